From an optimization exercise on the open Yosys and OpenROAD flow, aimed at small area, a short achievable clock period and few clock cycles; shortcuts taken in it are not production practice. The RTL was checked by simulation tests, not by an equivalence proof against the original design. Order is by start time. A run may have started before the one above it ended, and the first run may already hold edits. Not every run is shown, and edits may drop behaviour that the tests do not exercise. No activity file was given, so power comes from the tool's default toggle rates.

==> design/flow/design.v <==
module scanout_ctrl #(
    parameter PW = 320,      
    parameter PH = 240       
) (
    input             clk,
    input             rst,
    input             alloc_ok,
    input             cmd_valid,
    input      [31:0] cmd_word,
    output            cmd_ready,
    output reg        cmd_done,
    input             evt_valid,
    input      [31:0] evt_word,
    output            evt_ready,
    output reg        evt_done,
    input      [4:0]  reg_addr,
    output reg [31:0] reg_rdata,
    output            fb_rd,
    output            fb_sel,
    output     [25:0] fb_addr,
    input      [15:0] fb_rdata,
    output            lb_we,
    output            lb_sel,
    output     [12:0] lb_addr,
    output     [15:0] lb_wdata,
    output            flush_valid,
    output            flush_sel,
    output     [12:0] flush_x0,
    output     [12:0] flush_x1,
    output            frame_ready,
    output            buf_ack,
    output            front,
    output            busy,
    output     [6:0]  bl_pct
);
    localparam [3:0] OK = 4'd0, ERR_CONFIG = 4'd1, ERR_NOMEM = 4'd2,
                     ERR_UNSUPPORTED = 4'd3, ERR_STATE = 4'd4;
    localparam [2:0] S_IDLE  = 3'd0,
                     S_RD    = 3'd1,    
                     S_WR    = 3'd2,    
                     S_BLANK = 3'd3,    
                     S_FLUSH = 3'd4,    
                     S_FILL  = 3'd5,    
                     S_FFLSH = 3'd6;    
    reg [12:0] lw, lh;
    reg [1:0]  scale;
    reg        rot, policy;
    reg signed [31:0] g_off_x, g_off_y, g_start, g_incr, g_vspan;
    reg signed [31:0] g_lwidth, g_lbase, g_stride, g_dst, g_lpf;
    reg signed [31:0] cur_src;
    reg        [31:0] cur_cnt;
    reg        inited, en, gvalid, frontb, fr, ack, urf;
    reg [1:0]  lastb, pend, fbvalid;
    reg [3:0]  res_code;
    reg        res_val;
    reg [6:0]  bl;
    reg [2:0]  state;
    reg        pub_f;           
    reg        l_buf;           
    reg        l_frame;         
    reg [25:0] src_ptr;         
    reg [12:0] dst_ptr;         
    reg [31:0] j_cnt;           
    reg [1:0]  r_cnt;           
    reg [15:0] pix_q;           
    reg [12:0] fl_x0, fl_x1;
    reg        fill_cmd;        
    reg        geo_err;
    reg signed [31:0] geo_off_x, geo_off_y, geo_start, geo_incr, geo_vspan;
    reg signed [31:0] geo_lwidth, geo_lbase, geo_stride, geo_dst, geo_lpf;
    reg [12:0] gw, gh;
    reg [1:0]  gs;
    reg        grot;
    reg [12:0] along_line, along_scan;
    reg signed [17:0] diff_line, diff_scan, off_line, off_scan;
    reg [17:0] skip_line, skip_scan;
    reg [14:0] prod_line, prod_scan;
    reg [12:0] pw_div, ph_div;
    always @* begin
        along_line = grot ? gh : gw;
        along_scan = grot ? gw : gh;
        pw_div = (gs == 2'd0) ? 13'd0 : PW / gs;
        ph_div = (gs == 2'd0) ? 13'd0 : PH / gs;
        geo_err = (gw == 13'd0) || (gh == 13'd0) || (gs == 2'd0) ||
                  (pw_div == 13'd0) || (ph_div == 13'd0);
        prod_line = along_line * gs;
        prod_scan = along_scan * gs;
        diff_line = $signed({5'd0, PW[12:0]}) - $signed({3'd0, prod_line});
        diff_scan = $signed({5'd0, PH[12:0]}) - $signed({3'd0, prod_scan});
        off_line  = diff_line / 2;
        off_scan  = diff_scan / 2;
        skip_line = (off_line < 0 && gs != 2'd0) ? (-off_line) / gs : 18'd0;
        skip_scan = (off_scan < 0 && gs != 2'd0) ? (-off_scan) / gs : 18'd0;
        geo_lwidth = (prod_line > PW) ? pw_div : along_line;
        geo_dst    = (off_line > 0) ? off_line : 0;
        geo_lpf    = ph_div;
        if (!grot) begin
            geo_off_x  = off_line;
            geo_off_y  = off_scan;
            geo_start  = skip_scan * gw + skip_line;
            geo_incr   = gw;
            geo_vspan  = gw * gh;
            geo_lbase  = 0;
            geo_stride = 1;
        end else begin
            geo_off_x  = off_scan;
            geo_off_y  = off_line;
            geo_start  = skip_scan;
            geo_incr   = 1;
            geo_vspan  = gw;
            geo_lbase  = (gh - 13'd1 - skip_line) * gw;
            geo_stride = -$signed({19'd0, gw});
        end
    end
    wire [3:0] c_op = cmd_word[3:0];
    reg        c_legal;
    always @* begin
        case (c_op)
            4'h1: c_legal = (cmd_word[31] == 1'b0);
            4'h2, 4'h4, 4'h5, 4'h6, 4'h8, 4'h9, 4'hB:
                  c_legal = (cmd_word[31:4] == 28'd0);
            4'h3: c_legal = (cmd_word[31:7] == 25'd0);
            4'h7: c_legal = (cmd_word[31:5] == 27'd0);
            4'hA: c_legal = (cmd_word[31:12] == 20'd0);
            default: c_legal = 1'b0;
        endcase
    end
    always @* begin
        if (c_op == 4'h1) begin
            gw = cmd_word[17:5];
            gh = cmd_word[30:18];
        end else begin
            gw = lw;
            gh = lh;
        end
        gs   = scale;
        grot = rot;
    end
    wire evt_line = ((evt_word & 32'hFFFFFFCF) == 32'h0000000F);
    wire held_go = (state == S_IDLE) && (pend != 2'd0) && fr;
    assign cmd_ready = (state == S_IDLE) && (pend == 2'd0);
    assign evt_ready = (state == S_IDLE) && !held_go;
    wire signed [31:0] line_src = evt_word[5] ? (g_start + g_incr) : cur_src;
    wire line_copy = fbvalid[frontb] && (line_src >= 0) && (line_src < g_vspan);
    wire signed [31:0] line_addr = g_lbase + line_src;
    wire signed [31:0] nxt_src = cur_src + g_incr;
    wire        [31:0] nxt_cnt = cur_cnt + 32'd1;
    assign fb_rd    = (state == S_RD);
    assign fb_sel   = l_frame;
    assign fb_addr  = src_ptr;
    assign lb_we    = (state == S_WR) || (state == S_BLANK) || (state == S_FILL);
    assign lb_sel   = l_buf;
    assign lb_addr  = dst_ptr;
    assign lb_wdata = (state == S_WR) ? ((r_cnt == 2'd0) ? fb_rdata : pix_q) : 16'h0000;
    assign flush_valid = (state == S_FLUSH) || (state == S_FFLSH);
    assign flush_sel   = l_buf;
    assign flush_x0    = fl_x0;
    assign flush_x1    = fl_x1;
    assign frame_ready = fr;
    assign buf_ack     = ack;
    assign front       = frontb;
    assign busy        = (pend != 2'd0);
    assign bl_pct      = bl;
    task set_result(input [3:0] code, input val);
        begin
            res_code <= code;
            res_val  <= val;
        end
    endtask
    task load_geometry;
        begin
            g_off_x  <= geo_off_x;
            g_off_y  <= geo_off_y;
            g_start  <= geo_start;
            g_incr   <= geo_incr;
            g_vspan  <= geo_vspan;
            g_lwidth <= geo_lwidth;
            g_lbase  <= geo_lbase;
            g_stride <= geo_stride;
            g_dst    <= geo_dst;
            g_lpf    <= geo_lpf;
            cur_src  <= geo_start;
            cur_cnt  <= 32'd0;
            urf      <= 1'b0;
        end
    endtask
    task start_fill;
        begin
            state    <= S_FILL;
            l_buf    <= 1'b0;
            dst_ptr  <= 13'd0;
            fl_x0    <= 13'd0;
            fl_x1    <= PW[12:0];
            fill_cmd <= 1'b1;
        end
    endtask
    always @(posedge clk) begin
        if (rst) begin
            lw <= 13'd0; lh <= 13'd0;
            scale <= 2'd1; rot <= 1'b0; policy <= 1'b0;
            g_off_x <= 0; g_off_y <= 0; g_start <= 0; g_incr <= 0; g_vspan <= 0;
            g_lwidth <= 0; g_lbase <= 0; g_stride <= 0; g_dst <= 0; g_lpf <= 0;
            cur_src <= 0; cur_cnt <= 0;
            inited <= 1'b0; en <= 1'b0; gvalid <= 1'b0; frontb <= 1'b0;
            fr <= 1'b0; ack <= 1'b0; urf <= 1'b0;
            lastb <= 2'd0; pend <= 2'd0; fbvalid <= 2'd0;
            res_code <= 4'd0; res_val <= 1'b0; bl <= 7'd0;
            state <= S_IDLE;
            cmd_done <= 1'b0; evt_done <= 1'b0;
            pub_f <= 1'b0; l_buf <= 1'b0; l_frame <= 1'b0;
            src_ptr <= 26'd0; dst_ptr <= 13'd0; j_cnt <= 32'd0; r_cnt <= 2'd0;
            pix_q <= 16'd0; fl_x0 <= 13'd0; fl_x1 <= 13'd0; fill_cmd <= 1'b0;
        end else begin
            cmd_done <= 1'b0;
            evt_done <= 1'b0;
            case (state)
            S_IDLE: begin
                if (held_go) begin
                    if (pend == 2'd1) begin
                        fr <= 1'b0;
                        set_result(OK, 1'b1);
                    end else begin
                        frontb <= pub_f;
                        fr     <= 1'b0;
                        ack    <= 1'b1;
                        set_result(OK, 1'b1);
                    end
                    pend     <= 2'd0;
                    cmd_done <= 1'b1;
                end else if (evt_valid && evt_ready) begin
                    if (!evt_line || !inited || !en) begin
                        evt_done <= 1'b1;         
                    end else begin
                        l_buf   <= evt_word[4];
                        l_frame <= frontb;
                        if (evt_word[5]) begin
                            cur_src <= g_start + g_incr;
                            cur_cnt <= 32'd1;
                            urf     <= 1'b1;
                        end
                        if (line_copy) begin
                            src_ptr <= line_addr[25:0];
                            dst_ptr <= g_dst[12:0];
                            j_cnt   <= g_lwidth;
                            r_cnt   <= 2'd0;
                            fl_x0   <= g_dst[12:0];
                            fl_x1   <= g_dst[12:0] + g_lwidth[12:0] * scale;
                            state   <= S_RD;
                        end else begin
                            dst_ptr <= 13'd0;
                            fl_x0   <= 13'd0;
                            fl_x1   <= PW[12:0];
                            state   <= S_BLANK;
                        end
                    end
                end else if (cmd_valid && cmd_ready) begin
                    cmd_done <= 1'b1;
                    if (!c_legal) begin
                        set_result(ERR_UNSUPPORTED, 1'b0);
                    end else begin
                        case (c_op)
                        4'h1: begin  
                            if (inited)
                                set_result(ERR_STATE, 1'b0);
                            else if (geo_err)
                                set_result(ERR_CONFIG, 1'b0);
                            else if (!alloc_ok)
                                set_result(ERR_NOMEM, 1'b0);
                            else begin
                                lw     <= cmd_word[17:5];
                                lh     <= cmd_word[30:18];
                                policy <= cmd_word[4];
                                load_geometry;
                                gvalid  <= 1'b1;
                                frontb  <= 1'b0;
                                fbvalid <= 2'b11;
                                lastb   <= 2'd0;
                                fr      <= 1'b1;
                                ack     <= 1'b1;
                                inited  <= 1'b1;
                                set_result(OK, 1'b0);
                                cmd_done <= 1'b0;
                                start_fill;
                            end
                        end
                        4'h2: begin  
                            if (!inited || en)
                                set_result(ERR_STATE, 1'b0);
                            else if (geo_err) begin
                                gvalid <= 1'b0;
                                set_result(ERR_CONFIG, 1'b0);
                            end else begin
                                load_geometry;
                                gvalid <= 1'b1;
                                set_result(OK, 1'b0);
                                cmd_done <= 1'b0;
                                start_fill;
                            end
                        end
                        4'h3: begin  
                            if (en)
                                set_result(ERR_STATE, 1'b0);
                            else begin
                                scale  <= cmd_word[5:4];
                                rot    <= cmd_word[6];
                                gvalid <= 1'b0;
                                set_result(OK, 1'b0);
                            end
                        end
                        4'h4: begin  
                            if (!inited || !gvalid)
                                set_result(ERR_STATE, 1'b0);
                            else begin
                                if (!en) begin
                                    en      <= 1'b1;
                                    cur_src <= g_start;
                                    cur_cnt <= 32'd0;
                                    urf     <= 1'b0;
                                end
                                set_result(OK, 1'b0);
                            end
                        end
                        4'h5: begin  
                            en <= 1'b0;
                            set_result(OK, 1'b0);
                        end
                        4'h6: begin  
                            if (!inited)
                                set_result(ERR_STATE, 1'b0);
                            else
                                set_result(OK, ~frontb);
                        end
                        4'h7: begin  
                            if (!inited || (cmd_word[4] != ~frontb))
                                set_result(ERR_STATE, 1'b0);
                            else if (policy && !fr) begin
                                pend     <= 2'd2;     
                                pub_f    <= cmd_word[4];
                                cmd_done <= 1'b0;
                            end else begin
                                frontb <= cmd_word[4];
                                fr     <= 1'b0;
                                ack    <= 1'b1;
                                set_result(OK, fr);
                            end
                        end
                        4'h8: begin  
                            if (!inited)
                                set_result(ERR_STATE, 1'b0);
                            else if (!fr) begin
                                pend     <= 2'd1;     
                                cmd_done <= 1'b0;
                            end else begin
                                fr <= 1'b0;
                                set_result(OK, 1'b1);
                            end
                        end
                        4'h9: begin  
                            if (!inited)
                                set_result(ERR_STATE, 1'b0);
                            else begin
                                fr <= 1'b0;
                                set_result(OK, fr);
                            end
                        end
                        4'hA: begin  
                            if (cmd_word[11:4] <= 8'd100)
                                bl <= cmd_word[10:4];
                            set_result(OK, 1'b0);
                        end
                        4'hB: begin  
                            if (!inited || en)
                                set_result(ERR_STATE, 1'b0);
                            else begin
                                inited <= 1'b0; gvalid <= 1'b0; frontb <= 1'b0;
                                fr <= 1'b0; ack <= 1'b0; urf <= 1'b0;
                                lastb <= 2'd0; fbvalid <= 2'b00;
                                lw <= 13'd0; lh <= 13'd0; policy <= 1'b0;
                                g_off_x <= 0; g_off_y <= 0; g_start <= 0; g_incr <= 0;
                                g_vspan <= 0; g_lwidth <= 0; g_lbase <= 0;
                                g_stride <= 0; g_dst <= 0; g_lpf <= 0;
                                cur_src <= 0; cur_cnt <= 0;
                                set_result(OK, 1'b0);
                            end
                        end
                        default: set_result(ERR_UNSUPPORTED, 1'b0);
                        endcase
                    end
                end
            end
            S_RD: begin
                state <= S_WR;
                r_cnt <= 2'd0;
            end
            S_WR: begin
                if (r_cnt == 2'd0)
                    pix_q <= fb_rdata;
                dst_ptr <= dst_ptr + 13'd1;
                if (r_cnt == scale - 2'd1) begin
                    r_cnt   <= 2'd0;
                    src_ptr <= src_ptr + g_stride[25:0];
                    j_cnt   <= j_cnt - 32'd1;
                    state   <= (j_cnt == 32'd1) ? S_FLUSH : S_RD;
                end else begin
                    r_cnt <= r_cnt + 2'd1;
                end
            end
            S_BLANK: begin
                dst_ptr <= dst_ptr + 13'd1;
                if (dst_ptr == PW - 1)
                    state <= S_FLUSH;
            end
            S_FLUSH: begin
                if (nxt_cnt >= g_lpf) begin
                    cur_src <= g_start;
                    cur_cnt <= 32'd0;
                    urf     <= 1'b0;
                    if (!policy) begin
                        fr    <= 1'b1;
                        lastb <= 2'd2;
                    end else if (ack) begin
                        ack   <= 1'b0;
                        fr    <= 1'b1;
                        lastb <= 2'd2;
                    end else begin
                        lastb <= 2'd3;
                    end
                end else begin
                    cur_src <= nxt_src;
                    cur_cnt <= nxt_cnt;
                end
                state    <= S_IDLE;
                evt_done <= 1'b1;
            end
            S_FILL: begin
                dst_ptr <= dst_ptr + 13'd1;
                if (dst_ptr == PW - 1)
                    state <= S_FFLSH;
            end
            S_FFLSH: begin
                dst_ptr <= 13'd0;
                if (l_buf == 1'b0) begin
                    l_buf <= 1'b1;
                    state <= S_FILL;
                end else begin
                    state    <= S_IDLE;
                    cmd_done <= fill_cmd;
                end
            end
            default: state <= S_IDLE;
            endcase
        end
    end
    wire [31:0] status_word = {17'd0, fbvalid, pend, lastb, 2'b00, urf, ack, fr,
                               frontb, gvalid, en, inited};
    always @* begin
        case (reg_addr)
            5'h01: reg_rdata = {27'd0, res_val, res_code};
            5'h02: reg_rdata = status_word;
            5'h03: reg_rdata = {3'd0, lh, 3'd0, lw};
            5'h04: reg_rdata = {3'd0, PH[12:0], 3'd0, PW[12:0]};
            5'h05: reg_rdata = {28'd0, policy, rot, scale};
            5'h06: reg_rdata = g_off_x;
            5'h07: reg_rdata = g_off_y;
            5'h08: reg_rdata = g_start;
            5'h09: reg_rdata = g_incr;
            5'h0A: reg_rdata = g_vspan;
            5'h0B: reg_rdata = g_lwidth;
            5'h0C: reg_rdata = g_lbase;
            5'h0D: reg_rdata = g_stride;
            5'h0E: reg_rdata = g_dst;
            5'h0F: reg_rdata = g_lpf;
            5'h10: reg_rdata = cur_src;
            5'h11: reg_rdata = cur_cnt;
            5'h12: reg_rdata = {25'd0, bl};
            default: reg_rdata = 32'd0;
        endcase
    end
endmodule
==> design/flow/run.sh <==
#!/bin/bash
# synth_recipe.tcl (not shown) runs the flow's synth.tcl, then flattens the netlist and writes it again
# the make line also repeats each setting of config.mk as NAME=value (left out here)
make -C /OpenROAD-flow-scripts/flow DESIGN_CONFIG=/design/flow/config.mk WORK_HOME=/design/flow/orfs CLKGATE_MAP_FILE= SYNTH_SCRIPT=/design/flow/synth_recipe.tcl finish
==> design/flow/config.mk <==
export PLATFORM = sky130hd
export DESIGN_NAME = scanout_ctrl
export DESIGN_NICKNAME = scanout_ctrl
export VERILOG_FILES = /design/flow/design.v
export SDC_FILE = /design/flow/constraint.sdc
export NUM_CORES = 4
export LEC_CHECK = 0
export CAP_MARGIN = 40
export CORE_MARGIN = 2
export CORE_UTILIZATION = 40
export SLEW_MARGIN = 40
==> design/flow/constraint.sdc <==
create_clock -name core_clock -period 60.0 [get_ports {clk}]
set_input_delay 12.0000 -clock core_clock [delete_from_list [all_inputs] [get_ports {clk}]]
set_output_delay 12.0000 -clock core_clock [all_outputs]
set_load 0.01 [all_outputs]
==> impl_metrics.json, run 1 <==
{
  "seq_area_um2": 8830,
  "avgSynthCellArea_um2": 7.54,
  "vias": 67500,
  "drc": 0,
  "path_class": "input port to register",
  "dp.final_hpwl_mm": 221,
  "rows": 150,
  "die_w_um": 414,
  "path_clk_slew_ps": 60,
  "cp_slowest_cell": "or4_4",
  "final_area_um2": 74700,
  "io_pins": 224,
  "max_stage_delay_ps": 670,
  "grt_pass1_vias": 64700,
  "min_period_ps": 57060,
  "synth_cells": 8902,
  "drive_gt1_share_pct": 7.35,
  "drt_iter0_drc": 7727,
  "final_cell_mix": "1084 x nand2_1, 1066 x nor2_1, 938 x inv_1, 588 x fa_1, 563 x a21oi_1",
  "cp_max_fo": 28,
  "synth_area_leaders": "fa_1 18%, dfxtp_1 13%, ha_1 9.5%, nand2_1 6.1%, nor2_1 6.0%",
  "ant_nets": 0,
  "overflow": 0,
  "maxSlewHeadroom_pct": 32.5,
  "yosys_most_used_dff": "dfxtp_1",
  "final_util_pct": 44.7,
  "multi_input_comb_area_um2": 53800,
  "grt_pass1_wl_mm": 415,
  "cts_tree": "done",
  "placed_area_um2": 72600,
  "fillerInstances": 16800,
  "end_kind": "register",
  "track_usage_pct": 31.8,
  "clock_tree.root_cell": "clkbuf_16",
  "startpoint_type": "input port",
  "final.setup_skew_ps": 35.9,
  "ys_ff_latch": 441,
  "ir_drop_mv": 0.0510,
  "power_density_nw_per_um2": 32.4,
  "critPathRequiredTime_ps": 60480,
  "dieArea_um2": 171000,
  "yosysSeqAreaShare_pct": 13.1,
  "tightest_slew_ps": 1010,
  "dr.pass1.iters": 8,
  "power.total_mw": 2.42,
  "wl_mm": 279,
  "hp-class": "register to register",
  "synth_top_area_share_pct": 17.5,
  "vias_per_cell": 6.01,
  "fp.coreArea_um2": 167000,
  "synth_enable_flop_cells": 0,
  "leakage_nw": 31.7,
  "io_buffers": 223,
  "maxCapViolations": 0,
  "worstPathArrival_ps": 57540,
  "async_reset_ff_share_pct": 0,
  "ys_types": 141,
  "cts_sinks": 441,
  "gp_congestion": 1.02,
  "worstSkewPairLatency_ps": 640,
  "crit_top_cell": "ha_1",
  "final_common_cell": "nand2_1",
  "clk_path_buf_depth": 3,
  "nets": 10200,
  "rsz0062_at_grt": "false",
  "fin_crit_sh_pct": 95.1,
  "cts_inserted_buffers": 47,
  "synth_area_leader_cell": "fa_1",
  "netlist_area_um2": 67200,
  "report.final.hold_viol_count": 0,
  "antenna_found_initial": 20,
  "wl_per_cell_um": 24.9,
  "status": "finished clean",
  "dieHeight_um": 414,
  "grt_max_degree": 133,
  "max_clock_freq_mhz": 17.5,
  "area_delta_synth_final_pct": 11.2,
  "start_util_pct": 40.2,
  "setup_viol": 0,
  "slew_violations": 0,
  "yosys_warnings": 1,
  "holdBufCountCts": 0,
  "htree_levels": 2
}
## worst max-delay path, delay by kind of cell
kind / cells / cell delay (ps)
AO/OA/AOI/OAI: 84 / 16410
XOR/XNOR: 1 / 90
multiplexers: 8 / 2420
buffers and inverters: 12 / 1460
AND/OR/NAND/NOR: 61 / 14960
adder cells (fa/ha/maj): 29 / 10020
## stage by stage
stage	worst slack (ps)	std cells	hold slack [ps]	TNS [ps]
3_3_place_gp	643	11100	437	0
4_1_cts	0.00711	11200	453	0
6_report	2940	11200	452	0
2_1_floorplan	3680	8902	426	0
5_1_grt	2.95	11200	470	0
3_5_place_dp	-495	11100	445	-908
## logic make-up (layout without fill, tap and decap cells)
| logic type | after synthesis | in the layout | synth area share, % |
|---|---|---|---|
| mux | 144 | 144 | 2.22 |
| fa+ha+maj | 1098 | 1098 | 27.0 |
| compound gates | 2012 | 2012 | 20.6 |
| simple gates | 3355 | 3355 | 23.0 |
| other cells | 0 | 6 | 0 |
| xor+xnor | 470 | 470 | 6.17 |
| buf+inv | 1382 | 1496 | 7.83 |
| flops | 441 | 441 | 13.1 |
## area by class of cell
| type | count | share of cell area (%) |
|---|---|---|
| repair buffers | 467 | 5.57 |
| diodes | 6 | 0.0201 |
| well taps | 2204 | 3.69 |
| clock buffers | 61 | 1.77 |
| flip-flops and latches | 441 | 11.8 |
| inverters | 942 | 4.73 |
| clock inverters | 26 | 0.343 |
| multi-input cells | 7079 | 72.0 |
## metal layers
layer,part of all wire [%],track usage [%],routed length [um]
met1,41,41.5,115000
met2,43,49.0,120000
met3,9.9,7.96,27700
met4,5.7,15.1,15800
met5,0.067,0,186
## flip-flops by register name, indices dropped and copies added, names as in the netlist, 7 cells and up
name	flops
dst_ptr	13
lh	13
g_lbase	32
g_off_x	18
bl	7
g_stride	25
src_ptr	26
g_incr	13
fl_x0	13
j_cnt	32
g_off_y	18
g_start	32
lw	13
g_vspan	26
cur_src	32
g_dst	18
pix_q	16
g_lwidth	13
cur_cnt	32
fl_x1	13
## what timing repair did
item,4_1_cts,5_1_grt
endpoints found under the setup margin,0,44
gates resized for setup,0,79
setup buffers,0,7
## final timing paths
| check | start | end | slack, ps | depth (start not counted) |
|---|---|---|---|---|
| min reg2reg | pix_q[4]$_SDFFE_PP0P_ | pix_q[4]$_SDFFE_PP0P_ | 450 | 2 |
| max reg2reg | rot$_SDFFE_PP0P_ | g_lbase[31]$_SDFFE_PP0P_ | 14620 | 193 |
| min | pix_q[4]$_SDFFE_PP0P_ | pix_q[4]$_SDFFE_PP0P_ | 450 | 2 |
| max | cmd_word[1] | g_lbase[31]$_SDFFE_PP0P_ | 2940 | 195 |
## power breakdown
group	leakage (nW)	switching (mW)	total [mW]	internal, mW
Clock	0.761	0.145	0.315	0.170
Sequential	3.56	0.0323	0.350	0.318
Combinational	27.4	1.16	1.75	0.594
Total	31.7	1.34	2.42	1.08
## cells in the mapped netlist (26+ instances only)
cell          n
xnor2_1     317
ha_1        508
nor4_1       52
nor3_1      247
a221oi_1     63
a211oi_1     80
o21bai_1    115
or3_1        61
o211ai_1    100
a31oi_1      53
buf_1        42
a311oi_1     29
o2111ai_1    26
nor2_1     1080
clkbuf_1    363
dfxtp_1     441
buf_2        26
nand4_1      69
nand2_1    1095
and2_1       96
o31ai_1      47
a21o_1       71
o21ai_1      34
xor2_1      150
fa_1        588
and3_1       81
or2_2        59
a22oi_1     169
a22o_1       35
nor2b_1      50
nand3_1     214
a21oi_1     584
mux2i_1     112
o21a_1       59
o21ai_0     241
nand2b_1     80
inv_1       940
Testbench counts, summed over its fixed seeds: cycles 2,191,002.
==> run 2: changes to the inputs <==
==> design/flow/design.v (replaced) <==
module scanout_ctrl #(
    parameter PW = 320,      
    parameter PH = 240       
) (
    input             clk,
    input             rst,
    input             alloc_ok,
    input             cmd_valid,
    input      [31:0] cmd_word,
    output            cmd_ready,
    output reg        cmd_done,
    input             evt_valid,
    input      [31:0] evt_word,
    output            evt_ready,
    output reg        evt_done,
    input      [4:0]  reg_addr,
    output reg [31:0] reg_rdata,
    output            fb_rd,
    output            fb_sel,
    output     [25:0] fb_addr,
    input      [15:0] fb_rdata,
    output            lb_we,
    output            lb_sel,
    output     [12:0] lb_addr,
    output     [15:0] lb_wdata,
    output            flush_valid,
    output            flush_sel,
    output     [12:0] flush_x0,
    output     [12:0] flush_x1,
    output            frame_ready,
    output            buf_ack,
    output            front,
    output            busy,
    output     [6:0]  bl_pct
);
    localparam [2:0] OK = 3'd0, ERR_CONFIG = 3'd1, ERR_NOMEM = 3'd2,
                     ERR_UNSUPPORTED = 3'd3, ERR_STATE = 3'd4;
    localparam [3:0] S_IDLE  = 4'd0,
                     S_UR    = 4'd1,    
                     S_LSTRT = 4'd2,    
                     S_LOOP  = 4'd4,    
                     S_FLUSH = 4'd5,    
                     S_GK    = 4'd6,    
                     S_GSUB  = 4'd7,    
                     S_GRND  = 4'd8,    
                     S_GLOOP = 4'd9,    
                     S_MULK  = 4'd10,   
                     S_MUL   = 4'd11,   
                     S_SUB1  = 4'd12,   
                     S_PLOAD = 4'd13;   
    reg [12:0] lw, lh;
    reg [1:0]  scale;
    reg        rot, policy;
    reg        inited, en, gvalid, frontb, fr, ack, urf;
    reg [1:0]  lastb, pend;
    reg [2:0]  res_code;
    reg        res_val;
    reg [6:0]  bl;
    reg        g_rot;
    reg [1:0]  g_scale;
    reg signed [14:0] off_x, off_y;
    reg        crop;             
    reg [25:0] g_start;
    reg [25:0] g_p;              
    reg [25:0] cur_src;
    reg [7:0]  cur_cnt;
    reg [3:0]  state;
    reg [1:0]  gph;              
    reg        l_buf;
    reg        lcopy;            
    reg        fillm;            
    reg [1:0]  clean;            
    reg [25:0] ptr;              
    reg [8:0]  dst;
    reg [8:0]  jc;               
    reg [1:0]  rc;               
    reg        wr;               
    function [26:0] radd26;              
        input [25:0] a, b;
        input        ci;
        integer i;
        reg c;
        begin
            c = ci;
            for (i = 0; i < 26; i = i + 1) begin
                radd26[i] = a[i] ^ b[i] ^ c;
                c = (a[i] & b[i]) | (c & (a[i] ^ b[i]));
            end
            radd26[26] = c;
        end
    endfunction
    function [8:0] rinc9;                
        input [8:0] a;
        integer i;
        reg c;
        begin
            c = 1'b1;
            for (i = 0; i < 9; i = i + 1) begin
                rinc9[i] = a[i] ^ c;
                c = a[i] & c;
            end
        end
    endfunction
    function [8:0] rdec9;                
        input [8:0] a;
        integer i;
        reg b;
        begin
            b = 1'b1;
            for (i = 0; i < 9; i = i + 1) begin
                rdec9[i] = a[i] ^ b;
                b = ~a[i] & b;
            end
        end
    endfunction
    wire               R      = g_rot;
    wire [1:0]         S      = g_scale;
    wire signed [14:0] off_l  = R ? off_y : off_x;
    wire [8:0]         dst0   = off_l[14] ? 9'd0 : off_l[8:0];
    wire [12:0]        a_line = R ? lh : lw;
    reg  [8:0]         lwidth;
    reg  [7:0]         lpf;
    always @* begin
        case (S)
            2'd1:    begin lwidth = 9'd320; lpf = 8'd240; end
            2'd2:    begin lwidth = 9'd160; lpf = 8'd120; end
            default: begin lwidth = 9'd106; lpf = 8'd80;  end
        endcase
        if (!crop) lwidth = a_line[8:0];
    end
    wire        last_line = (cur_cnt == lpf - 8'd1);
    wire [25:0] vspan     = R ? {13'd0, lw} : g_p;
    wire [26:0] cmp_x     = radd26(cur_src, ~vspan, 1'b1);
    wire        in_range  = !cmp_x[26];               
    wire [3:0] c_op = cmd_word[3:0];
    reg        c_legal;
    always @* begin
        case (c_op)
            4'h1: c_legal = (cmd_word[31] == 1'b0);
            4'h2, 4'h4, 4'h5, 4'h6, 4'h8, 4'h9, 4'hB:
                  c_legal = (cmd_word[31:4] == 28'd0);
            4'h3: c_legal = (cmd_word[31:7] == 25'd0);
            4'h7: c_legal = (cmd_word[31:5] == 27'd0);
            4'hA: c_legal = (cmd_word[31:12] == 20'd0);
            default: c_legal = 1'b0;
        endcase
    end
    wire evt_line = ((evt_word & 32'hFFFFFFCF) == 32'h0000000F);
    wire st_idle  = (state == S_IDLE);
    wire st_ur    = (state == S_UR);
    wire st_lstrt = (state == S_LSTRT);
    wire st_loop  = (state == S_LOOP);
    wire st_flush = (state == S_FLUSH);
    wire st_gk    = (state == S_GK);
    wire st_gsub  = (state == S_GSUB);
    wire st_grnd  = (state == S_GRND);
    wire st_gloop = (state == S_GLOOP);
    wire st_mulk  = (state == S_MULK);
    wire st_mul   = (state == S_MUL);
    wire st_sub1  = (state == S_SUB1);
    wire st_pload = (state == S_PLOAD);
    assign cmd_ready = st_idle && (pend == 2'd0);
    assign evt_ready = st_idle;
    wire evt_go  = st_idle && evt_valid;
    wire cmd_go  = st_idle && !evt_valid && cmd_valid && (pend == 2'd0);
    wire ln_ok   = evt_line && inited && en;
    wire ln_go   = evt_go && ln_ok && !evt_word[5];
    wire ur_go   = evt_go && ln_ok && evt_word[5];
    wire ln_strt = ln_go || st_lstrt;
    wire ln_buf  = st_idle ? evt_word[4] : l_buf;
    wire ln_cln  = ln_buf ? clean[1] : clean[0];
    wire op_init  = cmd_go && c_legal && (c_op == 4'h1);
    wire op_recmp = cmd_go && c_legal && (c_op == 4'h2);
    wire op_xform = cmd_go && c_legal && (c_op == 4'h3);
    wire op_en    = cmd_go && c_legal && (c_op == 4'h4);
    wire op_dis   = cmd_go && c_legal && (c_op == 4'h5);
    wire op_pub   = cmd_go && c_legal && (c_op == 4'h7);
    wire op_wait  = cmd_go && c_legal && (c_op == 4'h8);
    wire op_poll  = cmd_go && c_legal && (c_op == 4'h9);
    wire op_bl    = cmd_go && c_legal && (c_op == 4'hA);
    wire op_tear  = cmd_go && c_legal && (c_op == 4'hB);
    wire init_cfg_bad = (cmd_word[17:5] == 13'd0) || (cmd_word[30:18] == 13'd0) ||
                        (scale == 2'd0);
    wire init_ok  = op_init && !inited && !init_cfg_bad && alloc_ok;
    wire recmp_ok = op_recmp && inited && !en && (scale != 2'd0);
    wire geo_go   = init_ok || recmp_ok;
    wire en_go    = op_en && gvalid && inited && !en;
    wire pub_ok   = op_pub && inited && (cmd_word[4] != frontb);
    wire pub_hold = pub_ok && policy && !fr;
    wire wait_hold = op_wait && inited && !fr;
    wire        side_l = (gph == 2'd0) ? !R : (gph == 2'd2);
    wire        use_h  = ~(side_l ^ R);
    wire        a_from_cur = st_idle || st_lstrt;            
    wire        a_zero     = st_gk || st_mulk;
    wire [25:0] a_a  = a_from_cur ? cur_src : (a_zero ? 26'd0 : ptr);
    wire        nx_h = st_mulk || (st_gsub && use_h);        
    wire [12:0] nx   = nx_h ? ~lh : ~lw;
    wire        b_p   = a_from_cur && R;
    wire        b_nx  = st_gsub || st_mulk || (st_loop && R);
    wire        b_2s  = st_gloop;
    wire        b_k   = st_gk;
    wire [25:0] a_b  = ({26{b_p}}  & g_p) |
                       ({26{b_nx}} & {13'h1FFF, nx}) |
                       ({26{b_2s}} & {23'd0, S, 1'b0}) |
                       ({26{b_k}}  & (side_l ? PW : PH));
    wire        a_ci = st_loop || st_gsub || st_mul || (st_grnd && ptr[15]);
    wire [26:0] sum_a_x = radd26(a_a, a_b, a_ci);
    wire [25:0] sum_a   = sum_a_x[25:0];
    wire        a_le0   = sum_a[15] || (sum_a[15:0] == 16'd0);
    wire        mul_go   = st_mul && sum_a[15];            
    wire        mul_end  = st_mul && !sum_a[15];
    wire        fill_go  = st_pload;
    wire        b_from_start = st_idle || st_pload || (st_flush && last_line);
    wire        b_zero   = st_gk || st_mulk;
    wire [25:0] b_a  = b_from_start ? g_start : (b_zero ? 26'd0 : cur_src);
    wire        incr_on  = st_ur || (st_flush && !last_line);
    wire        bb_w     = (incr_on && !R) || (st_gloop && gph == 2'd1) || mul_go;
    wire        bb_nw    = (st_gloop && gph == 2'd2) || st_sub1;
    wire [25:0] b_b  = ({26{bb_w}} & {13'd0, lw}) | ({26{bb_nw}} & {13'h1FFF, ~lw});
    wire        b_ci = (incr_on && R) || bb_nw || (st_gloop && gph == 2'd0);
    wire [26:0] sum_b_x = radd26(b_a, b_b, b_ci);
    wire [25:0] sum_b   = sum_b_x[25:0];
    wire rd_more = (jc != 9'd0);
    wire step    = fillm || (rc == S - 2'd1);
    assign fb_rd    = st_loop && lcopy && rd_more;
    assign fb_sel   = frontb;
    assign fb_addr  = ptr;
    assign lb_we    = st_loop && wr;
    assign lb_sel   = l_buf;
    assign lb_addr  = {4'd0, dst};
    assign lb_wdata = lcopy ? fb_rdata : 16'h0000;
    assign flush_valid = st_flush;
    assign flush_sel   = l_buf;
    assign flush_x0    = lcopy ? {4'd0, dst0} : 13'd0;
    assign flush_x1    = lcopy ? {4'd0, dst} : PW[12:0];
    assign frame_ready = fr & inited;
    assign buf_ack     = ack & inited;
    assign front       = frontb & inited;
    assign busy        = (pend != 2'd0);
    assign bl_pct      = bl;
    wire ptr_en = ln_strt || (st_loop && rd_more && step) || st_gk || st_gsub ||
                  (st_gloop && a_le0) || st_mulk || mul_go;
    always @(posedge clk)
        if (ptr_en) ptr <= sum_a;
    wire line_end = st_flush && !fillm;
    wire cur_en = (st_idle && (en_go || ur_go)) || st_ur || line_end ||
                  (st_gk && gph == 2'd0) || (st_gloop && a_le0) || st_mulk ||
                  mul_go || fill_go || st_sub1;
    always @(posedge clk)
        if (cur_en) cur_src <= sum_b;
    always @(posedge clk) begin
        if (st_gloop && !a_le0 && gph != 2'd2 && (R || gph == 2'd1))
            g_start <= cur_src;
        if (fill_go)
            g_p <= cur_src;
        if (st_grnd && (side_l ^ R))
            off_x <= sum_a[15:1];
        if (st_grnd && !(side_l ^ R))
            off_y <= sum_a[15:1];
        if (st_grnd && side_l)
            crop <= ptr[15];
        if (init_ok) begin
            lw     <= cmd_word[17:5];
            lh     <= cmd_word[30:18];
            policy <= cmd_word[4];
        end
        if (geo_go) begin
            g_rot   <= rot;
            g_scale <= scale;
        end
    end
    wire fill_nx = st_flush && fillm && !l_buf;      
    always @(posedge clk) begin
        if (ln_strt || fill_go || fill_nx) begin
            dst <= ln_strt ? dst0 : 9'd0;
            jc  <= ln_strt ? lwidth : PW[8:0];
            rc  <= 2'd0;
            wr  <= 1'b0;
        end else if (st_loop) begin
            wr <= rd_more;
            if (rd_more) begin
                rc <= step ? 2'd0 : rc + 2'd1;
                if (step) jc <= rdec9(jc);
            end
            if (wr) dst <= rinc9(dst);
        end else if (st_gk) begin
            rc <= 2'd0;
        end else if (st_gsub) begin
            rc <= rc + 2'd1;
        end
        if (ln_strt) lcopy <= in_range;
        else if (fill_go) lcopy <= 1'b0;
        if (evt_go) l_buf <= evt_word[4];
        else if (fill_go) l_buf <= 1'b0;
        else if (fill_nx) l_buf <= 1'b1;
        if (geo_go) gph <= 2'd0;
        else if (st_gloop && !a_le0 && gph == 2'd0 && !R) gph <= 2'd1;
        else if (mul_end && R) gph <= 2'd2;
        if (geo_go) fillm <= 1'b1;
        else if (st_flush && l_buf) fillm <= 1'b0;
    end
    always @(posedge clk) begin
        if (rst) begin
            state <= S_IDLE;
            clean <= 2'b00;
        end else begin
            case (state)
            S_IDLE: begin
                if (ln_go)
                    state <= in_range ? S_LOOP : (ln_cln ? S_FLUSH : S_LOOP);
                else if (ur_go)
                    state <= S_UR;
                else if (geo_go)
                    state <= S_GK;
            end
            S_UR:    state <= S_LSTRT;
            S_LSTRT: state <= in_range ? S_LOOP : (ln_cln ? S_FLUSH : S_LOOP);
            S_LOOP:  if (!rd_more && wr) state <= S_FLUSH;
            S_FLUSH: begin
                if (fill_nx)
                    state <= clean[1] ? S_FLUSH : S_LOOP;
                else
                    state <= S_IDLE;
            end
            S_GK:    state <= S_GSUB;
            S_GSUB:  if (rc == S - 2'd1) state <= S_GRND;
            S_GRND:  state <= S_GLOOP;
            S_GLOOP: if (!a_le0) begin
                         if (gph == 2'd2) state <= S_SUB1;
                         else if (R || gph == 2'd1) state <= S_MULK;
                         else state <= S_GK;
                     end
            S_MULK:  state <= S_MUL;
            S_MUL:   if (!sum_a[15]) state <= R ? S_GK : S_PLOAD;
            S_SUB1:  state <= S_PLOAD;
            S_PLOAD: state <= clean[0] ? S_FLUSH : S_LOOP;
            default: state <= S_IDLE;
            endcase
            if (ln_strt) begin
                if (ln_buf) clean[1] <= !in_range;
                else        clean[0] <= !in_range;
            end else if (st_flush && fillm && l_buf) begin
                clean <= 2'b11;
            end
        end
    end
    wire wrap     = line_end && last_line;
    wire fr_set   = wrap && (!policy || ack);
    wire rel      = fr_set && (pend != 2'd0);       
    always @(posedge clk) begin
        if (rst) begin
            scale <= 2'd1; rot <= 1'b0;
            inited <= 1'b0; en <= 1'b0; pend <= 2'd0;
            res_code <= 3'd0; res_val <= 1'b0; bl <= 7'd0;
            cmd_done <= 1'b0; evt_done <= 1'b0;
        end else begin
            cmd_done <= (cmd_go && !geo_go && !pub_hold && !wait_hold) ||
                        (st_flush && fillm && l_buf) || rel;
            evt_done <= (evt_go && !ln_ok) || line_end;
            if (cmd_go && !pub_hold && !wait_hold) begin
                res_val  <= 1'b0;
                if (!c_legal)
                    res_code <= ERR_UNSUPPORTED;
                else begin
                    res_code <= OK;
                    case (c_op)
                    4'h1: if (inited) res_code <= ERR_STATE;
                          else if (init_cfg_bad) res_code <= ERR_CONFIG;
                          else if (!alloc_ok) res_code <= ERR_NOMEM;
                    4'h2: if (!inited || en) res_code <= ERR_STATE;
                          else if (scale == 2'd0) res_code <= ERR_CONFIG;
                    4'h3: if (en) res_code <= ERR_STATE;
                    4'h4: if (!inited || !gvalid) res_code <= ERR_STATE;
                    4'h6: if (!inited) res_code <= ERR_STATE;
                          else res_val <= ~frontb;
                    4'h7: if (!pub_ok) res_code <= ERR_STATE;
                          else res_val <= fr;
                    4'h8: if (!inited) res_code <= ERR_STATE;
                          else res_val <= 1'b1;
                    4'h9: if (!inited) res_code <= ERR_STATE;
                          else res_val <= fr;
                    4'hB: if (!inited || en) res_code <= ERR_STATE;
                    default: ;
                    endcase
                end
            end
            if (rel) begin
                res_code <= OK;
                res_val  <= 1'b1;
            end
            if (op_xform && !en) begin
                scale <= cmd_word[5:4];
                rot   <= cmd_word[6];
            end
            if (init_ok) inited <= 1'b1;
            else if (op_tear && inited && !en) inited <= 1'b0;
            if (en_go) en <= 1'b1;
            else if (op_dis) en <= 1'b0;
            if (pub_hold) pend <= 2'd2;
            else if (wait_hold) pend <= 2'd1;
            else if (rel) pend <= 2'd0;
            if (op_bl && cmd_word[11:4] <= 8'd100) bl <= cmd_word[10:4];
        end
    end
    always @(posedge clk) begin
        if (init_ok || recmp_ok) gvalid <= 1'b1;
        else if ((op_recmp && inited && !en && scale == 2'd0) || (op_xform && !en))
            gvalid <= 1'b0;
        if (init_ok) frontb <= 1'b0;
        else if ((pub_ok && !pub_hold) || (rel && pend == 2'd2)) frontb <= ~frontb;
        if (init_ok || fr_set) fr <= 1'b1;
        if ((pub_ok && !pub_hold) || (op_wait && inited && fr) ||
            (op_poll && inited) || rel)
            fr <= 1'b0;
        if (init_ok) ack <= 1'b1;
        else if ((pub_ok && !pub_hold) || (rel && pend == 2'd2)) ack <= 1'b1;
        else if (fr_set && policy) ack <= 1'b0;
        if (init_ok) lastb <= 2'd0;
        else if (wrap) lastb <= fr_set ? 2'd2 : 2'd3;
        if (geo_go || en_go || wrap) begin
            cur_cnt <= 8'd0;
            urf     <= 1'b0;
        end else if (ur_go) begin
            cur_cnt <= 8'd1;
            urf     <= 1'b1;
        end else if (line_end) begin
            cur_cnt <= cur_cnt + 8'd1;
        end
    end
    wire [31:0] status_word = {17'd0, inited, inited, pend, lastb, 2'b00, urf, ack, fr,
                               frontb, gvalid, en, inited};
    wire [12:0] neg_lw = ~lw + 13'd1;
    always @* begin
        reg_rdata = 32'd0;
        case (reg_addr)
            5'h01: reg_rdata = {27'd0, res_val, 1'b0, res_code};
            5'h02: if (inited) reg_rdata = status_word;
            5'h03: if (inited) reg_rdata = {3'd0, lh, 3'd0, lw};
            5'h04: reg_rdata = {3'd0, PH[12:0], 3'd0, PW[12:0]};
            5'h05: reg_rdata = {28'd0, policy & inited, rot, scale};
            5'h06: if (inited) reg_rdata = {{17{off_x[14]}}, off_x};
            5'h07: if (inited) reg_rdata = {{17{off_y[14]}}, off_y};
            5'h08: if (inited) reg_rdata = {6'd0, g_start};
            5'h09: if (inited) reg_rdata = R ? 32'd1 : {19'd0, lw};
            5'h0A: if (inited) reg_rdata = {6'd0, vspan};
            5'h0B: if (inited) reg_rdata = {23'd0, lwidth};
            5'h0C: if (inited && R) reg_rdata = {6'd0, g_p};
            5'h0D: if (inited) reg_rdata = R ? {19'h7FFFF, neg_lw} : 32'd1;
            5'h0E: if (inited) reg_rdata = {23'd0, dst0};
            5'h0F: if (inited) reg_rdata = {24'd0, lpf};
            5'h10: if (inited) reg_rdata = {6'd0, cur_src};
            5'h11: if (inited) reg_rdata = {24'd0, cur_cnt};
            5'h12: reg_rdata = {25'd0, bl};
            default: reg_rdata = 32'd0;
        endcase
    end
endmodule
==> run 2 against run 1 <==
Against the previous run:
- via count down 80%
- power decreased by 77%
- global-route usage fell by 3.9 points
- clock power decreased by 47%
- first-iteration DRC count down 77%
- critical path depth shrank 188
- cell area fell by 75%
- sequential power shrank 38%
- critical endpoint is now reg_rdata[18]
==> impl_metrics.json, run 2 <==
{
  "startpoint_type": "input port",
  "power_density_nw_per_um2": 29.6,
  "io_pins": 224,
  "busiest_layer": "met1",
  "worst-r2r-setup-slack_ps": 41150,
  "path_clk_slew_ps": 60,
  "clock_tree.root_cell": "clkbuf_16",
  "report.final.hold_viol_count": 0,
  "yosysSeqAreaShare_pct": 42.8,
  "synth_area_leaders": "edfxtp_1 37%, fa_1 6.6%, dfxtp_1 6.2%, mux2i_1 4.6%, ha_1 3.6%",
  "max_clock_freq_mhz": 36.3,
  "status": "finished clean",
  "worstSkewPairLatency_ps": 560,
  "fin_crit_sh_pct": 45.9,
  "cts_inserted_buffers": 27,
  "cts_sinks": 232,
  "clk_path_buf_depth": 3,
  "cp_slowest_cell": "clkdlybuf4s50_1",
  "p_sw_mw": 0.178,
  "synth_area_leader_cell": "edfxtp_1",
  "yosys_warnings": 1,
  "post-synth-top-count-cell": "edfxtp_1",
  "met2_usage_pct": 40.9,
  "grt_pass1_vias": 12500,
  "worst-path-buf-inv": 2,
  "area_delta_synth_final_pct": 23.0,
  "synth_cells": 1495,
  "critPathRequiredTime_ps": 48000,
  "drc": 0,
  "htree_levels": 1,
  "ys_ff_latch": 232,
  "max_stage_delay_ps": 860,
  "crit_path_cell_trace": "clkdlybuf4s50_1, nand2b_1, or3_1, o22ai_2, a221oi_1, o21ai_0, clkdlybuf4s50_1",
  "final_cell_mix": "211 x clkdlybuf4s50_1, 185 x edfxtp_1, 123 x nand2_1, 94 x a21oi_1, 89 x nor2_1",
  "ir_drop_mv": 0.0186,
  "setup_viol": 0,
  "yosys_most_used_dff": "edfxtp_1",
  "synth_enable_flop_cells": 185,
  "maxSlewHeadroom_pct": 44.7,
  "p_int_mw": 0.375,
  "ant_nets": 0,
  "combPwrFrac_pct": 30.4,
  "async_reset_ff_share_pct": 0,
  "leakage_nw": 6.95,
  "grt_max_degree": 53,
  "dp.final_hpwl_mm": 43.3,
  "die_w_um": 199,
  "path_class": "input port to output port",
  "min_period_ps": 27530,
  "final_common_cell": "clkdlybuf4s50_1",
  "nets": 1845,
  "fp.coreArea_um2": 37500,
  "gp_congestion": 1.00,
  "drive_gt1_share_pct": 7.49,
  "cts_tree": "done",
  "dieHeight_um": 199,
  "seq_power_share_pct": 39.2,
  "io_buffers": 211,
  "wl_per_cell_um": 25.4,
  "crit_top_cell": "clkdlybuf4s50_1",
  "slew_violations": 0,
  "antenna_found_initial": 0,
  "final_util_pct": 49.8,
  "dr.pass1.iters": 10,
  "cts_resized": 0,
  "tightest_slew_ps": 827,
  "p_sw_share_pct": 32.2,
  "avgSynthCellArea_um2": 10.2,
  "maxCapViolations": 0,
  "ys_types": 91,
  "holdBufCountCts": 0,
  "worstPathArrival_ps": 15530,
  "rows": 71,
  "use_met3_pct": 4.27,
  "setup_tns_ps": 0,
  "end_kind": "output port",
  "cts_setup_buffers": 0,
  "hp-class": "register to register",
  "track_usage_pct": 27.9,
  "start_util_pct": 40.5,
  "path_delay_family": "buffers and inverters",
  "vias": 13300,
  "synth_commonest_cells": "185 x edfxtp_1, 123 x nand2_1, 96 x a21oi_1",
  "drt_iter0_drc": 1765,
  "wl_mm": 55.7,
  "grt_pass1_wl_mm": 81.7,
  "final.setup_skew_ps": 31.6,
  "dieArea_um2": 39500,
  "cp_max_fo": 16,
  "netlist_area_um2": 15200,
  "synth_top_area_share_pct": 36.6,
  "met1_usage_pct": 42.3,
  "vias_per_cell": 6.06,
  "overflow": 0,
  "rsz0062_at_grt": "false",
  "clock_power_share_pct": 30.4
}
==> run 2: metal layers <==
| layer | vias to the layer above | wire (um) |
|---|---|---|
| met3 | 71 | 5390 |
| li1 | 5934 | - |
| met1 | 6588 | 25100 |
| met4 | 0 | 1700 |
| met2 | 694 | 23500 |
| met5 | - | 0 |
==> run 2: final timing paths <==
check                                               from                        to  cells past startpoint
worst max-delay path                         reg_addr[1]             reg_rdata[18]                      7
worst min-delay path            res_code[1]$_SDFFE_PP0P_  res_code[1]$_SDFFE_PP0P_                      2
worst max register to register     state[2]$_SDFFE_PP0P_     cur_src[25]$_DFFE_PP_                     57
worst min register to register  res_code[1]$_SDFFE_PP0P_  res_code[1]$_SDFFE_PP0P_                      2
==> run 2: final cells by class <==
type | instances | area (um^2)
antenna | 1 | 2.50
multi-input combinational | 1085 | 8030
clock inverter | 14 | 180
clock buffer | 36 | 709
inverter | 76 | 285
timing repair buffer | 239 | 2320
tap | 511 | 639
sequential | 232 | 6500
fill | 3442 | 18800
==> run 2: power groups by stage <==
stage / logic [mW] / registers [mW] / clock network, mW
2_1_floorplan: 0.100 / 0.217 / 0
3_3_place_gp: 0.164 / 0.219 / 0
3_5_place_dp: 0.167 / 0.220 / 0
4_1_cts: 0.168 / 0.216 / 0.171
5_1_grt: 0.187 / 0.219 / 0.178
6_report: 0.168 / 0.216 / 0.168
==> run 2: kinds of logic (layout without fill, tap and decap cells) <==
| family | count (synthesis) | in the layout | share of synthesized area (%) |
|---|---|---|---|
| buf+inv | 189 | 365 | 5.24 |
| compound gates | 351 | 351 | 16.5 |
| simple gates | 517 | 517 | 18.0 |
| flops | 232 | 232 | 42.8 |
| fa+ha+maj | 94 | 94 | 10.2 |
| xor+xnor | 26 | 26 | 1.50 |
| other cells | 1 | 13 | 0.0247 |
| mux | 85 | 85 | 5.73 |
==> run 2: tightest hold or removal path, cell delays in order (launching register included) <==
cell and delay [ps]:
dfxtp_1 310, nand2_1 50, mux2i_1 50
==> run 2: per-stage QoR <==
stage | setup slack (ps) | hold slack [ps] | cell area [um^2] | power, mW | cells
finish | 32470 | 460 | 18700 | 0.552 | 2194
detailed placement | 32570 | 455 | 17800 | 0.387 | 2143
CTS | 32550 | 463 | 18600 | 0.555 | 2193
global route | 32390 | 489 | 18700 | 0.583 | 2193
floorplan | 34300 | 431 | 15200 | 0.317 | 1506
global placement | 32290 | 460 | 17700 | 0.383 | 2142
Testbench counts for the RTL of run 2, summed over its fixed seeds: cycles 1,314,632.
==> run 3: changes to the inputs <==
--- a/design/flow/design.v
+++ b/design/flow/design.v
@@ -38,6 +38,8 @@
     localparam [3:0] S_IDLE  = 4'd0,
                      S_UR    = 4'd1,    
                      S_LSTRT = 4'd2,    
+                     S_UR0   = 4'd3,    
+                     S_ENA   = 4'd14,   
                      S_LOOP  = 4'd4,    
                      S_FLUSH = 4'd5,    
                      S_GK    = 4'd6,    
@@ -148,6 +150,8 @@
     wire evt_line = ((evt_word & 32'hFFFFFFCF) == 32'h0000000F);
     wire st_idle  = (state == S_IDLE);
     wire st_ur    = (state == S_UR);
+    wire st_ur0   = (state == S_UR0);
+    wire st_ena   = (state == S_ENA);
     wire st_lstrt = (state == S_LSTRT);
     wire st_loop  = (state == S_LOOP);
     wire st_flush = (state == S_FLUSH);
@@ -196,28 +200,30 @@
     wire        nx_h = st_mulk || (st_gsub && use_h);        
     wire [12:0] nx   = nx_h ? ~lh : ~lw;
     wire        b_p   = a_from_cur && R;
-    wire        b_nx  = st_gsub || st_mulk || (st_loop && R);
+    wire        adv   = st_loop && step;                 
+    wire        b_nx  = st_gsub || st_mulk || (adv && R);
     wire        b_2s  = st_gloop;
     wire        b_k   = st_gk;
     wire [25:0] a_b  = ({26{b_p}}  & g_p) |
                        ({26{b_nx}} & {13'h1FFF, nx}) |
                        ({26{b_2s}} & {23'd0, S, 1'b0}) |
                        ({26{b_k}}  & (side_l ? PW : PH));
-    wire        a_ci = st_loop || st_gsub || st_mul || (st_grnd && ptr[15]);
+    wire        a_ci = adv || st_gsub || st_mul || (st_grnd && ptr[15]);
     wire [26:0] sum_a_x = radd26(a_a, a_b, a_ci);
     wire [25:0] sum_a   = sum_a_x[25:0];
-    wire        a_le0   = sum_a[15] || (sum_a[15:0] == 16'd0);
+    wire        a_le1   = sum_a[15] || (sum_a[15:1] == 15'd0);
     wire        mul_go   = st_mul && sum_a[15];            
     wire        mul_end  = st_mul && !sum_a[15];
+    wire        gl_go    = st_gloop && a_le1;
     wire        fill_go  = st_pload;
-    wire        b_from_start = st_idle || st_pload || (st_flush && last_line);
-    wire        b_zero   = st_gk || st_mulk;
+    wire        b_from_start = st_ena || st_ur0 || st_pload || (st_flush && !fillm && last_line);
+    wire        b_zero   = (st_gk && gph == 2'd0) || st_mulk;
     wire [25:0] b_a  = b_from_start ? g_start : (b_zero ? 26'd0 : cur_src);
-    wire        incr_on  = st_ur || (st_flush && !last_line);
-    wire        bb_w     = (incr_on && !R) || (st_gloop && gph == 2'd1) || mul_go;
-    wire        bb_nw    = (st_gloop && gph == 2'd2) || st_sub1;
+    wire        incr_on  = st_ur || (st_flush && !fillm && !last_line);
+    wire        bb_w     = (incr_on && !R) || (gl_go && gph == 2'd1) || mul_go;
+    wire        bb_nw    = (gl_go && gph == 2'd2) || st_sub1;
     wire [25:0] b_b  = ({26{bb_w}} & {13'd0, lw}) | ({26{bb_nw}} & {13'h1FFF, ~lw});
-    wire        b_ci = (incr_on && R) || bb_nw || (st_gloop && gph == 2'd0);
+    wire        b_ci = (incr_on && R) || bb_nw || (gl_go && gph == 2'd0);
     wire [26:0] sum_b_x = radd26(b_a, b_b, b_ci);
     wire [25:0] sum_b   = sum_b_x[25:0];
     wire rd_more = (jc != 9'd0);
@@ -238,18 +244,13 @@
     assign front       = frontb & inited;
     assign busy        = (pend != 2'd0);
     assign bl_pct      = bl;
-    wire ptr_en = ln_strt || (st_loop && rd_more && step) || st_gk || st_gsub ||
-                  (st_gloop && a_le0) || st_mulk || mul_go;
-    always @(posedge clk)
-        if (ptr_en) ptr <= sum_a;
     wire line_end = st_flush && !fillm;
-    wire cur_en = (st_idle && (en_go || ur_go)) || st_ur || line_end ||
-                  (st_gk && gph == 2'd0) || (st_gloop && a_le0) || st_mulk ||
-                  mul_go || fill_go || st_sub1;
-    always @(posedge clk)
-        if (cur_en) cur_src <= sum_b;
     always @(posedge clk) begin
-        if (st_gloop && !a_le0 && gph != 2'd2 && (R || gph == 2'd1))
+        ptr     <= sum_a;
+        cur_src <= sum_b;
+    end
+    always @(posedge clk) begin
+        if (st_gloop && !a_le1 && gph != 2'd2 && (R || gph == 2'd1))
             g_start <= cur_src;
         if (fill_go)
             g_p <= cur_src;
@@ -294,7 +295,7 @@
         else if (fill_go) l_buf <= 1'b0;
         else if (fill_nx) l_buf <= 1'b1;
         if (geo_go) gph <= 2'd0;
-        else if (st_gloop && !a_le0 && gph == 2'd0 && !R) gph <= 2'd1;
+        else if (st_gloop && !a_le1 && gph == 2'd0 && !R) gph <= 2'd1;
         else if (mul_end && R) gph <= 2'd2;
         if (geo_go) fillm <= 1'b1;
         else if (st_flush && l_buf) fillm <= 1'b0;
@@ -309,11 +310,15 @@
                 if (ln_go)
                     state <= in_range ? S_LOOP : (ln_cln ? S_FLUSH : S_LOOP);
                 else if (ur_go)
-                    state <= S_UR;
+                    state <= S_UR0;
+                else if (en_go)
+                    state <= S_ENA;
                 else if (geo_go)
                     state <= S_GK;
             end
+            S_UR0:   state <= S_UR;
             S_UR:    state <= S_LSTRT;
+            S_ENA:   state <= S_IDLE;
             S_LSTRT: state <= in_range ? S_LOOP : (ln_cln ? S_FLUSH : S_LOOP);
             S_LOOP:  if (!rd_more && wr) state <= S_FLUSH;
             S_FLUSH: begin
@@ -325,7 +330,7 @@
             S_GK:    state <= S_GSUB;
             S_GSUB:  if (rc == S - 2'd1) state <= S_GRND;
             S_GRND:  state <= S_GLOOP;
-            S_GLOOP: if (!a_le0) begin
+            S_GLOOP: if (!a_le1) begin
                          if (gph == 2'd2) state <= S_SUB1;
                          else if (R || gph == 2'd1) state <= S_MULK;
                          else state <= S_GK;
@@ -354,7 +359,7 @@
             res_code <= 3'd0; res_val <= 1'b0; bl <= 7'd0;
             cmd_done <= 1'b0; evt_done <= 1'b0;
         end else begin
-            cmd_done <= (cmd_go && !geo_go && !pub_hold && !wait_hold) ||
+            cmd_done <= (cmd_go && !geo_go && !en_go && !pub_hold && !wait_hold) || st_ena ||
                         (st_flush && fillm && l_buf) || rel;
             evt_done <= (evt_go && !ln_ok) || line_end;
             if (cmd_go && !pub_hold && !wait_hold) begin
@@ -429,29 +434,60 @@
     end
     wire [31:0] status_word = {17'd0, inited, inited, pend, lastb, 2'b00, urf, ack, fr,
                                frontb, gvalid, en, inited};
-    wire [12:0] neg_lw = ~lw + 13'd1;
+    reg  [12:0] neg_lw;                  
+    integer k;
+    reg c_n;
     always @* begin
-        reg_rdata = 32'd0;
-        case (reg_addr)
-            5'h01: reg_rdata = {27'd0, res_val, 1'b0, res_code};
-            5'h02: if (inited) reg_rdata = status_word;
-            5'h03: if (inited) reg_rdata = {3'd0, lh, 3'd0, lw};
-            5'h04: reg_rdata = {3'd0, PH[12:0], 3'd0, PW[12:0]};
-            5'h05: reg_rdata = {28'd0, policy & inited, rot, scale};
-            5'h06: if (inited) reg_rdata = {{17{off_x[14]}}, off_x};
-            5'h07: if (inited) reg_rdata = {{17{off_y[14]}}, off_y};
-            5'h08: if (inited) reg_rdata = {6'd0, g_start};
-            5'h09: if (inited) reg_rdata = R ? 32'd1 : {19'd0, lw};
-            5'h0A: if (inited) reg_rdata = {6'd0, vspan};
-            5'h0B: if (inited) reg_rdata = {23'd0, lwidth};
-            5'h0C: if (inited && R) reg_rdata = {6'd0, g_p};
-            5'h0D: if (inited) reg_rdata = R ? {19'h7FFFF, neg_lw} : 32'd1;
-            5'h0E: if (inited) reg_rdata = {23'd0, dst0};
-            5'h0F: if (inited) reg_rdata = {24'd0, lpf};
-            5'h10: if (inited) reg_rdata = {6'd0, cur_src};
-            5'h11: if (inited) reg_rdata = {24'd0, cur_cnt};
-            5'h12: reg_rdata = {25'd0, bl};
-            default: reg_rdata = 32'd0;
-        endcase
+        c_n = 1'b1;
+        for (k = 0; k < 13; k = k + 1) begin
+            neg_lw[k] = ~lw[k] ^ c_n;
+            c_n = ~lw[k] & c_n;
+        end
+    end
+    wire [18:0] dec;
+    genvar gk;
+    generate
+        for (gk = 0; gk < 19; gk = gk + 1) begin : g_dec
+            assign dec[gk] = (reg_addr == gk);
+        end
+    endgenerate
+    wire gi        = inited;
+    wire sel_res   = dec[1];
+    wire sel_st    = dec[2] & gi;
+    wire sel_cfg   = dec[3] & gi;
+    wire sel_pan   = dec[4];
+    wire sel_xf    = dec[5];
+    wire sel_ox    = dec[6] & gi;
+    wire sel_oy    = dec[7] & gi;
+    wire sel_start = dec[8] & gi;
+    wire sel_lw    = gi & ((dec[9] & !R) | (dec[10] & R));
+    wire sel_one   = gi & ((dec[9] & R) | (dec[13] & !R));
+    wire sel_p     = gi & ((dec[10] & !R) | (dec[12] & R));
+    wire sel_lwid  = dec[11] & gi;
+    wire sel_neg   = dec[13] & gi & R;
+    wire sel_dst   = dec[14] & gi;
+    wire sel_lpf   = dec[15] & gi;
+    wire sel_cur   = dec[16] & gi;
+    wire sel_cnt   = dec[17] & gi;
+    wire sel_bl    = dec[18];
+    always @* begin
+        reg_rdata = ({32{sel_res}}   & {27'd0, res_val, 1'b0, res_code}) |
+                    ({32{sel_st}}    & status_word) |
+                    ({32{sel_cfg}}   & {3'd0, lh, 3'd0, lw}) |
+                    ({32{sel_pan}}   & {3'd0, PH[12:0], 3'd0, PW[12:0]}) |
+                    ({32{sel_xf}}    & {28'd0, policy & gi, rot, scale}) |
+                    ({32{sel_ox}}    & {{17{off_x[14]}}, off_x}) |
+                    ({32{sel_oy}}    & {{17{off_y[14]}}, off_y}) |
+                    ({32{sel_start}} & {6'd0, g_start}) |
+                    ({32{sel_lw}}    & {19'd0, lw}) |
+                    ({32{sel_one}}   & 32'd1) |
+                    ({32{sel_p}}     & {6'd0, g_p}) |
+                    ({32{sel_lwid}}  & {23'd0, lwidth}) |
+                    ({32{sel_neg}}   & {19'h7FFFF, neg_lw}) |
+                    ({32{sel_dst}}   & {23'd0, dst0}) |
+                    ({32{sel_lpf}}   & {24'd0, lpf}) |
+                    ({32{sel_cur}}   & {6'd0, cur_src}) |
+                    ({32{sel_cnt}}   & {24'd0, cur_cnt}) |
+                    ({32{sel_bl}}    & {25'd0, bl});
     end
 endmodule
--- a/design/flow/config.mk
+++ b/design/flow/config.mk
@@ -5,6 +5,7 @@
 export SDC_FILE = /design/flow/constraint.sdc
 export NUM_CORES = 4
 export LEC_CHECK = 0
+export ABC_AREA = 1
 export CAP_MARGIN = 40
 export CORE_MARGIN = 2
 export CORE_UTILIZATION = 40
==> run 3 against run 2 <==
Against the previous run:
- first-iteration DRC count decreased by 6.1%
- sequential share of layout area is 0.96 points lower
- fmax fell by 0.63%
- count of clock-buffer cells in the layout is 5 lower
- largest power group unchanged
- via count shrank 0.36%
- synthesized cell count grew 14%
- cell area down 5.4%
- register-to-register slack got worse by 3400 ps
- utilization grew 1.5 points
- critical endpoint is now reg_rdata[1]
- global-route usage up 1.6 points
- critical path type unchanged
==> impl_metrics.json, run 3 <==
{
  "cts_sinks": 232,
  "track_usage_pct": 29.5,
  "wl_per_cell_um": 22.7,
  "rsz0062_at_grt": "false",
  "dr.pass1.iters": 6,
  "synth_commonest_cells": "357 x nand2_1, 265 x inv_1, 161 x nor2_1",
  "nets": 2099,
  "tightest_slew_ps": 822,
  "drive_gt1_share_pct": 5.45,
  "cts_tree": "done",
  "path_clk_slew_ps": 60,
  "setup_ws_ps": 32290,
  "drc": 0,
  "hold_path.startpoint": "res_code[1]$_SDFFE_PP0P_",
  "synth_area_leaders": "edfxtp_1 29%, dfxtp_1 14%, nand2_1 9.6%, fa_1 7.2%, inv_1 7.1%",
  "worstSkewPairLatency_ps": 560,
  "min_period_ps": 27710,
  "clock_tree.root_cell": "clkbuf_16",
  "gp_congestion": 1.01,
  "final.setup_skew_ps": 19.8,
  "maxCapViolations": 0,
  "critPathLaunch": "reg_addr[2]",
  "status": "finished clean",
  "ys_ff_latch": 232,
  "end_kind": "output port",
  "avgSynthCellArea_um2": 8.25,
  "htree_levels": 1,
  "final_common_cell": "nand2_1",
  "grt_pass1_vias": 12700,
  "synth_compound_area_share_pct": 15.6,
  "final_cell_mix": "357 x nand2_1, 264 x inv_1, 211 x clkdlybuf4s50_1, 157 x nor2_1, 133 x edfxtp_1",
  "io_buffers": 211,
  "critPathRequiredTime_ps": 48000,
  "worstPathArrival_ps": 15710,
  "io_pins": 224,
  "cts_resized": 0,
  "grt_pass1_wl_mm": 79.8,
  "vias_per_cell": 5.56,
  "fillerInstances": 3312,
  "fin_crit_sh_pct": 46.2,
  "leakage_nw": 7.24,
  "max_clock_freq_mhz": 36.1,
  "power_density_nw_per_um2": 33.2,
  "clk_path_buf_depth": 3,
  "yosys_warnings": 1,
  "cp_max_fo": 8,
  "startpoint_type": "input port",
  "dp.final_hpwl_mm": 40.8,
  "area_delta_synth_final_pct": 26.2,
  "post-synth-top-count-cell": "nand2_1",
  "ys_types": 58,
  "r2r-start": "g_scale[0]$_DFFE_PP_",
  "maxSlewHeadroom_pct": 44.8,
  "yosys_most_used_dff": "edfxtp_1",
  "power.total_mw": 0.586,
  "cts_inserted_buffers": 27,
  "wl_mm": 54.1,
  "yosysSeqAreaShare_pct": 42.7,
  "hp-class": "register to register",
  "start_util_pct": 40.6,
  "holdBufCountCts": 0,
  "setup_viol": 0,
  "synth_mux_area_share_pct": 0.0715,
  "fp.coreArea_um2": 34500,
  "overflow": 0,
  "netlist_area_um2": 14000,
  "synth_area_leader_cell": "edfxtp_1",
  "path_class": "input port to output port",
  "synth_comb_area_leader": "simple AND/OR/NAND/NOR gates",
  "ir_drop_mv": 0.0235,
  "antenna_found_initial": 0,
  "antenna_cells": 0,
  "vias": 13200,
  "synth_top_area_share_pct": 28.5,
  "drt_iter0_drc": 1658,
  "dieArea_um2": 36500,
  "dp_slack_ps": 32510,
  "setup_tns_ps": 0,
  "dieHeight_um": 191,
  "slew_violations": 0,
  "async_reset_ff_share_pct": 0,
  "synthAdderAreaFrac_pct": 12.0,
  "synth_xor_area_share_pct": 1.06,
  "die_w_um": 191,
  "grt_max_degree": 54,
  "synth_cells": 1697,
  "ant_nets": 0,
  "synth-simple-area-share_pct": 19.1,
  "report.final.hold_viol_count": 0,
  "cts_setup_buffers": 0,
  "synth_enable_flop_cells": 133,
  "rows": 68,
  "worst-r2r-setup-slack_ps": 37780
}
## run 3: worst max-delay path: stages
cell and delay (ps):
clkdlybuf4s50_1 480, nor2_1 610, inv_1 240, nor2_1 670
inv_1 360, o21ai_0 270, a221oi_1 90, o21a_1 130
o2111ai_1 200, clkdlybuf4s50_1 640
## run 3: cells by family after synthesis
| logic type | count (synthesis) |
|---|---|
| AND/OR/NAND/NOR | 644 |
| AO/OA/AOI/OAI | 360 |
| XOR/XNOR | 17 |
| buffers and inverters | 338 |
| adder cells (fa/ha/maj) | 104 |
| multiplexers | 1 |
| flip-flops | 232 |
| other | 1 |
## run 3: layout make-up
cell class	instances	area [um^2]	share of cell area, %
clock inverter	19	274	1.55
tap	455	569	3.22
clock buffer	31	733	4.15
timing repair buffer	235	2290	13.0
multi-input combinational	1138	6800	38.5
inverter	271	1020	5.76
sequential	232	5980	33.8
## run 3: report_power, final
group | leakage [nW] | total [mW] | internal [mW] | switching [mW]
Sequential | 2.03 | 0.230 | 0.205 | 0.0255
Combinational | 4.72 | 0.169 | 0.0732 | 0.0955
Clock | 0.482 | 0.187 | 0.114 | 0.0726
Total | 7.24 | 0.586 | 0.392 | 0.194
## run 3: worst paths after layout
path                               to  depth (start not counted)
max                      reg_rdata[1]                         10
min          res_code[1]$_SDFFE_PP0P_                          2
max reg2reg       cur_src[25]$_DFF_P_                         62
min reg2reg  res_code[1]$_SDFFE_PP0P_                          2
## run 3: through the flow
| stage | instance area, um^2 | instances | utilization, % | hold slack [ps] |
|---|---|---|---|---|
| global route | 17700 | 2381 | 51.2 | 496 |
| floorplan | 14000 | 1708 | - | 422 |
| detailed placement | 16600 | 2331 | 48.3 | 464 |
| CTS | 17700 | 2381 | 51.2 | 481 |
| global placement | 16600 | 2331 | 48.3 | 457 |
| finish | 17700 | 2381 | 51.2 | 484 |
## run 3: per-layer routing
layer,part of all wire (%),GRT usage (%),up-vias
li1,-,-,6092
met1,41,39.5,6226
met2,43,45.1,768
met3,11,6.33,153
met4,5.6,14.5,0
met5,0,0,-
Testbench counts for the RTL of run 3, summed over its fixed seeds: cycles 1,314,648.
==> run 4: changes to the inputs <==
--- a/design/flow/config.mk
+++ b/design/flow/config.mk
@@ -5,7 +5,6 @@
 export SDC_FILE = /design/flow/constraint.sdc
 export NUM_CORES = 4
 export LEC_CHECK = 0
-export ABC_AREA = 1
 export CAP_MARGIN = 40
 export CORE_MARGIN = 2
 export CORE_UTILIZATION = 40
==> run 4 against run 3 <==
Against the previous run:
- global-route usage fell by 1.9 points
- critical path depth is 2 higher
- sequential power fell by 12%
- register-to-register slack improved by 580 ps
- still clean on timing, DRC and antenna
- largest cell class unchanged
==> impl_metrics.json, run 4 <==
{
  "grt_max_degree": 55,
  "synth_mux_area_share_pct": 5.07,
  "htree_levels": 1,
  "antenna_cells": 0,
  "r2r-start": "g_scale[0]$_DFFE_PP_",
  "ys_types": 91,
  "grt_pass1_wl_mm": 75.6,
  "drive_gt1_share_pct": 8.31,
  "synth-simple-area-share_pct": 17.9,
  "cp_slowest_cell": "clkdlybuf4s50_1",
  "synth_xor_area_share_pct": 1.30,
  "synth_compound_area_share_pct": 16.3,
  "max_clock_freq_mhz": 36.7,
  "leakage_nw": 6.83,
  "hold_depth": 2,
  "io_pins": 224,
  "start_util_pct": 40.8,
  "yosys_most_used_dff": "edfxtp_1",
  "dieHeight_um": 192,
  "io_buffers": 211,
  "max_stage_delay_ps": 620,
  "cts_setup_buffers": 0,
  "maxSlewHeadroom_pct": 38.8,
  "die_w_um": 192,
  "dp_slack_ps": 32790,
  "min_period_ps": 27240,
  "critPathRequiredTime_ps": 48000,
  "slew_violations": 0,
  "area_delta_synth_final_pct": 25.0,
  "grt_pass1_vias": 12000,
  "synth_cells": 1408,
  "cp_max_fo": 15,
  "yosysSeqAreaShare_pct": 42.3,
  "post-place-cells": 2019,
  "netlist_area_um2": 14100,
  "report.final.hold_viol_count": 0,
  "setup_ws_ps": 32760,
  "drt_iter0_drc": 1484,
  "final_common_cell": "clkdlybuf4s50_1",
  "path_clk_slew_ps": 60,
  "critPathLaunch": "reg_addr[0]",
  "worstSkewPairLatency_ps": 550,
  "ant_nets": 0,
  "ys_ff_latch": 232,
  "cts_inserted_buffers": 27,
  "path_delay_family": "buffers and inverters",
  "status": "finished clean",
  "power_density_nw_per_um2": 25.4,
  "antenna_found_initial": 0,
  "setup_tns_ps": 0,
  "async_reset_ff_share_pct": 0,
  "dp.final_hpwl_mm": 38.6,
  "gp_congestion": 0.947,
  "hp-class": "register to register",
  "startpoint_type": "input port",
  "drc": 0,
  "dieArea_um2": 36800,
  "synth_area_leader_cell": "edfxtp_1",
  "fin_crit_sh_pct": 45.4,
  "nets": 1787,
  "final_cell_mix": "211 x clkdlybuf4s50_1, 151 x nand2_1, 133 x edfxtp_1, 99 x dfxtp_1, 93 x nor2_1",
  "yosys_warnings": 1,
  "rsz0062_at_grt": "false",
  "vias_per_cell": 6.06,
  "hold_path.startpoint": "lastb[1]$_SDFFE_PP0P_",
  "holdBufCountCts": 0,
  "post-synth-top-count-cell": "nand2_1",
  "worstPathArrival_ps": 15240,
  "cts_tree": "done",
  "stdcell_count": 2068,
  "synth_comb_area_leader": "simple AND/OR/NAND/NOR gates",
  "end_kind": "output port",
  "crit_cells": 12,
  "synth_area_leaders": "edfxtp_1 28%, dfxtp_1 14%, fa_1 7.1%, ha_1 4.8%, mux2i_1 4.8%",
  "cts_sinks": 232,
  "worst-path-buf-inv": 5,
  "clock_tree.root_cell": "clkbuf_16",
  "cts_resized": 0,
  "maxCapViolations": 0,
  "synth_commonest_cells": "151 x nand2_1, 133 x edfxtp_1, 99 x dfxtp_1",
  "overflow": 0,
  "clk_path_buf_depth": 3,
  "ir_drop_mv": 0.0208,
  "synth_top_area_share_pct": 28.3,
  "tightest_slew_ps": 913,
  "fp.coreArea_um2": 34600,
  "setup_viol": 0,
  "synthAdderAreaFrac_pct": 11.9,
  "wl_mm": 51.5,
  "vias": 12500,
  "track_usage_pct": 27.6,
  "synth_enable_flop_cells": 133,
  "crit_path_cell_trace": "clkdlybuf4s50_1, nand2b_1, or3b_2, nor2_1, buf_4, a22oi_1, nor2b_1, buf_4, inv_1, nor2_1, nand3_1, clkdlybuf4s50_1",
  "avgSynthCellArea_um2": 10.0,
  "wl_per_cell_um": 24.9,
  "rows": 68,
  "path_class": "input port to output port",
  "r2r_cells": 61,
  "dr.pass1.iters": 8,
  "final.setup_skew_ps": 12.5
}
[run 4: cell types whose count changed after synthesis, sizes merged, moves of 27 or more]
cell	before	now
a22oi	4	50
a222oi	0	28
nand2b	0	27
inv	268	67
nor2	163	104
and2	0	34
nand2	360	151
mux2i	1	67
a21oi	112	57
o21ai	120	33
[run 4: worst paths after layout]
path,to,slack [ps]
max,reg_rdata[22],32760
min,lastb[1]$_SDFFE_PP0P_,510
max reg2reg,cur_src[25]$_DFF_P_,38360
min reg2reg,lastb[1]$_SDFFE_PP0P_,510
[run 4: per-layer routing]
metal | part of all wire, % | global-route usage (%) | up-vias
met4 | 4.2 | 10.2 | 0
met2 | 44 | 42.4 | 727
li1 | - | - | 5589
met1 | 42 | 38.3 | 6110
met5 | 0 | 0 | -
met3 | 9.8 | 5.68 | 104
[run 4: metrics by stage]
stage                     area (um^2)  hold WS, ps  total power, mW  utilization (%)
final                           17600          509            0.448             50.9
after global routing            17600          517            0.464             50.9
after CTS                       17600          502            0.450             50.9
after global placement          16600          476            0.273             48.1
after detailed placement        16700          481            0.276             48.2
after floorplan                 14200          431            0.236                -
[run 4: layout make-up]
cell class              count  area [um^2]
well taps                 455          569
clock buffers              34          752
fillers                  3146        17000
flip-flops and latches    232         5980
inverters                  70          264
clock inverters            15          185
repair buffers            241         2340
multi-input cells        1021         7550
[run 4: cell families after synthesis]
kind of cell | count (synthesis)
adder cells (fa/ha/maj) | 104
XOR/XNOR | 21
buffers and inverters | 166
AND/OR/NAND/NOR | 507
multiplexers | 71
other | 1
flip-flops | 232
AO/OA/AOI/OAI | 306
[run 4: worst reg2reg max path, delay by kind of cell, from the launching register on]
family          cells  cell delay, ps
fa+ha+maj          42           18010
simple gates        4             470
buf+inv             7            1000
xor+xnor            3             510
mux                 1             140
compound gates      4             850
flops               1             580
[run 4: report_power, final]
part | switching, mW | internal [mW] | leakage (nW) | total (mW)
Combinational | 0.0360 | 0.0342 | 4.35 | 0.0701
Clock | 0.0694 | 0.105 | 0.457 | 0.175
Sequential | 0.0178 | 0.185 | 2.03 | 0.203
==> run 5: changes to the inputs <==
==> design/flow/flow/run.sh (new file) <==
#!/bin/bash
set -o pipefail
export BUFFER_PORTS_ARGS="-buffer_cell sky130_fd_sc_hd__buf_2"
bash standard.sh > standard_flow.log 2>&1
==> design/flow/standard.sh (new file) <==
#!/bin/bash
# synth_recipe.tcl (not shown) runs the flow's synth.tcl, then flattens the netlist and writes it again
# the make line also repeats each setting of config.mk as NAME=value (left out here)
make -C /OpenROAD-flow-scripts/flow DESIGN_CONFIG=/design/flow/config.mk WORK_HOME=/design/flow/orfs CLKGATE_MAP_FILE= SYNTH_SCRIPT=/design/flow/synth_recipe.tcl "${@:-finish}"
--- a/design/flow/config.mk
+++ b/design/flow/config.mk
@@ -5,6 +5,7 @@
 export SDC_FILE = /design/flow/constraint.sdc
 export NUM_CORES = 4
 export LEC_CHECK = 0
+export ABC_AREA = 1
 export CAP_MARGIN = 40
 export CORE_MARGIN = 2
 export CORE_UTILIZATION = 40
removed: design/flow/run.sh
==> run 5 against run 4 <==
Against the previous run:
- largest cell class unchanged
- largest power group unchanged
- via count up 5.8%
- still clean on timing, DRC and antenna
- hold slack lost 36 ps
- fmax up 1.8%
- register-to-register slack got worse by 1200 ps
- global-route usage is 1.1 points higher
- die area decreased by 0.84%
- cell area fell by 6.4%
==> impl_metrics.json, run 5 <==
{
  "overflow": 0,
  "dieArea_um2": 36500,
  "final.setup_skew_ps": 15.2,
  "cts_setup_buffers": 0,
  "ant_nets": 0,
  "dieHeight_um": 191,
  "synth_mux_area_share_pct": 0.0715,
  "synth_area_leaders": "edfxtp_1 29%, dfxtp_1 14%, nand2_1 9.6%, fa_1 7.2%, inv_1 7.1%",
  "critPathRequiredTime_ps": 48000,
  "r2r_cells": 59,
  "die_w_um": 191,
  "fin_crit_sh_pct": 44.6,
  "ys_types": 58,
  "netlist_area_um2": 14000,
  "cts_resized": 0,
  "grt_pass1_wl_mm": 77.7,
  "post-synth-top-count-cell": "nand2_1",
  "holdBufCountCts": 0,
  "stdcell_count": 2382,
  "ir_drop_mv": 0.0233,
  "fillerInstances": 3448,
  "hp-class": "register to register",
  "cp_max_fo": 8,
  "avgSynthCellArea_um2": 8.25,
  "crit_path_cell_trace": "buf_2, nor2_1, inv_1, nor3_1, nor2_1, nor2_1, inv_1, o2111ai_1, buf_2",
  "report.final.hold_viol_count": 0,
  "end_kind": "output port",
  "drt_iter0_drc": 1365,
  "synth_area_leader_cell": "edfxtp_1",
  "synth_enable_flop_cells": 133,
  "fp.coreArea_um2": 34500,
  "post-place-cells": 2330,
  "rsz0062_at_grt": "false",
  "maxCapViolations": 0,
  "worstSkewPairLatency_ps": 550,
  "grt_max_degree": 57,
  "setup_tns_ps": 0,
  "async_reset_ff_share_pct": 0,
  "htree_levels": 1,
  "io_buffers": 211,
  "vias": 13300,
  "start_util_pct": 40.6,
  "synth_xor_area_share_pct": 1.06,
  "status": "finished clean",
  "final_cell_mix": "357 x nand2_1, 264 x inv_1, 211 x buf_2, 157 x nor2_1, 133 x edfxtp_1",
  "synth_comb_area_leader": "simple AND/OR/NAND/NOR gates",
  "synthAdderAreaFrac_pct": 12.0,
  "crit_top_cell": "nor2_1",
  "final_util_pct": 47.9,
  "clock_tree.root_cell": "clkbuf_16",
  "drc": 0,
  "drive_gt1_share_pct": 16.1,
  "maxSlewHeadroom_pct": 44.8,
  "placed_area_um2": 15600,
  "tightest_slew_ps": 826,
  "leakage_nw": 7.33,
  "clk_path_buf_depth": 3,
  "grt_pass1_vias": 12500,
  "yosysSeqAreaShare_pct": 42.7,
  "min_period_ps": 26770,
  "synth-simple-area-share_pct": 19.1,
  "wl_per_cell_um": 22.2,
  "vias_per_cell": 5.57,
  "cp_slowest_cell": "nor2_1",
  "power_density_nw_per_um2": 33.2,
  "max_clock_freq_mhz": 37.3,
  "rr_endpoint": "cur_src[25]$_DFF_P_",
  "setup_viol": 0,
  "final_common_cell": "nand2_1",
  "synth_commonest_cells": "357 x nand2_1, 265 x inv_1, 161 x nor2_1",
  "rows": 68,
  "worst-path-buf-inv": 4,
  "dr.pass1.iters": 6,
  "final_area_um2": 16500,
  "wl_mm": 52.9,
  "cts_tree": "done",
  "max_stage_delay_ps": 510,
  "ys_ff_latch": 232,
  "hold_path.startpoint": "rot$_SDFFE_PP0P_",
  "synth_compound_area_share_pct": 15.6,
  "nets": 2098,
  "r2r-start": "g_rot$_DFFE_PP_",
  "hold_depth": 0,
  "dp.final_hpwl_mm": 39.9,
  "cts_inserted_buffers": 27,
  "slew_violations": 0,
  "holdWs_ps": 474,
  "path_delay_family": "simple AND/OR/NAND/NOR gates",
  "critPathLaunch": "reg_addr[2]",
  "antenna_found_initial": 1,
  "worstPathArrival_ps": 14770,
  "yosys_warnings": 1,
  "track_usage_pct": 28.7,
  "path_class": "input port to output port",
  "io_pins": 224,
  "synth_top_area_share_pct": 28.5,
  "startpoint_type": "input port",
  "cts_sinks": 232,
  "area_delta_synth_final_pct": 17.9,
  "worst-r2r-setup-slack_ps": 37190,
  "yosys_most_used_dff": "edfxtp_1",
  "synth_cells": 1697,
  "holdPathEnd": "g_rot$_DFFE_PP_",
  "gp_congestion": 0.970,
  "path_clk_slew_ps": 60
}
-- run 5: power breakdown --
group | internal [mW] | total [mW] | switching, mW | leakage, nW
combinational | 0.0527 | 0.147 | 0.0948 | 4.86
sequential | 0.205 | 0.229 | 0.0248 | 2.03
clock | 0.101 | 0.171 | 0.0702 | 0.434
total | 0.359 | 0.548 | 0.190 | 7.33
-- run 5: worst reg2reg max path: cells and delay by family, from the launching register on --
family	cells	cell delay, ps
AND/OR/NAND/NOR	1	250
buffers and inverters	10	2960
flip-flops	1	320
AO/OA/AOI/OAI	5	880
adder cells (fa/ha/maj)	41	18050
XOR/XNOR	2	280
-- run 5: cell type report --
type	instances	area [um^2]	area share (%)
multi-input combinational	1138	6800	41.2
sequential	232	5980	36.2
timing repair buffer	234	1230	7.44
inverter	271	1020	6.16
clock buffer	33	708	4.29
tap	455	569	3.45
clock inverter	17	199	1.21
antenna	2	5.00	0.0303
-- run 5: how the worst max path moves through the flow --
| stage | to | slack, ps | depth (start not counted) |
|---|---|---|---|
| 2_1_floorplan | reg_rdata[0] | 34620 | 7 |
| 6_report | reg_rdata[1] | 33230 | 9 |
| 3_3_place_gp | reg_rdata[1] | 33430 | 10 |
| 3_5_place_dp | reg_rdata[1] | 33410 | 10 |
| 5_1_grt | reg_rdata[9] | 33230 | 11 |
| 4_1_cts | reg_rdata[1] | 33410 | 10 |
-- run 5: logic make-up (layout without fill, tap and decap cells) --
family,count (synthesis),count (layout)
flip-flops,232,232
AND/OR/NAND/NOR,644,644
adder cells (fa/ha/maj),104,104
other,1,14
buffers and inverters,338,555
multiplexers,1,1
XOR/XNOR,17,17
AO/OA/AOI/OAI,360,360
-- run 5: through the flow --
step | total power [mW] | worst slack (ps)
detailed placement | 0.378 | 33410
global placement | 0.373 | 33430
CTS | 0.549 | 33410
global route | 0.577 | 33230
floorplan | 0.315 | 34620
finish | 0.548 | 33230
-- run 5: per-layer routing --
layer / GRT usage [%] / wire (um)
met5: 0 / 0
met4: 12.0 / 2480
met3: 5.53 / 5440
met2: 45.3 / 23300
met1: 38.6 / 21700
==> run 6: changes to the inputs <==
--- a/design/flow/design.v
+++ b/design/flow/design.v
@@ -117,9 +117,10 @@
     endfunction
     wire               R      = g_rot;
     wire [1:0]         S      = g_scale;
+    wire               xsel;
+    wire [12:0]        xw     = xsel ? lh : lw;
     wire signed [14:0] off_l  = R ? off_y : off_x;
     wire [8:0]         dst0   = off_l[14] ? 9'd0 : off_l[8:0];
-    wire [12:0]        a_line = R ? lh : lw;
     reg  [8:0]         lwidth;
     reg  [7:0]         lpf;
     always @* begin
@@ -128,7 +129,7 @@
             2'd2:    begin lwidth = 9'd160; lpf = 8'd120; end
             default: begin lwidth = 9'd106; lpf = 8'd80;  end
         endcase
-        if (!crop) lwidth = a_line[8:0];
+        if (!crop) lwidth = xw[8:0];
     end
     wire        last_line = (cur_cnt == lpf - 8'd1);
     wire [25:0] vspan     = R ? {13'd0, lw} : g_p;
@@ -196,9 +197,9 @@
     wire        use_h  = ~(side_l ^ R);
     wire        a_from_cur = st_idle || st_lstrt;            
     wire        a_zero     = st_gk || st_mulk;
+    assign      xsel = (a_from_cur && R) || st_mulk || (st_gsub && use_h);
     wire [25:0] a_a  = a_from_cur ? cur_src : (a_zero ? 26'd0 : ptr);
-    wire        nx_h = st_mulk || (st_gsub && use_h);        
-    wire [12:0] nx   = nx_h ? ~lh : ~lw;
+    wire [12:0] nx   = ~xw;
     wire        b_p   = a_from_cur && R;
     wire        adv   = st_loop && step;                 
     wire        b_nx  = st_gsub || st_mulk || (adv && R);
==> design/flow/flow/run.sh (replaced) <==
#!/bin/bash
set -o pipefail
export BUFFER_PORTS_ARGS="-buffer_cell sky130_fd_sc_hd__buf_1"
bash standard.sh SETUP_SLACK_MARGIN=34 finish > standard_flow.log 2>&1
==> run 6 against run 5 <==
Against the previous run:
- still clean on timing, DRC and antenna
- via count increased by 1.1%
- hold slack improved by 14 ps
- global-route usage down 0.063 points
- sequential power up 3%
- critical path depth up 5
- synthesized cell count is the same
- first-iteration DRC count up 13%
- combinational power increased by 37%
==> impl_metrics.json, run 6 <==
{
  "dieHeight_um": 191,
  "cp_max_fo": 9,
  "antenna_found_initial": 1,
  "cp_slowest_cell": "buf_8",
  "io_buffers": 211,
  "report.final.hold_viol_count": 0,
  "worstPathArrival_ps": 13960,
  "drc": 0,
  "overflow": 0,
  "ir_drop_mv": 0.0235,
  "placed_area_um2": 15300,
  "drt_iter0_drc": 1542,
  "ys_ff_latch": 232,
  "slew_violations": 0,
  "ant_nets": 0,
  "cts_sinks": 232,
  "track_usage_pct": 28.6,
  "end_kind": "output port",
  "status": "finished clean",
  "synth_area_leader_cell": "edfxtp_1",
  "vias": 13400,
  "synth_cells": 1697,
  "synth_commonest_cells": "332 x nand2_1, 295 x inv_1, 170 x nor2_1",
  "setup_tns_ps": 0,
  "cts_inserted_buffers": 27,
  "die_w_um": 191,
  "gp_congestion": 1.03,
  "dp.final_hpwl_mm": 39.6,
  "yosys_warnings": 1,
  "clk_path_buf_depth": 3,
  "avgSynthCellArea_um2": 8.21,
  "wl_per_cell_um": 21.9,
  "power.total_mw": 0.603,
  "holdBufCountCts": 0,
  "post-place-cells": 2332,
  "min_period_ps": 25960,
  "stdcell_count": 2402,
  "path_clk_slew_ps": 60,
  "ys_types": 49,
  "area_delta_synth_final_pct": 18.0,
  "tightest_slew_ps": 789,
  "critPathRequiredTime_ps": 48000,
  "hp-class": "register to register",
  "startpoint_type": "input port",
  "fin_crit_sh_pct": 43.3,
  "synth_top_area_share_pct": 28.7,
  "grt_pass1_vias": 12600,
  "post-synth-top-count-cell": "nand2_1",
  "wl_mm": 52.6,
  "max_stage_delay_ps": 190,
  "max_clock_freq_mhz": 38.5,
  "maxCapViolations": 0,
  "setup_ws_ps": 34040,
  "fillerInstances": 3421,
  "rsz0062_at_grt": "true",
  "crit_cells": 14,
  "final.setup_skew_ps": 13.0,
  "maxSlewHeadroom_pct": 47.4,
  "vias_per_cell": 5.58,
  "r2r_cells": 67,
  "nets": 2120,
  "leakage_nw": 6.94,
  "clock_tree.root_cell": "clkbuf_16",
  "crit_path_cell_trace": "buf_1, inv_1, nor2_1, inv_1, nor2_1, inv_1, nor2_4, buf_8, clkinvlp_4, buf_4, o22ai_1, a211oi_1, nand3_1, buf_1",
  "yosysSeqAreaShare_pct": 42.9,
  "crit_top_cell": "inv_1",
  "rows": 68,
  "final_area_um2": 16400,
  "power_density_nw_per_um2": 36.7,
  "dr.pass1.iters": 6,
  "fp.coreArea_um2": 34500,
  "async_reset_ff_share_pct": 0,
  "hold_depth": 2,
  "grt_pass1_wl_mm": 77.5,
  "final_common_cell": "nand2_1",
  "cts_tree": "done",
  "drive_gt1_share_pct": 6.99,
  "final_cell_mix": "329 x nand2_1, 286 x inv_1, 208 x buf_1, 159 x nor2_1, 133 x edfxtp_1",
  "worst-path-buf-inv": 8,
  "grt_max_degree": 53,
  "start_util_pct": 40.5,
  "netlist_area_um2": 13900,
  "final_util_pct": 47.7,
  "htree_levels": 1,
  "dp_slack_ps": 32800,
  "path_delay_family": "buffers and inverters",
  "synth_area_leaders": "edfxtp_1 29%, dfxtp_1 14%, nand2_1 8.9%, inv_1 7.9%, fa_1 7.2%",
  "synth_enable_flop_cells": 133,
  "holdWs_ps": 488,
  "io_pins": 224,
  "setup_viol": 0,
  "dieArea_um2": 36400,
  "worstSkewPairLatency_ps": 550,
  "yosys_most_used_dff": "edfxtp_1",
  "path_class": "input port to output port"
}
[run 6: layer usage]
layer | vias up | GRT usage [%] | part of all wire, %
met5 | - | 0 | 0
met4 | 0 | 12.3 | 4.6
met3 | 146 | 4.95 | 9.5
met2 | 732 | 46.1 | 45
met1 | 6402 | 38.0 | 41
li1 | 6123 | - | -
[run 6: final timing paths]
check / start / end / slack (ps)
setup / recovery: reg_addr[1] / reg_rdata[2] / 34040
hold / removal: pend[0]$_SDFFE_PP0P_ / pend[0]$_SDFFE_PP0P_ / 490
setup reg to reg: state[2]$_SDFFE_PP0P_ / cur_src[25]$_DFF_P_ / 37620
hold reg to reg: pend[0]$_SDFFE_PP0P_ / pend[0]$_SDFFE_PP0P_ / 490
[run 6: tightest hold or removal path: stages, from the launching register on]
cell and delay, ps:
dfxtp_1 320, nand2_1 60, a21oi_1 60
[run 6: cell type report]
class / count / area [um^2] / area share (%)
multi-input cells: 1112 / 6730 / 40.9
clock inverters: 21 / 205 / 1.25
well taps: 455 / 569 / 3.46
repair buffers: 256 / 1140 / 6.95
flip-flops and latches: 232 / 5980 / 36.3
diodes: 1 / 2.50 / 0.0152
clock buffers: 28 / 679 / 4.13
inverters: 297 / 1140 / 6.95
[run 6: logic make-up after synthesis]
family,Yosys count,share of synthesized area [%]
muxes,1,0.0718
xor gates and xnor gates,16,1.01
and+or+nand+nor,631,18.6
other,1,0.0269
buffers and inverters,364,10.2
DFF,232,42.9
adders and majority gates,104,12.0
AOI/OAI and AO/OA,348,15.2
[run 6: repair_timing]
action,4_1_cts,5_1_grt
endpoints found under the hold margin,0,0
setup buffers,8,11
cloned,0,0
setup endpoints to repair,23,26
resized for setup,22,19
pin swaps,1,6
[run 6: where the power goes]
group	switching (mW)	internal [mW]	leakage (nW)	total [mW]
clock network	0.0680	0.0988	0.440	0.167
logic	0.136	0.0654	4.48	0.201
registers	0.0242	0.211	2.02	0.235
Testbench counts for the RTL of run 6, summed over its fixed seeds: cycles 1,314,648.
==> run 7: changes to the inputs <==
==> design/flow/flow/run.sh (replaced) <==
#!/bin/bash
set -o pipefail
export BUFFER_PORTS_ARGS="-buffer_cell sky130_fd_sc_hd__buf_1"
bash standard.sh > standard_flow.log 2>&1
--- a/design/flow/config.mk
+++ b/design/flow/config.mk
@@ -9,4 +9,6 @@
 export CAP_MARGIN = 40
 export CORE_MARGIN = 2
 export CORE_UTILIZATION = 40
+export CTS_CLUSTER_DIAMETER = 150
+export CTS_CLUSTER_SIZE = 30
 export SLEW_MARGIN = 40
==> run 7 against run 6 <==
Against the previous run:
- synthesized cell count unchanged
- still clean on timing, DRC and antenna
- highest routed layer unchanged
- fmax shrank 3.9%
- combinational power barely moved
- utilization shrank 2.4 points
- critical path depth down 2
- largest cell class unchanged
- clock skew rose by 7.7 ps
- cell area shrank 5.1%
==> impl_metrics.json, run 7 <==
{
  "status": "finished clean",
  "final.setup_skew_ps": 20.7,
  "ys_types": 49,
  "cts_inserted_buffers": 11,
  "hp-class": "register to register",
  "synth_xor_area_share_pct": 1.01,
  "end_kind": "output port",
  "clk_path_buf_depth": 3,
  "slew_violations": 0,
  "cts_tree": "done",
  "synth_top_area_share_pct": 28.7,
  "cts_resized": 0,
  "drive_gt1_share_pct": 3.17,
  "die_w_um": 191,
  "wl_per_cell_um": 22.0,
  "async_reset_ff_share_pct": 0,
  "synth_mux_area_share_pct": 0.0718,
  "cp_slowest_cell": "clkinv_1",
  "final_cell_mix": "332 x nand2_1, 294 x inv_1, 211 x buf_1, 163 x nor2_1, 133 x edfxtp_1",
  "synth_area_leaders": "edfxtp_1 29%, dfxtp_1 14%, nand2_1 8.9%, inv_1 7.9%, fa_1 7.2%",
  "avgSynthCellArea_um2": 8.21,
  "r2r-start": "state[2]$_SDFFE_PP0P_",
  "grt_pass1_vias": 12300,
  "seq_area_um2": 5980,
  "htree_levels": 1,
  "grt_pass1_wl_mm": 76.5,
  "fin_crit_sh_pct": 45.0,
  "worstPathArrival_ps": 15010,
  "synth_enable_flop_cells": 133,
  "antenna_found_initial": 1,
  "synth_comb_area_leader": "simple AND/OR/NAND/NOR gates",
  "critPathLaunch": "reg_addr[3]",
  "io_buffers": 211,
  "synth_area_leader_cell": "edfxtp_1",
  "synth_compound_area_share_pct": 15.2,
  "tightest_slew_ps": 812,
  "max_clock_freq_mhz": 37.0,
  "drt_iter0_drc": 1493,
  "rows": 68,
  "crit_top_cell": "buf_1",
  "cp_max_fo": 17,
  "holdWs_ps": 488,
  "fillerInstances": 3473,
  "io_pins": 224,
  "clock_tree.root_cell": "clkbuf_16",
  "netlist_area_um2": 13900,
  "post-synth-top-count-cell": "nand2_1",
  "maxCapViolations": 0,
  "synth_commonest_cells": "332 x nand2_1, 295 x inv_1, 170 x nor2_1",
  "area_delta_synth_final_pct": 11.9,
  "track_usage_pct": 28.2,
  "min_period_ps": 27010,
  "cts_setup_buffers": 0,
  "ys_ff_latch": 232,
  "fp.coreArea_um2": 34500,
  "dieArea_um2": 36400,
  "dp.final_hpwl_mm": 39.6,
  "gp_congestion": 1.03,
  "yosys_warnings": 1,
  "holdBufCountCts": 0,
  "crit_end": "reg_rdata[2]",
  "rr_endpoint": "cur_src[25]$_DFF_P_",
  "ir_drop_mv": 0.0217,
  "critPathRequiredTime_ps": 48000,
  "worstSkewPairLatency_ps": 500,
  "worst-r2r-setup-slack_ps": 37650,
  "start_util_pct": 40.5,
  "setup_viol": 0,
  "setup_tns_ps": 0,
  "synth_cells": 1697,
  "leakage_nw": 6.55,
  "dr.pass1.iters": 6,
  "crit_path_cell_trace": "buf_1, inv_1, nor2_1, nand2_1, nor2_2, clkinv_1, o22ai_1, a221oi_1, o211ai_1, a211oi_1, nand3_1, buf_1",
  "power_density_nw_per_um2": 33.4,
  "multi_input_comb_area_um2": 6650,
  "max_stage_delay_ps": 850,
  "maxSlewHeadroom_pct": 45.5,
  "yosys_most_used_dff": "edfxtp_1",
  "synth-simple-area-share_pct": 18.6,
  "cts_sinks": 232,
  "r2r_cells": 67,
  "ant_nets": 0,
  "yosysSeqAreaShare_pct": 42.9,
  "nets": 2085,
  "path_clk_slew_ps": 110,
  "path_class": "input port to output port",
  "synthAdderAreaFrac_pct": 12.0,
  "dieHeight_um": 191,
  "rsz0062_at_grt": "false",
  "wl_mm": 51.8,
  "vias_per_cell": 5.55,
  "overflow": 0,
  "drc": 0,
  "vias": 13000,
  "final_common_cell": "nand2_1",
  "grt_max_degree": 53,
  "report.final.hold_viol_count": 0,
  "power.total_mw": 0.522,
  "startpoint_type": "input port"
}
run 7: cell counts after synthesis:
No cell type changed its count.
run 7: layer usage:
metal,part of all wire (%),global-route usage (%),vias to the layer above
li1,-,-,6030
met4,4.3,10.9,0
met3,9.3,4.93,126
met5,0,0,-
met1,41,37.7,6158
met2,45,45.7,733
run 7: worst min path at each step:
stage	from	to	slack (ps)	depth (start not counted)
3_3_place_gp	scale[1]$_SDFFE_PP0P_	g_scale[1]$_DFFE_PP_	440	0
2_1_floorplan	urf$_SDFFE_PP0P_	urf$_SDFFE_PP0P_	420	2
4_1_cts	scale[1]$_SDFFE_PP0P_	g_scale[1]$_DFFE_PP_	490	0
6_report	scale[1]$_SDFFE_PP0P_	g_scale[1]$_DFFE_PP_	490	0
5_1_grt	pend[0]$_SDFFE_PP0P_	pend[0]$_SDFFE_PP0P_	510	2
3_5_place_dp	scale[1]$_SDFFE_PP0P_	g_scale[1]$_DFFE_PP_	460	0
run 7: cell type report:
class / instances / area share [%]
diodes: 1 / 0.0160
flip-flops and latches: 232 / 38.3
multi-input cells: 1112 / 42.6
inverters: 297 / 7.14
clock inverters: 2 / 0.0802
well taps: 455 / 3.65
clock buffers: 15 / 1.86
repair buffers: 237 / 6.33
run 7: where the power goes:
part	switching, mW	internal, mW	total, mW
sequential	0.0242	0.210	0.234
clock	0.0520	0.0349	0.0869
combinational	0.135	0.0653	0.200
total	0.211	0.310	0.522
run 7: per-stage QoR:
step	std cells	util (%)	area [um^2]	setup slack, ps
6_report	2351	45.3	15600	32990
3_3_place_gp	2331	44.3	15300	32920
2_1_floorplan	1708	-	14000	34500
3_5_place_dp	2332	44.4	15300	32800
5_1_grt	2350	45.3	15600	32920
4_1_cts	2349	45.2	15600	32800
run 7: kinds of logic (layout without fill, tap and decap cells):
kind of cell | after synthesis | count (layout)
AO/OA/AOI/OAI | 348 | 348
buffers and inverters | 364 | 551
XOR/XNOR | 16 | 16
AND/OR/NAND/NOR | 631 | 631
adder cells (fa/ha/maj) | 104 | 104
multiplexers | 1 | 1
flip-flops | 232 | 232
other | 1 | 13
run 7: worst max-delay path: cells and delay by family:
| kind | cells | cell delay [ps] |
|---|---|---|
| AO/OA/AOI/OAI | 4 | 660 |
| buffers and inverters | 4 | 1220 |
| AND/OR/NAND/NOR | 4 | 1130 |
==> run 8: changes to the inputs <==
==> design/flow/flow/run.sh (replaced) <==
#!/bin/bash
set -o pipefail
export BUFFER_PORTS_ARGS="-buffer_cell sky130_fd_sc_hd__buf_1"
bash standard.sh SETUP_SLACK_MARGIN=34 finish > standard_flow.log 2>&1
==> design/flow/config.mk (replaced) <==
export PLATFORM = sky130hd
export DESIGN_NAME = scanout_ctrl
export DESIGN_NICKNAME = scanout_ctrl
export VERILOG_FILES = /design/flow/design.v
export SDC_FILE = /design/flow/constraint.sdc
export NUM_CORES = 4
export LEC_CHECK = 0
export CAP_MARGIN = 40
export CORE_MARGIN = 2
export CORE_UTILIZATION = 40
export SLEW_MARGIN = 40
==> run 8 against run 7 <==
Against the previous run:
- still clean
- first-iteration DRC count fell by 3.6%
- synthesized cell count shrank 18%
- fmax grew 4.4%
- worst setup slack gained 1100 ps
- critical endpoint is now reg_rdata[5]
- largest cell class unchanged
- highest routed layer is now met5
==> impl_metrics.json, run 8 <==
{
  "min_period_ps": 25870,
  "cts_tree": "done",
  "grt_pass1_vias": 11300,
  "final_common_cell": "buf_1",
  "clock_tree.root_cell": "clkbuf_16",
  "seq_area_um2": 5980,
  "slew_violations": 0,
  "path_class": "input port to output port",
  "cp_slowest_cell": "and2_4",
  "synth_area_leader_cell": "edfxtp_1",
  "wl_mm": 48.9,
  "maxSlewHeadroom_pct": 43.5,
  "hold_depth": 0,
  "dr.pass1.iters": 7,
  "critPathRequiredTime_ps": 48000,
  "wl_per_cell_um": 23.7,
  "hp-class": "register to register",
  "power.total_mw": 0.579,
  "synth_enable_flop_cells": 133,
  "grt_pass1_wl_mm": 72.2,
  "worstSkewPairLatency_ps": 570,
  "synth_top_area_share_pct": 28.8,
  "holdWs_ps": 481,
  "ys_ff_latch": 232,
  "gp_congestion": 0.940,
  "dieHeight_um": 190,
  "setup_tns_ps": 0,
  "yosysSeqAreaShare_pct": 43.1,
  "p_sw_share_pct": 35.9,
  "vias_per_cell": 5.93,
  "dp.final_hpwl_mm": 36.7,
  "dieArea_um2": 36200,
  "ant_nets": 0,
  "worstPathArrival_ps": 13870,
  "multi_input_comb_area_um2": 7350,
  "overflow": 0,
  "holdPathEnd": "g_rot$_DFFE_PP_",
  "fp.coreArea_um2": 34400,
  "htree_levels": 1,
  "fin_crit_sh_pct": 43.1,
  "r2r-start": "g_rot$_DFFE_PP_",
  "post-synth-top-count-cell": "nand2_1",
  "drt_iter0_drc": 1439,
  "clock_power_share_pct": 28.6,
  "final.setup_skew_ps": 37.1,
  "p_int_mw": 0.371,
  "ys_types": 85,
  "vias": 12200,
  "rsz0062_at_grt": "true",
  "antenna_found_initial": 2,
  "final_util_pct": 47.0,
  "startpoint_type": "input port",
  "worst-path-buf-inv": 2,
  "start_util_pct": 40.4,
  "cts_inserted_buffers": 26,
  "die_w_um": 190,
  "max_clock_freq_mhz": 38.6,
  "rr_endpoint": "cur_src[25]$_DFF_P_",
  "drive_gt1_share_pct": 8.29,
  "nets": 1779,
  "final_cell_mix": "206 x buf_1, 149 x nand2_1, 133 x edfxtp_1, 99 x dfxtp_1, 91 x nor2_1",
  "path_clk_slew_ps": 60,
  "power_density_nw_per_um2": 35.8,
  "path_delay_family": "simple AND/OR/NAND/NOR gates",
  "leakage_nw": 6.10,
  "p_sw_mw": 0.208,
  "netlist_area_um2": 13900,
  "async_reset_ff_share_pct": 0,
  "hold_path.startpoint": "rot$_SDFFE_PP0P_",
  "area_delta_synth_final_pct": 16.5,
  "synth_area_leaders": "edfxtp_1 29%, dfxtp_1 14%, fa_1 7.2%, ha_1 4.9%, nand2_1 4.0%",
  "yosys_most_used_dff": "edfxtp_1",
  "report.final.hold_viol_count": 0,
  "ir_drop_mv": 0.0277,
  "combPwrFrac_pct": 29.0,
  "io_buffers": 211,
  "fillerInstances": 3240,
  "clk_path_buf_depth": 3,
  "yosys_warnings": 1,
  "drc": 0,
  "tightest_slew_ps": 839,
  "maxCapViolations": 0,
  "worst-r2r-setup-slack_ps": 37960,
  "synth_cells": 1391,
  "rows": 68,
  "seq_power_share_pct": 42.4,
  "cts_sinks": 232,
  "cp_max_fo": 25,
  "grt_max_degree": 53,
  "synth_commonest_cells": "149 x nand2_1, 133 x edfxtp_1, 99 x dfxtp_1",
  "io_pins": 224,
  "setup_viol": 0,
  "status": "finished clean",
  "track_usage_pct": 26.5,
  "max_stage_delay_ps": 440,
  "avgSynthCellArea_um2": 9.98,
  "end_kind": "output port",
  "r2r_cells": 59,
  "crit_path_cell_trace": "buf_2, and3b_1, a21oi_1, nor4b_1, and2_4, nand2_1, nand4_1, a221o_1, buf_1"
}
## run 8: cell type report
type,instances,area share [%]
tap,455,3.52
multi-input combinational,1003,45.5
sequential,232,37.0
timing repair buffer,246,6.77
inverter,76,1.76
clock inverter,11,0.813
clock buffer,36,4.67
antenna,1,0.0155
## run 8: kinds of logic after synthesis
logic type	Yosys count	synth area share [%]
and+or+nand+nor	471	16.8
AOI/OAI and AO/OA	337	17.2
DFF	232	43.1
buffers and inverters	167	5.26
adders and majority gates	104	12.1
muxes	58	4.25
xor gates and xnor gates	21	1.33
other	1	0.0270
## run 8: how the worst max path moves through the flow
stage | from | endpoint | depth (start not counted)
2_1_floorplan | reg_addr[2] | reg_rdata[20] | 7
3_3_place_gp | reg_addr[1] | reg_rdata[4] | 8
3_5_place_dp | reg_addr[0] | reg_rdata[6] | 9
4_1_cts | reg_addr[0] | reg_rdata[23] | 10
5_1_grt | reg_addr[2] | reg_rdata[7] | 10
6_report | reg_addr[1] | reg_rdata[5] | 9
## run 8: power by group through the flow
stage	Clock, mW	Sequential [mW]	Combinational (mW)
6_report	0.166	0.246	0.168
5_1_grt	0.174	0.249	0.188
3_3_place_gp	0	0.248	0.161
2_1_floorplan	0	0.239	0.109
3_5_place_dp	0	0.248	0.167
4_1_cts	0.168	0.245	0.168
## run 8: layer usage
| metal | share of wire, % | routed length [um] | GRT usage (%) | vias to the layer above |
|---|---|---|---|---|
| met4 | 3.1 | 1520 | 8.26 | 2 |
| met3 | 10 | 4990 | 4.71 | 84 |
| met2 | 44 | 21400 | 40.5 | 698 |
| met1 | 43 | 21000 | 38.3 | 5897 |
| li1 | - | - | - | 5526 |
| met5 | 0.018 | 9 | 0 | - |
## run 8: worst reg2reg max path, delay by kind of cell (launching register included)
family / cells / cell delay, ps
compound gates: 5 / 1080
xor+xnor: 2 / 320
fa+ha+maj: 41 / 17460
buf+inv: 7 / 1290
flops: 1 / 320
mux: 2 / 1170
simple gates: 2 / 350
## run 8: timing repair
item                                    in CTS  in global routing
hold buffers                                 0                  0
gates resized for setup                     12                 13
endpoints found under the setup margin      16                 10
setup buffers                                0                  4
## run 8: metrics by stage
step	cells	setup WS [ps]	cell area [um^2]
after global placement	2006	33570	15100
after floorplan	1402	34250	13900
after global routing	2059	33990	16200
final	2060	34130	16200
after CTS	2055	34000	16100
after detailed placement	2008	33620	15200
==> run 9: changes to the inputs <==
--- a/design/flow/config.mk
+++ b/design/flow/config.mk
@@ -8,4 +8,6 @@
 export CAP_MARGIN = 40
 export CORE_MARGIN = 2
 export CORE_UTILIZATION = 40
+export CTS_CLUSTER_DIAMETER = 100
+export CTS_CLUSTER_SIZE = 20
 export SLEW_MARGIN = 40
==> run 9 against run 8 <==
Against the previous run:
- global-route usage is 0.093 points lower
- first-iteration DRC count is 3.5% lower
- critical path depth is 1 lower
- synthesized cell count stayed put
- sequential power hardly changed
- synthesized area stayed put
- largest power group unchanged
==> impl_metrics.json, run 9 <==
{
  "status": "finished clean",
  "seq_power_share_pct": 47.3,
  "dp.final_hpwl_mm": 36.7,
  "dp_slack_ps": 33620,
  "nets": 1768,
  "end_kind": "output port",
  "max_stage_delay_ps": 470,
  "synth_area_leaders": "edfxtp_1 29%, dfxtp_1 14%, fa_1 7.2%, ha_1 4.9%, nand2_1 4.0%",
  "gp_congestion": 0.940,
  "min_period_ps": 25910,
  "yosys_most_used_dff": "edfxtp_1",
  "yosysSeqAreaShare_pct": 43.1,
  "io_buffers": 211,
  "grt_max_degree": 53,
  "fp.coreArea_um2": 34400,
  "dieArea_um2": 36200,
  "wl_per_cell_um": 23.9,
  "ir_drop_mv": 0.0184,
  "stdcell_count": 2037,
  "vias_per_cell": 5.95,
  "setup_viol": 0,
  "clock_power_share_pct": 20.4,
  "fin_crit_sh_pct": 43.2,
  "area_delta_synth_final_pct": 13.1,
  "final_area_um2": 15700,
  "synth_cells": 1391,
  "grt_pass1_vias": 11200,
  "antenna_found_initial": 1,
  "final_common_cell": "buf_1",
  "startpoint_type": "input port",
  "io_pins": 224,
  "post-synth-top-count-cell": "nand2_1",
  "cts_inserted_buffers": 15,
  "final_cell_mix": "206 x buf_1, 149 x nand2_1, 133 x edfxtp_1, 99 x dfxtp_1, 91 x nor2_1",
  "p_sw_mw": 0.196,
  "ant_nets": 0,
  "seq_area_um2": 5980,
  "p_int_mw": 0.323,
  "drc": 0,
  "start_util_pct": 40.4,
  "drt_iter0_drc": 1388,
  "multi_input_comb_area_um2": 7350,
  "p_sw_share_pct": 37.8,
  "holdBufCountCts": 0,
  "htree_levels": 1,
  "combPwrFrac_pct": 32.3,
  "slew_violations": 0,
  "cts_tree": "done",
  "cp_max_fo": 25,
  "overflow": 0,
  "netlist_area_um2": 13900,
  "wl_mm": 48.7,
  "clk_path_buf_depth": 3,
  "worstPathArrival_ps": 13910,
  "path_clk_slew_ps": 100,
  "ys_ff_latch": 232,
  "yosys_warnings": 1,
  "hp-class": "register to register",
  "die_w_um": 190,
  "cts_sinks": 232,
  "vias": 12100,
  "synth_top_area_share_pct": 28.8,
  "dr.pass1.iters": 6,
  "dieHeight_um": 190,
  "maxCapViolations": 0,
  "tightest_slew_ps": 896,
  "max_clock_freq_mhz": 38.6,
  "power_density_nw_per_um2": 33.0,
  "post-place-cells": 2008,
  "track_usage_pct": 26.4,
  "path_class": "input port to output port",
  "maxSlewHeadroom_pct": 39.7,
  "synth_area_leader_cell": "edfxtp_1",
  "rows": 68,
  "setup_tns_ps": 0,
  "power.total_mw": 0.519,
  "critPathRequiredTime_ps": 48000,
  "synth_commonest_cells": "149 x nand2_1, 133 x edfxtp_1, 99 x dfxtp_1",
  "async_reset_ff_share_pct": 0,
  "worstSkewPairLatency_ps": 510,
  "cp_slowest_cell": "and2_4",
  "setup_ws_ps": 34090,
  "fillerInstances": 3274,
  "leakage_nw": 5.88,
  "ys_types": 85,
  "synth_enable_flop_cells": 133,
  "clock_tree.root_cell": "clkbuf_16",
  "avgSynthCellArea_um2": 9.98,
  "rsz0062_at_grt": "true",
  "antenna_cells": 0,
  "placed_area_um2": 15200,
  "crit_path_cell_trace": "buf_2, and3b_1, a21oi_1, nor4b_1, and2_4, a21boi_0, o311ai_2, buf_1",
  "drive_gt1_share_pct": 7.02,
  "final.setup_skew_ps": 29.6,
  "grt_pass1_wl_mm": 72.1,
  "report.final.hold_viol_count": 0
}
[run 9: metal layers]
metal / vias to the layer above / global-route usage [%] / part of all wire [%]
li1: 5493 / - / -
met1: 5851 / 38.1 / 43
met2: 696 / 40.9 / 44
met3: 85 / 4.80 / 9.8
met4: 2 / 7.13 / 3.0
met5: - / 0 / 0.023
[run 9: final timing paths]
check	startpoint	to	slack (ps)	depth (start not counted)
worst max-delay path	reg_addr[1]	reg_rdata[4]	34090	8
worst min-delay path	rot$_SDFFE_PP0P_	rot$_SDFFE_PP0P_	490	2
worst max register to register	state[2]$_SDFFE_PP0P_	cur_src[25]$_DFF_P_	37940	59
worst min register to register	rot$_SDFFE_PP0P_	rot$_SDFFE_PP0P_	490	2
[run 9: worst max-delay path: cells and delay by family]
| family | cells | cell delay (ps) |
|---|---|---|
| and+or+nand+nor | 3 | 1120 |
| AOI/OAI and AO/OA | 3 | 410 |
| buffers and inverters | 2 | 370 |
[run 9: logic make-up (layout without fill, tap and decap cells)]
logic type                 Yosys count  after routing  synth area share (%)
xor gates and xnor gates            21             21                  1.33
buffers and inverters              167            347                  5.26
muxes                               58             58                  4.25
adders and majority gates          104            104                  12.1
other                                1             12                0.0270
AOI/OAI and AO/OA                  337            337                  17.2
DFF                                232            232                  43.1
and+or+nand+nor                    471            471                  16.8
[run 9: metrics by stage]
stage,utilization [%],hold WS [ps]
5_1_grt,45.7,513
6_report,45.7,486
2_1_floorplan,-,431
3_5_place_dp,44.2,469
4_1_cts,45.5,490
3_3_place_gp,44.0,470
[run 9: power by group through the flow]
stage          sequential [mW]  combinational (mW)  clock [mW]
4_1_cts                  0.245               0.167       0.108
2_1_floorplan            0.239               0.109           0
6_report                 0.245               0.167       0.106
3_3_place_gp             0.248               0.161           0
3_5_place_dp             0.248               0.167           0
5_1_grt                  0.249               0.188       0.113
[run 9: repair_timing]
item	4_1_cts	5_1_grt
gates resized for setup	12	13
setup buffers	0	4
endpoints found under the setup margin	16	10
endpoints found under the hold margin	0	0
[run 9: area by class of cell]
cell class	instances	share of cell area, %
Sequential cell	232	38.1
Tap cell	455	3.63
Inverter	76	1.82
Clock inverter	1	0.0558
Timing Repair Buffer	246	6.97
Multi-Input combinational cell	1003	46.8
Clock buffer	24	2.67
==> run 10: changes to the inputs <==
--- a/design/flow/config.mk
+++ b/design/flow/config.mk
@@ -7,7 +7,7 @@
 export LEC_CHECK = 0
 export CAP_MARGIN = 40
 export CORE_MARGIN = 2
-export CORE_UTILIZATION = 40
+export CORE_UTILIZATION = 60
 export CTS_CLUSTER_DIAMETER = 100
 export CTS_CLUSTER_SIZE = 20
 export SLEW_MARGIN = 40
==> run 10 against run 9 <==
Against the previous run:
- synthesized cell count stayed put
- count of clock-buffer cells in the layout is 1 lower
- sequential share of layout area rose by 0.66 points
- via count is 0.88% higher
- cell area down 1.7%
- critical path depth is 2 higher
- clock power barely moved
- flip-flop and latch count unchanged
- routed wire length is 7.0% lower
- critical path type unchanged
- critical endpoint is now reg_rdata[7]
- largest cell class unchanged
- highest routed layer is now met4
==> impl_metrics.json, run 10 <==
{
  "dp.final_hpwl_mm": 33.3,
  "vias": 12200,
  "vias_per_cell": 6.57,
  "synth_mux_area_share_pct": 4.25,
  "synth_cells": 1391,
  "power.total_mw": 0.516,
  "grt_pass1_vias": 10900,
  "wl_per_cell_um": 24.3,
  "fp.coreArea_um2": 22600,
  "final.setup_skew_ps": 27.3,
  "combPwrFrac_pct": 32.5,
  "avgSynthCellArea_um2": 9.98,
  "ys_ff_latch": 232,
  "ys_types": 85,
  "worstSkewPairLatency_ps": 510,
  "setup_ws_ps": 34040,
  "dp_slack_ps": 33640,
  "maxSlewHeadroom_pct": 41.9,
  "setup_tns_ps": 0,
  "synth_top_area_share_pct": 28.8,
  "grt_max_degree": 53,
  "max_clock_freq_mhz": 38.5,
  "startpoint_type": "input port",
  "synth_area_leaders": "edfxtp_1 29%, dfxtp_1 14%, fa_1 7.2%, ha_1 4.9%, nand2_1 4.0%",
  "htree_levels": 1,
  "path_class": "input port to output port",
  "synth_commonest_cells": "149 x nand2_1, 133 x edfxtp_1, 99 x dfxtp_1",
  "clk_path_buf_depth": 3,
  "cts_tree": "done",
  "cp_max_fo": 26,
  "tightest_slew_ps": 860,
  "gp_congestion": 1.01,
  "synth_comb_area_leader": "compound AO/OA/AOI/OAI gates",
  "holdWs_ps": 479,
  "report.final.hold_viol_count": 0,
  "drc": 0,
  "synth_compound_area_share_pct": 17.2,
  "antenna_cells": 0,
  "rsz0062_at_grt": "true",
  "final_util_pct": 68.2,
  "final_cell_mix": "206 x buf_1, 149 x nand2_1, 133 x edfxtp_1, 99 x dfxtp_1, 91 x nor2_1",
  "yosys_most_used_dff": "edfxtp_1",
  "dr.pass1.iters": 9,
  "hp-class": "register to register",
  "end_kind": "output port",
  "ant_nets": 0,
  "grt_pass1_wl_mm": 66.8,
  "track_usage_pct": 36.6,
  "path_clk_slew_ps": 80,
  "final_common_cell": "buf_1",
  "rows": 55,
  "clock_tree.root_cell": "clkbuf_16",
  "antenna_found_initial": 0,
  "fillerInstances": 1859,
  "power_density_nw_per_um2": 33.4,
  "dieHeight_um": 156,
  "overflow": 0,
  "fin_crit_sh_pct": 43.3,
  "start_util_pct": 61.3,
  "io_pins": 224,
  "dieArea_um2": 24400,
  "die_w_um": 156,
  "p_int_mw": 0.321,
  "netlist_area_um2": 13900,
  "synth_xor_area_share_pct": 1.33,
  "p_sw_share_pct": 37.7,
  "min_period_ps": 25960,
  "drive_gt1_share_pct": 6.66,
  "nets": 1761,
  "io_buffers": 211,
  "cts_setup_buffers": 0,
  "synthAdderAreaFrac_pct": 12.1,
  "yosysSeqAreaShare_pct": 43.1,
  "synth_area_leader_cell": "edfxtp_1",
  "post-synth-top-count-cell": "nand2_1",
  "maxCapViolations": 0,
  "status": "finished clean",
  "drt_iter0_drc": 1732,
  "cts_sinks": 232,
  "slew_violations": 0,
  "async_reset_ff_share_pct": 0,
  "critPathRequiredTime_ps": 48000,
  "wl_mm": 45.3,
  "area_delta_synth_final_pct": 11.2,
  "p_sw_mw": 0.195,
  "ir_drop_mv": 0.0322,
  "setup_viol": 0,
  "clock_power_share_pct": 20.0,
  "cts_inserted_buffers": 15,
  "worstPathArrival_ps": 13960,
  "yosys_warnings": 1,
  "synth-simple-area-share_pct": 16.8,
  "leakage_nw": 5.85,
  "seq_power_share_pct": 47.5,
  "synth_enable_flop_cells": 133
}
run 10: layout make-up:
type                            instances  area (um^2)  share of cell area (%)
Clock buffer                           23          405                    2.63
Multi-Input combinational cell       1003         7380                    47.8
Inverter                               76          285                    1.85
Tap cell                              285          357                    2.31
Clock inverter                          3         21.3                   0.138
Timing Repair Buffer                  239         1010                    6.57
Sequential cell                       232         5980                    38.7
run 10: routing by layer:
metal / routed length, um / GRT usage [%] / up-vias
met1: 17600 / 51.0 / 5810
met3: 5620 / 9.14 / 134
li1: - / - / 5480
met4: 1850 / 12.6 / 0
met2: 20300 / 56.3 / 810
met5: 0 / 0 / -
run 10: power by group through the flow:
| stage | combinational [mW] | clock (mW) | sequential [mW] |
|---|---|---|---|
| CTS | 0.166 | 0.103 | 0.244 |
| global placement | 0.159 | 0 | 0.246 |
| global route | 0.189 | 0.109 | 0.249 |
| floorplan | 0.109 | 0 | 0.239 |
| finish | 0.168 | 0.103 | 0.245 |
| detailed placement | 0.165 | 0 | 0.247 |
run 10: kinds of logic after synthesis:
kind of cell / after synthesis
xor gates and xnor gates: 21
adders and majority gates: 104
buffers and inverters: 167
muxes: 58
and+or+nand+nor: 471
other: 1
DFF: 232
AOI/OAI and AO/OA: 337
run 10: worst max-delay path, stage by stage:
cell,delay [ps]
clkbuf_4,200
nand2b_4,200
nor4_2,70
buf_6,200
a22o_1,250
a221oi_1,280
nand3_1,130
a221oi_1,300
o21ai_1,160
buf_1,170
run 10: path summary, 6_finish.rpt:
path         slack [ps]  cells after the start               endpoint                   from
min reg2reg         480                      2  lastb[1]$_SDFFE_PP0P_  lastb[1]$_SDFFE_PP0P_
min                 480                      2  lastb[1]$_SDFFE_PP0P_  lastb[1]$_SDFFE_PP0P_
max               34040                     10           reg_rdata[7]            reg_addr[0]
max reg2reg       38080                     60    cur_src[25]$_DFF_P_  state[2]$_SDFFE_PP0P_
run 10: repair_timing:
| action | 4_1_cts | 5_1_grt |
|---|---|---|
| hold buffers | 0 | 0 |
| gates resized for setup | 10 | 20 |
| setup endpoints to repair | 14 | 11 |
| endpoints found under the hold margin | 0 | 0 |
run 10: metrics by stage:
step / instances / area (um^2)
after floorplan: 1402 / 13900
after detailed placement: 1834 / 14900
after global placement: 1834 / 14900
final: 1861 / 15400
after CTS: 1860 / 15300
after global routing: 1861 / 15400
==> run 11: changes to the inputs <==
==> design/flow/config.mk (replaced) <==
export PLATFORM = sky130hd
export DESIGN_NAME = scanout_ctrl
export DESIGN_NICKNAME = scanout_ctrl
export VERILOG_FILES = /design/flow/design.v
export SDC_FILE = /design/flow/constraint.sdc
export NUM_CORES = 4
export LEC_CHECK = 0
export CAP_MARGIN = 20
export CORE_MARGIN = 2
export CORE_UTILIZATION = 60
export CTS_CLUSTER_DIAMETER = 110
export CTS_CLUSTER_SIZE = 22
export SLEW_MARGIN = 20
==> run 11 against run 10 <==
Against the previous run:
- still clean
- cell count shrank 0.16%
- combinational power barely moved
- largest cell class unchanged
- largest power group unchanged
- cell area down 0.29%
- via count is 0.57% higher
- power down 0.42%
- sequential share of layout area grew 0.11 points
- clock power barely moved
- fmax about the same
==> impl_metrics.json, run 11 <==
{
  "cts_inserted_buffers": 14,
  "io_pins": 224,
  "max_clock_freq_mhz": 38.5,
  "gp_congestion": 1.01,
  "min_period_ps": 25960,
  "critPathRequiredTime_ps": 48000,
  "drive_gt1_share_pct": 6.29,
  "tightest_slew_ps": 1270,
  "netlist_area_um2": 13900,
  "synth_comb_area_leader": "compound AO/OA/AOI/OAI gates",
  "cts_setup_buffers": 0,
  "yosysSeqAreaShare_pct": 43.1,
  "path_class": "input port to output port",
  "slew_violations": 0,
  "synth_xor_area_share_pct": 1.33,
  "power.total_mw": 0.514,
  "final.setup_skew_ps": 16.0,
  "synthAdderAreaFrac_pct": 12.1,
  "start_util_pct": 61.3,
  "ys_types": 85,
  "clock_power_share_pct": 19.9,
  "busiest_layer": "met2",
  "vias": 12300,
  "final_common_cell": "buf_1",
  "post-synth-top-count-cell": "nand2_1",
  "drt_iter0_drc": 1680,
  "worstSkewPairLatency_ps": 500,
  "cp_max_fo": 26,
  "ir_drop_mv": 0.0285,
  "final_cell_mix": "207 x buf_1, 149 x nand2_1, 133 x edfxtp_1, 99 x dfxtp_1, 91 x nor2_1",
  "power_density_nw_per_um2": 33.4,
  "die_w_um": 156,
  "dieArea_um2": 24400,
  "report.final.hold_viol_count": 0,
  "synth_commonest_cells": "149 x nand2_1, 133 x edfxtp_1, 99 x dfxtp_1",
  "dr.pass1.iters": 10,
  "rows": 55,
  "synth_cells": 1391,
  "clk_path_buf_depth": 3,
  "area_delta_synth_final_pct": 10.9,
  "seq_power_share_pct": 47.6,
  "grt_max_degree": 53,
  "startpoint_type": "input port",
  "htree_levels": 1,
  "p_int_mw": 0.322,
  "hp-class": "register to register",
  "end_kind": "output port",
  "nets": 1759,
  "fp.coreArea_um2": 22600,
  "seq_area_um2": 5980,
  "setup_tns_ps": 0,
  "vias_per_cell": 6.62,
  "wl_per_cell_um": 24.1,
  "rsz0062_at_grt": "true",
  "fillerInstances": 1864,
  "synth_compound_area_share_pct": 17.2,
  "dieHeight_um": 156,
  "p_sw_mw": 0.192,
  "wl_mm": 44.8,
  "synth_area_leaders": "edfxtp_1 29%, dfxtp_1 14%, fa_1 7.2%, ha_1 4.9%, nand2_1 4.0%",
  "grt_pass1_vias": 10900,
  "cts_sinks": 232,
  "setup_viol": 0,
  "met2_usage_pct": 56.0,
  "overflow": 0,
  "io_buffers": 211,
  "ys_ff_latch": 232,
  "synth_area_leader_cell": "edfxtp_1",
  "synth_mux_area_share_pct": 4.25,
  "yosys_warnings": 1,
  "synth_top_area_share_pct": 28.8,
  "track_usage_pct": 36.3,
  "dp.final_hpwl_mm": 33.3,
  "antenna_cells": 0,
  "fin_crit_sh_pct": 43.3,
  "use_met3_pct": 7.50,
  "antenna_found_initial": 1,
  "yosys_most_used_dff": "edfxtp_1",
  "leakage_nw": 5.83,
  "grt_pass1_wl_mm": 66.5,
  "worstPathArrival_ps": 13960,
  "path_clk_slew_ps": 90,
  "cts_tree": "done",
  "synth-simple-area-share_pct": 16.8,
  "avgSynthCellArea_um2": 9.98,
  "status": "finished clean",
  "ant_nets": 0,
  "synth_enable_flop_cells": 133,
  "async_reset_ff_share_pct": 0,
  "multi_input_comb_area_um2": 7350,
  "clock_tree.root_cell": "clkbuf_16",
  "met1_usage_pct": 51.6,
  "maxSlewHeadroom_pct": 14.6,
  "p_sw_share_pct": 37.4,
  "drc": 0,
  "maxCapViolations": 0,
  "combPwrFrac_pct": 32.5
}
## run 11: cell counts after synthesis
No cell type changed its count.
## run 11: per-stage QoR
stage,hold WS [ps],util [%],worst slack [ps],instance area (um^2),std cells
after floorplan,431,-,34250,13900,1402
after global placement,460,65.8,33550,14900,1834
after detailed placement,473,65.8,33500,14900,1834
after CTS,493,67.8,34010,15400,1858
after global routing,537,68.0,33950,15400,1858
final,494,68.0,34040,15400,1858
## run 11: worst paths after layout
path	from	end	slack, ps	depth (start not counted)
setup / recovery	reg_addr[2]	reg_rdata[7]	34040	10
hold / removal	lastb[1]$_SDFFE_PP0P_	lastb[1]$_SDFFE_PP0P_	490	2
setup reg to reg	state[3]$_SDFFE_PP0P_	cur_src[25]$_DFF_P_	37840	58
hold reg to reg	lastb[1]$_SDFFE_PP0P_	lastb[1]$_SDFFE_PP0P_	490	2
## run 11: cell families after synthesis
group / count (synthesis)
AO/OA/AOI/OAI: 337
XOR/XNOR: 21
adder cells (fa/ha/maj): 104
buffers and inverters: 167
flip-flops: 232
multiplexers: 58
other: 1
AND/OR/NAND/NOR: 471
## run 11: power by group through the flow
stage               clock network, mW  registers, mW  logic (mW)
finish                          0.102          0.245       0.167
global route                    0.108          0.249       0.188
CTS                             0.103          0.244       0.166
detailed placement                  0          0.247       0.165
global placement                    0          0.246       0.159
floorplan                           0          0.239       0.109
## run 11: final cells by class
cell class,count,share of cell area [%]
Clock inverter,1,0.0569
Inverter,76,1.85
Timing Repair Buffer,238,6.51
Multi-Input combinational cell,1003,47.7
Clock buffer,23,2.70
Tap cell,285,2.32
Sequential cell,232,38.8
## run 11: timing repair
item,4_1_cts,5_1_grt
hold buffers,0,0
gates resized for setup,15,9
endpoints found under the setup margin,26,8
## run 11: metal layers
metal | wire length (um) | part of all wire (%)
met1 | 17500 | 39
met2 | 20100 | 45
met3 | 5560 | 12
met4 | 1600 | 3.6
met5 | 0 | 0
## run 11: worst max-delay path: stages
cell,delay [ps]
buf_2,180
nand2b_1,260
nor4_2,60
buf_4,260
a22o_1,260
a221oi_1,260
nand3_1,120
a221oi_1,190
o21ai_0,190
buf_1,160
==> run 12: changes to the inputs <==
--- a/design/flow/design.v
+++ b/design/flow/design.v
@@ -62,6 +62,7 @@
     reg [1:0]  g_scale;
     reg signed [14:0] off_x, off_y;
     reg        crop;             
+    reg        crop_s;           
     reg [25:0] g_start;
     reg [25:0] g_p;              
     reg [25:0] cur_src;
@@ -132,9 +133,8 @@
         if (!crop) lwidth = xw[8:0];
     end
     wire        last_line = (cur_cnt == lpf - 8'd1);
-    wire [25:0] vspan     = R ? {13'd0, lw} : g_p;
-    wire [26:0] cmp_x     = radd26(cur_src, ~vspan, 1'b1);
-    wire        in_range  = !cmp_x[26];               
+    wire [7:0]  a_scan    = R ? lw[7:0] : lh[7:0];
+    wire        in_range  = crop_s || (cur_cnt < a_scan);
     wire [3:0] c_op = cmd_word[3:0];
     reg        c_legal;
     always @* begin
@@ -261,6 +261,8 @@
             off_y <= sum_a[15:1];
         if (st_grnd && side_l)
             crop <= ptr[15];
+        if (st_grnd && !side_l)
+            crop_s <= ptr[15];
         if (init_ok) begin
             lw     <= cmd_word[17:5];
             lh     <= cmd_word[30:18];
@@ -435,14 +437,14 @@
     end
     wire [31:0] status_word = {17'd0, inited, inited, pend, lastb, 2'b00, urf, ack, fr,
                                frontb, gvalid, en, inited};
-    reg  [12:0] neg_lw;                  
+    reg  [12:0] neg_lw;
     integer k;
     reg c_n;
     always @* begin
-        c_n = 1'b1;
+        c_n = 1'b0;
         for (k = 0; k < 13; k = k + 1) begin
-            neg_lw[k] = ~lw[k] ^ c_n;
-            c_n = ~lw[k] & c_n;
+            neg_lw[k] = lw[k] ^ c_n;
+            c_n = lw[k] | c_n;
         end
     end
     wire [18:0] dec;
==> design/flow/config.mk (replaced) <==
export PLATFORM = sky130hd
export DESIGN_NAME = scanout_ctrl
export DESIGN_NICKNAME = scanout_ctrl
export VERILOG_FILES = /design/flow/design.v
export SDC_FILE = /design/flow/constraint.sdc
export NUM_CORES = 4
export LEC_CHECK = 0
export CAP_MARGIN = 40
export CORE_MARGIN = 2
export CORE_UTILIZATION = 60
export CTS_CLUSTER_DIAMETER = 100
export CTS_CLUSTER_SIZE = 20
export SLEW_MARGIN = 40
==> run 12 against run 11 <==
Against the previous run:
- cell area decreased by 1.0%
- cell count fell by 1.3%
- synthesized area decreased by 1.9%
- via count fell by 1.0%
- sequential share of layout area rose by 0.60 points
- clock skew is 8.1 ps lower
- worst setup slack worse by 24 ps
- combinational power shrank 28%
- synthesized cell count shrank 2.6%
- still clean
- sequential power down 6%
- critical path type unchanged
- hold slack gained 12 ps
- die area down 1.9%
==> impl_metrics.json, run 12 <==
{
  "cts_tree": "done",
  "wl_per_cell_um": 24.9,
  "slew_violations": 0,
  "path_clk_slew_ps": 80,
  "status": "finished clean",
  "synth_area_leader_cell": "edfxtp_1",
  "final_common_cell": "buf_1",
  "power.total_mw": 0.452,
  "grt_pass1_wl_mm": 68.2,
  "rsz0062_at_grt": "true",
  "dieArea_um2": 23900,
  "grt_max_degree": 52,
  "hold_depth": 2,
  "post-synth-top-count-cell": "nand2_1",
  "drc": 0,
  "holdBufCountCts": 0,
  "critPathRequiredTime_ps": 48000,
  "synth_cells": 1355,
  "cts_sinks": 233,
  "cts_inserted_buffers": 15,
  "path_class": "input port to output port",
  "holdWs_ps": 506,
  "track_usage_pct": 37.8,
  "grt_pass1_vias": 11100,
  "end_kind": "output port",
  "synth_commonest_cells": "137 x nand2_1, 134 x edfxtp_1, 99 x dfxtp_1",
  "vias": 12200,
  "clk_path_buf_depth": 3,
  "synth_top_area_share_pct": 29.6,
  "setup_viol": 0,
  "fin_crit_sh_pct": 43.3,
  "drive_gt1_share_pct": 7.11,
  "dr.pass1.iters": 9,
  "hp-class": "register to register",
  "post-place-cells": 1802,
  "worstPathArrival_ps": 13990,
  "setup_tns_ps": 0,
  "cp_max_fo": 26,
  "gp_congestion": 1.04,
  "fp.coreArea_um2": 22400,
  "htree_levels": 1,
  "report.final.hold_viol_count": 0,
  "area_delta_synth_final_pct": 11.9,
  "clock_tree.root_cell": "clkbuf_16",
  "rows": 55,
  "maxCapViolations": 0,
  "power_density_nw_per_um2": 29.7,
  "vias_per_cell": 6.64,
  "dieHeight_um": 155,
  "synth_enable_flop_cells": 134,
  "dp.final_hpwl_mm": 33.6,
  "antenna_found_initial": 0,
  "r2r_cells": 58,
  "ir_drop_mv": 0.0222,
  "antenna_cells": 0,
  "avgSynthCellArea_um2": 10.0,
  "drt_iter0_drc": 1434,
  "yosys_most_used_dff": "edfxtp_1",
  "yosys_warnings": 1,
  "io_pins": 224,
  "ys_ff_latch": 233,
  "tightest_slew_ps": 908,
  "maxSlewHeadroom_pct": 39.1,
  "final.setup_skew_ps": 7.87,
  "nets": 1715,
  "overflow": 0,
  "ys_types": 83,
  "start_util_pct": 60.7,
  "final_cell_mix": "207 x buf_1, 137 x nand2_1, 134 x edfxtp_1, 98 x dfxtp_1, 81 x nor2_1",
  "ant_nets": 0,
  "max_clock_freq_mhz": 38.5,
  "synth_area_leaders": "edfxtp_1 30%, dfxtp_1 15%, fa_1 7.4%, nand2_1 3.8%, ha_1 3.3%",
  "wl_mm": 45.7,
  "min_period_ps": 25990,
  "stdcell_count": 1833,
  "async_reset_ff_share_pct": 0,
  "worstSkewPairLatency_ps": 500,
  "leakage_nw": 5.56,
  "startpoint_type": "input port",
  "netlist_area_um2": 13600,
  "yosysSeqAreaShare_pct": 44.1,
  "io_buffers": 211,
  "die_w_um": 155
}
[run 12: cell count changes in the layout (fill, tap and decap cells not counted), moves of 7 or more]
cell / before / now
a222oi_1: 18 / 26
a22oi_1: 63 / 53
and2_1: 29 / 36
ha_1: 54 / 36
mux2i_1: 50 / 34
nand2_1: 149 / 137
nand4_1: 15 / 8
nor2_1: 91 / 81
nor2b_1: 5 / 19
nor3_1: 35 / 25
o32ai_1: 1 / 8
[run 12: final cells by class]
type,instances,area (um^2)
clock buffers,22,402
clock inverters,4,21.3
fillers,1818,7200
inverters,73,274
multi-input cells,970,7110
flip-flops and latches,233,6010
well taps,285,357
repair buffers,246,1070
[run 12: metrics by stage]
stage / instance area (um^2) / setup WS (ps) / util (%)
global placement: 14700 / 33360 / 65.5
detailed placement: 14700 / 33560 / 65.7
CTS: 15200 / 33970 / 67.7
floorplan: 13700 / 34270 / -
finish: 15200 / 34010 / 67.9
global route: 15200 / 33960 / 67.9
[run 12: critical path, cell delays in order]
cell	delay, ps
buf_2	300
nand2b_1	300
nor3_2	70
buf_4	260
a221o_1	390
a211oi_1	250
o311ai_1	210
buf_1	180
[run 12: logic make-up (layout without fill, tap and decap cells)]
logic type / after synthesis / after routing / share of synthesized area [%]
buf+inv: 163 / 345 / 5.05
fa+ha+maj: 86 / 86 / 10.7
flops: 233 / 233 / 44.1
simple gates: 466 / 466 / 17.5
other cells: 1 / 12 / 0.0275
compound gates: 342 / 342 / 18.1
xor+xnor: 20 / 20 / 1.29
mux: 44 / 44 / 3.33
[run 12: worst paths after layout]
check                         from                   to  slack (ps)
min               urf$_SDFFE_PP0P_     urf$_SDFFE_PP0P_         510
max reg2reg  state[2]$_SDFFE_PP0P_  cur_src[25]$_DFF_P_       36210
min reg2reg       urf$_SDFFE_PP0P_     urf$_SDFFE_PP0P_         510
max                    reg_addr[0]         reg_rdata[4]       34010
[run 12: report_power, final]
part / leakage (nW) / internal (mW) / switching, mW / total [mW]
clock: 0.205 / 0.0472 / 0.0536 / 0.101
sequential: 2.03 / 0.204 / 0.0274 / 0.231
combinational: 3.33 / 0.0451 / 0.0748 / 0.120
[run 12: per-layer routing]
metal	track usage, %	wire [um]
met5	0	0
met4	16.5	2470
met3	7.43	5160
met2	57.5	20000
met1	52.9	18000
[run 12: repair_timing]
action                     CTS  global route
hold endpoints to repair     0             0
pin swaps                    2             0
setup buffers                2             2
resized for setup            6             7
setup endpoints to repair   20            12
Testbench counts for the RTL of run 12, summed over its fixed seeds: cycles 1,314,648.
==> run 13: changes to the inputs <==
--- a/design/flow/design.v
+++ b/design/flow/design.v
@@ -62,7 +62,6 @@
     reg [1:0]  g_scale;
     reg signed [14:0] off_x, off_y;
     reg        crop;             
-    reg        crop_s;           
     reg [25:0] g_start;
     reg [25:0] g_p;              
     reg [25:0] cur_src;
@@ -75,7 +74,6 @@
     reg [1:0]  clean;            
     reg [25:0] ptr;              
     reg [8:0]  dst;
-    reg [8:0]  jc;               
     reg [1:0]  rc;               
     reg        wr;               
     function [26:0] radd26;              
@@ -134,7 +132,8 @@
     end
     wire        last_line = (cur_cnt == lpf - 8'd1);
     wire [7:0]  a_scan    = R ? lw[7:0] : lh[7:0];
-    wire        in_range  = crop_s || (cur_cnt < a_scan);
+    wire        off_s_neg = R ? off_x[14] : off_y[14];
+    wire        in_range  = off_s_neg || (cur_cnt < a_scan);
     wire [3:0] c_op = cmd_word[3:0];
     reg        c_legal;
     always @* begin
@@ -227,7 +226,20 @@
     wire        b_ci = (incr_on && R) || bb_nw || (gl_go && gph == 2'd0);
     wire [26:0] sum_b_x = radd26(b_a, b_b, b_ci);
     wire [25:0] sum_b   = sum_b_x[25:0];
-    wire rd_more = (jc != 9'd0);
+    wire       a_odd   = R ? lh[0] : lw[0];
+    wire [1:0] e_end   = fillm ? 2'd0 : (crop ? {S == 2'd3, 1'b0} : {1'b0, a_odd & S[0]});
+    wire [8:0] zz      = fillm ? 9'd0 : dst0;
+    reg  [8:0] pos_sum;                   
+    integer ps_k;
+    reg ps_c;
+    always @* begin
+        ps_c = wr;
+        for (ps_k = 0; ps_k < 9; ps_k = ps_k + 1) begin
+            pos_sum[ps_k] = dst[ps_k] ^ zz[ps_k] ^ ps_c;
+            ps_c = (dst[ps_k] & zz[ps_k]) | (ps_c & (dst[ps_k] ^ zz[ps_k]));
+        end
+    end
+    wire rd_more = (pos_sum != (PW[8:0] - {7'd0, e_end}));
     wire step    = fillm || (rc == S - 2'd1);
     assign fb_rd    = st_loop && lcopy && rd_more;
     assign fb_sel   = frontb;
@@ -261,8 +273,6 @@
             off_y <= sum_a[15:1];
         if (st_grnd && side_l)
             crop <= ptr[15];
-        if (st_grnd && !side_l)
-            crop_s <= ptr[15];
         if (init_ok) begin
             lw     <= cmd_word[17:5];
             lh     <= cmd_word[30:18];
@@ -277,14 +287,12 @@
     always @(posedge clk) begin
         if (ln_strt || fill_go || fill_nx) begin
             dst <= ln_strt ? dst0 : 9'd0;
-            jc  <= ln_strt ? lwidth : PW[8:0];
             rc  <= 2'd0;
             wr  <= 1'b0;
         end else if (st_loop) begin
             wr <= rd_more;
             if (rd_more) begin
                 rc <= step ? 2'd0 : rc + 2'd1;
-                if (step) jc <= rdec9(jc);
             end
             if (wr) dst <= rinc9(dst);
         end else if (st_gk) begin
==> run 13 against run 12 <==
Against the previous run:
- combinational power is 34% higher
- sequential share of layout area is 0.59 points lower
- synthesized area is 3.3% lower
- critical path depth rose by 3
- cell area is 3.6% lower
- synthesized cell count shrank 1.5%
- fmax up 0.37%
- clock power about the same
- largest cell class unchanged
==> impl_metrics.json, run 13 <==
{
  "antenna_cells": 0,
  "vias_per_cell": 6.56,
  "cp_max_fo": 15,
  "rsz0062_at_grt": "false",
  "met2_usage_pct": 54.1,
  "holdBufCountCts": 0,
  "final.setup_skew_ps": 24.7,
  "clk_path_buf_depth": 3,
  "dp.final_hpwl_mm": 31.3,
  "dieHeight_um": 152,
  "clock_power_share_pct": 20.6,
  "p_int_mw": 0.308,
  "combPwrFrac_pct": 32.6,
  "end_kind": "output port",
  "use_met3_pct": 10.0,
  "report.final.hold_viol_count": 0,
  "final_util_pct": 67.7,
  "vias": 11800,
  "start_util_pct": 60.7,
  "netlist_area_um2": 13200,
  "gp_congestion": 0.993,
  "cts_sinks": 223,
  "slew_violations": 0,
  "cts_tree": "done",
  "io_buffers": 211,
  "async_reset_ff_share_pct": 0,
  "maxSlewHeadroom_pct": 43.2,
  "synth_top_area_share_pct": 28.3,
  "drc": 0,
  "synth_cells": 1335,
  "fin_crit_sh_pct": 43.2,
  "setup_ws_ps": 34110,
  "p_sw_mw": 0.187,
  "wl_mm": 43.0,
  "dieArea_um2": 23100,
  "nets": 1695,
  "clock_tree.root_cell": "clkbuf_16",
  "ys_types": 82,
  "post-synth-top-count-cell": "nand2_1",
  "tightest_slew_ps": 851,
  "grt_max_degree": 53,
  "avgSynthCellArea_um2": 9.86,
  "crit_path_cell_trace": "buf_1, nor2b_2, nand3_1, nor3_2, buf_4, a221oi_1, buf_4, inv_1, nor2_2, nand3_1, buf_1",
  "power.total_mw": 0.495,
  "fillerInstances": 1774,
  "drive_gt1_share_pct": 5.78,
  "post-place-cells": 1776,
  "cts_inserted_buffers": 15,
  "overflow": 0,
  "max_clock_freq_mhz": 38.6,
  "cp_slowest_cell": "a221oi_1",
  "leakage_nw": 5.50,
  "stdcell_count": 1803,
  "status": "finished clean",
  "critPathRequiredTime_ps": 48000,
  "placed_area_um2": 14200,
  "worstPathArrival_ps": 13890,
  "worst-path-buf-inv": 5,
  "final_common_cell": "buf_1",
  "drt_iter0_drc": 1752,
  "rows": 54,
  "final_area_um2": 14700,
  "htree_levels": 1,
  "worst-r2r-setup-slack_ps": 37040,
  "synth_commonest_cells": "143 x nand2_1, 124 x edfxtp_1, 99 x dfxtp_1, 99 x nor2_1, 68 x a21oi_1",
  "met1_usage_pct": 52.7,
  "io_pins": 224,
  "path_clk_slew_ps": 80,
  "maxCapViolations": 0,
  "power_density_nw_per_um2": 33.7,
  "dp_slack_ps": 33880,
  "p_sw_share_pct": 37.8,
  "final_cell_mix": "207 x buf_1, 142 x nand2_1, 124 x edfxtp_1, 98 x dfxtp_1, 97 x nor2_1",
  "setup_viol": 0,
  "synth_area_leaders": "edfxtp_1 28%, dfxtp_1 15%, fa_1 8.8%, nand2_1 4.1%, a22oi_1 3.4%",
  "ir_drop_mv": 0.0308,
  "min_period_ps": 25890,
  "dr.pass1.iters": 8,
  "area_delta_synth_final_pct": 11.7,
  "ant_nets": 0,
  "path_delay_family": "buffers and inverters",
  "holdWs_ps": 473,
  "die_w_um": 152,
  "busiest_layer": "met2",
  "fp.coreArea_um2": 21700,
  "wl_per_cell_um": 23.9,
  "synth_area_leader_cell": "edfxtp_1",
  "track_usage_pct": 36.8,
  "ys_ff_latch": 223,
  "yosys_warnings": 1,
  "seq_power_share_pct": 46.9,
  "antenna_found_initial": 1,
  "startpoint_type": "input port",
  "worstSkewPairLatency_ps": 500,
  "yosys_most_used_dff": "edfxtp_1",
  "grt_pass1_vias": 11200,
  "max_stage_delay_ps": 310,
  "grt_pass1_wl_mm": 66.2,
  "synth_enable_flop_cells": 124,
  "path_class": "input port to output port",
  "hp-class": "register to register",
  "setup_tns_ps": 0,
  "yosysSeqAreaShare_pct": 43.4
}
## run 13: what timing repair did
item / 4_1_cts / 5_1_grt
setup buffers: 0 / 2
resized for setup: 2 / 7
endpoints found under the setup margin: 9 / 9
## run 13: worst reg2reg max path: cells and delay by family (launching register included)
| kind | cells | cell delay (ps) |
|---|---|---|
| AOI/OAI and AO/OA | 6 | 1420 |
| xor gates and xnor gates | 2 | 340 |
| adders and majority gates | 41 | 17540 |
| buffers and inverters | 6 | 1190 |
| DFF | 1 | 880 |
| and+or+nand+nor | 4 | 1490 |
## run 13: final timing paths
kind | from | depth (start not counted) | end
max reg2reg | state[2]$_SDFFE_PP0P_ | 59 | cur_src[25]$_DFF_P_
min reg2reg | res_code[1]$_SDFFE_PP0P_ | 2 | res_code[1]$_SDFFE_PP0P_
min | res_code[1]$_SDFFE_PP0P_ | 2 | res_code[1]$_SDFFE_PP0P_
max | reg_addr[4] | 11 | reg_rdata[20]
## run 13: routing by layer
layer	part of all wire [%]	up-vias
met2	42	839
met4	4.9	0
li1	-	5241
met1	40	5618
met3	13	138
met5	0	-
## run 13: power groups by stage
stage / combinational [mW] / clock, mW / sequential [mW]
final: 0.161 / 0.102 / 0.232
after global routing: 0.181 / 0.108 / 0.235
after CTS: 0.160 / 0.102 / 0.231
after detailed placement: 0.159 / 0 / 0.234
after global placement: 0.153 / 0 / 0.234
after floorplan: 0.105 / 0 / 0.226
## run 13: logic make-up (layout without fill, tap and decap cells)
kind of cell    Yosys count  count (layout)  share of synthesized area (%)
xor+xnor                 23              23                           1.53
compound gates          322             322                           16.9
buf+inv                 157             334                           5.00
fa+ha+maj                91              91                           11.9
flops                   223             223                           43.4
mux                      37              37                           2.81
other cells               1              12                         0.0285
simple gates            481             481                           18.4
## run 13: area by class of cell
type	count	area (um^2)	area share (%)
clock buffers	23	405	2.76
clock inverters	2	21.3	0.145
inverters	69	259	1.76
multi-input cells	966	6930	47.2
flip-flops and latches	223	5710	38.8
well taps	280	350	2.38
repair buffers	240	1020	6.93
Testbench counts for the RTL of run 13, summed over its fixed seeds: cycles 1,314,648.
==> run 14: changes to the inputs <==
==> design/flow/config.mk (replaced) <==
export PLATFORM = sky130hd
export DESIGN_NAME = scanout_ctrl
export DESIGN_NICKNAME = scanout_ctrl
export VERILOG_FILES = /design/flow/design.v
export SDC_FILE = /design/flow/constraint.sdc
export NUM_CORES = 4
export LEC_CHECK = 0
export CAP_MARGIN = 20
export CORE_MARGIN = 2
export CORE_UTILIZATION = 60
export CTS_CLUSTER_DIAMETER = 110
export CTS_CLUSTER_SIZE = 22
export SLEW_MARGIN = 20
==> run 14 against run 13 <==
Against the previous run:
- power is 0.31% lower
- non-clock buffer count is 2 higher
- synthesized area unchanged
- die area unchanged
- critical path depth is 1 lower
- sequential share of layout area about the same
- fmax down 0.28%
- clock skew is 7.2 ps higher
- hold slack better by 0.93 ps
- register-to-register slack worse by 100 ps
- worst setup slack worse by 73 ps
- critical path type unchanged
==> impl_metrics.json, run 14 <==
{
  "min_period_ps": 25960,
  "r2r_cells": 59,
  "track_usage_pct": 36.8,
  "end_kind": "output port",
  "cts_sinks": 223,
  "setup_ws_ps": 34040,
  "synth_area_leader_cell": "edfxtp_1",
  "busiest_layer": "met2",
  "drive_gt1_share_pct": 5.51,
  "gp_congestion": 0.993,
  "area_delta_synth_final_pct": 11.6,
  "holdPathEnd": "res_code[1]$_SDFFE_PP0P_",
  "cp_max_fo": 26,
  "overflow": 0,
  "rsz0062_at_grt": "false",
  "synth_commonest_cells": "143 x nand2_1, 124 x edfxtp_1, 99 x dfxtp_1, 99 x nor2_1, 68 x a21oi_1",
  "fin_crit_sh_pct": 43.3,
  "power_density_nw_per_um2": 33.6,
  "seq_area_um2": 5710,
  "met1_usage_pct": 53.3,
  "worstPathArrival_ps": 13960,
  "max_clock_freq_mhz": 38.5,
  "worstSkewPairLatency_ps": 490,
  "met2_usage_pct": 55.0,
  "io_pins": 224,
  "post-synth-top-count-cell": "nand2_1",
  "clock_tree.root_cell": "clkbuf_16",
  "dp_slack_ps": 33860,
  "grt_pass1_vias": 11300,
  "fp.coreArea_um2": 21700,
  "hp-class": "register to register",
  "wl_per_cell_um": 23.8,
  "setup_tns_ps": 0,
  "drt_iter0_drc": 1630,
  "maxCapViolations": 0,
  "yosys_most_used_dff": "edfxtp_1",
  "dp.final_hpwl_mm": 31.3,
  "io_buffers": 211,
  "critPathRequiredTime_ps": 48000,
  "cts_tree": "done",
  "nets": 1696,
  "htree_levels": 1,
  "multi_input_comb_area_um2": 6910,
  "async_reset_ff_share_pct": 0,
  "setup_viol": 0,
  "clk_path_buf_depth": 3,
  "synth_enable_flop_cells": 124,
  "yosys_warnings": 1,
  "path_clk_slew_ps": 90,
  "rr_endpoint": "cur_src[25]$_DFF_P_",
  "synth_top_area_share_pct": 28.3,
  "start_util_pct": 60.7,
  "leakage_nw": 5.50,
  "grt_pass1_wl_mm": 66.5,
  "dr.pass1.iters": 9,
  "netlist_area_um2": 13200,
  "wl_mm": 43.0,
  "grt_max_degree": 53,
  "final_cell_mix": "207 x buf_1, 142 x nand2_1, 124 x edfxtp_1, 99 x dfxtp_1, 96 x nor2_1",
  "ir_drop_mv": 0.0298,
  "post-place-cells": 1776,
  "ant_nets": 0,
  "fillerInstances": 1757,
  "drc": 0,
  "die_w_um": 152,
  "tightest_slew_ps": 1220,
  "status": "finished clean",
  "hold_path.startpoint": "res_code[1]$_SDFFE_PP0P_",
  "final.setup_skew_ps": 31.9,
  "cts_inserted_buffers": 14,
  "worst-r2r-setup-slack_ps": 36940,
  "hold_depth": 2,
  "dieArea_um2": 23100,
  "startpoint_type": "input port",
  "use_met3_pct": 9.13,
  "ys_ff_latch": 223,
  "antenna_found_initial": 1,
  "stdcell_count": 1805,
  "synth_area_leaders": "edfxtp_1 28%, dfxtp_1 15%, fa_1 8.8%, nand2_1 4.1%, a22oi_1 3.4%",
  "r2r-start": "state[2]$_SDFFE_PP0P_",
  "report.final.hold_viol_count": 0,
  "slew_violations": 0,
  "vias_per_cell": 6.56,
  "ys_types": 82,
  "maxSlewHeadroom_pct": 17.9,
  "avgSynthCellArea_um2": 9.86,
  "yosysSeqAreaShare_pct": 43.4,
  "rows": 54,
  "final_common_cell": "buf_1",
  "synth_cells": 1335,
  "vias": 11800,
  "dieHeight_um": 152,
  "path_class": "input port to output port"
}
-- run 14: cell count changes in the layout (fill, tap and decap cells not counted), sizes merged --
cell    previous run  this run
clkinv             1         0
buf              238       241
diode              0         1
clkbuf            25        24
-- run 14: layout make-up --
| class | instances | area share, % |
|---|---|---|
| tap | 280 | 2.39 |
| clock buffer | 23 | 2.76 |
| antenna | 1 | 0.0170 |
| multi-input combinational | 966 | 47.1 |
| inverter | 69 | 1.76 |
| sequential | 223 | 38.9 |
| timing repair buffer | 242 | 7.01 |
| clock inverter | 1 | 0.136 |
-- run 14: where the power goes --
part           total [mW]  switching [mW]  internal [mW]
sequential          0.232          0.0322          0.200
clock               0.101          0.0529         0.0477
combinational       0.161           0.101         0.0600
-- run 14: worst max-delay path by stage --
stage,startpoint,endpoint,depth (start not counted)
after floorplan,reg_addr[2],reg_rdata[18],7
after global placement,reg_addr[2],reg_rdata[2],10
after detailed placement,reg_addr[2],reg_rdata[2],10
after CTS,reg_addr[4],reg_rdata[22],11
after global routing,reg_addr[2],reg_rdata[2],10
final,reg_addr[2],reg_rdata[2],10
-- run 14: stage by stage --
stage / hold WS [ps] / instance area (um^2) / total power, mW / utilization, %
final: 474 / 14700 / 0.493 / 67.7
after global routing: 516 / 14700 / 0.522 / 67.7
after CTS: 481 / 14600 / 0.491 / 67.5
after detailed placement: 468 / 14200 / 0.392 / 65.5
after global placement: 467 / 14200 / 0.386 / 65.5
after floorplan: 422 / 13200 / 0.331 / -
-- run 14: logic make-up after synthesis --
logic type | synth area share (%)
flip-flops | 43.4
adder cells (fa/ha/maj) | 11.9
AND/OR/NAND/NOR | 18.4
AO/OA/AOI/OAI | 16.9
other | 0.0285
multiplexers | 2.81
buffers and inverters | 5.00
XOR/XNOR | 1.53
-- run 14: worst max-delay path, stage by stage --
cell	delay, ps
buf_2	200
inv_1	140
or3_1	370
a211oi_4	210
buf_4	370
a222oi_1	110
nand2_1	120
a211oi_1	50
o21ai_0	190
buf_1	200
-- run 14: routing by layer --
metal | vias up | part of all wire, %
met2 | 876 | 43
li1 | 5248 | -
met4 | 0 | 3.8
met3 | 138 | 13
met5 | - | 0
met1 | 5586 | 40
-- run 14: repair_timing --
item / 4_1_cts / 5_1_grt
gates resized for setup: 4 / 5
hold buffers: 0 / 0
setup endpoints to repair: 9 / 11
setup buffers: 0 / 4
==> run 15: changes to the inputs <==
--- a/design/flow/config.mk
+++ b/design/flow/config.mk
@@ -5,9 +5,9 @@
 export SDC_FILE = /design/flow/constraint.sdc
 export NUM_CORES = 4
 export LEC_CHECK = 0
-export CAP_MARGIN = 20
+export CAP_MARGIN = 0
 export CORE_MARGIN = 2
 export CORE_UTILIZATION = 60
 export CTS_CLUSTER_DIAMETER = 110
 export CTS_CLUSTER_SIZE = 22
-export SLEW_MARGIN = 20
+export SLEW_MARGIN = 0
==> run 15 against run 14 <==
Against the previous run:
- highest routed layer unchanged
- sequential share of layout area is the same
- fmax is the same
- combinational power is essentially flat
==> impl_metrics.json, run 15 <==
{
  "path_class": "input port to output port",
  "vias_per_cell": 6.56,
  "drive_gt1_share_pct": 5.51,
  "crit_path_cell_trace": "buf_2, inv_1, or3_1, a211oi_4, buf_4, a222oi_1, nand2_1, a211oi_1, o21ai_0, buf_1",
  "setup_tns_ps": 0,
  "final_common_cell": "buf_1",
  "seq_area_um2": 5710,
  "wl_per_cell_um": 23.8,
  "rsz0062_at_grt": "false",
  "status": "finished clean",
  "cts_sinks": 223,
  "start_util_pct": 60.7,
  "die_w_um": 152,
  "crit_end": "reg_rdata[2]",
  "gp_congestion": 0.993,
  "rows": 54,
  "max_stage_delay_ps": 370,
  "fp.coreArea_um2": 21700,
  "drt_iter0_drc": 1630,
  "power_density_nw_per_um2": 33.6,
  "wl_mm": 43.0,
  "io_buffers": 211,
  "tightest_slew_ps": 1220,
  "track_usage_pct": 36.8,
  "worst-r2r-setup-slack_ps": 36940,
  "holdBufCountCts": 0,
  "final.setup_skew_ps": 31.9,
  "netlist_area_um2": 13200,
  "async_reset_ff_share_pct": 0,
  "rr_endpoint": "cur_src[25]$_DFF_P_",
  "maxCapViolations": 0,
  "critPathLaunch": "reg_addr[2]",
  "hp-class": "register to register",
  "r2r_cells": 59,
  "grt_max_degree": 53,
  "cp_slowest_cell": "or3_1",
  "multi_input_comb_area_um2": 6910,
  "cts_tree": "done",
  "dr.pass1.iters": 9,
  "ys_ff_latch": 223,
  "ir_drop_mv": 0.0298,
  "clk_path_buf_depth": 3,
  "grt_pass1_wl_mm": 66.5,
  "report.final.hold_viol_count": 0,
  "synth_area_leaders": "edfxtp_1 28%, dfxtp_1 15%, fa_1 8.8%, nand2_1 4.1%, a22oi_1 3.4%",
  "overflow": 0,
  "power.total_mw": 0.493,
  "ys_types": 82,
  "antenna_found_initial": 1,
  "critPathRequiredTime_ps": 48000,
  "vias": 11800,
  "worstPathArrival_ps": 13960,
  "yosys_most_used_dff": "edfxtp_1",
  "drc": 0,
  "post-synth-top-count-cell": "nand2_1",
  "htree_levels": 1,
  "yosysSeqAreaShare_pct": 43.4,
  "dieHeight_um": 152,
  "min_period_ps": 25960,
  "fin_crit_sh_pct": 43.3,
  "grt_pass1_vias": 11300,
  "clock_tree.root_cell": "clkbuf_16",
  "synth_enable_flop_cells": 124,
  "setup_viol": 0,
  "worstSkewPairLatency_ps": 490,
  "synth_commonest_cells": "143 x nand2_1, 124 x edfxtp_1, 99 x dfxtp_1, 99 x nor2_1, 68 x a21oi_1",
  "r2r-start": "state[2]$_SDFFE_PP0P_",
  "avgSynthCellArea_um2": 9.86,
  "max_clock_freq_mhz": 38.5,
  "yosys_warnings": 1,
  "slew_violations": 0,
  "path_clk_slew_ps": 90,
  "io_pins": 224,
  "setup_ws_ps": 34040,
  "dp.final_hpwl_mm": 31.3,
  "end_kind": "output port",
  "maxSlewHeadroom_pct": 17.9,
  "final_util_pct": 67.7,
  "synth_top_area_share_pct": 28.3,
  "synth_cells": 1335,
  "fillerInstances": 1757,
  "startpoint_type": "input port",
  "final_cell_mix": "207 x buf_1, 142 x nand2_1, 124 x edfxtp_1, 99 x dfxtp_1, 96 x nor2_1",
  "area_delta_synth_final_pct": 11.6,
  "leakage_nw": 5.50,
  "cts_inserted_buffers": 14,
  "dp_slack_ps": 33860,
  "synth_area_leader_cell": "edfxtp_1",
  "dieArea_um2": 23100,
  "nets": 1696,
  "ant_nets": 0,
  "cp_max_fo": 26
}
[run 15: cell counts in the layout (fill, tap and decap cells not counted)]
Identical to the previous run, type by type.
[run 15: power by group]
part	internal, mW	switching (mW)	total [mW]
clock network	0.0477	0.0529	0.101
registers	0.200	0.0322	0.232
logic	0.0600	0.101	0.161
[run 15: repair_timing]
action,in CTS,in global routing
hold endpoints to repair,0,0
gates resized for setup,4,5
pin swaps,0,0
setup buffers,0,4
endpoints found under the setup margin,9,11
[run 15: through the flow]
| step | std cells | instance area, um^2 | hold slack [ps] |
|---|---|---|---|
| detailed placement | 1776 | 14200 | 468 |
| CTS | 1800 | 14600 | 481 |
| finish | 1805 | 14700 | 474 |
| global placement | 1776 | 14200 | 467 |
| floorplan | 1346 | 13200 | 422 |
| global route | 1804 | 14700 | 516 |
[run 15: per-layer routing]
metal | wire, um | GRT usage [%]
met2 | 18400 | 55.0
met3 | 5600 | 9.13
met4 | 1650 | 11.6
met5 | 0 | 0
met1 | 17300 | 53.3
[run 15: layout make-up]
cell class / count / share of cell area, %
clock buffer: 23 / 2.76
clock inverter: 1 / 0.136
sequential: 223 / 38.9
multi-input combinational: 966 / 47.1
timing repair buffer: 242 / 7.01
inverter: 69 / 1.76
tap: 280 / 2.39
antenna: 1 / 0.0170
[run 15: worst min path at each step]
stage / end / cells past startpoint / from / slack, ps
3_3_place_gp: res_code[1]$_SDFFE_PP0P_ / 2 / res_code[1]$_SDFFE_PP0P_ / 470
3_5_place_dp: res_code[1]$_SDFFE_PP0P_ / 2 / res_code[1]$_SDFFE_PP0P_ / 470
5_1_grt: res_code[1]$_SDFFE_PP0P_ / 2 / res_code[1]$_SDFFE_PP0P_ / 520
4_1_cts: res_code[1]$_SDFFE_PP0P_ / 2 / res_code[1]$_SDFFE_PP0P_ / 480
6_report: res_code[1]$_SDFFE_PP0P_ / 2 / res_code[1]$_SDFFE_PP0P_ / 470
2_1_floorplan: res_code[1]$_SDFFE_PP0P_ / 2 / res_code[1]$_SDFFE_PP0P_ / 420
[run 15: cells by family after synthesis]
group	share of synthesized area (%)
adders and majority gates	11.9
xor gates and xnor gates	1.53
muxes	2.81
DFF	43.4
buffers and inverters	5.00
AOI/OAI and AO/OA	16.9
and+or+nand+nor	18.4
other	0.0285
[run 15: worst max-delay path: cells and delay by family]
family | cells | cell delay, ps
AO/OA/AOI/OAI | 4 | 560
buffers and inverters | 4 | 910
AND/OR/NAND/NOR | 2 | 490
==> run 16: changes to the inputs <==
==> design/flow/config.mk (replaced) <==
export PLATFORM = sky130hd
export DESIGN_NAME = scanout_ctrl
export DESIGN_NICKNAME = scanout_ctrl
export VERILOG_FILES = /design/flow/design.v
export SDC_FILE = /design/flow/constraint.sdc
export NUM_CORES = 4
export LEC_CHECK = 0
export CAP_MARGIN = 40
export CORE_MARGIN = 2
export CORE_UTILIZATION = 60
export CTS_CLUSTER_DIAMETER = 130
export CTS_CLUSTER_SIZE = 26
export SLEW_MARGIN = 40
==> run 16 against run 15 <==
Against the previous run:
- still clean on timing, DRC and antenna
- global-route usage barely moved
- sequential share of layout area rose by 0.15 points
- non-clock buffer count fell by 2
- via count fell by 0.21%
- routed wire length fell by 0.17%
- count of clock-buffer cells in the layout fell by 5
- hold slack improved by 2.5 ps
- worst setup slack improved by 65 ps
- flip-flop and latch count did not move
- largest cell class unchanged
- highest routed layer unchanged
==> impl_metrics.json, run 16 <==
{
  "antenna_cells": 0,
  "area_delta_synth_final_pct": 11.2,
  "path_clk_slew_ps": 90,
  "maxSlewHeadroom_pct": 43.1,
  "slew_violations": 0,
  "rows": 54,
  "synth_commonest_cells": "143 x nand2_1, 124 x edfxtp_1, 99 x dfxtp_1, 99 x nor2_1, 68 x a21oi_1",
  "vias_per_cell": 6.58,
  "ant_nets": 0,
  "vias": 11800,
  "fp.coreArea_um2": 21700,
  "wl_mm": 42.9,
  "seq_power_share_pct": 47.9,
  "dieHeight_um": 152,
  "start_util_pct": 60.7,
  "max_clock_freq_mhz": 38.6,
  "final_common_cell": "buf_1",
  "ys_types": 82,
  "worst-r2r-setup-slack_ps": 37000,
  "cts_tree": "done",
  "holdBufCountCts": 0,
  "cp_max_fo": 26,
  "netlist_area_um2": 13200,
  "hp-class": "register to register",
  "cts_inserted_buffers": 12,
  "io_buffers": 211,
  "post-place-cells": 1776,
  "r2r-start": "state[2]$_SDFFE_PP0P_",
  "critPathRequiredTime_ps": 48000,
  "ir_drop_mv": 0.0329,
  "synth_cells": 1335,
  "setup_ws_ps": 34100,
  "post-synth-top-count-cell": "nand2_1",
  "synth_enable_flop_cells": 124,
  "yosysSeqAreaShare_pct": 43.4,
  "clock_tree.root_cell": "clkbuf_16",
  "avgSynthCellArea_um2": 9.86,
  "rsz0062_at_grt": "false",
  "setup_tns_ps": 0,
  "startpoint_type": "input port",
  "wl_per_cell_um": 23.9,
  "dp_slack_ps": 33880,
  "antenna_found_initial": 1,
  "leakage_nw": 5.47,
  "cts_sinks": 223,
  "stdcell_count": 1797,
  "combPwrFrac_pct": 33.2,
  "drive_gt1_share_pct": 5.60,
  "maxCapViolations": 0,
  "synth_area_leader_cell": "edfxtp_1",
  "min_period_ps": 25900,
  "report.final.hold_viol_count": 0,
  "final_cell_mix": "207 x buf_1, 142 x nand2_1, 124 x edfxtp_1, 98 x dfxtp_1, 96 x nor2_1",
  "yosys_warnings": 1,
  "htree_levels": 1,
  "grt_max_degree": 53,
  "final_area_um2": 14600,
  "synth_area_leaders": "edfxtp_1 28%, dfxtp_1 15%, fa_1 8.8%, nand2_1 4.1%, a22oi_1 3.4%",
  "tightest_slew_ps": 852,
  "power.total_mw": 0.484,
  "drc": 0,
  "overflow": 0,
  "dr.pass1.iters": 8,
  "final.setup_skew_ps": 21.8,
  "clock_power_share_pct": 19.0,
  "fin_crit_sh_pct": 43.2,
  "status": "finished clean",
  "track_usage_pct": 36.8,
  "critPathLaunch": "reg_addr[2]",
  "hold_path.startpoint": "res_code[1]$_SDFFE_PP0P_",
  "grt_pass1_wl_mm": 66.1,
  "p_sw_mw": 0.184,
  "placed_area_um2": 14200,
  "synth_top_area_share_pct": 28.3,
  "path_class": "input port to output port",
  "dieArea_um2": 23100,
  "p_int_mw": 0.301,
  "dp.final_hpwl_mm": 31.3,
  "power_density_nw_per_um2": 33.1,
  "gp_congestion": 0.993,
  "worstSkewPairLatency_ps": 500,
  "async_reset_ff_share_pct": 0,
  "die_w_um": 152,
  "p_sw_share_pct": 37.9,
  "nets": 1692,
  "setup_viol": 0,
  "yosys_most_used_dff": "edfxtp_1",
  "ys_ff_latch": 223,
  "drt_iter0_drc": 1612,
  "worstPathArrival_ps": 13900,
  "end_kind": "output port",
  "grt_pass1_vias": 11100,
  "clk_path_buf_depth": 3,
  "io_pins": 224
}
==> run 16: cell count changes in the layout (fill, tap and decap cells not counted), sizes merged <==
cell / before / now
clkinv: 0 / 1
diode: 1 / 0
clkbuf: 24 / 20
inv: 70 / 69
buf: 241 / 238
==> run 16: kinds of logic after synthesis <==
family | after synthesis | share of synthesized area, %
AO/OA/AOI/OAI | 322 | 16.9
XOR/XNOR | 23 | 1.53
adder cells (fa/ha/maj) | 91 | 11.9
buffers and inverters | 157 | 5.00
flip-flops | 223 | 43.4
multiplexers | 37 | 2.81
other | 1 | 0.0285
AND/OR/NAND/NOR | 481 | 18.4
==> run 16: final cells by class <==
cell class                      count  area (um^2)
Clock inverter                      1         16.3
Multi-Input combinational cell    966         6930
Timing Repair Buffer              240         1020
Inverter                           69          259
Fill cell                        1786         7060
Tap cell                          280          350
Sequential cell                   223         5710
Clock buffer                       18          344
==> run 16: timing repair <==
item | in CTS | in global routing
endpoints found under the setup margin | 9 | 9
setup buffers | 0 | 2
gates resized for setup | 2 | 7
==> run 16: routing by layer <==
layer,GRT usage [%],up-vias,share of wire [%]
li1,-,5233,-
met1,52.9,5570,40
met2,54.6,891,42
met3,9.47,129,13
met4,12.8,0,4.3
met5,0,-,0
==> run 16: power groups by stage <==
stage                     combinational (mW)  clock [mW]  sequential (mW)
after floorplan                        0.105           0            0.226
after global placement                 0.153           0            0.234
after detailed placement               0.159           0            0.234
after CTS                              0.160      0.0925            0.231
after global routing                   0.180      0.0976            0.235
final                                  0.161      0.0919            0.232
==> run 16: worst paths after layout <==
path / depth (start not counted) / endpoint
worst max-delay path: 10 / reg_rdata[2]
worst min-delay path: 2 / res_code[1]$_SDFFE_PP0P_
worst max register to register: 59 / cur_src[25]$_DFF_P_
worst min register to register: 2 / res_code[1]$_SDFFE_PP0P_
==> run 16: worst max-delay path: stages <==
cell and delay (ps):
buf_2 200, inv_1 140, or3_1 370, a211oi_4 220, buf_6 290, a222oi_1 130, nand2_1 120, a211oi_1 50
o21ai_1 190, buf_1 190
==> run 16: per-stage QoR <==
stage,hold WS [ps],util (%)
after global placement,467,65.5
after detailed placement,468,65.6
final,476,67.4
after global routing,516,67.4
after CTS,481,67.3
after floorplan,422,-
==> run 17: changes to the inputs <==
--- a/design/flow/config.mk
+++ b/design/flow/config.mk
@@ -8,6 +8,7 @@
 export CAP_MARGIN = 40
 export CORE_MARGIN = 2
 export CORE_UTILIZATION = 60
-export CTS_CLUSTER_DIAMETER = 130
-export CTS_CLUSTER_SIZE = 26
+export CTS_BUF_LIST = sky130_fd_sc_hd__clkbuf_8
+export CTS_CLUSTER_DIAMETER = 80
+export CTS_CLUSTER_SIZE = 12
 export SLEW_MARGIN = 40
==> run 17 against run 16 <==
Against the previous run:
- still clean
- sequential share of layout area is 0.067 points lower
- fmax hardly changed
- via count is 0.25% higher
- critical endpoint unchanged
- highest routed layer unchanged
==> impl_metrics.json, run 17 <==
{
  "clock_power_share_pct": 18.5,
  "synth_area_leader_cell": "edfxtp_1",
  "tightest_slew_ps": 861,
  "seq_power_share_pct": 48.1,
  "vias": 11900,
  "ys_ff_latch": 223,
  "nets": 1703,
  "power_density_nw_per_um2": 32.9,
  "wl_mm": 43.1,
  "path_class": "input port to output port",
  "maxCapViolations": 0,
  "netlist_area_um2": 13200,
  "final.setup_skew_ps": 33.9,
  "report.final.hold_viol_count": 0,
  "synth_commonest_cells": "143 x nand2_1, 124 x edfxtp_1, 99 x dfxtp_1, 99 x nor2_1, 68 x a21oi_1",
  "clock_tree.root_cell": "clkbuf_8",
  "grt_max_degree": 53,
  "dp.final_hpwl_mm": 31.3,
  "end_kind": "output port",
  "synth_top_area_share_pct": 28.3,
  "final_area_um2": 14700,
  "antenna_found_initial": 1,
  "cp_max_fo": 26,
  "ys_types": 82,
  "slew_violations": 0,
  "rsz0062_at_grt": "false",
  "vias_per_cell": 6.52,
  "io_buffers": 211,
  "yosys_most_used_dff": "edfxtp_1",
  "worstPathArrival_ps": 13880,
  "rows": 54,
  "track_usage_pct": 36.7,
  "hp-class": "register to register",
  "drc": 0,
  "cts_tree": "done",
  "setup_tns_ps": 0,
  "worstSkewPairLatency_ps": 560,
  "htree_levels": 1,
  "setup_viol": 0,
  "startpoint_type": "input port",
  "io_pins": 224,
  "path_clk_slew_ps": 80,
  "combPwrFrac_pct": 33.4,
  "dieHeight_um": 152,
  "overflow": 0,
  "clk_path_buf_depth": 3,
  "grt_pass1_wl_mm": 65.9,
  "avgSynthCellArea_um2": 9.86,
  "drive_gt1_share_pct": 6.24,
  "ant_nets": 0,
  "grt_pass1_vias": 11100,
  "antenna_cells": 0,
  "fp.coreArea_um2": 21700,
  "dieArea_um2": 23100,
  "min_period_ps": 25880,
  "yosys_warnings": 1,
  "power.total_mw": 0.482,
  "synth_cells": 1335,
  "yosysSeqAreaShare_pct": 43.4,
  "p_int_mw": 0.296,
  "cts_sinks": 223,
  "wl_per_cell_um": 23.7,
  "dr.pass1.iters": 8,
  "gp_congestion": 0.993,
  "final_cell_mix": "207 x buf_1, 142 x nand2_1, 124 x edfxtp_1, 98 x dfxtp_1, 97 x nor2_1",
  "async_reset_ff_share_pct": 0,
  "ir_drop_mv": 0.0285,
  "start_util_pct": 60.7,
  "max_clock_freq_mhz": 38.6,
  "cts_inserted_buffers": 22,
  "synth_area_leaders": "edfxtp_1 28%, dfxtp_1 15%, fa_1 8.8%, nand2_1 4.1%, a22oi_1 3.4%",
  "placed_area_um2": 14200,
  "die_w_um": 152,
  "p_sw_mw": 0.186,
  "status": "finished clean",
  "drt_iter0_drc": 1675,
  "synth_enable_flop_cells": 124,
  "worst-r2r-setup-slack_ps": 36950,
  "final_common_cell": "buf_1",
  "p_sw_share_pct": 38.7,
  "leakage_nw": 5.55,
  "post-synth-top-count-cell": "nand2_1",
  "critPathRequiredTime_ps": 48000,
  "maxSlewHeadroom_pct": 42.5,
  "fin_crit_sh_pct": 43.1,
  "area_delta_synth_final_pct": 11.3
}
[run 17: cell count changes in the layout (fill, tap and decap cells not counted), moves of 5 or more]
cell and change:
clkbuf_8 +23, inv_1 +15, clkbuf_1 -5, clkbuf_16 -13
[run 17: cells by family after synthesis]
family,count (synthesis),synth area share [%]
AOI/OAI and AO/OA,322,16.9
muxes,37,2.81
xor gates and xnor gates,23,1.53
other,1,0.0285
buffers and inverters,157,5.00
and+or+nand+nor,481,18.4
adders and majority gates,91,11.9
DFF,223,43.4
[run 17: stage by stage]
stage | hold slack (ps) | worst slack, ps | utilization (%) | std cells
after detailed placement | 468 | 33880 | 65.6 | 1776
final | 476 | 34120 | 67.6 | 1818
after global routing | 515 | 33970 | 67.6 | 1818
after floorplan | 422 | 34150 | - | 1346
after CTS | 480 | 34040 | 67.3 | 1815
after global placement | 467 | 33960 | 65.5 | 1776
[run 17: worst max-delay path, cell delays in order]
cell	delay, ps
buf_2	200
inv_1	140
or3_1	370
a211oi_4	220
buf_6	290
a222oi_1	110
nand2_1	110
a211oi_1	50
o21ai_1	190
buf_1	190
[run 17: worst paths after layout]
check                                         startpoint                        to  depth (start not counted)
worst max-delay path                         reg_addr[2]              reg_rdata[2]                         10
worst min-delay path            res_code[1]$_SDFFE_PP0P_  res_code[1]$_SDFFE_PP0P_                          2
worst max register to register     state[2]$_SDFFE_PP0P_       cur_src[25]$_DFF_P_                         59
worst min register to register  res_code[1]$_SDFFE_PP0P_  res_code[1]$_SDFFE_PP0P_                          2
[run 17: layout make-up]
| cell class | count | area (um^2) |
|---|---|---|
| Sequential cell | 223 | 5710 |
| Clock inverter | 16 | 61.3 |
| Tap cell | 280 | 350 |
| Clock buffer | 23 | 317 |
| Fill cell | 1778 | 7040 |
| Inverter | 69 | 259 |
| Timing Repair Buffer | 241 | 1030 |
| Multi-Input combinational cell | 966 | 6930 |
[run 17: metal layers]
metal | wire length (um) | GRT usage, % | vias to the layer above | share of wire, %
met1 | 17200 | 52.7 | 5571 | 40
met3 | 5810 | 9.56 | 133 | 13
li1 | - | - | 5257 | -
met2 | 18400 | 54.8 | 892 | 43
met5 | 0 | 0 | - | 0
met4 | 1750 | 11.7 | 0 | 4.1
[run 17: repair_timing]
action | 4_1_cts | 5_1_grt
setup buffers | 0 | 3
gates resized for setup | 2 | 7
hold buffers | 0 | 0
setup endpoints to repair | 8 | 10
endpoints found under the hold margin | 0 | 0
[run 17: power by group through the flow]
stage	sequential, mW	combinational [mW]	clock, mW
floorplan	0.226	0.105	0
global placement	0.234	0.153	0
detailed placement	0.234	0.159	0
CTS	0.231	0.160	0.0902
global route	0.235	0.180	0.0955
finish	0.232	0.161	0.0891

[what the ideal ports hide]
The results above use ideal ports. As a check the final layouts listed here were re-extracted and re-timed, cells and wires unchanged.
Step 1 (the two cells are an assumption about what drives the block):
set clk [get_ports {clk}]
set_driving_cell -lib_cell sky130_fd_sc_hd__clkbuf_16 $clk
set_driving_cell -lib_cell sky130_fd_sc_hd__buf_2 [delete_from_list [all_inputs] $clk]
Step 2, shift: input delay + t, output delay - t, t = (earliest + latest rising clock arrival at the registers) / 2. This alone moves slack from input paths to output paths.
Slacks: ideal / step 1 / step 2; pairs: ideal / step 1.
run	t, ns	slack for setup (ns)	clock arrival spread, ns	worst register clock-pin slew, ns	worst slew at a driven data input, ns
run 1	0.698	2.943 / 2.971 / 2.273	0.036 / 0.036	0.08 / 0.08	0.19
run 2	0.592	32.467 / 32.421 / 32.421	0.031 / 0.032	0.07 / 0.07	0.05
run 3	0.599	32.293 / 32.268 / 32.268	0.020 / 0.020	0.07 / 0.07	0.06
run 4	0.599	32.755 / 32.715 / 32.715	0.013 / 0.013	0.06 / 0.06	0.06
run 5	0.598	33.226 / 33.183 / 33.183	0.016 / 0.016	0.07 / 0.07	0.05
run 6	0.595	34.044 / 33.983 / 33.983	0.013 / 0.013	0.06 / 0.06	0.07
run 7	0.540	32.985 / 32.918 / 32.918	0.020 / 0.021	0.12 / 0.12	0.07
run 8	0.599	34.126 / 34.097 / 34.097	0.037 / 0.037	0.07 / 0.07	0.04
run 9	0.548	34.088 / 34.059 / 34.059	0.030 / 0.030	0.10 / 0.10	0.04
run 10	0.548	34.040 / 34.002 / 34.002	0.028 / 0.027	0.09 / 0.09	0.05
run 11	0.538	34.037 / 33.995 / 33.995	0.016 / 0.016	0.10 / 0.10	0.04
run 12	0.541	34.013 / 33.954 / 33.954	0.008 / 0.008	0.08 / 0.08	0.05
run 13	0.537	34.108 / 34.071 / 34.071	0.026 / 0.026	0.09 / 0.09	0.04
run 14	0.519	34.035 / 34.002 / 34.002	0.032 / 0.032	0.10 / 0.10	0.04
run 15	0.519	34.035 / 34.002 / 34.002	0.032 / 0.032	0.10 / 0.10	0.04
run 16	0.540	34.100 / 34.068 / 34.068	0.023 / 0.023	0.11 / 0.11	0.05
run 17	0.593	34.121 / 34.089 / 34.089	0.035 / 0.034	0.10 / 0.10	0.05
After both steps every run listed still meets setup and hold. The setup slack of run 1, which loses most, moves by +0.028 ns with the drivers and by -0.670 ns with both steps.
